Background: an optimization exercise with open tools, aiming at small area. Do not read the settings as production practice. Where RTL was checked, it was by simulation tests only, not by an equivalence proof against the original. Runs are listed by start time; runs that overlapped did not see each other's results, and the first one shown may already differ from the original design. Not every run is shown, and edits may drop behaviour that the tests do not exercise. The RTL of runs 10 and 13 to 18 was laid out without a check of its function. Power and IR drop assume default switching activity. The flow treats the clock pin as an ideal source, which a real chip does not have.

### flow/config.mk
export PLATFORM = sky130hd
export DESIGN_NAME = rw_bus_codec
export DESIGN_NICKNAME = rw_bus_codec
export VERILOG_FILES = /design/flow/design.v
export SDC_FILE = /design/flow/constraint.sdc
export NUM_CORES = 4
export LEC_CHECK = 0
export CAP_MARGIN = 20
export CORE_MARGIN = 2
export CORE_UTILIZATION = 40
export PLACE_DENSITY = 0.6
export SLEW_MARGIN = 20
### flow/constraint.sdc
create_clock -name core_clock -period 10.0 [get_ports {clk}]
set_input_delay 2.0000 -clock core_clock [delete_from_list [all_inputs] [get_ports {clk}]]
set_output_delay 2.0000 -clock core_clock [all_outputs]
set_load 0.01 [all_outputs]
### flow/design.v
module rw_bus_codec #(
    parameter [7:0]   HDR0       = 8'h42,
    parameter [7:0]   HDR1       = 8'h12,
    parameter [7:0]   AL0        = 8'hE1,
    parameter [7:0]   AL1        = 8'hE5,
    parameter [7:0]   DL0        = 8'hE3,
    parameter [7:0]   DL1        = 8'hE7,
    parameter [7:0]   STB        = 8'hFB,
    parameter integer MAX_WRITES = 24
) (
    input  wire       clk,
    input  wire       rst,           
    input  wire       wr_valid,
    output wire       wr_ready,
    input  wire [8:0] wr_addr,
    input  wire [7:0] wr_value,
    input  wire       tick_valid,
    output wire       tick_ready,
    output reg        tx_valid,
    input  wire       tx_ready,
    output reg  [7:0] tx_data
);
    localparam integer BUF_CAP = 2 + 6 * MAX_WRITES;
    localparam [2:0] S_IDLE  = 3'd0,
                     S_START = 3'd1,    
                     S_BODY  = 3'd2,    
                     S_TAIL  = 3'd3,    
                     S_END   = 3'd4;    
    reg [2:0] state;
    reg [7:0] buf_mem [0:BUF_CAP-1];
    reg [7:0] buf_len;
    reg [7:0] cur;
    reg [2:0] shift;
    wire idle = (state == S_IDLE);
    assign tick_ready = idle;
    assign wr_ready   = idle && (buf_len <= BUF_CAP - 6);
    wire do_write = wr_valid && wr_ready;
    wire do_tick  = tick_valid && tick_ready;
    wire tx_fire  = tx_valid && tx_ready;
    wire       grp  = wr_addr[8];
    wire [7:0] al_b = grp ? AL1 : AL0;
    wire [7:0] dl_b = grp ? DL1 : DL0;
    wire [7:0] cur_byte  = (cur < buf_len) ? buf_mem[cur] : 8'h00;
    wire [7:0] prev_byte = (cur != 0) ? buf_mem[cur - 8'd1] : 8'h00;
    wire [3:0] back      = 4'd8 - {1'b0, shift};
    wire [7:0] body_byte = (cur_byte >> shift) | (prev_byte << back) | 8'h01;
    wire [7:0] tail_byte = (prev_byte << back) | 8'h01;
    wire [3:0] next_n    = {1'b0, shift} + 4'd1;
    always @(*) begin
        case (state)
            S_START: begin tx_valid = 1'b1; tx_data = 8'h00;     end
            S_BODY:  begin tx_valid = 1'b1; tx_data = body_byte; end
            S_TAIL:  begin tx_valid = 1'b1; tx_data = tail_byte; end
            S_END:   begin tx_valid = 1'b1; tx_data = 8'h02;     end
            default: begin tx_valid = 1'b0; tx_data = 8'h00;     end
        endcase
    end
    always @(posedge clk) begin
        if (rst || (state == S_END && tx_fire)) begin
            buf_mem[0] <= HDR0;
            buf_mem[1] <= HDR1;
        end else if (do_write) begin
            buf_mem[buf_len + 8'd0] <= al_b;
            buf_mem[buf_len + 8'd1] <= wr_addr[7:0];
            buf_mem[buf_len + 8'd2] <= dl_b;
            buf_mem[buf_len + 8'd3] <= wr_value;
            buf_mem[buf_len + 8'd4] <= STB;
            buf_mem[buf_len + 8'd5] <= wr_value;
        end
    end
    always @(posedge clk) begin
        if (rst) begin
            state   <= S_IDLE;
            buf_len <= 8'd2;
            cur     <= 8'd0;
            shift   <= 3'd0;
        end else begin
            if (do_write)
                buf_len <= buf_len + 8'd6;
            case (state)
                S_IDLE: begin
                    if (do_tick) begin
                        state <= S_START;
                        cur   <= 8'd0;
                        shift <= 3'd0;
                    end
                end
                S_START: begin
                    if (tx_fire)
                        state <= (buf_len != 0) ? S_BODY : S_END;
                end
                S_BODY: begin
                    if (tx_fire) begin
                        if (next_n == 4'd8) begin
                            shift <= 3'd0;
                        end else begin
                            shift <= next_n[2:0];
                            cur   <= cur + 8'd1;
                            if (cur + 8'd1 >= buf_len)
                                state <= S_TAIL;
                        end
                    end
                end
                S_TAIL: begin
                    if (tx_fire)
                        state <= S_END;
                end
                S_END: begin
                    if (tx_fire) begin
                        state   <= S_IDLE;
                        buf_len <= 8'd2;
                    end
                end
                default: state <= S_IDLE;
            endcase
        end
    end
endmodule
### flow/run.sh
#!/bin/bash
# synth_recipe.tcl (not shown) runs the flow's synth.tcl, then flattens the netlist and writes it again
# the make line also repeats each setting of config.mk as NAME=value (left out here)
make -C /OpenROAD-flow-scripts/flow DESIGN_CONFIG=/design/flow/config.mk WORK_HOME=/design/flow/orfs CLKGATE_MAP_FILE= SYNTH_SCRIPT=/design/flow/synth_recipe.tcl finish
==> run_results.csv, run 1 <==
group,metric,value,unit
sta,worstMarginPinSlew,1.30,ns
global_route,gr-total-overflow,0,
clock_network,clockBufferDepth,3,
clock_network,cts_tree,"built",
synth,yosys.area_share.simple,7.74,%
pwr,p_leak,25.3,nW
pwr,irDropWorstVdd,0.000146,V
worst_setup_path,cpMaxStageDelayCell,"ha_4",
worst_setup_path,path_buf_inv,3,
drt,ant_nets,0,
floorplan,die_area,169000,um2
worst_setup_path,cp_top_family,"compound AO/OA/AOI/OAI gates",
sta,setup_viol,0,
drt,vias,50488,
synth,synth_comb_area_leader,"multiplexers",
synth,synthMostInstantiatedCell,"edfxtp_1",
floorplan,io_pins,33,
drt,finalWirelength,279000,um
global_route,grt_pass1_wl,384000,um
worst_setup_path,r2r-end,"buf_mem[79][7]",
synth,ys_seq_area_share,53.9,%
clock_network,worstSkewPairLatency,0.84,ns
global_route,grt_max_degree,72,
sta,fin_skew,0.0342,ns
clock_network,cts_root_buf,"clkbuf_16",
synth,yosys_most_used_dff,"edfxtp_1",
cells_and_area,nets,5083,
worst_setup_path,start_kind,"register",
synth,synth_commonest_cells,"edfxtp_1 (1168), nand2_1 (555), mux4_2 (518)",
sta,min_period,8.84,ns
sta,max-slew-margin-rel,12.8,%
synth,ys_types,96,
synth,synth_fa_ha_area_share,0.416,%
clock_network,cts_max_level,4,
clock_network,clock-sinks,1197,
floorplan,die_y,411,um
global_route,grtUsageTotal,32.6,%
synth,yosysWarnings,1,
drt,drc,0,
drt,firstDrtPassIters,9,
clock_network,numCtsBuffers,135,
cells_and_area,num-fill-cells,14766,
run,maxCapViolCount,0,
cells_and_area,design_area,74100,um2
clock_network,cts-resized-gates,0,
worst_setup_path,r2r_cells,11,
synth,syn_area,66200,um2
worst_setup_path,worst_setup_path_end_kind,"primary output",
pwr,power_density,174,nW/um2
cells_and_area,fin_util,45.0,%
sta,grt_setup_unrepaired,"false",
cells_and_area,regArea,35700,um2
drt,viasPerCell,6.86,
floorplan,row_count,149,
cells_and_area,instances_no_fill,7357,
cells_and_area,drive_gt1_share,18.6,%
global_route,grt_pass1_vias,48172,
clock_network,cts_setup_buffers,0,
synth,synth-seq-cells,1197,
floorplan,core_area,165000,um2
sta,final_hold_viol_count,0,
synth,synth_top_area_share,53.0,%
place,dpl.hpwl,192000,um
worst_setup_path,crit_path_max_fanout,62,
pwr,p_total,12.9,mW
place,place_inst,7091,
synth,synth_area_leader_cell,"edfxtp_1",
clock_network,cts_hold_buf,0,
worst_setup_path,crit_chain,"clkinv_1, ha_4, buf_12, mux4_2, mux2i_1, a32oi_1, a31oi_1, a41oi_1, and2_0, a311oi_1, a211oi_1, a211o_1, clkdlybuf4s50_1",
clock_network,cts.reportedPaths.clkPinSlew,0.06,ns
worst_setup_path,cp_slowest_stage_delay,0.92,ns
synth,synthCells,4842,
worst_setup_path,ff2ff_setup_slack,4.02,ns
worst_setup_path,worstPathRequired,8.00,ns
floorplan,start_util,40.2,%
drt,drt_iter0_drc,9122,
worst_setup_path,arrival,6.84,ns
floorplan,fp.dieW,411,um
place,numPortBuffers,32,
synth,synth-edff-count,1168,
worst_setup_path,critical_path_depth,13,
synth,synth_area_leaders,"edfxtp_1 (53%), mux4_2 (18%), o22a_1 (3.7%), nand2_1 (3.1%), a22o_1 (3.0%)",
drt,wire_per_inst,37.9,um
synth,synth_xor_xnor_area_share,0.446,%
place,placed_cell_area,69600,um2
synth,async_flop_share,0,%
cells_and_area,area_growth,12.0,%
worst_setup_path,critPathKind,"register to primary output",
worst_setup_path,endpoint,"tx_data[6]",
synth,synth_mux_area_share,20.3,%
sta,max_freq,113,MHz
sta,drv_slew,0,
cells_and_area,multi_input_area,29100,um2
worst_setup_path,rr_startpoint,"buf_len[5]",
worst_hold_path,hold_path_class,"register to register",
outcome,status,"no timing/DRC/antenna violations",
sta,finalCritPeriodShare,88.4,%
synth,synth_compound_area_share,13.1,%
sta,setup_tns,0,ns
place,globalplace.congestion,1.06,
global_route,antenna_found_initial,17,
synth,synth.avg_cell_area,13.7,um2
worst_setup_path,critPathLaunch,"cur[0]",
worst min path at each step:
| stage | start | endpoint | slack [ns] | depth (start not counted) |
|---|---|---|---|---|
| 2_1_floorplan | state[2] | buf_len[1] | 0.55 | 2 |
| 3_3_place_gp | state[2] | state[2] | 0.66 | 2 |
| 3_5_place_dp | state[2] | state[2] | 0.66 | 2 |
| 4_1_cts | state[2] | state[2] | 0.67 | 2 |
| 5_1_grt | cur[1] | register | 0.69 | 3 |
| 6_report | state[2] | state[2] | 0.68 | 2 |
layout make-up:
class | instances | share of cell area, %
flip-flops and latches | 1197 | 48.2
multi-input cells | 3366 | 39.3
clock buffers | 168 | 4.84
well taps | 2189 | 3.70
repair buffers | 168 | 1.91
clock inverters | 77 | 1.19
inverters | 171 | 0.868
diodes | 21 | 0.0709
worst min-delay path, cell delays in order, from the launching register on:
cell	delay, ns
dfxtp_1	0.41
nand3b_1	0.15
a21oi_1	0.06
per-stage QoR:
stage | hold WS (ns) | setup slack (ns)
global route | 0.689 | 1.13
detailed placement | 0.664 | 2.22
finish | 0.677 | 1.16
CTS | 0.673 | 1.33
floorplan | 0.546 | 3.80
global placement | 0.656 | 2.21
sequential cells by signal, indices dropped and copies added (netlist names), named ones only:
signal / cells
buf_len: 7
buf_mem: 1168
cur: 8
shift: 3
state: 3
where the power goes:
group | total (mW) | leakage [nW] | switching (mW) | internal, mW
logic | 2.03 | 11.6 | 1.42 | 0.602
clock network | 5.18 | 2.18 | 2.23 | 2.96
registers | 5.71 | 11.6 | 0.110 | 5.60
total | 12.9 | 25.3 | 3.76 | 9.16
kinds of logic (layout without fill, tap and decap cells):
family,Yosys count,in the layout
other cells,2,314
buf+inv,570,584
flops,1197,1197
xor+xnor,32,32
fa+ha+maj,22,22
compound gates,1192,1192
mux,689,689
simple gates,1138,1138
layer usage:
metal  track usage, %  vias to the layer above  part of all wire [%]
li1                 -                    19585                     -
met4             21.0                       16                   7.6
met1             41.8                    25538                    35
met3             12.2                      960                    15
met2             46.2                     4389                    42
met5                0                        -                 0.033
placed cells by master, fill, tap and decap left out, types with 22 or more instances in the layout:
cell and instances:
a21oi_1 189, a22o_1 227, a22oi_1 38, a31oi_1 38
a32oi_1 23, and3_1 34, buf_4 143, clkbuf_1 28
clkbuf_16 138, clkinv_1 32, conb_1 293, dfxtp_1 23
edfxtp_1 1168, inv_1 161, mux2i_1 151, mux4_2 518
nand2_1 555, nand2b_1 84, nand3_1 85, nor2_1 208
nor2b_1 22, nor3_1 32, o21ai_0 236, o22a_1 278
==> inputs of run 2 (changes only) <==
==> flow/design.v (replaced) <==
module rw_bus_codec #(
    parameter [7:0]   HDR0       = 8'h42,
    parameter [7:0]   HDR1       = 8'h12,
    parameter [7:0]   AL0        = 8'hE1,
    parameter [7:0]   AL1        = 8'hE5,
    parameter [7:0]   DL0        = 8'hE3,
    parameter [7:0]   DL1        = 8'hE7,
    parameter [7:0]   STB        = 8'hFB,
    parameter integer MAX_WRITES = 24
) (
    input  wire       clk,
    input  wire       rst,           
    input  wire       wr_valid,
    output wire       wr_ready,
    input  wire [8:0] wr_addr,
    input  wire [7:0] wr_value,
    input  wire       tick_valid,
    output wire       tick_ready,
    output wire       tx_valid,
    input  wire       tx_ready,
    output wire [7:0] tx_data
);
    localparam [1:0] S_IDLE  = 2'd0,
                     S_START = 2'd1,    
                     S_BODY  = 2'd2,    
                     S_END   = 2'd3;    
    reg [1:0] state;
    reg [16:0] ring [0:23];
    reg [4:0]  phase;        
    reg [4:0]  nw;           
    reg        bub;          
    reg        half;
    reg [1:0]  m3;
    reg [2:0]  bt;
    reg [6:0]  sr;
    reg        txv;
    wire idle  = (state == S_IDLE);
    wire start = (state == S_START);
    wire body  = (state == S_BODY);
    assign tick_ready = idle;
    assign wr_ready   = idle && (phase == nw);       
    wire do_write = wr_valid && wr_ready;
    wire do_tick  = tick_valid && tick_ready;
    wire tx_fire  = txv && tx_ready;
    assign tx_valid = txv;
    assign tx_data  = {sr, body};
    wire [2:0] bi  = 3'd7 - bt;
    wire       hdr = (m3 == 2'd3);
    wire       done = !hdr && (nw == 5'd0);
    wire       aligned = (phase == {m3, bt});
    reg cbit;        
    reg cst;         
    reg sbit;        
    always @(*) begin
        cst  = 1'b1;
        cbit = 1'b0;
        sbit = 1'b0;
        case ({half, m3})
            3'b0_00: begin cbit = AL0[bi]; cst = (bt != 3'd5); sbit = ring[4][16];  end
            3'b0_01: begin cst = 1'b0; sbit = ring[7 + bt][15 - bt];                end
            3'b0_10: begin cbit = DL0[bi]; cst = (bt != 3'd5); sbit = ring[20][16]; end
            3'b1_00: begin cst = 1'b0; sbit = (bt == 3'd0) ? ring[23][7] : ring[bt - 3'd1][7 - bt]; end
            3'b1_01: cbit = STB[bi];
            3'b1_10: begin cst = 1'b0; sbit = ring[15 + bt][7 - bt];                end
            3'b0_11: cbit = HDR0[bi];
            default: cbit = HDR1[bi];
        endcase
    end
    wire sb = cst ? cbit : sbit;
    wire avail = !done && !bub && (cst || aligned);
    wire fresh = (sr == 7'd1);
    wire shift = body && !txv && (avail || (done && !fresh));
    wire fire_take = tx_fire && (start || body) && avail;
    wire adv   = (shift && !done) || fire_take;
    wire nbit  = !done && sb;
    integer i;
    always @(posedge clk) begin
        for (i = 23; i > 0; i = i - 1)
            ring[i] <= ring[i-1];
        ring[0] <= do_write ? {wr_addr, wr_value} : ring[23];
        if (!bub)
            phase <= (phase[4] & phase[2] & phase[1] & phase[0]) ? 5'd0 : phase + 5'd1;
    end
    always @(posedge clk) begin
        if (do_tick)
            sr <= 7'd0;
        else if (tx_fire)
            sr <= adv ? {6'd1, nbit} : 7'd1;
        else if (shift)
            sr <= {sr[5:0], nbit};
        if (do_tick) begin
            half <= 1'b0;
            m3   <= 2'd3;
            bt   <= 3'd0;
        end else if (adv) begin
            bt <= bt + 3'd1;
            if (bt == 3'd7) begin
                if (m3[1]) begin
                    half <= !half;
                    m3   <= (m3[0] && !half) ? 2'd3 : 2'd0;
                end else begin
                    m3   <= m3 + 2'd1;
                end
            end
        end
        if (rst) begin
            state <= S_IDLE;
            txv   <= 1'b0;
            nw    <= 5'd0;
            bub   <= 1'b0;
        end else begin
            bub <= adv && half && (m3 == 2'd2) && (bt == 3'd7);
            if (do_write)
                nw <= nw + 5'd1;
            if (bub)
                nw <= nw - 5'd1;
            if (shift)
                txv <= sr[6];
            case (state)
                S_IDLE: if (do_tick) begin
                    state <= S_START;
                    txv   <= 1'b1;
                end
                S_START: if (tx_fire) begin
                    state <= S_BODY;
                    txv   <= 1'b0;
                end
                S_BODY: begin
                    if (tx_fire)
                        txv <= 1'b0;
                    else if (!txv && done && fresh) begin
                        state <= S_END;
                        txv   <= 1'b1;
                    end
                end
                default: if (tx_fire) begin
                    state <= S_IDLE;
                    txv   <= 1'b0;
                end
            endcase
        end
    end
endmodule
==> run_results.csv, run 2 <==
group,metric,value,unit
clock_network,cts_root_buf,"clkbuf_16",
sta,fin_skew,0.0165,ns
run,maxCapViolCount,0,
worst_hold_path,hold_path_class,"register to register",
floorplan,die_y,180,um
synth,ys_types,62,
worst_setup_path,start_kind,"register",
synth,yosysWarnings,2,
global_route,antenna_found_initial,0,
synth,synth_commonest_cells,"dfxtp_1 (430), nand2_1 (58), mux2_2 (54)",
sta,setup_viol,0,
floorplan,start_util,40.6,%
clock_network,cts.reportedPaths.clkPinSlew,0.06,ns
clock_network,cts_max_level,2,
drt,ant_nets,0,
outcome,status,"no timing/DRC/antenna violations",
synth,yosys_most_used_dff,"dfxtp_1",
sta,final_hold_viol_count,0,
sta,max-slew-margin-rel,25.5,%
synth,synth.avg_cell_area,12.8,um2
global_route,grt_max_degree,52,
pwr,p_leak,5.63,nW
floorplan,io_pins,33,
cells_and_area,area_growth,15.9,%
global_route,grtUsageTotal,15.4,%
sta,worstMarginPinSlew,1.12,ns
global_route,gr-total-overflow,0,
worst_setup_path,crit_path_max_fanout,51,
pwr,irDropWorstVdd,0.000132,V
clock_network,cts_setup_buffers,0,
worst_setup_path,ff2ff_setup_slack,4.94,ns
clock_network,cts-resized-gates,0,
place,dpl.hpwl,15700,um
drt,drt_iter0_drc,543,
clock_network,clock-sinks,435,
cells_and_area,n_antenna_cell,0,
synth,async_flop_share,0,%
sta,min_period,5.06,ns
floorplan,core_area,30600,um2
worst_setup_path,critPathKind,"register to register",
worst_hold_path,whs_path_depth,0,
drt,drc,0,
worst_setup_path,r2r-end,"sr[0]",
place,placed_cell_area,13000,um2
synth,synth_compound_area_share,11.5,%
sta,max_freq,198,MHz
cells_and_area,largest_register_ffs,408,
clock_network,cts_tree,"built",
pwr,power_density,261,nW/um2
sta,finalCritPeriodShare,50.6,%
floorplan,die_area,32500,um2
cells_and_area,largest-register,"ring",
place,globalplace.congestion,0.887,
drt,viasPerCell,5.12,
cells_and_area,nets,1038,
sta,grt_setup_unrepaired,"false",
synth,synth-seq-cells,435,
synth,synth-edff-count,5,
worst_hold_path,min_to,"ring[14][4]",
worst_setup_path,worstPathRequired,10.48,ns
worst_hold_path,worstHoldStart,"ring[13][4]",
drt,finalWirelength,25000,um
synth,ys_seq_area_share,70.4,%
synth,synth_xor_xnor_area_share,1.13,%
drt,wire_per_inst,17.6,um
synth,synthCells,972,
cells_and_area,design_area,14400,um2
synth,synth_comb_area_leader,"compound AO/OA/AOI/OAI gates",
synth,synth_top_area_share,69.2,%
clock_network,cts_hold_buf,0,
worst_setup_path,arrival,5.53,ns
cells_and_area,final_common_cell,"dfxtp_1",
cells_and_area,reg_top3,"ring: 408 flops, sr: 7 flops",
global_route,grt_pass1_vias,7268,
drt,firstDrtPassIters,5,
cells_and_area,layout_common_cells,"dfxtp_1 (430), nand2_1 (58), mux2_2 (54), a21oi_1 (43), clkbuf_16 (42)",
synth,synthMostInstantiatedCell,"dfxtp_1",
worst_setup_path,rr_startpoint,"bt[1]",
floorplan,row_count,64,
clock_network,worstSkewPairLatency,0.54,ns
cells_and_area,drive_gt1_share,13.1,%
worst_setup_path,worst_setup_path_end_kind,"register",
clock_network,numCtsBuffers,41,
worst_setup_path,r2r_cells,11,
drt,vias,7279,
clock_network,clockBufferDepth,3,
synth,yosys.area_share.simple,6.68,%
sta,setup_tns,0,ns
place,numPortBuffers,32,
sta,drv_slew,0,
synth,synth_mux_area_share,5.70,%
synth,synth_area_leader_cell,"dfxtp_1",
global_route,grt_pass1_wl,40200,um
synth,syn_area,12400,um2
synth,synth_fa_ha_area_share,1.77,%
synth,synth_area_leaders,"dfxtp_1 (69%), mux2_2 (4.9%), nand2_1 (1.8%), a21oi_1 (1.7%), a22oi_1 (1.6%)",
floorplan,fp.dieW,180,um
[run 2: worst max-delay path, stage by stage, from the launching register on]
cell       delay [ns]
dfxtp_1          0.79
inv_1            0.32
ha_1             0.29
ha_2             0.55
buf_4            0.44
nor2b_1          0.92
a221oi_1         0.30
o21ai_0          0.21
a211oi_1         0.09
a221o_1          0.36
a2111oi_0        0.50
o31a_1           0.21
[run 2: worst max path at each step]
stage / slack, ns / endpoint / start
2_1_floorplan: 6.60 / sr[0] / bt[0]
3_3_place_gp: 5.12 / sr[0] / bt[1]
3_5_place_dp: 5.04 / sr[0] / bt[1]
4_1_cts: 5.03 / sr[0] / bt[1]
5_1_grt: 4.62 / sr[0] / bt[1]
6_report: 4.94 / sr[0] / bt[1]
[run 2: final cells by class]
class / instances / area (um2)
inverter: 17 / 63.8
fill: 2715 / 16200
clock buffer: 56 / 1190
multi-input combinational: 463 / 3330
timing repair buffer: 41 / 388
clock inverter: 15 / 189
tap: 396 / 495
sequential: 435 / 8760
[run 2: layer usage]
| layer | wire length, um | track usage, % | up-vias |
|---|---|---|---|
| li1 | - | - | 3521 |
| met1 | 12400 | 22.3 | 3520 |
| met2 | 10700 | 22.5 | 181 |
| met3 | 1200 | 3.01 | 57 |
| met4 | 747 | 6.26 | 0 |
| met5 | 0 | 0 | - |
[run 2: cell families after synthesis]
| family | count (synthesis) |
|---|---|
| DFF | 435 |
| xor gates and xnor gates | 16 |
| muxes | 64 |
| adders and majority gates | 17 |
| and+or+nand+nor | 170 |
| buffers and inverters | 74 |
| AOI/OAI and AO/OA | 196 |
[run 2: report_power, final]
group	switching, mW	internal, mW
registers	0.0263	1.77
logic	0.262	0.155
clock network	0.627	0.919
total	0.915	2.85
[run 2: metrics by stage]
stage | worst slack (ns) | total power [mW] | instances | hold WS (ns) | util [%]
finish | 4.94 | 3.76 | 1423 | 0.314 | 47.1
global route | 4.62 | 3.91 | 1423 | 0.312 | 47.1
CTS | 5.03 | 3.80 | 1423 | 0.308 | 47.1
detailed placement | 5.04 | 2.25 | 1352 | 0.312 | 42.6
global placement | 5.12 | 2.25 | 1352 | 0.310 | 42.6
floorplan | 6.60 | 2.12 | 972 | 0.310 | -
==> inputs of run 3 (changes only) <==
--- a/flow/design.v
+++ b/flow/design.v
@@ -25,7 +25,7 @@
                      S_BODY  = 2'd2,    
                      S_END   = 2'd3;    
     reg [1:0] state;
-    reg [16:0] ring [0:23];
+    reg [24*17-1:0] ring;    
     reg [4:0]  phase;        
     reg [4:0]  nw;           
     reg        bub;          
@@ -48,6 +48,17 @@
     wire       hdr = (m3 == 2'd3);
     wire       done = !hdr && (nw == 5'd0);
     wire       aligned = (phase == {m3, bt});
+    wire [7:0] a_tap, v0_tap, v1_tap;
+    genvar k;
+    generate
+        for (k = 0; k < 8; k = k + 1) begin : g_tap
+            assign a_tap[k]  = ring[17*(7 + k) + 15 - k];
+            assign v0_tap[k] = ring[17*((k + 23) % 24) + 7 - k];
+            assign v1_tap[k] = ring[17*(15 + k) + 7 - k];
+        end
+    endgenerate
+    wire g0_tap = ring[17*4 + 16];
+    wire g1_tap = ring[17*20 + 16];
     reg cbit;        
     reg cst;         
     reg sbit;        
@@ -56,28 +67,25 @@
         cbit = 1'b0;
         sbit = 1'b0;
         case ({half, m3})
-            3'b0_00: begin cbit = AL0[bi]; cst = (bt != 3'd5); sbit = ring[4][16];  end
-            3'b0_01: begin cst = 1'b0; sbit = ring[7 + bt][15 - bt];                end
-            3'b0_10: begin cbit = DL0[bi]; cst = (bt != 3'd5); sbit = ring[20][16]; end
-            3'b1_00: begin cst = 1'b0; sbit = (bt == 3'd0) ? ring[23][7] : ring[bt - 3'd1][7 - bt]; end
+            3'b0_00: begin cbit = AL0[bi]; cst = (bt != 3'd5); sbit = g0_tap; end
+            3'b0_01: begin cst = 1'b0; sbit = a_tap[bt];                     end
+            3'b0_10: begin cbit = DL0[bi]; cst = (bt != 3'd5); sbit = g1_tap; end
+            3'b1_00: begin cst = 1'b0; sbit = v0_tap[bt];                    end
             3'b1_01: cbit = STB[bi];
-            3'b1_10: begin cst = 1'b0; sbit = ring[15 + bt][7 - bt];                end
+            3'b1_10: begin cst = 1'b0; sbit = v1_tap[bt];                    end
             3'b0_11: cbit = HDR0[bi];
             default: cbit = HDR1[bi];
         endcase
     end
     wire sb = cst ? cbit : sbit;
     wire avail = !done && !bub && (cst || aligned);
-    wire fresh = (sr == 7'd1);
-    wire shift = body && !txv && (avail || (done && !fresh));
+    wire shift = body && !txv && (avail || done);
     wire fire_take = tx_fire && (start || body) && avail;
     wire adv   = (shift && !done) || fire_take;
     wire nbit  = !done && sb;
-    integer i;
+    wire last  = adv && half && (m3 == 2'd2) && (bt == 3'd7);
     always @(posedge clk) begin
-        for (i = 23; i > 0; i = i - 1)
-            ring[i] <= ring[i-1];
-        ring[0] <= do_write ? {wr_addr, wr_value} : ring[23];
+        ring <= {ring[23*17-1:0], do_write ? {wr_addr, wr_value} : ring[23*17 +: 17]};
         if (!bub)
             phase <= (phase[4] & phase[2] & phase[1] & phase[0]) ? 5'd0 : phase + 5'd1;
     end
@@ -109,10 +117,10 @@
             nw    <= 5'd0;
             bub   <= 1'b0;
         end else begin
-            bub <= adv && half && (m3 == 2'd2) && (bt == 3'd7);
+            bub <= last;
             if (do_write)
                 nw <= nw + 5'd1;
-            if (bub)
+            if (last)
                 nw <= nw - 5'd1;
             if (shift)
                 txv <= sr[6];
@@ -125,13 +133,11 @@
                     state <= S_BODY;
                     txv   <= 1'b0;
                 end
-                S_BODY: begin
-                    if (tx_fire)
+                S_BODY: if (tx_fire) begin
+                    if (done)
+                        state <= S_END;
+                    else
                         txv <= 1'b0;
-                    else if (!txv && done && fresh) begin
-                        state <= S_END;
-                        txv   <= 1'b1;
-                    end
                 end
                 default: if (tx_fire) begin
                     state <= S_IDLE;
==> run_results.csv, run 3 <==
group,metric,value,unit
pwr,combPwrFrac,5.1,%
global_route,grt_pass1_wl,23600,um
worst_setup_path,cpMaxStageDelayCell,"clkdlybuf4s50_1",
sta,finalCritPeriodShare,43.9,%
drt,viasPerCell,4.23,
clock_network,cts_max_level,2,
synth,yosysWarnings,1,
clock_network,cts_hold_buf,0,
drt,finalWirelength,14100,um
global_route,grt_pass1_vias,4785,
cells_and_area,multi_input_area,1450,um2
cells_and_area,layout_common_cells,"dfxtp_1 (430), clkbuf_16 (40), clkdlybuf4s50_1 (32), nand2_1 (21), mux2_2 (15)",
worst_setup_path,worstPathRequired,8.00,ns
cells_and_area,final_common_cell,"dfxtp_1",
cells_and_area,nets,746,
cells_and_area,num-fill-cells,2107,
sta,fin_skew,0.0126,ns
place,dpl.hpwl,7980,um
synth,synth_top_area_share,83.3,%
drt,drc,0,
sta,drv_slew,0,
synth,synthMostInstantiatedCell,"dfxtp_1",
pwr,seqPwrFrac,53.0,%
synth,synth-seq-cells,435,
worst_setup_path,arrival,2.39,ns
drt,vias,4521,
pwr,netSwitchingFraction,20.7,%
worst_setup_path,start_kind,"register",
sta,setup_tns,0,ns
cells_and_area,instances_no_fill,1069,
sta,setup_viol,0,
pwr,p_sw,707,uW
worst_setup_path,cp_top_family,"simple AND/OR/NAND/NOR gates",
sta,grt_setup_unrepaired,"false",
drt,ant_nets,0,
synth,synth.avg_cell_area,15.8,um2
floorplan,io_pins,33,
sta,worst_slack,5.61,ns
floorplan,row_count,58,
synth,synth_commonest_cells,"dfxtp_1 (430), nand2_1 (21), mux2_2 (15)",
sta,min_period,4.39,ns
synth,synth_area_leaders,"dfxtp_1 (83%), mux2_2 (1.6%), edfxtp_1 (1.5%), ha_1 (1.3%), mux2i_1 (0.87%)",
sta,max_freq,228,MHz
floorplan,die_y,165,um
global_route,antenna_found_initial,0,
synth,syn_area,10300,um2
place,globalplace.congestion,0.770,
pwr,p_leak,4.95,nW
place,pre_cts_ws,5.22,ns
clock_network,clockBufferDepth,3,
cells_and_area,largest-register,"ring",
sta,worstMarginPinSlew,0.972,ns
clock_network,numCtsBuffers,40,
floorplan,core_area,25300,um2
synth,synthCells,656,
worst_setup_path,cp_slowest_stage_delay,0.53,ns
drt,wire_per_inst,13.2,um
clock_network,cts-resized-gates,0,
place,place_inst,1000,
sta,final_hold_viol_count,0,
global_route,grtUsageTotal,11.0,%
synth,yosys_most_used_dff,"dfxtp_1",
run,maxCapViolCount,0,
pwr,internal-power,2.71,mW
drt,firstDrtPassIters,4,
cells_and_area,reg_top3,"ring: 408 flops, sr: 7 flops",
worst_setup_path,crit_path_max_fanout,7,
worst_hold_path,hold_path_class,"register to register",
sta,max-slew-margin-rel,35.1,%
cells_and_area,drive_gt1_share,11.5,%
worst_setup_path,worst_setup_path_end_kind,"primary output",
pwr,irDropWorstVdd,0.000181,V
clock_network,cts_root_buf,"clkbuf_16",
clock_network,cts_setup_buffers,0,
clock_network,cts_tree,"built",
synth,synth-edff-count,5,
global_route,grt_max_degree,22,
synth,synth_area_leader_cell,"dfxtp_1",
cells_and_area,regArea,8760,um2
synth,ys_types,52,
floorplan,die_area,27200,um2
cells_and_area,n_antenna_cell,0,
synth,async_flop_share,0,%
pwr,clock_power_share,41.9,%
clock_network,clock-sinks,435,
outcome,status,"no timing/DRC/antenna violations",
worst_setup_path,path_buf_inv,1,
worst_setup_path,crit_chain,"xor2_1, nor4_1, and3_1, clkdlybuf4s50_1",
floorplan,start_util,40.9,%
global_route,gr-total-overflow,0,
synth,ys_seq_area_share,84.7,%
pwr,power_density,278,nW/um2
floorplan,fp.dieW,165,um
drt,drt_iter0_drc,272,
place,numPortBuffers,32,
clock_network,cts.reportedPaths.clkPinSlew,0.06,ns
clock_network,worstSkewPairLatency,0.52,ns
cells_and_area,largest_register_ffs,408,
worst_setup_path,critPathKind,"register to primary output",
cells_and_area,area_growth,18.6,%
## run 3: cell families (layout without fill, tap and decap cells)
group                    Yosys count  in the layout  synth area share [%]
XOR/XNOR                          15             15                  1.27
AND/OR/NAND/NOR                   70             70                  3.46
adder cells (fa/ha/maj)           12             12                  1.52
AO/OA/AOI/OAI                     58             58                  3.91
flip-flops                       435            435                  84.7
buffers and inverters             32            115                  1.25
multiplexers                      34             34                  3.88
## run 3: path summary, 6_finish.rpt
check             depth (start not counted)      start  slack [ns]         to
setup / recovery                          4   phase[1]        5.61   wr_ready
setup reg to reg                         11      m3[1]        6.37      nw[4]
hold reg to reg                           0  ring[236]        0.32  ring[253]
hold / removal                            0  ring[236]        0.32  ring[253]
## run 3: worst reg2reg max path: stages (launching register included)
cell and delay [ns]:
dfxtp_1 0.96, xor2_1 0.15, nor3_1 0.37, a2bb2oi_4 0.16, or3_1 0.47, inv_1 0.14
ha_1 0.28, a21o_1 0.18, a21oi_1 0.18, nor2_1 0.06, mux2_4 0.30, mux2_4 0.30
## run 3: cell type report
| type | count | area share (%) |
|---|---|---|
| timing repair buffer | 32 | 2.61 |
| clock buffer | 58 | 9.29 |
| clock inverter | 11 | 1.02 |
| tap | 330 | 3.37 |
| inverter | 14 | 0.429 |
| multi-input combinational | 189 | 11.8 |
| sequential | 435 | 71.4 |
## run 3: power by group through the flow
stage	Combinational, mW	Sequential [mW]	Clock [mW]
floorplan	0.130	1.83	0
global placement	0.171	1.85	0
detailed placement	0.175	1.85	0
CTS	0.176	1.81	1.47
global route	0.193	1.81	1.55
finish	0.174	1.81	1.43
## run 3: through the flow
| step | power, mW | hold WS (ns) | util [%] | instance area (um2) |
|---|---|---|---|---|
| after detailed placement | 2.02 | 0.312 | 43.5 | 11000 |
| after CTS | 3.46 | 0.316 | 48.5 | 12300 |
| after global placement | 2.02 | 0.310 | 43.5 | 11000 |
| final | 3.41 | 0.316 | 48.5 | 12300 |
| after global routing | 3.56 | 0.323 | 48.5 | 12300 |
| after floorplan | 1.96 | 0.310 | - | 10300 |
## run 3: routing by layer
metal,vias up,part of all wire [%],track usage [%]
met5,-,0,0
met4,0,3.5,5.89
met3,45,4.7,2.91
met2,91,43,16.3
met1,2125,49,14.9
li1,2260,-,-
==> inputs of run 4 (changes only) <==
--- a/flow/config.mk
+++ b/flow/config.mk
@@ -7,6 +7,9 @@
 export LEC_CHECK = 0
 export CAP_MARGIN = 20
 export CORE_MARGIN = 2
-export CORE_UTILIZATION = 40
-export PLACE_DENSITY = 0.6
+export CORE_UTILIZATION = 70
+export CTS_BUF_LIST = sky130_fd_sc_hd__clkbuf_8
+export CTS_CLUSTER_DIAMETER = 40
+export CTS_CLUSTER_SIZE = 12
+export PLACE_DENSITY = 0.8
 export SLEW_MARGIN = 20
==> run_results.csv, run 4 <==
group,metric,value,unit
outcome,status,"no timing/DRC/antenna violations",
synth,synth_commonest_cells,"dfxtp_1 (430), nand2_1 (21), mux2_2 (15)",
clock_network,cts_hold_buf,0,
global_route,antenna_found_initial,0,
worst_setup_path,crit_path_max_fanout,7,
floorplan,die_y,126,um
pwr,irDropWorstVdd,0.000165,V
clock_network,cts-resized-gates,0,
sta,finalCritPeriodShare,44.6,%
place,globalplace.congestion,0.755,
clock_network,cts_tree,"built",
pwr,p_total,2.95,mW
synth,synth_top_area_share,83.3,%
sta,final_hold_viol_count,0,
worst_setup_path,arrival,2.46,ns
cells_and_area,final_common_cell,"dfxtp_1",
synth,synth.avg_cell_area,15.8,um2
drt,ant_nets,0,
sta,fin_skew,0.0211,ns
global_route,gr-total-overflow,0,
cells_and_area,nets,750,
cells_and_area,layout_common_cells,"dfxtp_1 (430), clkbuf_8 (43), clkdlybuf4s50_1 (32), nand2_1 (21), inv_1 (16)",
cells_and_area,multi_input_area,1450,um2
clock_network,worstSkewPairLatency,0.55,ns
synth,ys_seq_area_share,84.7,%
drt,finalWirelength,14700,um
worst_setup_path,worst_setup_path_end_kind,"primary output",
synth,synth_area_leader_cell,"dfxtp_1",
synth,yosysWarnings,1,
global_route,grtUsageTotal,19.7,%
clock_network,numCtsBuffers,43,
synth,synth-edff-count,5,
cells_and_area,reg_top3,"ring: 408 flops, sr: 7 flops",
synth,synth_area_leaders,"dfxtp_1 (83%), mux2_2 (1.6%), edfxtp_1 (1.5%), ha_1 (1.3%), mux2i_1 (0.87%)",
sta,worst_slack,5.54,ns
pwr,power_density,256,nW/um2
floorplan,core_area,14500,um2
worst_setup_path,worstPathRequired,8.00,ns
place,dpl.hpwl,8590,um
cells_and_area,area_growth,11.4,%
cells_and_area,largest_register_ffs,408,
global_route,grt_max_degree,22,
sta,worstMarginPinSlew,0.906,ns
floorplan,start_util,71.4,%
place,numPortBuffers,32,
sta,setup_viol,0,
synth,syn_area,10300,um2
clock_network,cts_setup_buffers,0,
floorplan,io_pins,33,
drt,drt_iter0_drc,229,
floorplan,die_area,15800,um2
synth,yosys_most_used_dff,"dfxtp_1",
global_route,grt_pass1_vias,4834,
synth,synth-seq-cells,435,
place,pre_cts_ws,5.22,ns
cells_and_area,largest-register,"ring",
clock_network,cts.reportedPaths.clkPinSlew,0.07,ns
place,place_inst,855,
cells_and_area,regArea,8760,um2
sta,min_period,4.46,ns
synth,async_flop_share,0,%
clock_network,cts_root_buf,"clkbuf_8",
worst_hold_path,hold_path_class,"register to register",
drt,wire_per_inst,16.3,um
clock_network,clockBufferDepth,3,
worst_setup_path,start_kind,"register",
cells_and_area,instances_no_fill,906,
sta,drv_slew,0,
sta,max-slew-margin-rel,39.5,%
global_route,grt_pass1_wl,24400,um
synth,synthCells,656,
floorplan,row_count,44,
drt,vias,4530,
worst_setup_path,critPathKind,"register to primary output",
run,maxCapViolCount,0,
sta,max_freq,224,MHz
synth,synthMostInstantiatedCell,"dfxtp_1",
sta,grt_setup_unrepaired,"false",
synth,ys_types,52,
drt,drc,0,
clock_network,clock-sinks,435,
drt,viasPerCell,5.00,
sta,setup_tns,0,ns
cells_and_area,drive_gt1_share,10.7,%
drt,firstDrtPassIters,4,
clock_network,cts_max_level,2,
pwr,p_leak,4.70,nW
cells_and_area,num-fill-cells,762,
floorplan,fp.dieW,126,um
cells_and_area,n_antenna_cell,0,
==> run 4: cells by family after synthesis <==
kind of cell               synth area share [%]
DFF                                        84.7
and+or+nand+nor                            3.46
AOI/OAI and AO/OA                          3.91
muxes                                      3.88
buffers and inverters                      1.25
xor gates and xnor gates                   1.27
adders and majority gates                  1.52
==> run 4: power breakdown <==
part           switching, mW  internal, mW
clock network          0.520         0.446
logic                 0.0876        0.0866
registers             0.0319          1.77
total                  0.639          2.31
==> run 4: path summary, 6_finish.rpt <==
kind	start	cells after the start	slack, ns	to
setup / recovery	phase[1]	4	5.54	wr_ready
hold / removal	ring[8]	0	0.32	ring[25]
setup reg to reg	half	10	6.47	nw[4]
hold reg to reg	ring[8]	0	0.32	ring[25]
==> run 4: cell type report <==
type | instances | share of cell area, %
flip-flops and latches | 435 | 76.1
multi-input cells | 189 | 12.6
clock buffers | 43 | 5.14
repair buffers | 33 | 2.85
well taps | 184 | 2.00
clock inverters | 8 | 0.891
inverters | 14 | 0.456
==> run 4: routing by layer <==
layer	global-route usage, %	share of wire (%)	up-vias
li1	-	-	2247
met1	26.6	46	2172
met2	31.3	47	80
met3	4.62	3.9	31
met4	8.04	2.3	0
met5	0	0	-
==> run 4: critical path: stages (launching register included) <==
cell	delay (ns)
edfxtp_1	0.53
xor2_1	0.20
nor4_1	0.43
and3_1	0.22
clkdlybuf4s50_1	0.52
==> run 4: stage by stage <==
step                      utilization, %  hold slack, ns  area (um2)
after floorplan                        -           0.310       10300
after global placement              74.7           0.311       10800
after detailed placement            74.7           0.312       10800
after CTS                           79.5           0.324       11500
after global routing                79.5           0.324       11500
final                               79.5           0.317       11500
==> inputs of run 5 (changes only) <==
--- a/flow/config.mk
+++ b/flow/config.mk
@@ -8,8 +8,8 @@
 export CAP_MARGIN = 20
 export CORE_MARGIN = 2
 export CORE_UTILIZATION = 70
-export CTS_BUF_LIST = sky130_fd_sc_hd__clkbuf_8
-export CTS_CLUSTER_DIAMETER = 40
-export CTS_CLUSTER_SIZE = 12
+export CTS_BUF_LIST = sky130_fd_sc_hd__clkbuf_16
+export CTS_CLUSTER_DIAMETER = 50
+export CTS_CLUSTER_SIZE = 25
 export PLACE_DENSITY = 0.8
 export SLEW_MARGIN = 20
==> run_results.csv, run 5 <==
group,metric,value,unit
synth,synth_comb_area_leader,"compound AO/OA/AOI/OAI gates",
global_route,gr-total-overflow,0,
worst_setup_path,r2r-end,"nw[4]",
cells_and_area,drive_gt1_share,9.44,%
floorplan,start_util,71.4,%
cells_and_area,regArea,8760,um2
drt,finalWirelength,15300,um
synth,synth_commonest_cells,"dfxtp_1 (430), nand2_1 (21), mux2_2 (15)",
drt,viasPerCell,5.03,
worst_setup_path,start_kind,"register",
worst_hold_path,worstHoldStart,"ring[224]",
cells_and_area,largest-register,"ring",
worst_setup_path,worstPathRequired,8.00,ns
pwr,power_density,261,nW/um2
synth,synth.avg_cell_area,15.8,um2
cells_and_area,area_growth,12.1,%
sta,drv_slew,0,
sta,worstMarginPinSlew,0.973,ns
sta,final_hold_viol_count,0,
cells_and_area,reg_top3,"ring: 408 flops, sr: 7 flops",
worst_setup_path,crit_path_max_fanout,7,
synth,synth_area_leaders,"dfxtp_1 (83%), mux2_2 (1.6%), edfxtp_1 (1.5%), ha_1 (1.3%), mux2i_1 (0.87%)",
global_route,grt_pass1_vias,4643,
clock_network,cts_max_level,1,
place,globalplace.congestion,0.755,
sta,finalCritPeriodShare,43.9,%
pwr,irDropWorstVdd,0.000188,V
outcome,status,"no timing/DRC/antenna violations",
worst_setup_path,rr_startpoint,"half",
synth,synth-edff-count,5,
synth,synth_mux_area_share,3.88,%
cells_and_area,multi_input_area,1450,um2
place,numPortBuffers,32,
drt,firstDrtPassIters,4,
drt,drc,0,
synth,synth-seq-cells,435,
floorplan,fp.dieW,126,um
clock_network,cts-resized-gates,0,
cells_and_area,largest_register_ffs,408,
run,maxCapViolCount,0,
synth,synth_area_leader_cell,"dfxtp_1",
cells_and_area,nets,732,
clock_network,cts_root_buf,"clkbuf_16",
worst_setup_path,critPathKind,"register to primary output",
global_route,grt_pass1_wl,24900,um
synth,synth_xor_xnor_area_share,1.27,%
synth,synth_fa_ha_area_share,1.52,%
clock_network,cts_setup_buffers,0,
sta,setup_viol,0,
sta,max_freq,228,MHz
clock_network,cts_tree,"built",
synth,async_flop_share,0,%
synth,syn_area,10300,um2
clock_network,numCtsBuffers,25,
synth,synthMostInstantiatedCell,"dfxtp_1",
floorplan,row_count,44,
clock_network,clock-sinks,435,
cells_and_area,final_common_cell,"dfxtp_1",
synth,yosysWarnings,1,
cells_and_area,design_area,11600,um2
clock_network,cts_hold_buf,0,
global_route,grtUsageTotal,20.1,%
synth,synthCells,656,
floorplan,die_area,15800,um2
floorplan,io_pins,33,
worst_setup_path,critPathLaunch,"phase[1]",
drt,wire_per_inst,17.1,um
sta,fin_skew,0.0117,ns
worst_setup_path,endpoint,"wr_ready",
cells_and_area,num-fill-cells,734,
worst_setup_path,arrival,2.39,ns
synth,synth_compound_area_share,3.91,%
clock_network,worstSkewPairLatency,0.53,ns
synth,yosys_most_used_dff,"dfxtp_1",
worst_setup_path,r2r_cells,10,
worst_hold_path,hold_path_class,"register to register",
worst_setup_path,ff2ff_setup_slack,6.50,ns
worst_setup_path,worst_setup_path_end_kind,"primary output",
place,dpl.hpwl,8590,um
pwr,p_leak,4.71,nW
sta,min_period,4.39,ns
sta,grt_setup_unrepaired,"false",
global_route,grt_max_degree,26,
floorplan,die_y,126,um
synth,synth_top_area_share,83.3,%
drt,ant_nets,0,
sta,setup_tns,0,ns
synth,yosys.area_share.simple,3.46,%
clock_network,cts.reportedPaths.clkPinSlew,0.09,ns
drt,drt_iter0_drc,241,
clock_network,clockBufferDepth,3,
sta,max-slew-margin-rel,35.0,%
synth,ys_types,52,
drt,vias,4498,
global_route,antenna_found_initial,1,
floorplan,core_area,14500,um2
cells_and_area,layout_common_cells,"dfxtp_1 (430), clkdlybuf4s50_1 (32), clkbuf_16 (25), nand2_1 (21), mux2_2 (15)",
place,placed_cell_area,10800,um2
synth,ys_seq_area_share,84.7,%
cells_and_area,n_antenna_cell,0,
run 5: per-stage QoR:
step,std cells,hold slack [ns],power (mW),worst slack (ns),util [%]
after floorplan,656,0.310,1.96,5.94,-
after global placement,855,0.311,2.01,5.33,74.7
after detailed placement,855,0.312,2.02,5.22,74.7
after CTS,894,0.327,3.05,5.59,80.0
after global routing,894,0.330,3.14,5.45,80.0
final,894,0.324,3.03,5.61,80.0
run 5: worst min path at each step:
stage	to	slack, ns	cells after the start
after CTS	ring[64]	0.33	0
after floorplan	ring[100]	0.31	0
final	ring[241]	0.32	0
after global placement	ring[166]	0.31	0
after detailed placement	ring[108]	0.31	0
after global routing	ring[190]	0.33	0
run 5: critical path: stages, from the launching register on:
cell and delay (ns):
edfxtp_1 0.53, xor2_1 0.20, nor4_1 0.40, and3_1 0.21
clkdlybuf4s50_1 0.52
run 5: final cells by class:
class	instances	share of cell area [%]
clock buffer	25	5.40
inverter	14	0.453
clock inverter	14	1.22
tap	184	1.99
timing repair buffer	33	2.83
multi-input combinational	189	12.5
sequential	435	75.6
run 5: per-layer routing:
layer	routed length [um]	up-vias	GRT usage (%)
li1	-	2228	-
met1	6930	2149	27.6
met2	7380	82	32.6
met3	543	37	3.94
met4	444	2	6.80
met5	7	-	0
run 5: logic make-up (layout without fill, tap and decap cells):
kind of cell | count (synthesis) | count (layout)
XOR/XNOR | 15 | 15
adder cells (fa/ha/maj) | 12 | 12
buffers and inverters | 32 | 86
flip-flops | 435 | 435
multiplexers | 34 | 34
AND/OR/NAND/NOR | 70 | 70
AO/OA/AOI/OAI | 58 | 58
run 5: power breakdown:
group	switching [mW]	internal, mW	total [mW]
clock	0.566	0.480	1.05
sequential	0.0329	1.77	1.81
combinational	0.0896	0.0869	0.176
==> inputs of run 6 (changes only) <==
==> flow/flow/run.sh (new file) <==
#!/bin/bash
export CTS_ARGS="-sink_clustering_enable -repair_clock_nets -dont_use_dummy_load -sink_clustering_size 30 -sink_clustering_max_diameter 50 -buf_list sky130_fd_sc_hd__clkbuf_16"
export BUFFER_PORTS_ARGS="-buffer_cell sky130_fd_sc_hd__buf_1"
export RECOVER_POWER=100
bash standard.sh > standard.log 2>&1
==> flow/standard.sh (new file) <==
#!/bin/bash
# synth_recipe.tcl (not shown) runs the flow's synth.tcl, then flattens the netlist and writes it again
# the make line also repeats each setting of config.mk as NAME=value (left out here)
make -C /OpenROAD-flow-scripts/flow DESIGN_CONFIG=/design/flow/config.mk WORK_HOME=/design/flow/orfs CLKGATE_MAP_FILE= SYNTH_SCRIPT=/design/flow/synth_recipe.tcl "${@:-finish}"
--- a/flow/config.mk
+++ b/flow/config.mk
@@ -8,8 +8,5 @@
 export CAP_MARGIN = 20
 export CORE_MARGIN = 2
 export CORE_UTILIZATION = 70
-export CTS_BUF_LIST = sky130_fd_sc_hd__clkbuf_16
-export CTS_CLUSTER_DIAMETER = 50
-export CTS_CLUSTER_SIZE = 25
 export PLACE_DENSITY = 0.8
 export SLEW_MARGIN = 20
removed: flow/run.sh
==> run_results.csv, run 6 <==
group,metric,value,unit
drt,drt_iter0_drc,202,
clock_network,cts_setup_buffers,0,
sta,setup_viol,0,
sta,finalCritPeriodShare,39.3,%
cells_and_area,final_common_cell,"dfxtp_1",
synth,ys_types,52,
drt,drc,0,
sta,final_hold_viol_count,0,
clock_network,clockBufferDepth,3,
synth,synth_area_leader_cell,"dfxtp_1",
synth,synth.avg_cell_area,15.8,um2
global_route,grt_pass1_wl,25500,um
floorplan,core_area,14500,um2
sta,min_period,3.93,ns
synth,syn_area,10300,um2
drt,vias,4443,
clock_network,numCtsBuffers,23,
cells_and_area,layout_common_cells,"dfxtp_1 (430), buf_1 (32), clkbuf_16 (23), nand2_1 (21), o21ai_0 (15)",
worst_setup_path,critPathKind,"primary input to register",
place,numPortBuffers,32,
cells_and_area,area_growth,7.85,%
clock_network,cts_tree,"built",
floorplan,die_y,126,um
clock_network,cts-resized-gates,0,
sta,fin_skew,0.0461,ns
outcome,failed_checks,"max-capacitance violations, max-slew violations",
worst_hold_path,worstHoldStart,"ring[106]",
drt,finalWirelength,15600,um
pwr,power_density,258,nW/um2
cells_and_area,multi_input_area,1420,um2
worst_setup_path,arrival,4.32,ns
global_route,grtUsageTotal,20.8,%
synth,yosysWarnings,1,
cells_and_area,reg_top3,"ring: 408 flops, sr: 7 flops",
place,dpl.hpwl,8750,um
synth,async_flop_share,0,%
sta,max-slew-margin-rel,-8.76,%
floorplan,start_util,71.4,%
worst_setup_path,worstPathRequired,10.39,ns
synth,ys_seq_area_share,84.7,%
global_route,antenna_found_initial,0,
synth,synth-seq-cells,435,
synth,synth_top_area_share,83.3,%
cells_and_area,regArea,8760,um2
sta,worstMarginPinSlew,1.63,ns
sta,max_freq,254,MHz
sta,setup_tns,0,ns
pwr,irDropWorstVdd,0.000216,V
synth,synthCells,656,
worst_setup_path,critPathLaunch,"tx_ready",
sta,grt_setup_unrepaired,"false",
worst_setup_path,crit_path_max_fanout,6,
global_route,gr-total-overflow,0,
pwr,p_leak,4.53,nW
global_route,grt_pass1_vias,4706,
synth,synth-edff-count,5,
drt,wire_per_inst,17.8,um
floorplan,die_area,15800,um2
clock_network,clock-sinks,435,
run,maxCapViolCount,1,
cells_and_area,num-fill-cells,801,
drt,firstDrtPassIters,4,
cells_and_area,nets,729,
global_route,grt_max_degree,31,
drt,ant_nets,0,
clock_network,cts_hold_buf,0,
sta,whs,0.297,ns
cells_and_area,n_antenna_cell,0,
cells_and_area,largest-register,"ring",
clock_network,cts_root_buf,"clkbuf_16",
synth,synth_commonest_cells,"dfxtp_1 (430), nand2_1 (21), mux2_2 (15)",
worst_setup_path,rr_startpoint,"bt[0]",
clock_network,cts.reportedPaths.clkPinSlew,0.10,ns
drt,viasPerCell,5.07,
synth,yosys_most_used_dff,"dfxtp_1",
clock_network,cts_max_level,1,
clock_network,worstSkewPairLatency,0.54,ns
place,globalplace.congestion,0.757,
floorplan,row_count,44,
synth,synthMostInstantiatedCell,"dfxtp_1",
synth,synth_area_leaders,"dfxtp_1 (83%), mux2_2 (1.6%), edfxtp_1 (1.5%), ha_1 (1.3%), mux2i_1 (0.87%)",
cells_and_area,largest_register_ffs,408,
sta,drv_slew,20,
worst_setup_path,worst_setup_path_end_kind,"register",
floorplan,io_pins,33,
floorplan,fp.dieW,126,um
cells_and_area,drive_gt1_share,6.20,%
worst_hold_path,hold_path_class,"register to register",
worst_setup_path,start_kind,"primary input",
outcome,status,"finished with violations",
run 6: changes by cell type in the layout (fill, tap and decap cells not counted), sizes merged:
cell / delta
clkinvlp: -2
buf: +31
clkdlybuf4s50: -32
clkbuf: -2
clkinv: -2
inv: -10
run 6: path summary, 6_finish.rpt:
kind / endpoint / slack [ns] / depth (start not counted)
max: nw[4] / 6.07 / 12
min: ring[123] / 0.30 / 0
max reg2reg: nw[4] / 6.10 / 12
min reg2reg: ring[123] / 0.30 / 0
run 6: logic make-up (layout without fill, tap and decap cells):
group,Yosys count,in the layout,synth area share [%]
buf+inv,32,69,1.25
simple gates,70,70,3.46
flops,435,435,84.7
xor+xnor,15,15,1.27
compound gates,58,58,3.91
mux,34,34,3.88
fa+ha+maj,12,12,1.52
run 6: per-stage QoR:
step / setup WS (ns) / util, % / area [um2] / instances / total power [mW]
floorplan: 5.94 / - / 10300 / 656 / 1.96
global placement: 5.71 / 73.3 / 10600 / 854 / 1.99
detailed placement: 5.60 / 73.3 / 10600 / 854 / 2.01
CTS: 5.99 / 77.3 / 11200 / 877 / 2.89
global route: 5.84 / 77.0 / 11200 / 877 / 2.97
finish: 6.07 / 77.0 / 11200 / 877 / 2.87
run 6: layer usage:
layer,vias up,wire [um],share of wire (%),track usage (%)
met5,-,0,0,0
met4,0,384,2.5,6.41
met3,29,553,3.5,3.64
met2,72,7670,49,34.8
met1,2145,6990,45,27.9
li1,2197,-,-,-
run 6: area by class of cell:
type                            count  area share [%]
Clock buffer                       23            5.16
Timing Repair Buffer               32            1.08
Tap cell                          184            2.06
Sequential cell                   435            78.5
Multi-Input combinational cell    189            12.7
Inverter                           14           0.471
run 6: power by group:
group | internal (mW) | switching [mW]
registers | 1.78 | 0.0326
clock network | 0.410 | 0.491
logic | 0.0698 | 0.0934
total | 2.26 | 0.617
run 6: critical path, cell delays in order:
cell     delay [ns]
buf_1          0.11
nand3_1        0.09
nand2_1        0.07
nand2_1        0.13
or3_1          0.43
inv_1          0.14
ha_1           0.28
a21o_1         0.17
a21oi_1        0.17
nor2_1         0.05
mux2_1         0.36
mux2_4         0.30
==> inputs of run 7 (changes only) <==
==> flow/flow/run.sh (replaced) <==
#!/bin/bash
export CTS_ARGS="-sink_clustering_enable -repair_clock_nets -dont_use_dummy_load -sink_clustering_size 30 -sink_clustering_max_diameter 50 -buf_list sky130_fd_sc_hd__clkbuf_16"
export BUFFER_PORTS_ARGS="-buffer_cell sky130_fd_sc_hd__buf_1"
bash standard.sh > standard.log 2>&1
==> run_results.csv, run 7 <==
group,metric,value,unit
outcome,status,"no timing/DRC/antenna violations",
cells_and_area,n_antenna_cell,0,
worst_setup_path,crit_path_max_fanout,7,
sta,finalCritPeriodShare,39.9,%
global_route,grt_pass1_vias,4706,
synth,synth_mux_area_share,3.88,%
synth,synth_area_leader_cell,"dfxtp_1",
clock_network,cts_setup_buffers,0,
floorplan,row_count,44,
cells_and_area,design_area,11200,um2
clock_network,cts_hold_buf,0,
floorplan,core_area,14500,um2
synth,synth_commonest_cells,"dfxtp_1 (430), nand2_1 (21), mux2_2 (15)",
cells_and_area,area_growth,8.22,%
worst_setup_path,worst_setup_path_end_kind,"primary output",
floorplan,fp.dieW,126,um
sta,setup_viol,0,
global_route,antenna_found_initial,0,
pwr,power_density,257,nW/um2
cells_and_area,nets,729,
sta,whs,0.297,ns
synth,synth_fa_ha_area_share,1.52,%
drt,drc,0,
sta,drv_slew,0,
pwr,p_leak,4.53,nW
synth,ys_seq_area_share,84.7,%
cells_and_area,largest_register_ffs,408,
cells_and_area,num-fill-cells,794,
synth,yosysWarnings,1,
synth,synth-seq-cells,435,
sta,min_period,3.99,ns
sta,final_hold_viol_count,0,
synth,synth_top_area_share,83.3,%
synth,synth_xor_xnor_area_share,1.27,%
worst_setup_path,rr_startpoint,"m3[1]",
synth,synth.avg_cell_area,15.8,um2
worst_setup_path,r2r_cells,11,
worst_setup_path,start_kind,"register",
pwr,irDropWorstVdd,0.000216,V
cells_and_area,fin_util,77.3,%
sta,grt_setup_unrepaired,"false",
place,placed_cell_area,10600,um2
worst_setup_path,critPathKind,"register to primary output",
clock_network,worstSkewPairLatency,0.54,ns
worst_hold_path,hold_path_class,"register to register",
clock_network,clock-sinks,435,
worst_hold_path,worstHoldStart,"ring[106]",
drt,viasPerCell,5.11,
floorplan,die_area,15800,um2
synth,synthMostInstantiatedCell,"dfxtp_1",
clock_network,cts.reportedPaths.clkPinSlew,0.10,ns
sta,worstMarginPinSlew,1.04,ns
drt,firstDrtPassIters,4,
clock_network,cts_max_level,1,
floorplan,io_pins,33,
worst_hold_path,min_to,"ring[123]",
synth,yosys.area_share.simple,3.46,%
drt,wire_per_inst,17.9,um
cells_and_area,final_common_cell,"dfxtp_1",
cells_and_area,drive_gt1_share,7.22,%
place,numPortBuffers,32,
pwr,p_total,2.87,mW
synth,yosys_most_used_dff,"dfxtp_1",
cells_and_area,layout_common_cells,"dfxtp_1 (430), buf_1 (32), clkbuf_16 (23), nand2_1 (21), mux2_2 (15)",
place,dpl.hpwl,8750,um
sta,setup_tns,0,ns
worst_setup_path,arrival,1.99,ns
sta,fin_skew,0.0459,ns
global_route,grt_pass1_wl,25500,um
clock_network,clockBufferDepth,3,
cells_and_area,largest-register,"ring",
global_route,gr-total-overflow,0,
drt,finalWirelength,15700,um
synth,synth-edff-count,5,
floorplan,start_util,71.4,%
global_route,grtUsageTotal,20.8,%
synth,synth_comb_area_leader,"compound AO/OA/AOI/OAI gates",
worst_setup_path,worstPathRequired,8.00,ns
synth,syn_area,10300,um2
clock_network,cts-resized-gates,0,
cells_and_area,reg_top3,"ring: 408 flops, sr: 7 flops",
clock_network,cts_tree,"built",
synth,synthCells,656,
clock_network,cts_root_buf,"clkbuf_16",
global_route,grt_max_degree,31,
drt,vias,4479,
sta,max-slew-margin-rel,30.9,%
floorplan,die_y,126,um
drt,drt_iter0_drc,229,
synth,synth_compound_area_share,3.91,%
worst_setup_path,r2r-end,"nw[4]",
synth,ys_types,52,
worst_hold_path,whs_path_depth,0,
synth,synth_area_leaders,"dfxtp_1 (83%), mux2_2 (1.6%), edfxtp_1 (1.5%), ha_1 (1.3%), mux2i_1 (0.87%)",
sta,max_freq,251,MHz
synth,async_flop_share,0,%
run,maxCapViolCount,0,
drt,ant_nets,0,
worst_setup_path,ff2ff_setup_slack,6.33,ns
clock_network,numCtsBuffers,23,
place,globalplace.congestion,0.757,
[run 7: cell counts after synthesis]
Identical to the previous run, type by type.
[run 7: cells by family after synthesis]
kind of cell / Yosys count
flip-flops: 435
AND/OR/NAND/NOR: 70
AO/OA/AOI/OAI: 58
multiplexers: 34
buffers and inverters: 32
XOR/XNOR: 15
adder cells (fa/ha/maj): 12
[run 7: metal layers]
metal,global-route usage (%),wire [um]
met5,0,0
met4,6.41,357
met2,34.8,7710
met3,3.64,576
met1,27.9,7020
[run 7: power by group]
part | internal, mW | switching [mW]
Clock | 0.410 | 0.492
Combinational | 0.0699 | 0.0942
Sequential | 1.78 | 0.0327
[run 7: how the worst max path moves through the flow]
stage / from / end / slack [ns] / cells after the start
global placement: tx_ready / nw[4] / 5.71 / 12
floorplan: tx_ready / nw[4] / 5.94 / 11
detailed placement: tx_ready / nw[4] / 5.60 / 12
finish: phase[1] / wr_ready / 6.01 / 4
global route: phase[1] / wr_ready / 5.86 / 4
CTS: phase[1] / wr_ready / 5.99 / 4
[run 7: worst max-delay path: stages, from the launching register on]
cell      delay, ns
edfxtp_1       0.52
xor2_1         0.20
nor4_1         0.41
and3_1         0.21
buf_1          0.15
[run 7: final cells by class]
class	instances	area, um2	area share, %
tap	184	230	2.06
timing repair buffer	32	120	1.07
sequential	435	8760	78.3
multi-input combinational	189	1450	13.0
inverter	14	52.6	0.470
clock buffer	23	576	5.14
[run 7: per-stage QoR]
step	cells	setup WS (ns)
detailed placement	854	5.60
CTS	877	5.99
finish	877	6.01
global placement	854	5.71
global route	877	5.86
floorplan	656	5.94
==> inputs of run 8 (changes only) <==
==> flow/flow/run.sh (replaced) <==
#!/bin/bash
export CTS_ARGS="-sink_clustering_enable -repair_clock_nets -dont_use_dummy_load -sink_clustering_size 34 -sink_clustering_max_diameter 80 -buf_list sky130_fd_sc_hd__clkbuf_16"
export BUFFER_PORTS_ARGS="-buffer_cell sky130_fd_sc_hd__buf_1"
bash standard.sh > standard.log 2>&1
==> run_results.csv, run 8 <==
group,metric,value,unit
outcome,status,"no timing/DRC/antenna violations",
worst_setup_path,ff2ff_setup_slack,6.37,ns
global_route,grt_max_degree,35,
pwr,irDropWorstVdd,0.000205,V
sta,drv_slew,0,
cells_and_area,layout_common_cells,"dfxtp_1 (430), buf_1 (32), nand2_1 (21), clkbuf_16 (16), mux2_2 (15)",
synth,synth-seq-cells,435,
clock_network,worstSkewPairLatency,0.52,ns
drt,wire_per_inst,16.8,um
clock_network,cts.reportedPaths.clkPinSlew,0.12,ns
drt,drc,0,
drt,dr_wl_met3,543,um
worst_setup_path,arrival,2.03,ns
worst_setup_path,crit_path_max_fanout,7,
cells_and_area,largest-register,"ring",
floorplan,start_util,71.4,%
floorplan,die_y,126,um
drt,drt_iter0_drc,239,
worst_setup_path,cp_slowest_stage_delay,0.54,ns
pwr,p_leak,4.45,nW
place,numPortBuffers,32,
clock_network,cts_root_buf,"clkbuf_16",
pwr,power_density,247,nW/um2
worst_setup_path,critPathKind,"register to primary output",
cells_and_area,reg_top3,"ring: 408 flops, sr: 7 flops",
run,maxCapViolCount,0,
sta,worst_slack,5.97,ns
place,dpl.hpwl,8750,um
global_route,grt_pass1_vias,4557,
drt,firstDrtPassIters,4,
drt,viasPerCell,5.05,
cells_and_area,nets,722,
clock_network,cts_max_level,1,
sta,grt_setup_unrepaired,"false",
synth,synthCells,656,
place,pre_cts_ws,5.60,ns
global_route,grt_pass1_wl,24200,um
synth,yosys_most_used_dff,"dfxtp_1",
drt,wl_met2,6990,um
synth,syn_area,10300,um2
worst_hold_path,hold_path_class,"register to register",
synth,async_flop_share,0,%
synth,yosysWarnings,1,
synth,synth-edff-count,5,
sta,setup_viol,0,
synth,synth_area_leaders,"dfxtp_1 (83%), mux2_2 (1.6%), edfxtp_1 (1.5%), ha_1 (1.3%), mux2i_1 (0.87%)",
global_route,grtUsageTotal,19.5,%
sta,setup_tns,0,ns
drt,met1Wirelength,6750,um
worst_setup_path,worst_setup_path_end_kind,"primary output",
clock_network,numCtsBuffers,16,
worst_setup_path,worstPathRequired,8.00,ns
synth,ys_types,52,
floorplan,fp.dieW,126,um
synth,synth_area_leader_cell,"dfxtp_1",
clock_network,cts-resized-gates,0,
cells_and_area,final_common_cell,"dfxtp_1",
synth,synth_commonest_cells,"dfxtp_1 (430), nand2_1 (21), mux2_2 (15)",
synth,synth_top_area_share,83.3,%
drt,finalWirelength,14600,um
global_route,antenna_found_initial,0,
cells_and_area,area_growth,6.52,%
sta,worstMarginPinSlew,1.03,ns
synth,synth.avg_cell_area,15.8,um2
place,globalplace.congestion,0.757,
worst_setup_path,start_kind,"register",
pwr,p_total,2.72,mW
clock_network,cts_tree,"built",
floorplan,io_pins,33,
sta,fin_skew,0.0433,ns
sta,max-slew-margin-rel,31.3,%
synth,ys_seq_area_share,84.7,%
worst_setup_path,cpMaxStageDelayCell,"edfxtp_1",
worst_setup_path,cp_top_family,"simple AND/OR/NAND/NOR gates",
cells_and_area,n_antenna_cell,0,
worst_setup_path,path_buf_inv,1,
cells_and_area,drive_gt1_share,6.27,%
floorplan,row_count,44,
floorplan,die_area,15800,um2
clock_network,clock-sinks,435,
sta,final_hold_viol_count,0,
drt,vias,4395,
sta,min_period,4.03,ns
clock_network,cts_hold_buf,0,
global_route,gr-total-overflow,0,
clock_network,cts_setup_buffers,0,
drt,ant_nets,0,
floorplan,core_area,14500,um2
sta,max_freq,248,MHz
sta,finalCritPeriodShare,40.3,%
drt,routed.top_layer,"met4",
clock_network,clockBufferDepth,3,
synth,synthMostInstantiatedCell,"dfxtp_1",
cells_and_area,largest_register_ffs,408,
worst_setup_path,crit_chain,"xor2_1, nor4_1, and3_1, buf_1",
==> run 8: cell count changes in the layout (fill, tap and decap cells not counted) <==
cell       before  now
clkbuf_16      23   16
==> run 8: area by class of cell <==
type	count	area, um2
Sequential cell	435	8760
Fill cell	831	3460
Multi-Input combinational cell	189	1450
Clock buffer	16	400
Tap cell	184	230
Timing Repair Buffer	32	120
Inverter	14	52.6
==> run 8: cells by family (layout without fill, tap and decap cells) <==
group / after synthesis / after routing / synth area share [%]
flip-flops: 435 / 435 / 84.7
AND/OR/NAND/NOR: 70 / 70 / 3.46
AO/OA/AOI/OAI: 58 / 58 / 3.91
multiplexers: 34 / 34 / 3.88
buffers and inverters: 32 / 62 / 1.25
XOR/XNOR: 15 / 15 / 1.27
adder cells (fa/ha/maj): 12 / 12 / 1.52
==> run 8: final timing paths <==
path | from | to | cells after the start
max | phase[1] | wr_ready | 4
min | ring[189] | ring[206] | 0
max reg2reg | m3[1] | nw[4] | 11
min reg2reg | ring[189] | ring[206] | 0
==> run 8: per-stage QoR <==
| step | cells | area (um2) | util (%) | hold WS, ns |
|---|---|---|---|---|
| global placement | 854 | 10600 | 73.3 | 0.310 |
| global route | 870 | 11000 | 76.1 | 0.306 |
| detailed placement | 854 | 10600 | 73.3 | 0.312 |
| finish | 870 | 11000 | 76.1 | 0.306 |
| floorplan | 656 | 10300 | - | 0.310 |
| CTS | 870 | 11000 | 76.1 | 0.307 |
==> run 8: report_power, final <==
group / internal [mW] / switching [mW] / leakage (nW)
Combinational: 0.0696 / 0.0909 / 0.712
Sequential: 1.78 / 0.0322 / 3.54
Clock: 0.292 / 0.460 / 0.197
==> run 8: metal layers <==
metal	vias to the layer above	track usage [%]
li1	2185	-
met1	2118	27.1
met2	66	32.2
met3	26	3.34
met4	0	5.16
met5	-	0
==> run 8: worst reg2reg max path: cells and delay by family, from the launching register on <==
kind | cells | cell delay [ns]
compound gates | 3 | 0.51
xor+xnor | 1 | 0.16
fa+ha+maj | 1 | 0.28
buf+inv | 1 | 0.14
flops | 1 | 0.98
mux | 2 | 0.59
simple gates | 3 | 0.86
==> inputs of run 9 (changes only) <==
==> flow/flow/run.sh (replaced) <==
#!/bin/bash
# The standard layout (standard.sh) with these changes:
#  - synthesis: abc maps for area (flow/my_synth.tcl) and adders are left to
#    abc (no ADDER_MAP_FILE); registers are the same as the standard synthesis
#  - clock tree: clkbuf_16 only, larger sink clusters, no dummy loads
#  - port buffers: buf_1
# The full make output goes to standard.log; ORFS keeps each step's log.
set -e
export FLOW_WORK=$PWD
export CTS_ARGS="-sink_clustering_enable -repair_clock_nets -dont_use_dummy_load -sink_clustering_size 34 -sink_clustering_max_diameter 80 -buf_list sky130_fd_sc_hd__clkbuf_16"
export BUFFER_PORTS_ARGS="-buffer_cell sky130_fd_sc_hd__buf_1"
bash standard.sh SYNTH_SCRIPT=$PWD/flow/my_synth.tcl ADDER_MAP_FILE= finish > standard.log 2>&1
==> flow/flow/my_synth.tcl (new file) <==
# The standard flow's synthesis (synth_recipe.tcl: ORFS synthesis without fsm/share, then
# flatten and rename) with one change: abc maps for area with its default
# script instead of ORFS's delay-driven script.
proc abc {args} {
  set keep {}
  set skip 0
  foreach a $args {
    if {$skip} { set skip 0; continue }
    if {$a eq "-script" || $a eq "-D" || $a eq "-constr"} { set skip 1; continue }
    lappend keep $a
  }
  yosys abc {*}$keep
}
source $::env(FLOW_WORK)/synth_recipe.tcl
==> run_results.csv, run 9 <==
group,metric,value,unit
outcome,status,"no timing/DRC/antenna violations",
cells_and_area,reg_top3,"ring: 408 flops, sr: 7 flops",
sta,min_period,4.41,ns
floorplan,core_area,13900,um2
worst_setup_path,r2r-end,"nw[3]",
synth,synth-seq-cells,435,
drt,ant_nets,0,
global_route,grtUsageTotal,19.5,%
sta,setup_viol,0,
sta,final_hold_viol_count,0,
sta,grt_setup_unrepaired,"false",
synth,yosysWarnings,1,
drt,drt_iter0_drc,416,
cells_and_area,instances_no_fill,858,
worst_hold_path,hold_path_class,"register to register",
synth,yosys_most_used_dff,"dfxtp_1",
place,globalplace.congestion,0.820,
cells_and_area,drive_gt1_share,2.51,%
global_route,grtUsageMet2,32.2,%
global_route,grt_max_degree,35,
synth,synth_area_leaders,"dfxtp_1 (86%), mux2_1 (2.0%), edfxtp_1 (1.5%), nor2_1 (1.4%), xnor2_1 (0.88%)",
worst_setup_path,cp_slowest_stage_delay,0.95,ns
sta,drv_slew,0,
sta,fin_skew,0.0209,ns
drt,drc,0,
clock_network,cts_max_level,1,
sta,whs,0.312,ns
worst_setup_path,worst_setup_path_end_kind,"register",
place,place_inst,841,
worst_setup_path,rr_startpoint,"half",
synth,synthCells,629,
floorplan,die_area,15200,um2
floorplan,io_pins,33,
clock_network,clock-sinks,435,
clock_network,worstSkewPairLatency,0.49,ns
floorplan,row_count,43,
place,numPortBuffers,32,
clock_network,cts-resized-gates,0,
run,maxCapViolCount,0,
synth,synth_fa_ha_area_share,0.201,%
drt,wire_per_inst,16.8,um
clock_network,clockBufferDepth,3,
clock_network,cts.reportedPaths.clkPinSlew,0.12,ns
clock_network,cts_tree,"built",
floorplan,die_y,123,um
pwr,p_leak,4.20,nW
synth,ys_seq_area_share,87.8,%
synth,synth.avg_cell_area,15.9,um2
pwr,power_density,237,nW/um2
worst_setup_path,cpMaxStageDelayCell,"nor4_1",
cells_and_area,layout_common_cells,"dfxtp_1 (430), nor2_1 (37), buf_1 (32), mux2_1 (18), clkbuf_16 (16)",
synth,synth_comb_area_leader,"compound AO/OA/AOI/OAI gates",
worst_setup_path,crit_path_max_fanout,7,
global_route,grt_pass1_wl,22600,um
place,pre_cts_ws,5.18,ns
cells_and_area,fin_util,77.2,%
cells_and_area,design_area,10700,um2
cells_and_area,largest_register_ffs,408,
synth,ys_types,43,
sta,max-slew-margin-rel,31.8,%
cells_and_area,nets,701,
clock_network,cts_root_buf,"clkbuf_16",
synth,synth_mux_area_share,2.13,%
clock_network,cts_setup_buffers,0,
global_route,antenna_found_initial,1,
worst_hold_path,worstHoldStart,"ring[204]",
floorplan,fp.dieW,123,um
worst_setup_path,cpMostUsedCell,"maj3_1",
pwr,irDropWorstVdd,0.000172,V
synth,synth_top_area_share,86.3,%
synth,synth_commonest_cells,"dfxtp_1 (430), nor2_1 (37), mux2_1 (18)",
worst_hold_path,whs_path_depth,0,
worst_setup_path,cp_top_family,"simple AND/OR/NAND/NOR gates",
worst_setup_path,crit_chain,"buf_1, nand2_1, nor2_1, nand3_1, nor3_1, a41oi_1, nor4_1, maj3_1, maj3_1, xnor2_1, a211oi_1",
worst_setup_path,worstPathRequired,10.41,ns
synth,synth_area_leader_cell,"dfxtp_1",
drt,vias,4414,
synth,yosys.area_share.simple,3.90,%
sta,finalCritPeriodShare,44.1,%
synth,synth-edff-count,5,
sta,worst_slack,5.59,ns
worst_setup_path,ff2ff_setup_slack,5.92,ns
clock_network,cts_hold_buf,0,
sta,worstMarginPinSlew,1.01,ns
global_route,grt.busiest_layer,"met2",
worst_setup_path,arrival,4.82,ns
global_route,globalRouteMet3Util,3.92,%
worst_setup_path,start_kind,"primary input",
cells_and_area,largest-register,"ring",
worst_setup_path,r2r_cells,10,
global_route,grt_pass1_vias,4295,
floorplan,start_util,71.8,%
synth,synth_xor_xnor_area_share,1.23,%
sta,setup_tns,0,ns
synth,synth_compound_area_share,4.17,%
drt,firstDrtPassIters,5,
sta,max_freq,227,MHz
synth,synthMostInstantiatedCell,"dfxtp_1",
pwr,p_total,2.54,mW
worst_setup_path,path_buf_inv,1,
place,placed_cell_area,10300,um2
worst_hold_path,min_to,"ring[221]",
drt,finalWirelength,14400,um
global_route,gr-total-overflow,0,
place,dpl.hpwl,8200,um
clock_network,numCtsBuffers,16,
drt,viasPerCell,5.14,
synth,async_flop_share,0,%
cells_and_area,area_growth,7.50,%
cells_and_area,final_common_cell,"dfxtp_1",
synth,syn_area,9970,um2
worst_setup_path,critPathKind,"primary input to register",
global_route,met1_usage,26.8,%
run 9: cell types whose count changed in the layout (fill, tap and decap cells not counted), moves of 11 or more:
cell and delta:
nor2_1 +24, clkinv_1 +12, mux2_1 +12, mux2_2 -15, ha_1 -11, inv_1 -14
run 9: power breakdown:
part	internal (mW)	switching (mW)	leakage, nW
Combinational	0.0173	0.0243	0.468
Clock	0.292	0.452	0.197
Sequential	1.75	0.00793	3.54
run 9: how the worst max path moves through the flow:
stage                     slack (ns)    end  depth (start not counted)     start
after floorplan                 5.73  nw[3]                         10  tx_ready
after global placement          5.41  nw[3]                         11  tx_ready
after detailed placement        5.18  nw[3]                         11  tx_ready
after CTS                       5.69  nw[3]                         11  tx_ready
after global routing            5.30  nw[2]                         11  tx_ready
final                           5.59  nw[3]                         11  tx_ready
run 9: cells by family after synthesis:
group,count (synthesis)
DFF,435
and+or+nand+nor,82
AOI/OAI and AO/OA,64
muxes,19
xor gates and xnor gates,14
buffers and inverters,13
adders and majority gates,2
run 9: layer usage:
layer / vias to the layer above / routed length, um
met5: - / 0
met4: 0 / 282
met3: 32 / 759
met2: 147 / 6760
met1: 2078 / 6590
li1: 2157 / -
run 9: area by class of cell:
cell class | instances | area, um2
flip-flops and latches | 435 | 8760
fillers | 774 | 3160
multi-input cells | 181 | 1160
clock buffers | 16 | 400
well taps | 180 | 225
repair buffers | 33 | 128
inverters | 12 | 45.0
diodes | 1 | 2.50
==> inputs of run 10 (changes only) <==
--- a/flow/design.v
+++ b/flow/design.v
@@ -28,7 +28,6 @@
     reg [24*17-1:0] ring;    
     reg [4:0]  phase;        
     reg [4:0]  nw;           
-    reg        bub;          
     reg        half;
     reg [1:0]  m3;
     reg [2:0]  bt;
@@ -78,7 +77,7 @@
         endcase
     end
     wire sb = cst ? cbit : sbit;
-    wire avail = !done && !bub && (cst || aligned);
+    wire avail = !done && (cst || aligned);
     wire shift = body && !txv && (avail || done);
     wire fire_take = tx_fire && (start || body) && avail;
     wire adv   = (shift && !done) || fire_take;
@@ -86,7 +85,7 @@
     wire last  = adv && half && (m3 == 2'd2) && (bt == 3'd7);
     always @(posedge clk) begin
         ring <= {ring[23*17-1:0], do_write ? {wr_addr, wr_value} : ring[23*17 +: 17]};
-        if (!bub)
+        if (!last)
             phase <= (phase[4] & phase[2] & phase[1] & phase[0]) ? 5'd0 : phase + 5'd1;
     end
     always @(posedge clk) begin
@@ -115,9 +114,7 @@
             state <= S_IDLE;
             txv   <= 1'b0;
             nw    <= 5'd0;
-            bub   <= 1'b0;
         end else begin
-            bub <= last;
             if (do_write)
                 nw <= nw + 5'd1;
             if (last)
==> run_results.csv, run 10 <==
group,metric,value,unit
worst_hold_path,hold_path_class,"register to register",
global_route,grt_pass1_wl,21800,um
synth,synth-edff-count,5,
synth,synth_commonest_cells,"dfxtp_1 (429), nor2_1 (34), a21oi_1 (17), mux2_1 (17), nand2_1 (13)",
cells_and_area,largest_register_ffs,408,
cells_and_area,layout_common_cells,"dfxtp_1 (429), nor2_1 (34), buf_1 (32), a21oi_1 (17), mux2_1 (17)",
cells_and_area,area_growth,7.51,%
synth,ys_types,42,
clock_network,cts_hold_buf,0,
global_route,antenna_found_initial,0,
cells_and_area,nets,696,
clock_network,cts.reportedPaths.clkPinSlew,0.12,ns
cells_and_area,largest-register,"ring",
global_route,grtUsageTotal,18.7,%
synth,synthCells,624,
clock_network,numCtsBuffers,16,
synth,synth.avg_cell_area,15.9,um2
clock_network,clock-sinks,434,
synth,yosys.area_share.simple,3.65,%
sta,min_period,4.39,ns
synth,yosysWarnings,1,
worst_setup_path,start_kind,"primary input",
clock_network,clockBufferDepth,3,
worst_setup_path,worstPathRequired,10.43,ns
synth,synthMostInstantiatedCell,"dfxtp_1",
clock_network,cts_root_buf,"clkbuf_16",
synth,synth-seq-cells,434,
floorplan,start_util,71.6,%
place,numPortBuffers,32,
floorplan,fp.dieW,123,um
clock_network,cts-resized-gates,0,
cells_and_area,num-fill-cells,780,
pwr,irDropWorstVdd,0.000170,V
worst_setup_path,arrival,4.82,ns
cells_and_area,n_antenna_cell,0,
synth,synth_compound_area_share,4.28,%
sta,setup_tns,0,ns
sta,setup_viol,0,
synth,synth_top_area_share,86.5,%
sta,finalCritPeriodShare,43.9,%
worst_setup_path,ff2ff_setup_slack,6.15,ns
clock_network,cts_max_level,1,
run,maxCapViolCount,0,
synth,yosys_most_used_dff,"dfxtp_1",
worst_setup_path,critPathKind,"primary input to register",
clock_network,cts_tree,"built",
synth,syn_area,9930,um2
global_route,grt_pass1_vias,4315,
sta,max_freq,228,MHz
synth,synth_xor_xnor_area_share,1.32,%
global_route,grt_max_degree,35,
cells_and_area,regArea,8740,um2
sta,final_hold_viol_count,0,
floorplan,die_area,15200,um2
drt,viasPerCell,4.96,
clock_network,cts_setup_buffers,0,
cells_and_area,drive_gt1_share,2.53,%
outcome,status,"no timing/DRC/antenna violations",
synth,synth_fa_ha_area_share,0.202,%
sta,worstMarginPinSlew,0.987,ns
floorplan,core_area,13900,um2
cells_and_area,reg_top3,"ring: 408 flops, sr: 7 flops",
place,dpl.hpwl,8040,um
synth,ys_seq_area_share,88.0,%
sta,fin_skew,0.0423,ns
synth,synth_comb_area_leader,"compound AO/OA/AOI/OAI gates",
floorplan,die_y,123,um
synth,synth_area_leaders,"dfxtp_1 (86%), mux2_1 (1.9%), edfxtp_1 (1.5%), nor2_1 (1.3%), xnor2_1 (0.88%)",
sta,max-slew-margin-rel,34.1,%
drt,drt_iter0_drc,335,
drt,finalWirelength,13500,um
drt,wire_per_inst,15.8,um
global_route,gr-total-overflow,0,
synth,async_flop_share,0,%
synth,synth_mux_area_share,2.03,%
pwr,power_density,238,nW/um2
pwr,p_total,2.54,mW
cells_and_area,final_common_cell,"dfxtp_1",
floorplan,io_pins,33,
drt,drc,0,
sta,grt_setup_unrepaired,"false",
clock_network,worstSkewPairLatency,0.50,ns
synth,synth_area_leader_cell,"dfxtp_1",
drt,firstDrtPassIters,4,
cells_and_area,multi_input_area,1140,um2
worst_setup_path,crit_path_max_fanout,12,
place,globalplace.congestion,0.870,
worst_setup_path,worst_setup_path_end_kind,"register",
floorplan,row_count,43,
pwr,p_leak,4.19,nW
drt,ant_nets,0,
drt,vias,4227,
sta,drv_slew,0,
[run 10: cell types whose count changed in the layout (fill, tap and decap cells not counted), sizes merged, moves of 2 or more]
cell / delta
nor2: -3
nor4: -2
o32a: +2
o21ai: -2
a31oi: +2
and2: +2
or3: -2
a21oi: +3
o2111ai: -3
a211oi: +2
[run 10: where the power goes]
part | internal (mW) | switching, mW
registers | 1.75 | 0.00839
clock network | 0.292 | 0.451
logic | 0.0187 | 0.0262
total | 2.06 | 0.486
[run 10: logic make-up (layout without fill, tap and decap cells)]
| group | count (synthesis) | in the layout |
|---|---|---|
| AND/OR/NAND/NOR | 76 | 76 |
| flip-flops | 434 | 434 |
| XOR/XNOR | 15 | 15 |
| AO/OA/AOI/OAI | 66 | 66 |
| multiplexers | 18 | 18 |
| adder cells (fa/ha/maj) | 2 | 2 |
| buffers and inverters | 13 | 61 |
[run 10: final cells by class]
cell class | count | share of cell area [%]
inverter | 12 | 0.422
timing repair buffer | 33 | 1.20
sequential | 434 | 81.8
tap | 180 | 2.11
multi-input combinational | 177 | 10.7
clock buffer | 16 | 3.75
[run 10: per-layer routing]
layer	track usage (%)	share of wire, %	vias to the layer above
met5	0	0	-
met4	4.62	2.3	0
met3	2.44	3.0	26
met2	30.7	45	95
met1	26.9	49	1977
li1	-	-	2129
[run 10: path summary, 6_finish.rpt]
path | startpoint | end | cells past startpoint
worst min register to register | ring[235] | ring[252] | 0
worst max register to register | m3[0] | nw[3] | 9
worst max-delay path | tx_ready | nw[3] | 10
worst min-delay path | ring[235] | ring[252] | 0
[run 10: critical path, stage by stage]
cell	delay, ns
buf_1	0.15
nand2_1	0.16
nor2_1	0.15
a21boi_0	0.28
nand3b_1	0.23
a2111o_1	0.63
maj3_1	0.49
maj3_1	0.38
xnor2_1	0.13
a211oi_1	0.22
[run 10: stage by stage]
step	area, um2	hold slack, ns	worst slack, ns	utilization, %	instances
2_1_floorplan	9930	0.310	5.60	-	624
3_3_place_gp	10300	0.310	5.32	74.0	836
3_5_place_dp	10300	0.312	5.14	74.0	836
4_1_cts	10700	0.312	5.66	76.9	852
5_1_grt	10700	0.316	5.43	76.9	852
6_report	10700	0.311	5.61	76.9	852
==> inputs of run 11 (changes only) <==
--- a/flow/design.v
+++ b/flow/design.v
@@ -46,32 +46,30 @@
     wire [2:0] bi  = 3'd7 - bt;
     wire       hdr = (m3 == 2'd3);
     wire       done = !hdr && (nw == 5'd0);
-    wire       aligned = (phase == {m3, bt});
-    wire [7:0] a_tap, v0_tap, v1_tap;
+    wire       aligned = (phase == {2'b00, bt});
+    wire [7:0] a_tap, v_tap;
     genvar k;
     generate
-        for (k = 0; k < 8; k = k + 1) begin : g_tap
-            assign a_tap[k]  = ring[17*(7 + k) + 15 - k];
-            assign v0_tap[k] = ring[17*((k + 23) % 24) + 7 - k];
-            assign v1_tap[k] = ring[17*(15 + k) + 7 - k];
+        for (k = 0; k < 8; k = k + 1) begin : gen_tap
+            assign a_tap[k] = ring[17*((k + 23) % 24) + 15 - k];
+            assign v_tap[k] = ring[17*((k + 23) % 24) + 7 - k];
         end
     endgenerate
-    wire g0_tap = ring[17*4 + 16];
-    wire g1_tap = ring[17*20 + 16];
+    wire g_tap = ring[17*4 + 16];
     reg cbit;        
     reg cst;         
     reg sbit;        
     always @(*) begin
         cst  = 1'b1;
         cbit = 1'b0;
-        sbit = 1'b0;
+        sbit = g_tap;
         case ({half, m3})
-            3'b0_00: begin cbit = AL0[bi]; cst = (bt != 3'd5); sbit = g0_tap; end
-            3'b0_01: begin cst = 1'b0; sbit = a_tap[bt];                     end
-            3'b0_10: begin cbit = DL0[bi]; cst = (bt != 3'd5); sbit = g1_tap; end
-            3'b1_00: begin cst = 1'b0; sbit = v0_tap[bt];                    end
+            3'b0_00: begin cbit = AL0[bi]; cst = (bt != 3'd5); end
+            3'b0_01: begin cst = 1'b0; sbit = a_tap[bt];       end
+            3'b0_10: begin cbit = DL0[bi]; cst = (bt != 3'd5); end
+            3'b1_00: begin cst = 1'b0; sbit = v_tap[bt];       end
             3'b1_01: cbit = STB[bi];
-            3'b1_10: begin cst = 1'b0; sbit = v1_tap[bt];                    end
+            3'b1_10: begin cst = 1'b0; sbit = v_tap[bt];       end
             3'b0_11: cbit = HDR0[bi];
             default: cbit = HDR1[bi];
         endcase
==> run_results.csv, run 11 <==
group,metric,value,unit
outcome,status,"no timing/DRC/antenna violations",
cells_and_area,fin_util,76.5,%
worst_setup_path,crit_path_max_fanout,6,
synth,synth_top_area_share,87.3,%
pwr,p_leak,4.15,nW
place,dpl.hpwl,7950,um
synth,synth_area_leaders,"dfxtp_1 (87%), mux2_1 (1.9%), edfxtp_1 (1.5%), nor2_1 (1.0%), xnor2_1 (0.98%)",
global_route,antenna_found_initial,0,
sta,worstMarginPinSlew,1.04,ns
cells_and_area,num-fill-cells,767,
floorplan,row_count,43,
synth,yosys_most_used_dff,"dfxtp_1",
pwr,seqPwrFrac,69.3,%
drt,viasPerCell,5.07,
synth,synth-seq-cells,434,
sta,setup_viol,0,
drt,vias,4209,
worst_setup_path,worst_setup_path_end_kind,"primary output",
cells_and_area,largest_register_ffs,408,
clock_network,clockBufferDepth,3,
drt,ant_nets,0,
sta,grt_setup_unrepaired,"false",
pwr,netSwitchingFraction,19.1,%
clock_network,cts_hold_buf,0,
global_route,grt_pass1_wl,22000,um
worst_hold_path,hold_path_class,"register to register",
cells_and_area,drive_gt1_share,2.92,%
cells_and_area,largest-register,"ring",
pwr,irDropWorstVdd,0.000158,V
sta,min_period,4.58,ns
floorplan,io_pins,33,
worst_setup_path,arrival,2.58,ns
synth,ys_seq_area_share,88.9,%
sta,setup_tns,0,ns
cells_and_area,area_growth,7.58,%
synth,ys_types,37,
synth,synthMostInstantiatedCell,"dfxtp_1",
synth,async_flop_share,0,%
pwr,power_density,240,nW/um2
cells_and_area,nets,674,
pwr,combPwrFrac,1.3,%
synth,yosysWarnings,1,
floorplan,die_y,123,um
clock_network,cts-resized-gates,0,
clock_network,cts.reportedPaths.clkPinSlew,0.12,ns
clock_network,worstSkewPairLatency,0.50,ns
global_route,grtUsageTotal,19.2,%
clock_network,clock-sinks,434,
floorplan,die_area,15000,um2
pwr,p_total,2.54,mW
place,numPortBuffers,32,
cells_and_area,reg_top3,"ring: 408 flops, sr: 7 flops",
clock_network,cts_root_buf,"clkbuf_16",
clock_network,cts_setup_buffers,0,
drt,drc,0,
cells_and_area,design_area,10600,um2
run,maxCapViolCount,0,
floorplan,start_util,71.1,%
place,globalplace.congestion,0.830,
synth,syn_area,9830,um2
sta,final_hold_viol_count,0,
cells_and_area,n_antenna_cell,0,
sta,fin_skew,0.0269,ns
cells_and_area,final_common_cell,"dfxtp_1",
worst_setup_path,worstPathRequired,8.00,ns
pwr,internal-power,2.06,mW
floorplan,fp.dieW,123,um
clock_network,cts_max_level,1,
cells_and_area,layout_common_cells,"dfxtp_1 (429), buf_1 (32), nor2_1 (27), nand2_1 (20)",
worst_setup_path,start_kind,"register",
sta,max-slew-margin-rel,29.1,%
clock_network,numCtsBuffers,16,
clock_network,cts_tree,"built",
drt,firstDrtPassIters,4,
floorplan,core_area,13800,um2
drt,drt_iter0_drc,341,
drt,wire_per_inst,16.7,um
drt,finalWirelength,13900,um
global_route,gr-total-overflow,0,
synth,synthCells,602,
sta,drv_slew,0,
synth,synth-edff-count,5,
worst_setup_path,critPathKind,"register to primary output",
synth,synth_commonest_cells,"dfxtp_1 (429), nor2_1 (27), nand2_1 (20)",
synth,synth_area_leader_cell,"dfxtp_1",
cells_and_area,instances_no_fill,830,
sta,max_freq,218,MHz
pwr,p_sw,484,uW
global_route,grt_max_degree,35,
sta,finalCritPeriodShare,45.8,%
place,place_inst,814,
global_route,grt_pass1_vias,4259,
place,placed_cell_area,10200,um2
synth,synth.avg_cell_area,16.3,um2
pwr,clock_power_share,29.4,%
[run 11: cell types whose count changed after synthesis, moves of 4 or more]
| cell | change |
|---|---|
| clkinv_1 | -4 |
| o22ai_1 | -8 |
| o21ai_0 | -5 |
| nand2_1 | +7 |
| nor2_1 | -7 |
[run 11: kinds of logic (layout without fill, tap and decap cells)]
logic type | Yosys count | count (layout) | share of synthesized area [%]
simple gates | 69 | 69 | 3.17
xor+xnor | 16 | 16 | 1.43
compound gates | 53 | 53 | 3.55
mux | 19 | 19 | 2.40
buf+inv | 9 | 57 | 0.382
fa+ha+maj | 2 | 2 | 0.204
flops | 434 | 434 | 88.9
[run 11: final cells by class]
class,count,area (um2),area share [%]
sequential,434,8740,82.6
multi-input combinational,159,1060,9.99
clock buffer,16,400,3.78
tap,180,225,2.13
timing repair buffer,33,128,1.21
inverter,8,30.0,0.284
[run 11: layer usage]
layer / global-route usage, % / vias up / wire length (um)
met2: 31.1 / 107 / 6340
li1: - / 2047 / -
met1: 26.9 / 2017 / 6550
met5: 0 / - / 0
met3: 3.16 / 38 / 579
met4: 6.32 / 0 / 436
[run 11: worst max-delay path: stages (launching register included)]
cell,delay (ns)
dfxtp_1,0.38
nor2_1,0.38
o2111ai_1,0.19
a2111oi_0,0.93
buf_1,0.22
[run 11: worst paths after layout]
kind | startpoint | endpoint | slack [ns] | depth (start not counted)
worst max-delay path | state[0] | wr_ready | 5.42 | 4
worst min-delay path | ring[203] | ring[220] | 0.31 | 0
worst max register to register | m3[0] | nw[3] | 6.36 | 10
worst min register to register | ring[203] | ring[220] | 0.31 | 0
[run 11: power groups by stage]
stage                     clock network [mW]  registers (mW)  logic, mW
after floorplan                            0            1.80     0.0202
after global placement                     0            1.80     0.0298
after detailed placement                   0            1.80     0.0318
after CTS                              0.758            1.76     0.0327
after global routing                   0.815            1.76     0.0357
final                                  0.747            1.76     0.0323
[run 11: through the flow]
step	hold slack, ns	setup slack [ns]
after detailed placement	0.312	5.51
after floorplan	0.310	5.99
after global routing	0.326	5.29
after CTS	0.314	5.46
after global placement	0.311	5.73
final	0.311	5.42
==> inputs of run 12 (changes only) <==
--- a/flow/flow/run.sh
+++ b/flow/flow/run.sh
@@ -7,6 +7,6 @@
 # The full make output goes to standard.log; ORFS keeps each step's log.
 set -e
 export FLOW_WORK=$PWD
-export CTS_ARGS="-sink_clustering_enable -repair_clock_nets -dont_use_dummy_load -sink_clustering_size 34 -sink_clustering_max_diameter 80 -buf_list sky130_fd_sc_hd__clkbuf_16"
+export CTS_ARGS="-sink_clustering_enable -repair_clock_nets -dont_use_dummy_load -sink_clustering_size 34 -sink_clustering_max_diameter 80 -buf_list sky130_fd_sc_hd__clkbuf_16 -root_buf sky130_fd_sc_hd__clkbuf_8 -tree_buf sky130_fd_sc_hd__clkbuf_8"
 export BUFFER_PORTS_ARGS="-buffer_cell sky130_fd_sc_hd__buf_1"
 bash standard.sh SYNTH_SCRIPT=$PWD/flow/my_synth.tcl ADDER_MAP_FILE= finish > standard.log 2>&1
==> run_results.csv, run 12 <==
group,metric,value,unit
floorplan,start_util,71.1,%
pwr,internal-power,2.03,mW
sta,drv_slew,0,
drt,drt_iter0_drc,358,
clock_network,clock-sinks,434,
drt,wire_per_inst,16.4,um
worst_setup_path,rr_startpoint,"m3[0]",
drt,finalWirelength,13600,um
sta,finalCritPeriodShare,46.7,%
pwr,combPwrFrac,1.3,%
clock_network,cts-resized-gates,0,
pwr,irDropWorstVdd,0.000157,V
synth,async_flop_share,0,%
global_route,grt_pass1_wl,21800,um
cells_and_area,reg_top3,"ring: 408 flops, sr: 7 flops",
clock_network,cts_hold_buf,0,
pwr,netSwitchingFraction,19.1,%
worst_setup_path,worst_setup_path_end_kind,"primary output",
cells_and_area,layout_common_cells,"dfxtp_1 (429), buf_1 (32), nor2_1 (27), nand2_1 (20)",
sta,worstMarginPinSlew,1.09,ns
global_route,antenna_found_initial,0,
clock_network,cts.reportedPaths.clkPinSlew,0.12,ns
synth,synth_xor_xnor_area_share,1.43,%
sta,min_period,4.67,ns
cells_and_area,nets,674,
worst_hold_path,worstHoldStart,"ring[203]",
synth,synth_area_leaders,"dfxtp_1 (87%), mux2_1 (1.9%), edfxtp_1 (1.5%), nor2_1 (1.0%), xnor2_1 (0.98%)",
worst_setup_path,cpMaxStageDelayCell,"a2111oi_0",
drt,vias,4177,
pwr,seqPwrFrac,70.2,%
worst_setup_path,r2r_cells,10,
sta,setup_viol,0,
cells_and_area,regArea,8740,um2
floorplan,die_y,123,um
synth,yosysWarnings,1,
global_route,grtUsageTotal,19.0,%
cells_and_area,n_antenna_cell,0,
pwr,p_leak,4.14,nW
cells_and_area,final_common_cell,"dfxtp_1",
worst_setup_path,arrival,2.67,ns
global_route,grt_max_degree,35,
sta,fin_skew,0.0232,ns
floorplan,die_area,15000,um2
pwr,power_density,238,nW/um2
worst_setup_path,r2r-end,"nw[3]",
synth,synth_area_leader_cell,"dfxtp_1",
worst_hold_path,min_to,"ring[220]",
floorplan,io_pins,33,
cells_and_area,instances_no_fill,830,
floorplan,core_area,13800,um2
floorplan,fp.dieW,123,um
worst_setup_path,critPathKind,"register to primary output",
worst_setup_path,cp_slowest_stage_delay,0.97,ns
drt,firstDrtPassIters,5,
place,dpl.hpwl,7950,um
clock_network,cts_setup_buffers,0,
worst_setup_path,start_kind,"register",
synth,synth-seq-cells,434,
global_route,grt_pass1_vias,4246,
outcome,status,"no timing/DRC/antenna violations",
sta,max-slew-margin-rel,25.7,%
worst_hold_path,hold_path_class,"register to register",
pwr,p_sw,478,uW
floorplan,row_count,43,
synth,synth_commonest_cells,"dfxtp_1 (429), nor2_1 (27), nand2_1 (20)",
worst_setup_path,crit_path_max_fanout,6,
synth,syn_area,9830,um2
synth,synth_mux_area_share,2.40,%
clock_network,cts_tree,"built",
synth,ys_types,37,
synth,synth-edff-count,5,
worst_setup_path,ff2ff_setup_slack,6.43,ns
sta,final_hold_viol_count,0,
worst_setup_path,crit_chain,"nor2_1, o2111ai_1, a2111oi_0, buf_1",
sta,setup_tns,0,ns
cells_and_area,num-fill-cells,784,
cells_and_area,drive_gt1_share,2.92,%
synth,synthMostInstantiatedCell,"dfxtp_1",
synth,yosys.area_share.simple,3.17,%
drt,drc,0,
synth,synth_compound_area_share,3.55,%
drt,ant_nets,0,
synth,synthCells,602,
run,maxCapViolCount,0,
synth,synth_comb_area_leader,"compound AO/OA/AOI/OAI gates",
global_route,gr-total-overflow,0,
synth,yosys_most_used_dff,"dfxtp_1",
clock_network,cts_root_buf,"clkbuf_8",
worst_setup_path,worstPathRequired,8.00,ns
synth,synth_fa_ha_area_share,0.204,%
place,place_inst,814,
sta,grt_setup_unrepaired,"false",
place,globalplace.congestion,0.830,
clock_network,cts_max_level,1,
clock_network,clockBufferDepth,3,
sta,max_freq,214,MHz
pwr,clock_power_share,28.5,%
clock_network,worstSkewPairLatency,0.54,ns
synth,ys_seq_area_share,88.9,%
drt,viasPerCell,5.03,
cells_and_area,multi_input_area,1060,um2
place,numPortBuffers,32,
synth,synth_top_area_share,87.3,%
cells_and_area,area_growth,7.24,%
cells_and_area,largest_register_ffs,408,
synth,synth.avg_cell_area,16.3,um2
cells_and_area,largest-register,"ring",
clock_network,numCtsBuffers,16,
worst_hold_path,whs_path_depth,0,
run 12: cell counts after synthesis:
No cell type changed its count.
run 12: power groups by stage:
stage               Clock [mW]  Combinational (mW)  Sequential (mW)
floorplan                    0              0.0202             1.80
global placement             0              0.0298             1.80
detailed placement           0              0.0318             1.80
CTS                      0.726              0.0326             1.76
global route             0.782              0.0358             1.76
finish                   0.713              0.0322             1.76
run 12: layout make-up:
cell class                 instances  share of cell area (%)
multi-input combinational        159                    10.0
tap                              180                    2.14
inverter                           8                   0.285
timing repair buffer              33                    1.21
clock buffer                      16                    3.48
sequential                       434                    82.9
run 12: critical path: cells and delay by family, from the launching register on:
family	cells	cell delay [ns]
AND/OR/NAND/NOR	1	0.38
flip-flops	1	0.38
buffers and inverters	1	0.22
AO/OA/AOI/OAI	2	1.16
run 12: worst max-delay path by stage:
stage | start | slack, ns | depth (start not counted) | endpoint
after global routing | state[0] | 5.20 | 4 | wr_ready
after floorplan | tx_ready | 5.99 | 9 | nw[3]
final | state[0] | 5.33 | 4 | wr_ready
after CTS | state[0] | 5.40 | 4 | wr_ready
after global placement | tx_ready | 5.73 | 10 | nw[3]
after detailed placement | tx_ready | 5.51 | 10 | nw[3]
run 12: per-layer routing:
layer,GRT usage (%),wire (um),vias up
met4,5.17,335,0
met3,3.44,689,33
met1,26.7,6380,1974
li1,-,-,2050
met2,30.9,6200,120
met5,0,0,-
run 12: cells by family (layout without fill, tap and decap cells):
| group | after synthesis | after routing |
|---|---|---|
| multiplexers | 19 | 19 |
| buffers and inverters | 9 | 57 |
| adder cells (fa/ha/maj) | 2 | 2 |
| XOR/XNOR | 16 | 16 |
| AND/OR/NAND/NOR | 69 | 69 |
| AO/OA/AOI/OAI | 53 | 53 |
| flip-flops | 434 | 434 |
run 12: through the flow:
step | util, % | hold slack [ns] | instance area, um2 | setup slack, ns | total power, mW
finish | 76.3 | 0.316 | 10500 | 5.33 | 2.50
global route | 76.3 | 0.327 | 10500 | 5.20 | 2.58
CTS | 76.3 | 0.316 | 10500 | 5.40 | 2.52
detailed placement | 73.6 | 0.312 | 10200 | 5.51 | 1.83
global placement | 73.6 | 0.311 | 10200 | 5.73 | 1.83
floorplan | - | 0.310 | 9830 | 5.99 | 1.82
==> inputs of run 13 (changes only) <==
--- a/flow/design.v
+++ b/flow/design.v
@@ -83,8 +83,8 @@
     wire last  = adv && half && (m3 == 2'd2) && (bt == 3'd7);
     always @(posedge clk) begin
         ring <= {ring[23*17-1:0], do_write ? {wr_addr, wr_value} : ring[23*17 +: 17]};
-        if (!last)
-            phase <= (phase[4] & phase[2] & phase[1] & phase[0]) ? 5'd0 : phase + 5'd1;
+        phase <= (!last && phase[4] && phase[2] && phase[1] && phase[0]) ? 5'd0
+                                                                          : phase + {4'd0, !last};
     end
     always @(posedge clk) begin
         if (do_tick)
@@ -97,9 +97,9 @@
             half <= 1'b0;
             m3   <= 2'd3;
             bt   <= 3'd0;
-        end else if (adv) begin
-            bt <= bt + 3'd1;
-            if (bt == 3'd7) begin
+        end else begin
+            bt <= bt + {2'd0, adv};
+            if (adv && bt == 3'd7) begin
                 if (m3[1]) begin
                     half <= !half;
                     m3   <= (m3[0] && !half) ? 2'd3 : 2'd0;
@@ -113,10 +113,7 @@
             txv   <= 1'b0;
             nw    <= 5'd0;
         end else begin
-            if (do_write)
-                nw <= nw + 5'd1;
-            if (last)
-                nw <= nw - 5'd1;
+            nw <= nw + {{4{last}}, do_write || last};
             if (shift)
                 txv <= sr[6];
             case (state)
--- a/flow/flow/run.sh
+++ b/flow/flow/run.sh
@@ -7,6 +7,6 @@
 # The full make output goes to standard.log; ORFS keeps each step's log.
 set -e
 export FLOW_WORK=$PWD
-export CTS_ARGS="-sink_clustering_enable -repair_clock_nets -dont_use_dummy_load -sink_clustering_size 34 -sink_clustering_max_diameter 80 -buf_list sky130_fd_sc_hd__clkbuf_16 -root_buf sky130_fd_sc_hd__clkbuf_8 -tree_buf sky130_fd_sc_hd__clkbuf_8"
+export CTS_ARGS="-sink_clustering_enable -repair_clock_nets -dont_use_dummy_load -sink_clustering_size 34 -sink_clustering_max_diameter 80 -buf_list sky130_fd_sc_hd__clkbuf_16"
 export BUFFER_PORTS_ARGS="-buffer_cell sky130_fd_sc_hd__buf_1"
 bash standard.sh SYNTH_SCRIPT=$PWD/flow/my_synth.tcl ADDER_MAP_FILE= finish > standard.log 2>&1
==> run_results.csv, run 13 <==
group,metric,value,unit
sta,min_period,4.94,ns
floorplan,start_util,71.2,%
global_route,grt_pass1_wl,22300,um
clock_network,numCtsBuffers,16,
cells_and_area,design_area,10500,um2
global_route,gr-total-overflow,0,
cells_and_area,reg_top3,"ring: 408 flops, sr: 7 flops",
clock_network,cts_tree,"built",
floorplan,die_area,15000,um2
synth,synth_xor_xnor_area_share,0.894,%
synth,ys_seq_area_share,88.6,%
worst_setup_path,arrival,5.34,ns
synth,synth_fa_ha_area_share,0.102,%
pwr,combPwrFrac,1.0,%
cells_and_area,largest-register,"ring",
synth,async_flop_share,0,%
pwr,irDropWorstVdd,0.000213,V
place,dpl.hpwl,8070,um
synth,ys_types,40,
place,globalplace.congestion,0.746,
drt,drc,0,
synth,yosys_most_used_dff,"dfxtp_1",
run,maxCapViolCount,0,
synth,synth-seq-cells,434,
sta,drv_slew,0,
clock_network,clockBufferDepth,3,
global_route,globalRouteMet3Util,3.25,%
sta,fin_skew,0.0152,ns
clock_network,clock-sinks,434,
clock_network,cts_root_buf,"clkbuf_16",
cells_and_area,drive_gt1_share,2.93,%
sta,worst_slack,5.06,ns
cells_and_area,nets,673,
cells_and_area,n_antenna_cell,0,
pwr,power_density,239,nW/um2
floorplan,io_pins,33,
drt,ant_nets,0,
drt,viasPerCell,5.01,
drt,wire_per_inst,16.9,um
drt,vias,4157,
cells_and_area,layout_common_cells,"dfxtp_1 (434), buf_1 (32), nor2_1 (25), mux2_1 (18), a21oi_1 (17)",
pwr,clock_power_share,29.4,%
clock_network,cts_hold_buf,0,
sta,grt_setup_unrepaired,"false",
sta,setup_viol,0,
sta,worstMarginPinSlew,0.955,ns
pwr,p_total,2.52,mW
floorplan,fp.dieW,122,um
synth,yosys.area_share.simple,3.18,%
synth,synth_top_area_share,88.6,%
place,pre_cts_ws,4.75,ns
drt,firstDrtPassIters,5,
synth,synth_mux_area_share,2.73,%
sta,setup_tns,0,ns
floorplan,row_count,43,
pwr,internal-power,2.05,mW
pwr,seqPwrFrac,69.6,%
sta,finalCritPeriodShare,49.4,%
worst_setup_path,worstPathRequired,10.40,ns
pwr,p_sw,475,uW
drt,finalWirelength,14000,um
cells_and_area,area_growth,7.61,%
floorplan,core_area,13800,um2
synth,synth-edff-count,0,
global_route,grtUsageTotal,19.4,%
synth,syn_area,9800,um2
floorplan,die_y,122,um
outcome,status,"no timing/DRC/antenna violations",
worst_setup_path,critPathKind,"register to register",
synth,synth_commonest_cells,"dfxtp_1 (434), nor2_1 (25), mux2_1 (18)",
cells_and_area,largest_register_ffs,408,
clock_network,cts_setup_buffers,0,
pwr,netSwitchingFraction,18.8,%
synth,synth_area_leader_cell,"dfxtp_1",
clock_network,worstSkewPairLatency,0.49,ns
synth,synthCells,601,
global_route,grt_pass1_vias,4258,
clock_network,cts.reportedPaths.clkPinSlew,0.11,ns
synth,synth_compound_area_share,3.96,%
cells_and_area,final_common_cell,"dfxtp_1",
sta,max-slew-margin-rel,36.2,%
synth,synth.avg_cell_area,16.3,um2
global_route,grt.busiest_layer,"met2",
sta,final_hold_viol_count,0,
synth,synthMostInstantiatedCell,"dfxtp_1",
global_route,met1_usage,26.8,%
pwr,p_leak,4.17,nW
worst_setup_path,worst_setup_path_end_kind,"register",
worst_setup_path,start_kind,"register",
clock_network,cts_max_level,1,
sta,max_freq,203,MHz
synth,synth_area_leaders,"dfxtp_1 (89%), mux2_1 (2.1%), nor2_1 (0.96%), a21oi_1 (0.87%), xnor2_1 (0.63%)",
place,numPortBuffers,32,
synth,yosysWarnings,1,
worst_hold_path,hold_path_class,"register to register",
worst_setup_path,crit_path_max_fanout,14,
clock_network,cts-resized-gates,0,
global_route,antenna_found_initial,0,
synth,synth_comb_area_leader,"compound AO/OA/AOI/OAI gates",
global_route,grtUsageMet2,32.2,%
place,placed_cell_area,10100,um2
global_route,grt_max_degree,35,
drt,drt_iter0_drc,195,
run 13: layer usage:
metal	wire length (um)	up-vias	share of wire, %
li1	-	2049	-
met1	6450	1967	46
met2	6620	114	47
met3	543	27	3.9
met4	367	0	2.6
met5	0	-	0
run 13: layout make-up:
class                      count  area [um2]
sequential                   434        8690
fill                         793        3230
multi-input combinational    155        1060
clock buffer                  16         400
tap                          180         225
timing repair buffer          33         128
inverter                      11        41.3
run 13: worst paths after layout:
path	from	endpoint	slack [ns]	cells after the start
worst max-delay path	bt[1]	nw[3]	5.06	10
worst min-delay path	ring[173]	ring[190]	0.32	0
worst max register to register	bt[1]	nw[3]	5.06	10
worst min register to register	ring[173]	ring[190]	0.32	0
run 13: kinds of logic after synthesis:
logic type,Yosys count
AOI/OAI and AO/OA,56
xor gates and xnor gates,10
adders and majority gates,1
buffers and inverters,12
DFF,434
muxes,22
and+or+nand+nor,66
run 13: power groups by stage:
stage          combinational, mW  sequential [mW]  clock [mW]
5_1_grt                   0.0278             1.76       0.816
3_5_place_dp              0.0241             1.79           0
6_report                  0.0256             1.76       0.741
2_1_floorplan             0.0144             1.79           0
3_3_place_gp              0.0230             1.79           0
4_1_cts                   0.0253             1.76       0.755
run 13: per-stage QoR:
step	util [%]	hold WS [ns]	instances
6_report	76.6	0.321	829
5_1_grt	76.6	0.337	829
3_5_place_dp	73.7	0.312	813
2_1_floorplan	-	0.310	601
4_1_cts	76.6	0.330	829
3_3_place_gp	73.7	0.312	813
run 13: critical path: stages, from the launching register on:
cell	delay, ns
dfxtp_1	0.73
and3b_1	0.27
a221o_1	0.41
a311oi_1	0.80
a21oi_1	0.34
nor4_1	0.83
a21boi_0	0.33
o31ai_1	0.59
maj3_1	0.32
nor2_1	0.05
a211oi_1	0.20
==> inputs of run 14 (changes only) <==
--- a/flow/flow/run.sh
+++ b/flow/flow/run.sh
@@ -7,6 +7,6 @@
 # The full make output goes to standard.log; ORFS keeps each step's log.
 set -e
 export FLOW_WORK=$PWD
-export CTS_ARGS="-sink_clustering_enable -repair_clock_nets -dont_use_dummy_load -sink_clustering_size 34 -sink_clustering_max_diameter 80 -buf_list sky130_fd_sc_hd__clkbuf_16"
+export CTS_ARGS="-sink_clustering_enable -repair_clock_nets -dont_use_dummy_load -sink_clustering_size 37 -sink_clustering_max_diameter 60 -buf_list sky130_fd_sc_hd__clkbuf_16 -root_buf sky130_fd_sc_hd__clkbuf_8 -tree_buf sky130_fd_sc_hd__clkbuf_8"
 export BUFFER_PORTS_ARGS="-buffer_cell sky130_fd_sc_hd__buf_1"
 bash standard.sh SYNTH_SCRIPT=$PWD/flow/my_synth.tcl ADDER_MAP_FILE= finish > standard.log 2>&1
--- a/flow/config.mk
+++ b/flow/config.mk
@@ -7,6 +7,6 @@
 export LEC_CHECK = 0
 export CAP_MARGIN = 20
 export CORE_MARGIN = 2
-export CORE_UTILIZATION = 70
-export PLACE_DENSITY = 0.8
+export CORE_UTILIZATION = 85
+export PLACE_DENSITY = 0.92
 export SLEW_MARGIN = 20
==> run_results.csv, run 14 <==
group,metric,value,unit
synth,synth.avg_cell_area,16.3,um2
synth,synth_compound_area_share,3.96,%
place,dpl.hpwl,12200,um
synth,synthCells,601,
floorplan,row_count,39,
floorplan,start_util,86.6,%
synth,synth-edff-count,0,
floorplan,fp.dieW,111,um
synth,async_flop_share,0,%
synth,yosysWarnings,1,
floorplan,io_pins,33,
synth,synth_xor_xnor_area_share,0.894,%
synth,synth_mux_area_share,2.73,%
synth,synth-seq-cells,434,
outcome,stop_error,"[ERROR DPL-0033] detailed placement checks failed during check placement.",
synth,synth_area_leaders,"dfxtp_1 (89%), mux2_1 (2.1%), nor2_1 (0.96%), a21oi_1 (0.87%), xnor2_1 (0.63%)",
outcome,status,"aborted with a tool error",
synth,syn_area,9800,um2
synth,yosys_most_used_dff,"dfxtp_1",
synth,synth_top_area_share,88.6,%
synth,synth_fa_ha_area_share,0.102,%
synth,ys_seq_area_share,88.6,%
synth,synth_comb_area_leader,"compound AO/OA/AOI/OAI gates",
place,numPortBuffers,32,
synth,synth_commonest_cells,"dfxtp_1 (434), nor2_1 (25), mux2_1 (18)",
synth,synthMostInstantiatedCell,"dfxtp_1",
synth,yosys.area_share.simple,3.18,%
outcome,flow.stopped_at,"3_5_place_dp",
synth,synth_area_leader_cell,"dfxtp_1",
floorplan,die_y,111,um
synth,ys_types,40,
place,globalplace.congestion,0.791,
[run 14: cell counts after synthesis]
Identical to the previous run, type by type.
[run 14: kinds of logic after synthesis]
logic type      Yosys count
xor+xnor                 10
fa+ha+maj                 1
buf+inv                  12
compound gates           56
mux                      22
flops                   434
simple gates             66
[run 14: worst max-delay path by stage]
stage                      start     to  slack [ns]  cells past startpoint
after floorplan         tx_ready  nw[3]        5.54                     10
after global placement  tx_ready  nw[3]        5.01                     11
[run 14: power groups by stage]
stage          Combinational, mW  Clock [mW]  Sequential (mW)
2_1_floorplan             0.0144           0             1.79
3_3_place_gp              0.0229           0             1.79
==> inputs of run 15 (changes only) <==
--- a/flow/flow/run.sh
+++ b/flow/flow/run.sh
@@ -7,6 +7,6 @@
 # The full make output goes to standard.log; ORFS keeps each step's log.
 set -e
 export FLOW_WORK=$PWD
-export CTS_ARGS="-sink_clustering_enable -repair_clock_nets -dont_use_dummy_load -sink_clustering_size 37 -sink_clustering_max_diameter 60 -buf_list sky130_fd_sc_hd__clkbuf_16 -root_buf sky130_fd_sc_hd__clkbuf_8 -tree_buf sky130_fd_sc_hd__clkbuf_8"
+export CTS_ARGS="-sink_clustering_enable -repair_clock_nets -dont_use_dummy_load -sink_clustering_size 40 -sink_clustering_max_diameter 60 -buf_list sky130_fd_sc_hd__clkbuf_16 -root_buf sky130_fd_sc_hd__clkbuf_8 -tree_buf sky130_fd_sc_hd__clkbuf_8"
 export BUFFER_PORTS_ARGS="-buffer_cell sky130_fd_sc_hd__buf_1"
 bash standard.sh SYNTH_SCRIPT=$PWD/flow/my_synth.tcl ADDER_MAP_FILE= finish > standard.log 2>&1
==> run_results.csv, run 15 <==
group,metric,value,unit
synth,synth_top_area_share,88.6,%
synth,synth_commonest_cells,"dfxtp_1 (434), nor2_1 (25), mux2_1 (18)",
floorplan,start_util,86.6,%
floorplan,die_y,111,um
outcome,stop_error,"[ERROR DPL-0033] detailed placement checks failed during check placement.",
synth,ys_seq_area_share,88.6,%
floorplan,fp.dieW,111,um
synth,synthMostInstantiatedCell,"dfxtp_1",
place,dpl.hpwl,12200,um
synth,yosysWarnings,1,
synth,async_flop_share,0,%
synth,synth-seq-cells,434,
synth,synthCells,601,
synth,synth-edff-count,0,
floorplan,io_pins,33,
synth,ys_types,40,
outcome,status,"aborted with a tool error",
synth,synth_area_leader_cell,"dfxtp_1",
synth,synth.avg_cell_area,16.3,um2
synth,syn_area,9800,um2
synth,yosys_most_used_dff,"dfxtp_1",
place,numPortBuffers,32,
place,globalplace.congestion,0.791,
synth,synth_area_leaders,"dfxtp_1 (89%), mux2_1 (2.1%), nor2_1 (0.96%), a21oi_1 (0.87%), xnor2_1 (0.63%)",
floorplan,row_count,39,
outcome,flow.stopped_at,"3_5_place_dp",
[run 15: cell counts after synthesis]
Identical to the previous run, type by type.
[run 15: worst max-delay path by stage]
| stage | slack, ns | to | from |
|---|---|---|---|
| after floorplan | 5.54 | nw[3] | tx_ready |
| after global placement | 5.01 | nw[3] | tx_ready |
[run 15: metrics by stage]
step	total power, mW	std cells	hold slack (ns)
after floorplan	1.81	601	0.310
after global placement	1.82	776	0.309
[run 15: logic make-up after synthesis]
group	count (synthesis)	synth area share (%)
adder cells (fa/ha/maj)	1	0.102
flip-flops	434	88.6
XOR/XNOR	10	0.894
AND/OR/NAND/NOR	66	3.18
multiplexers	22	2.73
buffers and inverters	12	0.498
AO/OA/AOI/OAI	56	3.96
[run 15: power by group through the flow]
stage	combinational (mW)	sequential, mW	clock, mW
2_1_floorplan	0.0144	1.79	0
3_3_place_gp	0.0229	1.79	0
==> inputs of run 16 (changes only) <==
--- a/flow/flow/run.sh
+++ b/flow/flow/run.sh
@@ -7,6 +7,6 @@
 # The full make output goes to standard.log; ORFS keeps each step's log.
 set -e
 export FLOW_WORK=$PWD
-export CTS_ARGS="-sink_clustering_enable -repair_clock_nets -dont_use_dummy_load -sink_clustering_size 40 -sink_clustering_max_diameter 60 -buf_list sky130_fd_sc_hd__clkbuf_16 -root_buf sky130_fd_sc_hd__clkbuf_8 -tree_buf sky130_fd_sc_hd__clkbuf_8"
+export CTS_ARGS="-sink_clustering_enable -repair_clock_nets -dont_use_dummy_load -sink_clustering_size 37 -sink_clustering_max_diameter 60 -buf_list sky130_fd_sc_hd__clkbuf_16 -root_buf sky130_fd_sc_hd__clkbuf_8 -tree_buf sky130_fd_sc_hd__clkbuf_8"
 export BUFFER_PORTS_ARGS="-buffer_cell sky130_fd_sc_hd__buf_1"
 bash standard.sh SYNTH_SCRIPT=$PWD/flow/my_synth.tcl ADDER_MAP_FILE= finish > standard.log 2>&1
--- a/flow/config.mk
+++ b/flow/config.mk
@@ -7,6 +7,6 @@
 export LEC_CHECK = 0
 export CAP_MARGIN = 20
 export CORE_MARGIN = 2
-export CORE_UTILIZATION = 85
-export PLACE_DENSITY = 0.92
+export CORE_UTILIZATION = 78
+export PLACE_DENSITY = 0.88
 export SLEW_MARGIN = 20
==> run_results.csv, run 16 <==
group,metric,value,unit
sta,final_hold_viol_count,0,
worst_setup_path,arrival,5.53,ns
synth,synth_area_leaders,"dfxtp_1 (89%), mux2_1 (2.1%), nor2_1 (0.96%), a21oi_1 (0.87%), xnor2_1 (0.63%)",
global_route,grt_pass1_wl,25200,um
clock_network,cts_hold_buf,0,
worst_setup_path,cp_top_family,"compound AO/OA/AOI/OAI gates",
worst_setup_path,start_kind,"register",
global_route,grt_pass1_vias,4550,
floorplan,core_area,12200,um2
worst_hold_path,worstHoldStart,"ring[187]",
worst_setup_path,critPathKind,"register to register",
global_route,antenna_found_initial,0,
worst_setup_path,cpMaxStageDelayCell,"a311oi_1",
cells_and_area,drive_gt1_share,2.93,%
sta,max-slew-margin-rel,32.7,%
clock_network,clock-sinks,434,
clock_network,cts_root_buf,"clkbuf_8",
place,place_inst,801,
drt,firstDrtPassIters,5,
drt,finalWirelength,16300,um
cells_and_area,largest-register,"ring",
pwr,power_density,238,nW/um2
worst_setup_path,r2r_cells,10,
cells_and_area,area_growth,7.11,%
clock_network,numCtsBuffers,16,
pwr,irDropWorstVdd,0.000203,V
pwr,internal-power,2.02,mW
place,numPortBuffers,32,
sta,grt_setup_unrepaired,"false",
sta,fin_skew,0.0475,ns
pwr,p_leak,4.16,nW
run,maxCapViolCount,0,
worst_hold_path,hold_path_class,"register to register",
floorplan,fp.dieW,116,um
synth,synth-seq-cells,434,
drt,vias,4359,
synth,synth.avg_cell_area,16.3,um2
synth,synth_top_area_share,88.6,%
worst_setup_path,cp_slowest_stage_delay,0.88,ns
worst_setup_path,worstPathRequired,10.49,ns
synth,synth-edff-count,0,
synth,synthMostInstantiatedCell,"dfxtp_1",
drt,wire_per_inst,19.9,um
sta,finalCritPeriodShare,50.4,%
synth,synthCells,601,
clock_network,cts-resized-gates,0,
synth,async_flop_share,0,%
floorplan,die_area,13500,um2
clock_network,cts_max_level,1,
cells_and_area,n_antenna_cell,0,
place,globalplace.congestion,0.856,
clock_network,cts_tree,"built",
pwr,clock_power_share,28.7,%
clock_network,cts_setup_buffers,0,
worst_setup_path,rr_startpoint,"bt[1]",
pwr,p_sw,481,uW
floorplan,io_pins,33,
synth,ys_seq_area_share,88.6,%
worst_hold_path,whs_path_depth,0,
sta,setup_tns,0,ns
cells_and_area,largest_register_ffs,408,
sta,max_freq,198,MHz
drt,drc,0,
pwr,seqPwrFrac,70.3,%
floorplan,row_count,40,
drt,viasPerCell,5.34,
pwr,netSwitchingFraction,19.3,%
pwr,combPwrFrac,1.1,%
place,dpl.hpwl,9440,um
synth,syn_area,9800,um2
global_route,gr-total-overflow,0,
sta,drv_slew,0,
synth,synth_commonest_cells,"dfxtp_1 (434), nor2_1 (25), mux2_1 (18)",
cells_and_area,layout_common_cells,"dfxtp_1 (434), buf_1 (32), nor2_1 (25), mux2_1 (18), a21oi_1 (17)",
cells_and_area,nets,673,
worst_setup_path,r2r-end,"nw[3]",
sta,worstMarginPinSlew,1.00,ns
worst_setup_path,ff2ff_setup_slack,4.96,ns
cells_and_area,final_common_cell,"dfxtp_1",
sta,setup_viol,0,
synth,yosys_most_used_dff,"dfxtp_1",
clock_network,worstSkewPairLatency,0.56,ns
worst_setup_path,critical_path_depth,10,
floorplan,die_y,116,um
worst_setup_path,crit_path_max_fanout,14,
drt,drt_iter0_drc,255,
synth,ys_types,40,
synth,yosysWarnings,1,
outcome,status,"no timing/DRC/antenna violations",
worst_setup_path,critPathLaunch,"bt[1]",
worst_setup_path,path_buf_inv,0,
synth,synth_area_leader_cell,"dfxtp_1",
cells_and_area,reg_top3,"ring: 408 flops, sr: 7 flops",
clock_network,clockBufferDepth,3,
drt,ant_nets,0,
worst_setup_path,worst_setup_path_end_kind,"register",
sta,min_period,5.04,ns
global_route,grt_max_degree,38,
floorplan,start_util,80.6,%
global_route,grtUsageTotal,25.3,%
worst_setup_path,endpoint,"nw[3]",
worst_setup_path,crit_chain,"and3b_1, a221o_1, a311oi_1, a21oi_1, nor4_1, a21boi_0, o31ai_1, maj3_1, nor2_1, a211oi_1",
cells_and_area,instances_no_fill,817,
clock_network,cts.reportedPaths.clkPinSlew,0.12,ns
## run 16: cell type report
type                            instances  area [um2]
Multi-Input combinational cell        155        1060
Sequential cell                       434        8690
Clock buffer                           16         367
Inverter                               11        41.3
Fill cell                             449        1660
Tap cell                              168         210
Timing Repair Buffer                   33         128
## run 16: stage by stage
stage	setup WS, ns	utilization (%)	hold WS (ns)	power (mW)	instance area [um2]
final	4.96	86.3	0.296	2.50	10500
after global routing	4.66	86.3	0.292	2.56	10500
after CTS	5.10	86.3	0.284	2.51	10500
after detailed placement	4.71	83.3	0.312	1.82	10100
after global placement	5.04	83.3	0.311	1.82	10100
after floorplan	5.54	-	0.310	1.81	9800
## run 16: cell families after synthesis
| logic type | after synthesis | share of synthesized area (%) |
|---|---|---|
| simple gates | 66 | 3.18 |
| fa+ha+maj | 1 | 0.102 |
| buf+inv | 12 | 0.498 |
| mux | 22 | 2.73 |
| xor+xnor | 10 | 0.894 |
| compound gates | 56 | 3.96 |
| flops | 434 | 88.6 |
## run 16: worst min-delay path by stage
| stage | endpoint | slack, ns |
|---|---|---|
| 2_1_floorplan | ring[100] | 0.31 |
| 3_3_place_gp | ring[155] | 0.31 |
| 3_5_place_dp | ring[384] | 0.31 |
| 4_1_cts | ring[204] | 0.28 |
| 5_1_grt | ring[136] | 0.29 |
| 6_report | ring[204] | 0.30 |
## run 16: per-layer routing
metal  vias to the layer above  share of wire (%)  GRT usage (%)
li1                       2053                  -              -
met1                      2100                 42           33.5
met2                       160                 51           43.5
met3                        46                4.5           4.00
met4                         0                3.1           7.78
met5                         -                  0              0
## run 16: power by group through the flow
stage                     registers [mW]  clock network [mW]  logic, mW
final                               1.76               0.718     0.0264
after global routing                1.76               0.775     0.0286
after CTS                           1.76               0.726     0.0259
after detailed placement            1.80                   0     0.0244
after global placement              1.79                   0     0.0228
after floorplan                     1.79                   0     0.0144
## run 16: worst reg2reg max path, stage by stage (launching register included)
cell	delay (ns)
dfxtp_1	0.71
and3b_1	0.26
a221o_1	0.41
a311oi_1	0.88
a21oi_1	0.35
nor4_1	0.88
a21boi_0	0.34
o31ai_1	0.61
maj3_1	0.32
nor2_1	0.05
a211oi_1	0.20
==> inputs of run 17 (changes only) <==
--- a/flow/flow/run.sh
+++ b/flow/flow/run.sh
@@ -7,6 +7,6 @@
 # The full make output goes to standard.log; ORFS keeps each step's log.
 set -e
 export FLOW_WORK=$PWD
-export CTS_ARGS="-sink_clustering_enable -repair_clock_nets -dont_use_dummy_load -sink_clustering_size 37 -sink_clustering_max_diameter 60 -buf_list sky130_fd_sc_hd__clkbuf_16 -root_buf sky130_fd_sc_hd__clkbuf_8 -tree_buf sky130_fd_sc_hd__clkbuf_8"
+export CTS_ARGS="-sink_clustering_enable -repair_clock_nets -dont_use_dummy_load -sink_clustering_size 34 -sink_clustering_max_diameter 80 -buf_list sky130_fd_sc_hd__clkbuf_16 -root_buf sky130_fd_sc_hd__clkbuf_8 -tree_buf sky130_fd_sc_hd__clkbuf_8"
 export BUFFER_PORTS_ARGS="-buffer_cell sky130_fd_sc_hd__buf_1"
 bash standard.sh SYNTH_SCRIPT=$PWD/flow/my_synth.tcl ADDER_MAP_FILE= finish > standard.log 2>&1
--- a/flow/config.mk
+++ b/flow/config.mk
@@ -7,6 +7,6 @@
 export LEC_CHECK = 0
 export CAP_MARGIN = 20
 export CORE_MARGIN = 2
-export CORE_UTILIZATION = 78
-export PLACE_DENSITY = 0.88
+export CORE_UTILIZATION = 70
+export PLACE_DENSITY = 0.8
 export SLEW_MARGIN = 20
==> run_results.csv, run 17 <==
group,metric,value,unit
outcome,status,"no timing/DRC/antenna violations",
cells_and_area,area_growth,7.26,%
clock_network,worstSkewPairLatency,0.56,ns
global_route,grt_max_degree,35,
clock_network,cts_tree,"built",
worst_setup_path,crit_chain,"and3b_1, a221o_1, a311oi_1, a21oi_1, nor4_1, a21boi_0, o31ai_1, maj3_1, nor2_1, a211oi_1",
worst_setup_path,cp_slowest_stage_delay,0.84,ns
synth,synth-seq-cells,434,
clock_network,clockBufferDepth,3,
worst_setup_path,r2r-end,"nw[3]",
cells_and_area,multi_input_area,1060,um2
synth,ys_types,40,
drt,viasPerCell,5.05,
sta,final_hold_viol_count,0,
clock_network,cts_setup_buffers,0,
drt,wire_per_inst,16.6,um
cells_and_area,regArea,8690,um2
worst_setup_path,ff2ff_setup_slack,5.13,ns
worst_hold_path,min_to,"ring[190]",
synth,synth_comb_area_leader,"compound AO/OA/AOI/OAI gates",
worst_setup_path,rr_startpoint,"bt[1]",
cells_and_area,largest-register,"ring",
worst_hold_path,hold_path_class,"register to register",
worst_setup_path,worst_setup_path_end_kind,"register",
sta,setup_tns,0,ns
worst_setup_path,r2r_cells,10,
worst_setup_path,arrival,5.33,ns
drt,drt_iter0_drc,234,
drt,finalWirelength,13800,um
cells_and_area,largest_register_ffs,408,
sta,max_freq,205,MHz
cells_and_area,nets,673,
synth,synth.avg_cell_area,16.3,um2
synth,synth_area_leader_cell,"dfxtp_1",
place,place_inst,813,
drt,vias,4183,
floorplan,row_count,43,
synth,async_flop_share,0,%
pwr,irDropWorstVdd,0.000213,V
run,maxCapViolCount,0,
clock_network,clock-sinks,434,
place,globalplace.congestion,0.746,
sta,grt_setup_unrepaired,"false",
global_route,gr-total-overflow,0,
cells_and_area,instances_no_fill,829,
pwr,power_density,237,nW/um2
synth,synth-edff-count,0,
cells_and_area,layout_common_cells,"dfxtp_1 (434), buf_1 (32), nor2_1 (25), mux2_1 (18), a21oi_1 (17)",
synth,synth_mux_area_share,2.73,%
synth,synth_top_area_share,88.6,%
floorplan,io_pins,33,
clock_network,cts_max_level,1,
global_route,grt_pass1_wl,22100,um
worst_setup_path,critPathKind,"register to register",
clock_network,cts-resized-gates,0,
clock_network,numCtsBuffers,16,
global_route,grt_pass1_vias,4231,
sta,fin_skew,0.0331,ns
sta,worstMarginPinSlew,0.934,ns
worst_setup_path,crit_path_max_fanout,14,
synth,synth_xor_xnor_area_share,0.894,%
worst_hold_path,worstHoldStart,"ring[173]",
floorplan,die_area,15000,um2
cells_and_area,final_common_cell,"dfxtp_1",
drt,ant_nets,0,
pwr,p_leak,4.16,nW
synth,yosys.area_share.simple,3.18,%
synth,yosys_most_used_dff,"dfxtp_1",
synth,synth_commonest_cells,"dfxtp_1 (434), nor2_1 (25), mux2_1 (18)",
synth,synth_compound_area_share,3.96,%
cells_and_area,design_area,10500,um2
synth,synthCells,601,
synth,yosysWarnings,1,
floorplan,core_area,13800,um2
synth,synth_area_leaders,"dfxtp_1 (89%), mux2_1 (2.1%), nor2_1 (0.96%), a21oi_1 (0.87%), xnor2_1 (0.63%)",
place,dpl.hpwl,8070,um
drt,firstDrtPassIters,4,
sta,whs,0.322,ns
floorplan,fp.dieW,122,um
synth,synth_fa_ha_area_share,0.102,%
cells_and_area,drive_gt1_share,2.93,%
worst_setup_path,worstPathRequired,10.47,ns
clock_network,cts_hold_buf,0,
drt,drc,0,
cells_and_area,n_antenna_cell,0,
cells_and_area,num-fill-cells,803,
synth,synthMostInstantiatedCell,"dfxtp_1",
global_route,grtUsageTotal,19.3,%
sta,finalCritPeriodShare,48.7,%
worst_setup_path,start_kind,"register",
sta,drv_slew,0,
global_route,antenna_found_initial,0,
synth,syn_area,9800,um2
place,numPortBuffers,32,
worst_setup_path,cpMaxStageDelayCell,"nor4_1",
sta,setup_viol,0,
sta,max-slew-margin-rel,37.2,%
floorplan,start_util,71.2,%
clock_network,cts.reportedPaths.clkPinSlew,0.12,ns
synth,ys_seq_area_share,88.6,%
sta,min_period,4.87,ns
clock_network,cts_root_buf,"clkbuf_8",
floorplan,die_y,122,um
place,placed_cell_area,10100,um2
cells_and_area,reg_top3,"ring: 408 flops, sr: 7 flops",
worst_hold_path,whs_path_depth,0,
==> run 17: cell counts after synthesis <==
No cell type changed its count.
==> run 17: per-layer routing <==
layer,global-route usage (%),routed length [um]
met5,0,0
met4,6.18,402
met3,3.35,463
met2,31.4,6490
met1,26.6,6440
==> run 17: cells by family after synthesis <==
group,Yosys count
DFF,434
and+or+nand+nor,66
xor gates and xnor gates,10
buffers and inverters,12
muxes,22
AOI/OAI and AO/OA,56
adders and majority gates,1
==> run 17: layout make-up <==
class / count / area share [%]
inverter: 11 / 0.393
sequential: 434 / 82.6
timing repair buffer: 33 / 1.21
clock buffer: 16 / 3.49
tap: 180 / 2.14
multi-input combinational: 155 / 10.1
==> run 17: where the power goes <==
group          leakage, nW  internal [mW]  switching, mW
logic                0.468        0.00981         0.0153
registers             3.51           1.75         0.0102
clock network        0.182          0.264          0.450
total                 4.16           2.02          0.476
==> run 17: critical path: cells and delay by family (launching register included) <==
kind / cells / cell delay [ns]
fa+ha+maj: 1 / 0.32
flops: 1 / 0.69
simple gates: 3 / 1.16
compound gates: 6 / 2.64
==> run 17: stage by stage <==
step / util, % / total power, mW / setup slack, ns
finish: 76.3 / 2.50 / 5.13
floorplan: - / 1.81 / 5.54
global placement: 73.7 / 1.82 / 5.07
global route: 76.3 / 2.57 / 4.74
detailed placement: 73.7 / 1.82 / 4.75
CTS: 76.3 / 2.51 / 5.23
==> run 17: worst max-delay path by stage <==
stage | slack (ns) | end | from
detailed placement | 4.75 | nw[3] | tx_ready
global placement | 5.07 | nw[3] | tx_ready
finish | 5.13 | nw[3] | bt[1]
CTS | 5.23 | nw[3] | bt[1]
global route | 4.74 | nw[3] | bt[1]
floorplan | 5.54 | nw[3] | tx_ready
==> inputs of run 18 (changes only) <==
--- a/flow/flow/run.sh
+++ b/flow/flow/run.sh
@@ -7,6 +7,6 @@
 # The full make output goes to standard.log; ORFS keeps each step's log.
 set -e
 export FLOW_WORK=$PWD
-export CTS_ARGS="-sink_clustering_enable -repair_clock_nets -dont_use_dummy_load -sink_clustering_size 34 -sink_clustering_max_diameter 80 -buf_list sky130_fd_sc_hd__clkbuf_16 -root_buf sky130_fd_sc_hd__clkbuf_8 -tree_buf sky130_fd_sc_hd__clkbuf_8"
+export CTS_ARGS="-sink_clustering_enable -repair_clock_nets -dont_use_dummy_load -sink_clustering_size 34 -sink_clustering_max_diameter 80 -buf_list sky130_fd_sc_hd__clkbuf_16 -root_buf sky130_fd_sc_hd__clkbuf_4 -tree_buf sky130_fd_sc_hd__clkbuf_4"
 export BUFFER_PORTS_ARGS="-buffer_cell sky130_fd_sc_hd__buf_1"
 bash standard.sh SYNTH_SCRIPT=$PWD/flow/my_synth.tcl ADDER_MAP_FILE= finish > standard.log 2>&1
==> run_results.csv, run 18 <==
group,metric,value,unit
outcome,status,"no timing/DRC/antenna violations",
synth,synthMostInstantiatedCell,"dfxtp_1",
cells_and_area,fin_util,76.2,%
drt,viasPerCell,5.01,
place,placed_cell_area,10100,um2
worst_setup_path,critPathKind,"register to register",
clock_network,worstSkewPairLatency,0.66,ns
drt,ant_nets,0,
worst_hold_path,hold_path_class,"register to register",
pwr,p_leak,4.15,nW
synth,async_flop_share,0,%
synth,synth.avg_cell_area,16.3,um2
clock_network,cts_max_level,1,
run,maxCapViolCount,0,
worst_setup_path,r2r_cells,10,
drt,vias,4153,
drt,firstDrtPassIters,4,
clock_network,cts_tree,"built",
synth,syn_area,9800,um2
cells_and_area,area_growth,7.07,%
worst_setup_path,crit_path_max_fanout,14,
sta,grt_setup_unrepaired,"false",
worst_setup_path,arrival,5.44,ns
global_route,grt_max_degree,35,
floorplan,io_pins,33,
sta,fin_skew,0.0292,ns
cells_and_area,largest-register,"ring",
synth,synthCells,601,
sta,setup_viol,0,
cells_and_area,layout_common_cells,"dfxtp_1 (434), buf_1 (32), nor2_1 (25), mux2_1 (18), a21oi_1 (17)",
clock_network,cts_root_buf,"clkbuf_4",
worst_setup_path,critPathLaunch,"bt[1]",
pwr,p_total,2.48,mW
clock_network,cts_hold_buf,0,
synth,synth_top_area_share,88.6,%
cells_and_area,n_antenna_cell,0,
cells_and_area,multi_input_area,1060,um2
worst_setup_path,ff2ff_setup_slack,5.13,ns
floorplan,core_area,13800,um2
synth,synth-seq-cells,434,
cells_and_area,final_common_cell,"dfxtp_1",
cells_and_area,drive_gt1_share,2.93,%
drt,drt_iter0_drc,203,
sta,final_hold_viol_count,0,
synth,ys_types,40,
sta,worstMarginPinSlew,0.926,ns
synth,synth_area_leaders,"dfxtp_1 (89%), mux2_1 (2.1%), nor2_1 (0.96%), a21oi_1 (0.87%), xnor2_1 (0.63%)",
global_route,grtUsageTotal,19.0,%
global_route,gr-total-overflow,0,
cells_and_area,reg_top3,"ring: 408 flops, sr: 7 flops",
worst_setup_path,endpoint,"nw[3]",
clock_network,cts-resized-gates,0,
floorplan,fp.dieW,122,um
floorplan,start_util,71.2,%
sta,min_period,4.87,ns
cells_and_area,nets,673,
clock_network,clockBufferDepth,3,
drt,drc,0,
floorplan,die_y,122,um
global_route,grt_pass1_vias,4183,
worst_setup_path,r2r-end,"nw[3]",
place,dpl.hpwl,8070,um
place,numPortBuffers,32,
global_route,grt_pass1_wl,21900,um
clock_network,numCtsBuffers,16,
drt,wire_per_inst,16.5,um
sta,setup_tns,0,ns
clock_network,cts_setup_buffers,0,
worst_setup_path,worstPathRequired,10.58,ns
cells_and_area,regArea,8690,um2
sta,drv_slew,0,
synth,synth_area_leader_cell,"dfxtp_1",
cells_and_area,num-fill-cells,807,
worst_setup_path,start_kind,"register",
clock_network,cts.reportedPaths.clkPinSlew,0.11,ns
floorplan,row_count,43,
cells_and_area,design_area,10500,um2
drt,finalWirelength,13700,um
synth,yosys_most_used_dff,"dfxtp_1",
sta,finalCritPeriodShare,48.7,%
cells_and_area,largest_register_ffs,408,
synth,synth_commonest_cells,"dfxtp_1 (434), nor2_1 (25), mux2_1 (18)",
place,globalplace.congestion,0.746,
floorplan,die_area,15000,um2
worst_hold_path,worstHoldStart,"ring[173]",
clock_network,clock-sinks,434,
sta,max-slew-margin-rel,37.7,%
pwr,irDropWorstVdd,0.000212,V
sta,max_freq,205,MHz
synth,yosysWarnings,1,
worst_setup_path,worst_setup_path_end_kind,"register",
worst_setup_path,rr_startpoint,"bt[1]",
synth,ys_seq_area_share,88.6,%
synth,synth-edff-count,0,
global_route,antenna_found_initial,0,
pwr,power_density,236,nW/um2
-- run 18: cell count changes in the layout (fill, tap and decap cells not counted) --
cell and change:
clkbuf_4 +3, clkbuf_8 -3
-- run 18: worst min path at each step --
stage,endpoint,slack [ns],cells after the start
after global routing,ring[283],0.33,0
after global placement,ring[398],0.31,0
final,ring[190],0.32,0
after CTS,ring[334],0.33,0
after floorplan,ring[100],0.31,0
after detailed placement,ring[226],0.31,0
-- run 18: worst max-delay path: stages (launching register included) --
cell,delay (ns)
dfxtp_1,0.71
and3b_1,0.26
a221o_1,0.40
a311oi_1,0.80
a21oi_1,0.33
nor4_1,0.83
a21boi_0,0.33
o31ai_1,0.59
maj3_1,0.32
nor2_1,0.05
a211oi_1,0.19
-- run 18: final cells by class --
type	count	share of cell area, %
sequential	434	82.8
timing repair buffer	33	1.22
clock buffer	16	3.31
tap	180	2.15
inverter	11	0.393
multi-input combinational	155	10.1
-- run 18: report_power, final --
group          total (mW)  internal (mW)  switching (mW)
Combinational      0.0248        0.00981          0.0150
Sequential           1.76           1.75          0.0105
Clock               0.695          0.247           0.447
-- run 18: cell families (layout without fill, tap and decap cells) --
kind of cell             count (synthesis)  after routing  synth area share, %
AO/OA/AOI/OAI                           56             56                 3.96
XOR/XNOR                                10             10                0.894
adder cells (fa/ha/maj)                  1              1                0.102
buffers and inverters                   12             60                0.498
flip-flops                             434            434                 88.6
multiplexers                            22             22                 2.73
AND/OR/NAND/NOR                         66             66                 3.18
-- run 18: per-stage QoR --
step | worst slack (ns) | hold WS, ns | cells
2_1_floorplan | 5.54 | 0.310 | 601
3_5_place_dp | 4.75 | 0.312 | 813
4_1_cts | 5.24 | 0.327 | 829
5_1_grt | 4.76 | 0.333 | 829
3_3_place_gp | 5.07 | 0.312 | 813
6_report | 5.13 | 0.325 | 829
-- run 18: layer usage --
layer	track usage (%)	share of wire, %	vias up
li1	-	-	2049
met1	27.0	48	1990
met2	31.5	47	90
met3	3.11	3.5	24
met4	4.02	1.9	0
met5	0	0	-
==> inputs of run 19 (changes only) <==
--- a/flow/design.v
+++ b/flow/design.v
@@ -20,11 +20,6 @@
     input  wire       tx_ready,
     output wire [7:0] tx_data
 );
-    localparam [1:0] S_IDLE  = 2'd0,
-                     S_START = 2'd1,    
-                     S_BODY  = 2'd2,    
-                     S_END   = 2'd3;    
-    reg [1:0] state;
     reg [24*17-1:0] ring;    
     reg [4:0]  phase;        
     reg [4:0]  nw;           
@@ -33,19 +28,18 @@
     reg [2:0]  bt;
     reg [6:0]  sr;
     reg        txv;
-    wire idle  = (state == S_IDLE);
-    wire start = (state == S_START);
-    wire body  = (state == S_BODY);
-    assign tick_ready = idle;
-    assign wr_ready   = idle && (phase == nw);       
+    reg        busy;
+    wire hdr      = (m3 == 2'd3);
+    wire at_start = hdr && !half && (bt == 3'd0);   
+    assign tick_ready = !busy && !txv;
+    assign wr_ready   = !busy && !txv && (phase == nw);      
     wire do_write = wr_valid && wr_ready;
     wire do_tick  = tick_valid && tick_ready;
     wire tx_fire  = txv && tx_ready;
     assign tx_valid = txv;
-    assign tx_data  = {sr, body};
-    wire [2:0] bi  = 3'd7 - bt;
-    wire       hdr = (m3 == 2'd3);
-    wire       done = !hdr && (nw == 5'd0);
+    assign tx_data  = {sr, busy && !at_start};
+    wire [2:0] bi      = 3'd7 - bt;
+    wire       done    = !hdr && (nw == 5'd0);
     wire       aligned = (phase == {2'b00, bt});
     wire [7:0] a_tap, v_tap;
     genvar k;
@@ -76,8 +70,8 @@
     end
     wire sb = cst ? cbit : sbit;
     wire avail = !done && (cst || aligned);
-    wire shift = body && !txv && (avail || done);
-    wire fire_take = tx_fire && (start || body) && avail;
+    wire shift = busy && !txv && (avail || done);
+    wire fire_take = tx_fire && busy && avail;
     wire adv   = (shift && !done) || fire_take;
     wire nbit  = !done && sb;
     wire last  = adv && half && (m3 == 2'd2) && (bt == 3'd7);
@@ -109,33 +103,22 @@
             end
         end
         if (rst) begin
-            state <= S_IDLE;
-            txv   <= 1'b0;
-            nw    <= 5'd0;
+            busy <= 1'b0;
+            txv  <= 1'b0;
+            nw   <= 5'd0;
         end else begin
             nw <= nw + {{4{last}}, do_write || last};
-            if (shift)
-                txv <= sr[6];
-            case (state)
-                S_IDLE: if (do_tick) begin
-                    state <= S_START;
-                    txv   <= 1'b1;
-                end
-                S_START: if (tx_fire) begin
-                    state <= S_BODY;
-                    txv   <= 1'b0;
-                end
-                S_BODY: if (tx_fire) begin
-                    if (done)
-                        state <= S_END;
-                    else
-                        txv <= 1'b0;
-                end
-                default: if (tx_fire) begin
-                    state <= S_IDLE;
-                    txv   <= 1'b0;
-                end
-            endcase
+            if (do_tick) begin
+                busy <= 1'b1;
+                txv  <= 1'b1;
+            end else if (shift) begin
+                txv  <= sr[6];
+            end else if (tx_fire) begin
+                if (busy && done)
+                    busy <= 1'b0;        
+                else
+                    txv  <= 1'b0;
+            end
         end
     end
 endmodule
==> run_results.csv, run 19 <==
group,metric,value,unit
outcome,status,"no timing/DRC/antenna violations",
worst_hold_path,hold_path_class,"register to register",
cells_and_area,area_growth,7.18,%
synth,synthCells,606,
global_route,grt_max_degree,35,
global_route,grtUsageTotal,18.4,%
floorplan,start_util,70.9,%
global_route,antenna_found_initial,0,
clock_network,clockBufferDepth,3,
clock_network,cts-resized-gates,0,
sta,max-slew-margin-rel,33.1,%
worst_setup_path,crit_path_max_fanout,12,
sta,fin_skew,0.0353,ns
clock_network,cts.reportedPaths.clkPinSlew,0.11,ns
drt,firstDrtPassIters,4,
synth,synth_mux_area_share,2.42,%
pwr,clock_power_share,27.3,%
synth,synthMostInstantiatedCell,"dfxtp_1",
synth,ys_seq_area_share,88.8,%
floorplan,die_y,122,um
worst_setup_path,r2r_cells,10,
cells_and_area,final_common_cell,"dfxtp_1",
worst_setup_path,cpMaxStageDelayCell,"a2111oi_0",
worst_setup_path,cpMostUsedCell,"a2111oi_0",
pwr,p_total,2.54,mW
clock_network,cts_root_buf,"clkbuf_4",
drt,wire_per_inst,15.7,um
run,maxCapViolCount,0,
sta,worstMarginPinSlew,0.978,ns
sta,grt_setup_unrepaired,"false",
floorplan,io_pins,33,
synth,synth_area_leaders,"dfxtp_1 (89%), mux2_1 (2.0%), a21oi_1 (1.2%), nand2_1 (0.77%), nor2_1 (0.77%)",
clock_network,worstSkewPairLatency,0.69,ns
drt,ant_nets,0,
worst_setup_path,r2r-end,"nw[3]",
worst_setup_path,path_buf_inv,1,
synth,syn_area,9760,um2
clock_network,numCtsBuffers,16,
synth,synth_top_area_share,88.8,%
drt,drc,0,
worst_setup_path,critical_path_depth,9,
clock_network,cts_hold_buf,0,
pwr,combPwrFrac,2.9,%
place,globalplace.congestion,0.805,
place,dpl.hpwl,7770,um
drt,vias,4176,
synth,synth-seq-cells,433,
synth,ys_types,34,
cells_and_area,reg_top3,"ring: 408 flops, sr: 7 flops",
pwr,irDropWorstVdd,0.000171,V
worst_setup_path,arrival,5.62,ns
cells_and_area,largest_register_ffs,408,
pwr,netSwitchingFraction,20.4,%
pwr,seqPwrFrac,69.8,%
synth,synth_area_leader_cell,"dfxtp_1",
worst_setup_path,ff2ff_setup_slack,5.28,ns
sta,whs,0.313,ns
worst_setup_path,crit_chain,"buf_1, nand2_1, a2111oi_0, and4_1, nand4b_1, a2111oi_0, nor2_1, a211oi_1, nor3_1",
worst_hold_path,whs_path_depth,0,
worst_setup_path,rr_startpoint,"m3[0]",
floorplan,core_area,13800,um2
cells_and_area,layout_common_cells,"dfxtp_1 (433), buf_1 (32), a21oi_1 (23), nor2_1 (20), nand2_1 (20)",
synth,synth_xor_xnor_area_share,0.897,%
worst_setup_path,worst_setup_path_end_kind,"register",
synth,async_flop_share,0,%
synth,synth_comb_area_leader,"simple AND/OR/NAND/NOR gates",
synth,yosys_most_used_dff,"dfxtp_1",
synth,synth-edff-count,0,
global_route,grt_pass1_vias,4139,
sta,max_freq,197,MHz
synth,synth_commonest_cells,"dfxtp_1 (433), a21oi_1 (23), nand2_1 (20), nor2_1 (20), mux2_1 (17)",
global_route,grt_pass1_wl,21000,um
synth,yosysWarnings,1,
cells_and_area,drive_gt1_share,2.90,%
cells_and_area,instances_no_fill,835,
worst_setup_path,endpoint,"nw[3]",
synth,synth.avg_cell_area,16.1,um2
clock_network,cts_max_level,1,
clock_network,cts_setup_buffers,0,
worst_setup_path,cp_top_family,"compound AO/OA/AOI/OAI gates",
worst_setup_path,worstPathRequired,10.53,ns
clock_network,clock-sinks,433,
sta,min_period,5.08,ns
floorplan,row_count,43,
clock_network,cts_tree,"built",
pwr,p_leak,4.11,nW
synth,synth_compound_area_share,3.32,%
pwr,internal-power,2.02,mW
worst_setup_path,critPathLaunch,"tx_ready",
cells_and_area,nets,679,
pwr,p_sw,517,uW
drt,drt_iter0_drc,256,
place,numPortBuffers,32,
worst_setup_path,critPathKind,"primary input to register",
cells_and_area,n_antenna_cell,0,
sta,final_hold_viol_count,0,
floorplan,die_area,14900,um2
global_route,gr-total-overflow,0,
cells_and_area,largest-register,"ring",
worst_setup_path,start_kind,"primary input",
synth,synth_fa_ha_area_share,0,%
drt,viasPerCell,5.00,
drt,finalWirelength,13100,um
sta,setup_tns,0,ns
place,place_inst,819,
pwr,power_density,243,nW/um2
worst_hold_path,worstHoldStart,"ring[93]",
sta,drv_slew,0,
worst_setup_path,cp_slowest_stage_delay,1.02,ns
sta,setup_viol,0,
synth,yosys.area_share.simple,4.32,%
floorplan,fp.dieW,122,um
sta,finalCritPeriodShare,50.8,%
run 19: cell count changes in the layout (fill, tap and decap cells not counted), sizes merged, moves of 4 or more:
cell	previous run	this run
nand2	13	20
nor2	25	20
a21oi	17	23
nor3	8	13
clkinv	11	7
run 19: routing by layer:
layer  wire length [um]  GRT usage (%)  vias to the layer above
met5                  0              0                        -
met4                338           6.47                        0
met3                557           3.32                       32
met2               6130           30.3                      111
met1               6100           24.9                     1959
li1                   -              -                     2074
run 19: layout make-up:
class                      instances  area [um2]
sequential                       433        8670
inverter                           7        26.3
multi-input combinational        166        1070
clock buffer                      16         348
timing repair buffer              33         128
fill                             794        3310
tap                              180         225
run 19: how the worst min path moves through the flow:
stage                            to
after floorplan           ring[100]
after global routing      ring[102]
after global placement     ring[40]
after detailed placement  ring[165]
after CTS                 ring[110]
final                     ring[110]
run 19: kinds of logic after synthesis:
logic type	Yosys count
flip-flops	433
AND/OR/NAND/NOR	85
AO/OA/AOI/OAI	52
multiplexers	19
XOR/XNOR	10
buffers and inverters	7
run 19: worst register-to-register path, cell delays in order, from the launching register on:
cell       delay [ns]
dfxtp_1          0.53
nor2b_1          0.29
a21oi_1          0.30
a22oi_1          0.21
a2111oi_0        0.75
and4_1           0.47
nand4b_1         0.46
a2111oi_0        1.02
nor2_1           0.21
a211oi_1         0.27
nor3_1           0.08
run 19: power by group through the flow:
| stage | Clock [mW] | Combinational [mW] | Sequential (mW) |
|---|---|---|---|
| floorplan | 0 | 0.0456 | 1.81 |
| global route | 0.764 | 0.0802 | 1.78 |
| global placement | 0 | 0.0629 | 1.81 |
| detailed placement | 0 | 0.0692 | 1.81 |
| finish | 0.694 | 0.0736 | 1.77 |
| CTS | 0.707 | 0.0727 | 1.77 |
run 19: metrics by stage:
stage	worst slack, ns	utilization, %	instance area [um2]
3_3_place_gp	4.68	73.5	10100
3_5_place_dp	4.33	73.5	10100
2_1_floorplan	5.15	-	9760
6_report	4.92	76.0	10500
4_1_cts	5.03	76.0	10500
5_1_grt	4.58	76.0	10500
==> inputs of run 20 (changes only) <==
--- a/flow/flow/run.sh
+++ b/flow/flow/run.sh
@@ -2,7 +2,8 @@
 # The standard layout (standard.sh) with these changes:
 #  - synthesis: abc maps for area (flow/my_synth.tcl) and adders are left to
 #    abc (no ADDER_MAP_FILE); registers are the same as the standard synthesis
-#  - clock tree: clkbuf_16 only, larger sink clusters, no dummy loads
+#  - clock tree: clkbuf_16 leaves in sink clusters of up to 34, clkbuf_4
+#    above them, no dummy loads
 #  - port buffers: buf_1
 # The full make output goes to standard.log; ORFS keeps each step's log.
 set -e
==> run_results.csv, run 20 <==
group,metric,value,unit
outcome,status,"no timing/DRC/antenna violations",
pwr,seqPwrFrac,69.8,%
sta,setup_viol,0,
pwr,p_sw,517,uW
synth,synth_top_area_share,88.8,%
drt,vias,4176,
sta,worst_slack,4.92,ns
cells_and_area,area_growth,7.18,%
worst_hold_path,whs_path_depth,0,
pwr,irDropWorstVdd,0.000171,V
cells_and_area,num-fill-cells,794,
clock_network,clock-sinks,433,
drt,firstDrtPassIters,4,
drt,finalWirelength,13100,um
clock_network,cts_max_level,1,
synth,synth.avg_cell_area,16.1,um2
synth,synth-edff-count,0,
clock_network,numCtsBuffers,16,
pwr,combPwrFrac,2.9,%
cells_and_area,layout_common_cells,"dfxtp_1 (433), buf_1 (32), a21oi_1 (23), nor2_1 (20), nand2_1 (20)",
sta,min_period,5.08,ns
cells_and_area,instances_no_fill,835,
sta,drv_slew,0,
drt,drc,0,
synth,synthMostInstantiatedCell,"dfxtp_1",
cells_and_area,final_common_cell,"dfxtp_1",
pwr,internal-power,2.02,mW
worst_setup_path,r2r_cells,10,
worst_setup_path,worstPathRequired,10.53,ns
clock_network,clockBufferDepth,3,
global_route,grt_max_degree,35,
cells_and_area,n_antenna_cell,0,
worst_setup_path,arrival,5.62,ns
sta,final_hold_viol_count,0,
clock_network,cts.reportedPaths.clkPinSlew,0.11,ns
floorplan,die_area,14900,um2
cells_and_area,nets,679,
cells_and_area,reg_top3,"ring: 408 flops, sr: 7 flops",
synth,ys_seq_area_share,88.8,%
floorplan,row_count,43,
place,pre_cts_ws,4.33,ns
clock_network,cts_root_buf,"clkbuf_4",
sta,setup_tns,0,ns
drt,routed.top_layer,"met4",
cells_and_area,largest_register_ffs,408,
synth,syn_area,9760,um2
synth,yosysWarnings,1,
pwr,p_total,2.54,mW
synth,synth_commonest_cells,"dfxtp_1 (433), a21oi_1 (23), nand2_1 (20), nor2_1 (20), mux2_1 (17)",
global_route,grt_pass1_wl,21000,um
pwr,p_leak,4.11,nW
sta,whs,0.313,ns
synth,async_flop_share,0,%
drt,wire_per_inst,15.7,um
place,globalplace.congestion,0.805,
floorplan,fp.dieW,122,um
global_route,grt_pass1_vias,4139,
sta,finalCritPeriodShare,50.8,%
worst_hold_path,hold_path_class,"register to register",
clock_network,cts_tree,"built",
clock_network,cts_setup_buffers,0,
run,maxCapViolCount,0,
sta,worstMarginPinSlew,0.978,ns
worst_setup_path,critPathKind,"primary input to register",
clock_network,cts-resized-gates,0,
cells_and_area,fin_util,76.0,%
synth,synth_area_leaders,"dfxtp_1 (89%), mux2_1 (2.0%), a21oi_1 (1.2%), nand2_1 (0.77%), nor2_1 (0.77%)",
pwr,power_density,243,nW/um2
worst_setup_path,start_kind,"primary input",
floorplan,start_util,70.9,%
sta,fin_skew,0.0353,ns
sta,max-slew-margin-rel,33.1,%
sta,grt_setup_unrepaired,"false",
synth,synth_area_leader_cell,"dfxtp_1",
cells_and_area,largest-register,"ring",
worst_setup_path,crit_path_max_fanout,12,
clock_network,cts_hold_buf,0,
synth,synth-seq-cells,433,
drt,drt_iter0_drc,256,
clock_network,worstSkewPairLatency,0.69,ns
synth,ys_types,34,
pwr,clock_power_share,27.3,%
drt,wl_met2,6130,um
drt,ant_nets,0,
drt,met1Wirelength,6100,um
worst_setup_path,worst_setup_path_end_kind,"register",
place,dpl.hpwl,7770,um
global_route,antenna_found_initial,0,
synth,yosys_most_used_dff,"dfxtp_1",
cells_and_area,design_area,10500,um2
global_route,grtUsageTotal,18.4,%
place,placed_cell_area,10100,um2
place,place_inst,819,
drt,viasPerCell,5.00,
global_route,gr-total-overflow,0,
pwr,netSwitchingFraction,20.4,%
drt,dr_wl_met3,557,um
floorplan,core_area,13800,um2
cells_and_area,drive_gt1_share,2.90,%
synth,synthCells,606,
place,numPortBuffers,32,
sta,max_freq,197,MHz
floorplan,io_pins,33,
floorplan,die_y,122,um
[run 20: cell counts in the layout (fill, tap and decap cells not counted)]
No cell type changed its count.
[run 20: cells by family after synthesis]
logic type	share of synthesized area [%]
AO/OA/AOI/OAI	3.32
XOR/XNOR	0.897
buffers and inverters	0.269
flip-flops	88.8
multiplexers	2.42
AND/OR/NAND/NOR	4.32
[run 20: layer usage]
metal / vias to the layer above / global-route usage (%)
met5: - / 0
met4: 0 / 6.47
met3: 32 / 3.32
met2: 111 / 30.3
met1: 1959 / 24.9
li1: 2074 / -
[run 20: final cells by class]
| class | count | area [um2] | share of cell area, % |
|---|---|---|---|
| clock buffers | 16 | 348 | 3.32 |
| inverters | 7 | 26.3 | 0.251 |
| multi-input cells | 166 | 1070 | 10.2 |
| flip-flops and latches | 433 | 8670 | 82.8 |
| well taps | 180 | 225 | 2.15 |
| repair buffers | 33 | 128 | 1.22 |
[run 20: critical path: stages]
cell	delay, ns
buf_1	0.11
nand2_1	0.14
a2111oi_0	0.86
and4_1	0.47
nand4b_1	0.46
a2111oi_0	1.02
nor2_1	0.21
a211oi_1	0.27
nor3_1	0.08
[run 20: final timing paths]
check	start	to	slack (ns)
min	ring[93]	ring[110]	0.31
min reg2reg	ring[93]	ring[110]	0.31
max reg2reg	m3[0]	nw[3]	5.28
max	tx_ready	nw[3]	4.92
[run 20: power by group through the flow]
stage | logic (mW) | clock network, mW | registers, mW
6_report | 0.0736 | 0.694 | 1.77
3_3_place_gp | 0.0629 | 0 | 1.81
4_1_cts | 0.0727 | 0.707 | 1.77
3_5_place_dp | 0.0692 | 0 | 1.81
5_1_grt | 0.0802 | 0.764 | 1.78
2_1_floorplan | 0.0456 | 0 | 1.81
==> inputs of run 21 (changes only) <==
==> flow/flow/area.abc (new file) <==
strash; ifraig; scorr; dc2; strash; &get -n; &dch -f; &nf -R 1000; &put
==> flow/flow/my_synth.tcl (replaced) <==
# The standard flow's synthesis (synth_recipe.tcl: ORFS synthesis without fsm/share, then
# flatten and rename) with one change: abc maps for area with the script in
# flow/area.abc instead of ORFS's delay-driven script.
proc abc {args} {
  set keep {}
  set skip 0
  foreach a $args {
    if {$skip} { set skip 0; continue }
    if {$a eq "-script" || $a eq "-D" || $a eq "-constr"} { set skip 1; continue }
    lappend keep $a
  }
  yosys abc {*}$keep -script $::env(FLOW_WORK)/flow/area.abc
}
source $::env(FLOW_WORK)/synth_recipe.tcl
==> run_results.csv, run 21 <==
group,metric,value,unit
global_route,grtUsageTotal,19.1,%
place,pre_cts_ws,4.74,ns
sta,worstMarginPinSlew,0.980,ns
place,dpl.hpwl,7890,um
sta,setup_tns,0,ns
worst_hold_path,whs_path_depth,0,
clock_network,clockBufferDepth,3,
global_route,grt_pass1_wl,21600,um
sta,setup_viol,0,
place,placed_cell_area,10100,um2
cells_and_area,final_common_cell,"dfxtp_1",
floorplan,row_count,43,
sta,whs,0.309,ns
place,numPortBuffers,32,
sta,fin_skew,0.0302,ns
synth,synthMostInstantiatedCell,"dfxtp_1",
synth,synth_area_leader_cell,"dfxtp_1",
worst_setup_path,cpMostUsedCell,"a21oi_1",
synth,ys_seq_area_share,89.2,%
cells_and_area,layout_common_cells,"dfxtp_1 (433), buf_1 (32), nor2_1 (19), a21oi_1 (18), mux2_1 (17)",
run,maxCapViolCount,0,
worst_setup_path,r2r-end,"nw[4]",
drt,drt_iter0_drc,300,
worst_setup_path,worst_setup_path_end_kind,"register",
global_route,gr-total-overflow,0,
worst_setup_path,r2r_cells,17,
synth,syn_area,9720,um2
cells_and_area,nets,665,
worst_setup_path,start_kind,"register",
worst_setup_path,critical_path_depth,17,
drt,drc,0,
cells_and_area,largest-register,"ring",
worst_hold_path,min_to,"ring[304]",
sta,final_hold_viol_count,0,
drt,firstDrtPassIters,4,
drt,finalWirelength,13700,um
drt,wire_per_inst,16.7,um
cells_and_area,num-fill-cells,783,
sta,max_freq,200,MHz
clock_network,clock-sinks,433,
synth,synthCells,592,
global_route,grt_max_degree,35,
clock_network,cts_hold_buf,0,
pwr,power_density,243,nW/um2
worst_setup_path,cp_slowest_stage_delay,0.86,ns
cells_and_area,largest_register_ffs,408,
synth,synth-seq-cells,433,
pwr,irDropWorstVdd,0.000178,V
clock_network,numCtsBuffers,16,
synth,async_flop_share,0,%
floorplan,core_area,13700,um2
cells_and_area,design_area,10400,um2
floorplan,fp.dieW,122,um
worst_setup_path,critPathKind,"register to register",
synth,ys_types,35,
worst_setup_path,crit_chain,"nor2_1, a21oi_1, a22oi_1, a211oi_1, a21oi_1, nor2b_1, and3_1, and2_0, nand2_1, or2_0, xnor2_1, and3_1, a21o_1, or4_1, o21ai_0, a21oi_1, o21a_1",
worst_setup_path,ff2ff_setup_slack,5.01,ns
worst_hold_path,hold_path_class,"register to register",
cells_and_area,reg_top3,"ring: 408 flops, sr: 7 flops",
global_route,grt_pass1_vias,4084,
global_route,antenna_found_initial,1,
clock_network,cts_setup_buffers,0,
synth,synth.avg_cell_area,16.4,um2
drt,ant_nets,0,
sta,grt_setup_unrepaired,"false",
drt,vias,4033,
floorplan,die_area,14800,um2
worst_setup_path,path_buf_inv,0,
sta,min_period,4.99,ns
worst_setup_path,crit_path_max_fanout,9,
cells_and_area,instances_no_fill,822,
clock_network,cts_max_level,1,
sta,worst_slack,5.01,ns
worst_setup_path,cpMaxStageDelayCell,"a211oi_1",
worst_setup_path,cp_top_family,"compound AO/OA/AOI/OAI gates",
sta,drv_slew,0,
place,place_inst,805,
synth,synth-edff-count,0,
synth,yosysWarnings,1,
outcome,status,"no timing/DRC/antenna violations",
pwr,p_leak,4.08,nW
drt,viasPerCell,4.91,
floorplan,die_y,122,um
place,globalplace.congestion,0.847,
sta,max-slew-margin-rel,34.3,%
synth,synth_area_leaders,"dfxtp_1 (89%), mux2_1 (2.0%), a21oi_1 (0.93%), nor2_1 (0.73%), xnor2_1 (0.63%)",
cells_and_area,drive_gt1_share,2.96,%
cells_and_area,area_growth,7.24,%
clock_network,cts-resized-gates,0,
clock_network,cts_root_buf,"clkbuf_4",
synth,yosys_most_used_dff,"dfxtp_1",
floorplan,io_pins,33,
floorplan,start_util,70.8,%
clock_network,cts.reportedPaths.clkPinSlew,0.12,ns
worst_hold_path,worstHoldStart,"ring[287]",
synth,synth_top_area_share,89.2,%
worst_setup_path,worstPathRequired,10.55,ns
synth,synth_commonest_cells,"dfxtp_1 (433), nor2_1 (19), a21oi_1 (18)",
clock_network,worstSkewPairLatency,0.66,ns
clock_network,cts_tree,"built",
sta,finalCritPeriodShare,49.9,%
worst_setup_path,rr_startpoint,"m3[0]",
worst_setup_path,arrival,5.54,ns
run 21: cell count changes after synthesis, moves of 3 or more:
cell     before  now
nor3_1       13    9
nand3_1       7    3
nor2b_1       5    8
nand2_1      20   14
and4_1        3    0
a21oi_1      23   18
mux2i_1       0    4
run 21: routing by layer:
metal	share of wire [%]	wire, um	GRT usage, %
met1	46	6290	26.6
met2	49	6650	32.3
met3	3.3	453	3.04
met4	2.2	298	4.38
met5	0	0	0
run 21: power by group:
part           leakage [nW]  internal [mW]  switching [mW]  total, mW
clock                 0.174          0.247           0.451      0.698
combinational         0.413         0.0257          0.0381     0.0638
sequential             3.50           1.75          0.0209       1.77
run 21: cell families after synthesis:
logic type / share of synthesized area (%)
DFF: 89.2
buffers and inverters: 0.232
and+or+nand+nor: 3.40
muxes: 2.85
AOI/OAI and AO/OA: 3.41
xor gates and xnor gates: 0.901
run 21: how the worst max path moves through the flow:
stage                     startpoint  endpoint  slack (ns)
after floorplan             tx_ready     nw[4]        5.32
after global placement      tx_ready     nw[4]        4.95
after detailed placement    tx_ready     nw[4]        4.74
after CTS                      m3[0]     nw[4]        5.10
after global routing           m3[0]     nw[4]        4.54
final                          m3[0]     nw[4]        5.01
run 21: cell type report:
class                           count  area, um2  area share, %
Multi-Input combinational cell    153       1030           9.85
Clock buffer                       16        348           3.34
Tap cell                          180        225           2.16
Antenna cell                        1       2.50         0.0240
Sequential cell                   433       8670           83.2
Timing Repair Buffer               33        128           1.22
Inverter                            6       22.5          0.216
run 21: through the flow:
stage / power, mW / utilization (%)
global route: 2.61 / 76.0
detailed placement: 1.87 / 73.4
global placement: 1.86 / 73.4
floorplan: 1.84 / -
CTS: 2.54 / 75.9
finish: 2.53 / 76.0
run 21: worst register-to-register path: cells and delay by family (launching register included):
family / cells / cell delay (ns)
simple gates: 8 / 2.08
flops: 1 / 0.49
compound gates: 8 / 2.09
xor+xnor: 1 / 0.22
==> inputs of run 22 (changes only) <==
--- a/flow/flow/run.sh
+++ b/flow/flow/run.sh
@@ -8,6 +8,6 @@
 # The full make output goes to standard.log; ORFS keeps each step's log.
 set -e
 export FLOW_WORK=$PWD
-export CTS_ARGS="-sink_clustering_enable -repair_clock_nets -dont_use_dummy_load -sink_clustering_size 34 -sink_clustering_max_diameter 80 -buf_list sky130_fd_sc_hd__clkbuf_16 -root_buf sky130_fd_sc_hd__clkbuf_4 -tree_buf sky130_fd_sc_hd__clkbuf_4"
+export CTS_ARGS="-sink_clustering_enable -repair_clock_nets -dont_use_dummy_load -sink_clustering_size 35 -sink_clustering_max_diameter 100 -buf_list sky130_fd_sc_hd__clkbuf_16 -root_buf sky130_fd_sc_hd__clkbuf_4 -tree_buf sky130_fd_sc_hd__clkbuf_4"
 export BUFFER_PORTS_ARGS="-buffer_cell sky130_fd_sc_hd__buf_1"
 bash standard.sh SYNTH_SCRIPT=$PWD/flow/my_synth.tcl ADDER_MAP_FILE= finish > standard.log 2>&1
==> flow/flow/my_synth.tcl (replaced) <==
# The standard flow's synthesis (synth_recipe.tcl: ORFS synthesis without fsm/share, then
# flatten and rename) with one change: abc maps for area with its default
# script instead of ORFS's delay-driven script.
proc abc {args} {
  set keep {}
  set skip 0
  foreach a $args {
    if {$skip} { set skip 0; continue }
    if {$a eq "-script" || $a eq "-D" || $a eq "-constr"} { set skip 1; continue }
    lappend keep $a
  }
  yosys abc {*}$keep
}
source $::env(FLOW_WORK)/synth_recipe.tcl
removed: flow/flow/area.abc
==> run_results.csv, run 22 <==
group,metric,value,unit
worst_setup_path,rr_startpoint,"m3[0]",
sta,finalCritPeriodShare,51.6,%
synth,synth_mux_area_share,2.42,%
drt,routed.top_layer,"met4",
synth,yosysWarnings,1,
worst_setup_path,worstPathRequired,10.56,ns
clock_network,cts_root_buf,"clkbuf_4",
worst_setup_path,r2r_cells,10,
worst_hold_path,whs_path_depth,0,
synth,yosys_most_used_dff,"dfxtp_1",
synth,ys_seq_area_share,88.8,%
synth,synthMostInstantiatedCell,"dfxtp_1",
global_route,grt_max_degree,36,
pwr,p_total,2.54,mW
worst_setup_path,r2r-end,"nw[3]",
synth,synth_comb_area_leader,"simple AND/OR/NAND/NOR gates",
global_route,antenna_found_initial,0,
worst_hold_path,min_to,"ring[365]",
floorplan,start_util,70.9,%
cells_and_area,num-fill-cells,799,
global_route,grtUsageTotal,19.1,%
place,numPortBuffers,32,
worst_setup_path,crit_path_max_fanout,12,
clock_network,clock-sinks,433,
run,maxCapViolCount,0,
cells_and_area,nets,679,
sta,worst_slack,4.84,ns
clock_network,cts_setup_buffers,0,
cells_and_area,largest-register,"ring",
floorplan,core_area,13800,um2
drt,firstDrtPassIters,5,
worst_setup_path,arrival,5.71,ns
cells_and_area,layout_common_cells,"dfxtp_1 (433), buf_1 (32), a21oi_1 (23), nor2_1 (20), nand2_1 (20)",
sta,max_freq,194,MHz
place,pre_cts_ws,4.33,ns
cells_and_area,reg_top3,"ring: 408 flops, sr: 7 flops",
pwr,power_density,243,nW/um2
global_route,grt_pass1_wl,21800,um
synth,synth_area_leader_cell,"dfxtp_1",
clock_network,cts_tree,"built",
clock_network,clockBufferDepth,3,
synth,synth_area_leaders,"dfxtp_1 (89%), mux2_1 (2.0%), a21oi_1 (1.2%), nand2_1 (0.77%), nor2_1 (0.77%)",
sta,fin_skew,0.0548,ns
synth,synth-edff-count,0,
synth,ys_types,34,
synth,synth_top_area_share,88.8,%
worst_setup_path,worst_setup_path_end_kind,"register",
synth,synth-seq-cells,433,
synth,synth_commonest_cells,"dfxtp_1 (433), a21oi_1 (23), nand2_1 (20), nor2_1 (20), mux2_1 (17)",
synth,synth_xor_xnor_area_share,0.897,%
synth,synth_compound_area_share,3.32,%
floorplan,row_count,43,
drt,drc,0,
sta,drv_slew,0,
place,globalplace.congestion,0.805,
floorplan,die_y,122,um
cells_and_area,area_growth,7.18,%
drt,finalWirelength,13600,um
sta,setup_tns,0,ns
worst_setup_path,ff2ff_setup_slack,5.25,ns
clock_network,cts_max_level,1,
floorplan,fp.dieW,122,um
outcome,status,"no timing/DRC/antenna violations",
drt,vias,4200,
clock_network,worstSkewPairLatency,0.67,ns
drt,met1Wirelength,6420,um
clock_network,cts.reportedPaths.clkPinSlew,0.12,ns
synth,synth_fa_ha_area_share,0,%
sta,final_hold_viol_count,0,
global_route,gr-total-overflow,0,
cells_and_area,n_antenna_cell,0,
worst_setup_path,start_kind,"primary input",
drt,wire_per_inst,16.3,um
drt,viasPerCell,5.03,
synth,syn_area,9760,um2
drt,ant_nets,0,
drt,wl_met2,6330,um
pwr,p_leak,4.11,nW
synth,synth.avg_cell_area,16.1,um2
worst_setup_path,critPathKind,"primary input to register",
clock_network,cts-resized-gates,0,
sta,grt_setup_unrepaired,"false",
cells_and_area,largest_register_ffs,408,
place,dpl.hpwl,7770,um
sta,setup_viol,0,
cells_and_area,fin_util,76.0,%
clock_network,cts_hold_buf,0,
sta,max-slew-margin-rel,28.1,%
synth,yosys.area_share.simple,4.32,%
sta,worstMarginPinSlew,1.05,ns
drt,dr_wl_met3,542,um
cells_and_area,drive_gt1_share,2.90,%
floorplan,die_area,14900,um2
worst_hold_path,hold_path_class,"register to register",
synth,synthCells,606,
cells_and_area,final_common_cell,"dfxtp_1",
worst_hold_path,worstHoldStart,"ring[348]",
sta,min_period,5.16,ns
pwr,irDropWorstVdd,0.000178,V
drt,drt_iter0_drc,255,
clock_network,numCtsBuffers,16,
global_route,grt_pass1_vias,4178,
floorplan,io_pins,33,
synth,async_flop_share,0,%
## run 22: changes by cell type after synthesis, moves of 2 or more
cell	before	now
nor3_1	9	13
mux2i_1	4	0
and4_1	0	3
nand3_1	3	7
nor2b_1	8	5
a21oi_1	18	23
nand2_1	14	20
a211oi_1	4	2
## run 22: critical path: stages
cell	delay (ns)
buf_1	0.11
nand2_1	0.15
a2111oi_0	0.95
and4_1	0.48
nand4b_1	0.46
a2111oi_0	1.01
nor2_1	0.20
a211oi_1	0.27
nor3_1	0.07
## run 22: how the worst max path moves through the flow
stage,endpoint,slack (ns),start
floorplan,nw[3],5.15,tx_ready
global placement,nw[3],4.68,tx_ready
detailed placement,nw[3],4.33,tx_ready
CTS,nw[3],4.92,tx_ready
global route,nw[3],4.51,tx_ready
finish,nw[3],4.84,tx_ready
## run 22: final cells by class
| cell class | instances | area, um2 | area share [%] |
|---|---|---|---|
| flip-flops and latches | 433 | 8670 | 82.8 |
| well taps | 180 | 225 | 2.15 |
| repair buffers | 33 | 128 | 1.22 |
| inverters | 7 | 26.3 | 0.251 |
| multi-input cells | 166 | 1070 | 10.2 |
| clock buffers | 16 | 348 | 3.32 |
## run 22: power by group
group	total [mW]	internal, mW	switching [mW]
combinational	0.0718	0.0280	0.0438
sequential	1.77	1.75	0.0245
clock	0.700	0.247	0.453
total	2.54	2.02	0.521
## run 22: metrics by stage
step           instance area, um2  std cells  hold WS, ns
2_1_floorplan                9760        606        0.310
3_3_place_gp                10100        819        0.311
3_5_place_dp                10100        819        0.312
4_1_cts                     10500        835        0.269
5_1_grt                     10500        835        0.264
6_report                    10500        835        0.266
## run 22: logic make-up (layout without fill, tap and decap cells)
group / count (synthesis) / in the layout
AO/OA/AOI/OAI: 52 / 52
XOR/XNOR: 10 / 10
buffers and inverters: 7 / 56
flip-flops: 433 / 433
multiplexers: 19 / 19
AND/OR/NAND/NOR: 85 / 85
## run 22: layer usage
metal,global-route usage (%),vias up
li1,-,2076
met1,26.9,1984
met2,31.4,114
met3,3.09,26
met4,5.17,0
met5,0,-
==> inputs of run 23 (changes only) <==
--- a/flow/flow/run.sh
+++ b/flow/flow/run.sh
@@ -8,6 +8,6 @@
 # The full make output goes to standard.log; ORFS keeps each step's log.
 set -e
 export FLOW_WORK=$PWD
-export CTS_ARGS="-sink_clustering_enable -repair_clock_nets -dont_use_dummy_load -sink_clustering_size 35 -sink_clustering_max_diameter 100 -buf_list sky130_fd_sc_hd__clkbuf_16 -root_buf sky130_fd_sc_hd__clkbuf_4 -tree_buf sky130_fd_sc_hd__clkbuf_4"
+export CTS_ARGS="-sink_clustering_enable -repair_clock_nets -dont_use_dummy_load -sink_clustering_size 34 -sink_clustering_max_diameter 80 -buf_list sky130_fd_sc_hd__clkbuf_16 -root_buf sky130_fd_sc_hd__clkbuf_4 -tree_buf sky130_fd_sc_hd__clkbuf_4"
 export BUFFER_PORTS_ARGS="-buffer_cell sky130_fd_sc_hd__buf_1"
 bash standard.sh SYNTH_SCRIPT=$PWD/flow/my_synth.tcl ADDER_MAP_FILE= finish > standard.log 2>&1
==> flow/flow/area.abc (new file) <==
strash; ifraig; scorr; dc2; strash; &get -n; &dch -f; &nf -R 1000; &put; strash; dch -f; amap
==> flow/flow/my_synth.tcl (replaced) <==
# The standard flow's synthesis (synth_recipe.tcl: ORFS synthesis without fsm/share, then
# flatten and rename) with one change: abc maps for area with the script in
# flow/area.abc instead of ORFS's delay-driven script.
proc abc {args} {
  set keep {}
  set skip 0
  foreach a $args {
    if {$skip} { set skip 0; continue }
    if {$a eq "-script" || $a eq "-D" || $a eq "-constr"} { set skip 1; continue }
    lappend keep $a
  }
  yosys abc {*}$keep -script $::env(FLOW_WORK)/flow/area.abc
}
source $::env(FLOW_WORK)/synth_recipe.tcl
==> run_results.csv, run 23 <==
group,metric,value,unit
run,maxCapViolCount,0,
worst_hold_path,worstHoldStart,"ring[133]",
cells_and_area,area_growth,7.15,%
sta,final_hold_viol_count,0,
floorplan,fp.dieW,121,um
cells_and_area,reg_top3,"ring: 408 flops, sr: 7 flops",
synth,synth.avg_cell_area,15.9,um2
sta,grt_setup_unrepaired,"false",
global_route,antenna_found_initial,0,
worst_hold_path,hold_path_class,"register to register",
synth,async_flop_share,0,%
global_route,grt_max_degree,35,
worst_setup_path,r2r-end,"nw[3]",
clock_network,cts_setup_buffers,0,
worst_hold_path,min_to,"ring[150]",
drt,viasPerCell,5.16,
worst_setup_path,start_kind,"primary input",
drt,drc,0,
sta,setup_tns,0,ns
worst_setup_path,worstPathRequired,10.55,ns
worst_setup_path,cpMaxStageDelayCell,"a2111oi_0",
clock_network,cts_tree,"built",
worst_setup_path,arrival,5.41,ns
global_route,gr-total-overflow,0,
clock_network,worstSkewPairLatency,0.69,ns
sta,max-slew-margin-rel,32.8,%
synth,synthMostInstantiatedCell,"dfxtp_1",
sta,max_freq,206,MHz
synth,ys_seq_area_share,90.0,%
floorplan,die_area,14700,um2
worst_setup_path,crit_path_max_fanout,8,
worst_setup_path,critPathLaunch,"tx_ready",
drt,drt_iter0_drc,240,
synth,synth_area_leader_cell,"dfxtp_1",
worst_setup_path,r2r_cells,20,
cells_and_area,instances_no_fill,831,
synth,synthCells,607,
place,numPortBuffers,32,
cells_and_area,final_common_cell,"dfxtp_1",
cells_and_area,largest-register,"ring",
sta,drv_slew,0,
cells_and_area,drive_gt1_share,2.44,%
cells_and_area,largest_register_ffs,408,
worst_setup_path,rr_startpoint,"bt[0]",
drt,firstDrtPassIters,5,
floorplan,row_count,42,
synth,yosys_most_used_dff,"dfxtp_1",
cells_and_area,num-fill-cells,755,
synth,synth_area_leaders,"dfxtp_1 (90%), o22a_1 (1.5%), nor2_1 (1.4%), clkinv_1 (1.2%), a21oi_1 (0.73%)",
global_route,grtUsageTotal,20.4,%
pwr,p_leak,3.98,nW
worst_setup_path,worst_setup_path_end_kind,"register",
clock_network,numCtsBuffers,16,
floorplan,io_pins,33,
cells_and_area,multi_input_area,848,um2
synth,syn_area,9630,um2
synth,synth-edff-count,0,
clock_network,clockBufferDepth,3,
place,placed_cell_area,9970,um2
global_route,grt_pass1_vias,4406,
pwr,power_density,256,nW/um2
cells_and_area,layout_common_cells,"dfxtp_1 (433), nor2_1 (37), buf_1 (32), clkinv_1 (30), o22a_1 (17)",
global_route,grt_pass1_wl,23000,um
drt,vias,4292,
cells_and_area,regArea,8670,um2
worst_setup_path,crit_chain,"buf_1, clkinv_1, a2111oi_0, nand2_1, nor2_1, clkinv_1, nor2_1, nand2_1, nor2_1, nand2_1, clkinv_1, nand2_1, o21ai_0, nor2_1, a21oi_1, clkinv_1, o22ai_1, o21ai_0, a21oi_1",
sta,min_period,4.85,ns
synth,ys_types,23,
synth,synth_commonest_cells,"dfxtp_1 (433), nor2_1 (37), clkinv_1 (30)",
worst_setup_path,path_buf_inv,5,
clock_network,cts_hold_buf,0,
clock_network,cts-resized-gates,0,
synth,yosysWarnings,1,
worst_setup_path,ff2ff_setup_slack,5.36,ns
sta,worstMarginPinSlew,0.982,ns
drt,wire_per_inst,17.2,um
place,place_inst,815,
floorplan,die_y,121,um
drt,finalWirelength,14300,um
worst_setup_path,cp_slowest_stage_delay,0.66,ns
clock_network,cts_max_level,1,
sta,setup_viol,0,
worst_hold_path,whs_path_depth,0,
cells_and_area,design_area,10300,um2
sta,fin_skew,0.0862,ns
sta,finalCritPeriodShare,48.5,%
floorplan,core_area,13300,um2
place,globalplace.congestion,0.879,
cells_and_area,n_antenna_cell,0,
pwr,irDropWorstVdd,0.000169,V
clock_network,clock-sinks,433,
synth,synth_top_area_share,90.0,%
floorplan,start_util,72.1,%
outcome,status,"no timing/DRC/antenna violations",
worst_setup_path,critPathKind,"primary input to register",
clock_network,cts_root_buf,"clkbuf_4",
cells_and_area,nets,679,
synth,synth-seq-cells,433,
drt,ant_nets,0,
worst_setup_path,cp_top_family,"compound AO/OA/AOI/OAI gates",
place,dpl.hpwl,8570,um
clock_network,cts.reportedPaths.clkPinSlew,0.11,ns
## run 23: cell count changes in the layout (fill, tap and decap cells not counted), sizes merged, moves of 6 or more
cell / delta
mux2: -17
o22ai: +10
a21oi: -9
clkinv: +23
xnor2: -6
nor3: -8
o22a: +17
nor2: +17
nand2: -9
## run 23: worst max-delay path by stage
| stage | to | slack, ns | cells after the start |
|---|---|---|---|
| final | nw[3] | 5.15 | 19 |
| after global routing | nw[3] | 4.80 | 19 |
| after CTS | nw[3] | 5.36 | 19 |
| after detailed placement | nw[3] | 4.72 | 19 |
| after global placement | nw[3] | 5.01 | 19 |
| after floorplan | nw[3] | 5.35 | 18 |
## run 23: report_power, final
group / leakage (nW) / internal (mW) / switching, mW
combinational: 0.300 / 0.0342 / 0.0589
sequential: 3.50 / 1.81 / 0.0397
clock: 0.174 / 0.247 / 0.451
## run 23: area by class of cell
cell class / instances / area share [%]
sequential: 433 / 84.0
multi-input combinational: 144 / 8.22
clock buffer: 16 / 3.37
timing repair buffer: 32 / 1.16
tap: 176 / 2.13
inverter: 30 / 1.09
## run 23: logic make-up (layout without fill, tap and decap cells)
logic type	after synthesis	count (layout)	share of synthesized area, %
AO/OA/AOI/OAI	88	88	6.52
flip-flops	433	433	90.0
buffers and inverters	30	78	1.17
AND/OR/NAND/NOR	56	56	2.29
## run 23: metal layers
layer / share of wire [%] / up-vias / wire [um] / global-route usage, %
met4: 2.7 / 0 / 381 / 5.24
met3: 4.1 / 40 / 584 / 3.05
met2: 48 / 141 / 6870 / 34.8
met5: 0 / - / 0 / 0
met1: 45 / 2027 / 6450 / 27.7
li1: - / 2084 / - / -
## run 23: stage by stage
step	utilization (%)	worst slack, ns	power, mW	hold slack (ns)
floorplan	-	5.35	1.94	0.310
global placement	74.7	5.01	1.97	0.311
detailed placement	74.7	4.72	1.98	0.312
CTS	77.3	5.36	2.66	0.267
global route	77.3	4.80	2.73	0.279
finish	77.3	5.15	2.64	0.261
==> inputs of run 24 (changes only) <==
--- a/flow/flow/run.sh
+++ b/flow/flow/run.sh
@@ -1,6 +1,6 @@
 #!/bin/bash
 # The standard layout (standard.sh) with these changes:
-#  - synthesis: abc maps for area (flow/my_synth.tcl) and adders are left to
+#  - synthesis: abc maps for area (flow/my_synth.tcl, flow/area.abc) and adders are left to
 #    abc (no ADDER_MAP_FILE); registers are the same as the standard synthesis
 #  - clock tree: clkbuf_16 leaves in sink clusters of up to 34, clkbuf_4
 #    above them, no dummy loads
==> run_results.csv, run 24 <==
group,metric,value,unit
sta,drv_slew,0,
cells_and_area,nets,679,
cells_and_area,largest_register_ffs,408,
cells_and_area,layout_common_cells,"dfxtp_1 (433), nor2_1 (37), buf_1 (32), clkinv_1 (30), o22a_1 (17)",
synth,ys_types,23,
global_route,grtUsageTotal,20.4,%
sta,min_period,4.85,ns
global_route,grt_pass1_vias,4406,
worst_setup_path,rr_startpoint,"bt[0]",
pwr,p_total,2.64,mW
sta,setup_viol,0,
drt,firstDrtPassIters,5,
synth,synth-seq-cells,433,
pwr,power_density,256,nW/um2
worst_setup_path,start_kind,"primary input",
global_route,grt_max_degree,35,
floorplan,io_pins,33,
place,globalplace.congestion,0.879,
synth,ys_seq_area_share,90.0,%
sta,final_hold_viol_count,0,
synth,synthMostInstantiatedCell,"dfxtp_1",
worst_setup_path,arrival,5.41,ns
clock_network,numCtsBuffers,16,
synth,synthCells,607,
worst_hold_path,hold_path_class,"register to register",
drt,drt_iter0_drc,240,
cells_and_area,regArea,8670,um2
worst_setup_path,crit_path_max_fanout,8,
clock_network,cts_tree,"built",
synth,synth_area_leaders,"dfxtp_1 (90%), o22a_1 (1.5%), nor2_1 (1.4%), clkinv_1 (1.2%), a21oi_1 (0.73%)",
place,placed_cell_area,9970,um2
sta,fin_skew,0.0862,ns
clock_network,cts_setup_buffers,0,
cells_and_area,final_common_cell,"dfxtp_1",
floorplan,row_count,42,
drt,drc,0,
synth,synth_commonest_cells,"dfxtp_1 (433), nor2_1 (37), clkinv_1 (30)",
clock_network,cts-resized-gates,0,
floorplan,die_area,14700,um2
clock_network,clock-sinks,433,
floorplan,die_y,121,um
worst_setup_path,cpMaxStageDelayCell,"a2111oi_0",
clock_network,cts_max_level,1,
global_route,gr-total-overflow,0,
cells_and_area,num-fill-cells,755,
place,pre_cts_ws,4.72,ns
place,dpl.hpwl,8570,um
worst_setup_path,critPathKind,"primary input to register",
worst_setup_path,worstPathRequired,10.55,ns
sta,max_freq,206,MHz
cells_and_area,drive_gt1_share,2.44,%
outcome,status,"no timing/DRC/antenna violations",
drt,wire_per_inst,17.2,um
worst_setup_path,crit_chain,"buf_1, clkinv_1, a2111oi_0, nand2_1, nor2_1, clkinv_1, nor2_1, nand2_1, nor2_1, nand2_1, clkinv_1, nand2_1, o21ai_0, nor2_1, a21oi_1, clkinv_1, o22ai_1, o21ai_0, a21oi_1",
synth,synth_top_area_share,90.0,%
sta,max-slew-margin-rel,32.8,%
clock_network,worstSkewPairLatency,0.69,ns
synth,synth-edff-count,0,
global_route,grt_pass1_wl,23000,um
drt,viasPerCell,5.16,
cells_and_area,area_growth,7.15,%
clock_network,clockBufferDepth,3,
clock_network,cts_hold_buf,0,
sta,worstMarginPinSlew,0.982,ns
cells_and_area,n_antenna_cell,0,
worst_setup_path,worst_setup_path_end_kind,"register",
synth,synth.avg_cell_area,15.9,um2
drt,finalWirelength,14300,um
sta,worst_slack,5.15,ns
sta,setup_tns,0,ns
cells_and_area,design_area,10300,um2
clock_network,cts_root_buf,"clkbuf_4",
sta,grt_setup_unrepaired,"false",
drt,ant_nets,0,
floorplan,core_area,13300,um2
cells_and_area,largest-register,"ring",
worst_setup_path,critPathLaunch,"tx_ready",
synth,syn_area,9630,um2
sta,finalCritPeriodShare,48.5,%
floorplan,fp.dieW,121,um
synth,async_flop_share,0,%
synth,yosys_most_used_dff,"dfxtp_1",
cells_and_area,reg_top3,"ring: 408 flops, sr: 7 flops",
global_route,antenna_found_initial,0,
synth,yosysWarnings,1,
place,numPortBuffers,32,
run,maxCapViolCount,0,
synth,synth_area_leader_cell,"dfxtp_1",
worst_hold_path,worstHoldStart,"ring[133]",
cells_and_area,multi_input_area,848,um2
floorplan,start_util,72.1,%
pwr,p_leak,3.98,nW
pwr,irDropWorstVdd,0.000169,V
worst_setup_path,cp_slowest_stage_delay,0.66,ns
clock_network,cts.reportedPaths.clkPinSlew,0.11,ns
drt,vias,4292,
-- run 24: cell counts after synthesis --
No cell type changed its count.
-- run 24: critical path, delay by kind of cell --
kind                   cells  cell delay (ns)
AOI/OAI and AO/OA          6             1.53
and+or+nand+nor            8             1.22
buffers and inverters      5             0.65
-- run 24: report_power, final --
| group | total (mW) | switching, mW | internal (mW) |
|---|---|---|---|
| registers | 1.85 | 0.0397 | 1.81 |
| logic | 0.0931 | 0.0589 | 0.0342 |
| clock network | 0.699 | 0.451 | 0.247 |
-- run 24: area by class of cell --
class / count / area share (%)
clock buffer: 16 / 3.37
inverter: 30 / 1.09
multi-input combinational: 144 / 8.22
sequential: 433 / 84.0
tap: 176 / 2.13
timing repair buffer: 32 / 1.16
-- run 24: path summary, 6_finish.rpt --
path               end  slack [ns]  cells past startpoint
max              nw[3]        5.15                     19
min          ring[150]        0.26                      0
max reg2reg      nw[3]        5.36                     20
min reg2reg  ring[150]        0.26                      0
-- run 24: through the flow --
stage	util (%)	hold WS, ns	instances
after global routing	77.3	0.279	831
final	77.3	0.261	831
after CTS	77.3	0.267	831
after floorplan	-	0.310	607
after detailed placement	74.7	0.312	815
after global placement	74.7	0.311	815
-- run 24: routing by layer --
| metal | vias to the layer above | global-route usage [%] | part of all wire [%] |
|---|---|---|---|
| met5 | - | 0 | 0 |
| met4 | 0 | 5.24 | 2.7 |
| met3 | 40 | 3.05 | 4.1 |
| met2 | 141 | 34.8 | 48 |
| met1 | 2027 | 27.7 | 45 |
| li1 | 2084 | - | - |
-- run 24: logic make-up (layout without fill, tap and decap cells) --
| logic type | count (synthesis) | in the layout | synth area share [%] |
|---|---|---|---|
| buf+inv | 30 | 78 | 1.17 |
| simple gates | 56 | 56 | 2.29 |
| compound gates | 88 | 88 | 6.52 |
| flops | 433 | 433 | 90.0 |
==> inputs of run 25 (changes only) <==
--- a/flow/flow/run.sh
+++ b/flow/flow/run.sh
@@ -1,6 +1,6 @@
 #!/bin/bash
 # The standard layout (standard.sh) with these changes:
-#  - synthesis: abc maps for area (flow/my_synth.tcl, flow/area.abc) and adders are left to
+#  - synthesis: abc maps for area (flow/my_synth.tcl) and adders are left to
 #    abc (no ADDER_MAP_FILE); registers are the same as the standard synthesis
 #  - clock tree: clkbuf_16 leaves in sink clusters of up to 34, clkbuf_4
 #    above them, no dummy loads
==> flow/flow/area.abc (replaced) <==
strash; ifraig; scorr; dc2; strash; dch -f; amap; strash; dch -f; amap; strash; dch -f; amap
==> run_results.csv, run 25 <==
group,metric,value,unit
outcome,status,"no timing/DRC/antenna violations",
drt,viasPerCell,5.24,
clock_network,clock-sinks,433,
sta,fin_skew,0.0594,ns
clock_network,cts_hold_buf,0,
global_route,grtUsageMet2,38.0,%
cells_and_area,largest-register,"ring",
cells_and_area,final_common_cell,"dfxtp_1",
floorplan,row_count,42,
place,dpl.hpwl,8850,um
sta,finalCritPeriodShare,45.4,%
clock_network,cts_setup_buffers,0,
worst_setup_path,r2r-end,"nw[4]",
global_route,met1_usage,30.1,%
drt,ant_nets,0,
pwr,p_sw,558,uW
floorplan,die_area,14700,um2
worst_setup_path,worst_setup_path_end_kind,"register",
cells_and_area,fin_util,77.3,%
synth,yosys_most_used_dff,"dfxtp_1",
run,maxCapViolCount,0,
sta,worstMarginPinSlew,0.962,ns
synth,synth_commonest_cells,"dfxtp_1 (433), nor2_1 (43), clkinv_1 (32)",
global_route,globalRouteMet3Util,3.10,%
synth,synth-seq-cells,433,
pwr,seqPwrFrac,68.8,%
worst_setup_path,rr_startpoint,"half",
clock_network,cts_tree,"built",
pwr,irDropWorstVdd,0.000172,V
synth,yosysWarnings,1,
worst_setup_path,crit_path_max_fanout,6,
worst_setup_path,start_kind,"primary input",
pwr,clock_power_share,27.0,%
synth,async_flop_share,0,%
synth,ys_types,25,
pwr,internal-power,2.05,mW
floorplan,start_util,72.1,%
drt,firstDrtPassIters,6,
synth,syn_area,9630,um2
sta,max_freq,220,MHz
synth,synth_area_leader_cell,"dfxtp_1",
sta,max-slew-margin-rel,35.5,%
cells_and_area,area_growth,7.17,%
cells_and_area,drive_gt1_share,2.45,%
floorplan,fp.dieW,121,um
place,globalplace.congestion,0.826,
cells_and_area,layout_common_cells,"dfxtp_1 (433), nor2_1 (43), clkinv_1 (32), buf_1 (32), a22o_1 (17)",
worst_hold_path,hold_path_class,"register to register",
clock_network,cts.reportedPaths.clkPinSlew,0.12,ns
worst_setup_path,ff2ff_setup_slack,5.57,ns
sta,final_hold_viol_count,0,
sta,setup_tns,0,ns
worst_setup_path,critPathLaunch,"tx_ready",
global_route,grt_pass1_wl,24700,um
clock_network,cts-resized-gates,0,
global_route,grtUsageTotal,22.3,%
global_route,grt_max_degree,35,
synth,synth_area_leaders,"dfxtp_1 (90%), nor2_1 (1.7%), a22o_1 (1.5%), clkinv_1 (1.2%), o22ai_1 (0.78%)",
worst_setup_path,r2r_cells,20,
global_route,grt_pass1_vias,4510,
worst_setup_path,worstPathRequired,10.60,ns
synth,synth.avg_cell_area,15.9,um2
drt,drc,0,
worst_setup_path,endpoint,"nw[4]",
clock_network,cts_root_buf,"clkbuf_4",
drt,finalWirelength,15800,um
synth,synthMostInstantiatedCell,"dfxtp_1",
worst_setup_path,critPathKind,"primary input to register",
pwr,power_density,253,nW/um2
floorplan,io_pins,33,
drt,drt_iter0_drc,312,
place,numPortBuffers,32,
synth,synth_top_area_share,90.1,%
global_route,gr-total-overflow,0,
global_route,antenna_found_initial,1,
global_route,grt.busiest_layer,"met2",
cells_and_area,reg_top3,"ring: 408 flops, sr: 7 flops",
worst_setup_path,arrival,5.14,ns
synth,synthCells,606,
clock_network,clockBufferDepth,3,
synth,ys_seq_area_share,90.1,%
floorplan,core_area,13300,um2
sta,grt_setup_unrepaired,"false",
pwr,p_leak,3.98,nW
sta,min_period,4.54,ns
synth,synth-edff-count,0,
sta,setup_viol,0,
floorplan,die_y,121,um
clock_network,numCtsBuffers,16,
cells_and_area,largest_register_ffs,408,
clock_network,cts_max_level,1,
drt,wire_per_inst,19.0,um
pwr,combPwrFrac,4.2,%
pwr,netSwitchingFraction,21.4,%
cells_and_area,nets,678,
clock_network,worstSkewPairLatency,0.68,ns
drt,vias,4353,
sta,drv_slew,0,
==> run 25: cell types whose count changed after synthesis, sizes merged, moves of 3 or more <==
cell / previous run / this run
a21oi: 14 / 7
o22a: 17 / 0
nor2: 37 / 43
o21ai: 9 / 6
a221oi: 3 / 6
a22oi: 9 / 5
a22o: 0 / 17
a2111oi: 6 / 3
==> run 25: kinds of logic after synthesis <==
| kind of cell | count (synthesis) | share of synthesized area (%) |
|---|---|---|
| flip-flops | 433 | 90.1 |
| AO/OA/AOI/OAI | 77 | 5.94 |
| AND/OR/NAND/NOR | 64 | 2.76 |
| buffers and inverters | 32 | 1.25 |
==> run 25: metal layers <==
metal,wire [um],share of wire (%)
met1,7030,45
met2,7670,49
met3,633,4.0
met4,429,2.7
met5,0,0
==> run 25: power groups by stage <==
stage / sequential [mW] / combinational, mW / clock, mW
floorplan: 1.83 / 0.0697 / 0
global placement: 1.83 / 0.101 / 0
detailed placement: 1.83 / 0.106 / 0
CTS: 1.80 / 0.109 / 0.713
global route: 1.80 / 0.122 / 0.769
finish: 1.80 / 0.111 / 0.705
==> run 25: area by class of cell <==
cell class	count	area (um2)
multi-input cells	141	837
flip-flops and latches	433	8670
inverters	32	120
clock buffers	16	348
fillers	742	3030
diodes	1	2.50
repair buffers	32	120
well taps	176	220
==> run 25: worst min path at each step <==
| stage | startpoint | slack, ns | to | cells past startpoint |
|---|---|---|---|---|
| after global routing | ring[170] | 0.31 | ring[187] | 0 |
| after CTS | ring[238] | 0.30 | ring[255] | 0 |
| after floorplan | ring[83] | 0.31 | ring[100] | 0 |
| final | ring[238] | 0.30 | ring[255] | 0 |
| after global placement | ring[106] | 0.31 | ring[123] | 0 |
| after detailed placement | ring[388] | 0.31 | ring[405] | 0 |
==> run 25: per-stage QoR <==
| step | power (mW) | hold WS [ns] | cells | setup slack, ns | cell area (um2) |
|---|---|---|---|---|---|
| 3_5_place_dp | 1.94 | 0.312 | 814 | 5.00 | 9970 |
| 4_1_cts | 2.62 | 0.303 | 830 | 5.47 | 10300 |
| 2_1_floorplan | 1.89 | 0.310 | 606 | 5.66 | 9630 |
| 3_3_place_gp | 1.93 | 0.310 | 814 | 5.29 | 9970 |
| 6_report | 2.61 | 0.296 | 831 | 5.46 | 10300 |
| 5_1_grt | 2.69 | 0.308 | 831 | 5.09 | 10300 |
==> run 25: critical path: stages <==
cell      delay, ns
buf_1          0.12
clkinv_1       0.08
a211oi_1       0.35
nand2_1        0.14
nor2_1         0.18
nand2_1        0.15
nor2_1         0.16
clkinv_1       0.10
nor2_1         0.31
clkinv_1       0.27
o22ai_1        0.34
o22ai_1        0.23
a32oi_1        0.40
nor2_1         0.09
a211oi_1       0.21
==> inputs of run 26 (changes only) <==
==> flow/flow/run.sh (replaced) <==
#!/bin/bash
# The standard layout (standard.sh) with these changes:
#  - synthesis: abc maps for area (flow/my_synth.tcl, flow/area.abc) and adders are left to
#    abc (no ADDER_MAP_FILE); registers are the same as the standard synthesis
#  - clock tree: clkbuf_16 leaves in sink clusters of up to 34, clkbuf_4
#    above them, no dummy loads
#  - port buffers: buf_1
# The full make output goes to standard.log; ORFS keeps each step's log.
set -e
export FLOW_WORK=$PWD
export CTS_ARGS="-sink_clustering_enable -repair_clock_nets -dont_use_dummy_load -sink_clustering_size 34 -sink_clustering_max_diameter 80 -apply_ndr full -buf_list sky130_fd_sc_hd__clkbuf_16 -root_buf sky130_fd_sc_hd__clkbuf_4 -tree_buf sky130_fd_sc_hd__clkbuf_4"
export BUFFER_PORTS_ARGS="-buffer_cell sky130_fd_sc_hd__buf_1"
bash standard.sh SYNTH_SCRIPT=$PWD/flow/my_synth.tcl ADDER_MAP_FILE= finish > standard.log 2>&1
==> flow/flow/area.abc (replaced) <==
strash; ifraig; scorr; dc2; strash; &get -n; &dch -f; &nf -R 1000; &put; strash; dch -f; amap
==> run_results.csv, run 26 <==
group,metric,value,unit
place,dpl.hpwl,8570,um
drt,firstDrtPassIters,5,
global_route,grtUsageTotal,20.4,%
drt,drt_iter0_drc,240,
floorplan,row_count,42,
cells_and_area,largest-register,"ring",
pwr,power_density,256,nW/um2
global_route,grt_max_degree,35,
clock_network,worstSkewPairLatency,0.69,ns
floorplan,die_y,121,um
clock_network,numCtsBuffers,16,
synth,synth_commonest_cells,"dfxtp_1 (433), nor2_1 (37), clkinv_1 (30)",
worst_setup_path,crit_path_max_fanout,8,
synth,ys_seq_area_share,90.0,%
drt,finalWirelength,14300,um
floorplan,io_pins,33,
sta,max-slew-margin-rel,32.8,%
floorplan,core_area,13300,um2
clock_network,cts_tree,"built",
cells_and_area,largest_register_ffs,408,
worst_setup_path,start_kind,"primary input",
sta,max_freq,206,MHz
pwr,p_leak,3.98,nW
sta,worstMarginPinSlew,0.982,ns
floorplan,fp.dieW,121,um
synth,ys_types,23,
cells_and_area,area_growth,7.15,%
worst_setup_path,worstPathRequired,10.55,ns
clock_network,cts_hold_buf,0,
sta,final_hold_viol_count,0,
synth,yosysWarnings,1,
synth,syn_area,9630,um2
place,place_inst,815,
sta,whs,0.261,ns
sta,setup_viol,0,
worst_setup_path,worst_setup_path_end_kind,"register",
synth,synth_area_leader_cell,"dfxtp_1",
synth,synth_top_area_share,90.0,%
pwr,irDropWorstVdd,0.000169,V
clock_network,clock-sinks,433,
clock_network,cts.reportedPaths.clkPinSlew,0.11,ns
sta,drv_slew,0,
global_route,gr-total-overflow,0,
cells_and_area,n_antenna_cell,0,
drt,vias,4292,
synth,synth-edff-count,0,
sta,setup_tns,0,ns
worst_setup_path,critPathKind,"primary input to register",
drt,drc,0,
synth,synthMostInstantiatedCell,"dfxtp_1",
synth,synth-seq-cells,433,
synth,synth_area_leaders,"dfxtp_1 (90%), o22a_1 (1.5%), nor2_1 (1.4%), clkinv_1 (1.2%), a21oi_1 (0.73%)",
drt,wire_per_inst,17.2,um
pwr,p_total,2.64,mW
drt,ant_nets,0,
worst_hold_path,hold_path_class,"register to register",
outcome,status,"no timing/DRC/antenna violations",
global_route,grt_pass1_vias,4406,
clock_network,cts_setup_buffers,0,
sta,min_period,4.85,ns
sta,worst_slack,5.15,ns
cells_and_area,reg_top3,"ring: 408 flops, sr: 7 flops",
cells_and_area,instances_no_fill,831,
cells_and_area,layout_common_cells,"dfxtp_1 (433), nor2_1 (37), buf_1 (32), clkinv_1 (30), o22a_1 (17)",
floorplan,start_util,72.1,%
sta,finalCritPeriodShare,48.5,%
worst_setup_path,ff2ff_setup_slack,5.36,ns
synth,async_flop_share,0,%
cells_and_area,final_common_cell,"dfxtp_1",
worst_setup_path,arrival,5.41,ns
sta,fin_skew,0.0862,ns
place,pre_cts_ws,4.72,ns
drt,viasPerCell,5.16,
clock_network,clockBufferDepth,3,
synth,synth.avg_cell_area,15.9,um2
run,maxCapViolCount,0,
floorplan,die_area,14700,um2
sta,grt_setup_unrepaired,"false",
synth,yosys_most_used_dff,"dfxtp_1",
synth,synthCells,607,
global_route,antenna_found_initial,0,
cells_and_area,nets,679,
global_route,grt_pass1_wl,23000,um
clock_network,cts_max_level,1,
place,numPortBuffers,32,
clock_network,cts-resized-gates,0,
place,globalplace.congestion,0.879,
cells_and_area,drive_gt1_share,2.44,%
clock_network,cts_root_buf,"clkbuf_4",
==> run 26: changes by cell type in the layout (fill, tap and decap cells not counted), moves of 4 or more <==
cell     previous run  this run
nor2_1             43        37
a21oi_1             7        14
a22oi_1             5         9
a22o_1             17         0
o22a_1              0        17
==> run 26: metal layers <==
layer	vias up	global-route usage, %	part of all wire [%]
met3	40	3.05	4.1
met5	-	0	0
met2	141	34.8	48
met1	2027	27.7	45
met4	0	5.24	2.7
li1	2084	-	-
==> run 26: final timing paths <==
path              from         to  cells after the start
max reg2reg      bt[0]      nw[3]                     20
min          ring[133]  ring[150]                      0
min reg2reg  ring[133]  ring[150]                      0
max           tx_ready      nw[3]                     19
==> run 26: cell type report <==
cell class	instances	area (um2)
Fill cell	755	3030
Tap cell	176	220
Inverter	30	113
Clock buffer	16	348
Sequential cell	433	8670
Multi-Input combinational cell	144	848
Timing Repair Buffer	32	120
==> run 26: critical path, stage by stage <==
cell and delay [ns]:
buf_1 0.09, clkinv_1 0.10, a2111oi_0 0.66, nand2_1 0.19, nor2_1 0.18, clkinv_1 0.11, nor2_1 0.27, nand2_1 0.12
nor2_1 0.13, nand2_1 0.16, clkinv_1 0.18, nand2_1 0.09, o21ai_0 0.11, nor2_1 0.08, a21oi_1 0.27, clkinv_1 0.17
o22ai_1 0.22, o21ai_0 0.14, a21oi_1 0.13
==> run 26: where the power goes <==
| part | switching, mW | internal [mW] |
|---|---|---|
| clock network | 0.451 | 0.247 |
| registers | 0.0397 | 1.81 |
| logic | 0.0589 | 0.0342 |
==> run 26: cell families after synthesis <==
group / Yosys count / synth area share [%]
AO/OA/AOI/OAI: 88 / 6.52
AND/OR/NAND/NOR: 56 / 2.29
buffers and inverters: 30 / 1.17
flip-flops: 433 / 90.0
==> run 26: metrics by stage <==
step	util, %	cell area (um2)
final	77.3	10300
after global routing	77.3	10300
after CTS	77.3	10300
after detailed placement	74.7	9970
after global placement	74.7	9970
after floorplan	-	9630

==> port drivers added, routing unchanged <==
The results above use ideal ports. As a check the final layouts listed here were re-extracted and re-timed, cells and wires unchanged.
Step 1 (the two cells are an assumption about what drives the block):
set clk [get_ports {clk}]
set_driving_cell -lib_cell sky130_fd_sc_hd__clkbuf_16 $clk
set_driving_cell -lib_cell sky130_fd_sc_hd__buf_2 [delete_from_list [all_inputs] $clk]
Step 2 times the ports against the registers' clock, not the clock port: input delays grow and output delays shrink by t, the midpoint of the rising clock arrivals with the driver on.
Three values: no drivers, after step 1, after step 2; two values: the first two.
run | shift t [ns] | slack for setup (ns) | clock arrival spread, ns | pins driven straight from the clock port
run 1 | 0.912 | 1.165 / 1.077 / 1.989 | 0.043 / 0.044 | 1
run 2 | 0.577 | 4.943 / 4.943 / 4.943 | 0.018 / 0.018 | 1
run 3 | 0.552 | 5.610 / 5.567 / 5.171 | 0.017 / 0.016 | 1
run 4 | 0.575 | 5.545 / 5.505 / 5.175 | 0.022 / 0.022 | 1
run 5 | 0.571 | 5.611 / 5.570 / 5.200 | 0.013 / 0.013 | 1
run 6 | 0.557 | 6.068 / 6.035 / 5.530 | 0.049 / 0.049 | 1
run 7 | 0.557 | 6.009 / 5.967 / 5.569 | 0.050 / 0.050 | 1
run 8 | 0.539 | 5.975 / 5.932 / 5.563 | 0.046 / 0.046 | 1
run 9 | 0.529 | 5.590 / 5.612 / 5.083 | 0.022 / 0.022 | 1
run 10 | 0.526 | 5.606 / 5.625 / 5.099 | 0.044 / 0.044 | 1
run 11 | 0.522 | 5.421 / 5.383 / 5.447 | 0.033 / 0.033 | 1
run 12 | 0.568 | 5.335 / 5.296 / 5.461 | 0.034 / 0.034 | 1
run 13 | 0.528 | 5.063 / 5.063 / 4.606 | 0.019 / 0.019 | 1
run 16 | 0.574 | 4.957 / 4.957 / 4.532 | 0.048 / 0.048 | 1
run 17 | 0.576 | 5.132 / 5.132 / 4.621 | 0.034 / 0.034 | 1
run 18 | 0.678 | 5.132 / 5.132 / 4.613 | 0.032 / 0.033 | 1
run 19 | 0.702 | 4.916 / 4.925 / 4.223 | 0.039 / 0.040 | 1
run 20 | 0.702 | 4.916 / 4.925 / 4.223 | 0.039 / 0.040 | 1
run 21 | 0.676 | 5.007 / 5.007 / 4.621 | 0.055 / 0.055 | 1
run 22 | 0.680 | 4.843 / 4.852 / 4.172 | 0.073 / 0.072 | 1
run 23 | 0.677 | 5.145 / 5.155 / 4.478 | 0.104 / 0.104 | 1
run 24 | 0.677 | 5.145 / 5.155 / 4.478 | 0.104 / 0.104 | 1
run 25 | 0.695 | 5.462 / 5.427 / 4.787 | 0.066 / 0.067 | 1
run 26 | 0.677 | 5.145 / 5.155 / 4.478 | 0.104 / 0.104 | 1
